Source: an optimization exercise on an open RTL-to-GDS flow (aim: a short achievable clock period and few clock cycles). Production flows keep margins and buffers that such runs may drop. In this exercise RTL edits were held to simulation tests only and were not proved equivalent to the original. Order is by start time. A run may have started before the one above it ended, and the first run may already hold edits. Not every run is shown, and edits may drop behaviour that the tests do not exercise.

$ cat flow/design.v
module daisa_core (
    input  wire        clk,
    input  wire        rst,           
    input  wire [15:0] start,         
    input  wire        irq,           
    output reg         mem_req,
    output reg         mem_we,
    output reg  [15:0] mem_addr,
    output reg  [7:0]  mem_wdata,
    input  wire        mem_ack,
    input  wire [7:0]  mem_rdata,
    output wire        halted,
    output reg  [1:0]  halt_reason    
);
    localparam [3:0] S_FETCH = 4'd0,
                     S_IMM   = 4'd1,
                     S_EXEC  = 4'd2,
                     S_MEM   = 4'd3,
                     S_CHECK = 4'd4,
                     S_INT1  = 4'd5,
                     S_INT2  = 4'd6,
                     S_VEC1  = 4'd7,
                     S_VEC2  = 4'd8,
                     S_HALT  = 4'd9;
    localparam [1:0] R_HLT = 2'd0, R_OPC = 2'd1, R_ARG = 2'd2, R_IMM = 2'd3;
    localparam [4:0] F_JF = 5'd0,  F_JN = 5'd1,  F_CALLN = 5'd2, F_JCC = 5'd3,
                     F_CALLF = 5'd4, F_PUSH = 5'd5, F_LDA = 5'd6, F_POP = 5'd7,
                     F_STA = 5'd8, F_LDM = 5'd9, F_STM = 5'd10, F_LDDS = 5'd11,
                     F_STDS = 5'd12, F_LDSS = 5'd13, F_STSS = 5'd14, F_SWP = 5'd15,
                     F_ADD = 5'd16, F_ADC = 5'd17, F_SUB = 5'd18, F_AND = 5'd19,
                     F_OR = 5'd20, F_XOR = 5'd21, F_DEC = 5'd22, F_INC = 5'd23;
    localparam [5:0] N_NOP = 6'd0, N_RET = 6'd1, N_IRET = 6'd2, N_HLT = 6'd3,
                     N_SHL = 6'd4, N_SHR = 6'd5, N_SRA = 6'd6, N_ROL = 6'd7,
                     N_ROR = 6'd8, N_INCA = 6'd9, N_DECA = 6'd10, N_CLR = 6'd11,
                     N_CFLAGS = 6'd12, N_PUSHCSR = 6'd13, N_POPCSR = 6'd14,
                     N_LDACSR = 6'd15, N_STACSR = 6'd16, N_ENI = 6'd17, N_DSI = 6'd18;
    localparam [2:0] D_NONE = 3'd0, D_A = 3'd1, D_REG = 3'd2, D_CSR = 3'd3,
                     D_IP = 3'd4, D_CS = 3'd5;
    reg [7:0] a, cs, ip, ds, ss, csr;
    reg [7:0] rf [1:7];
    reg       fz, fc, fv, fn;
    reg       ie, ie_pend;
    reg [3:0]  state;
    reg [7:0]  ir, imm;
    reg [15:0] maddr;
    reg [7:0]  mwdata;
    reg        mwe;
    reg [2:0]  mdest;
    assign halted = (state == S_HALT);
    function automatic is_regonly(input [4:0] f);
        is_regonly = (f == F_POP) || (f == F_STA) || (f == F_STDS) || (f == F_STSS) ||
                     (f == F_SWP) || (f == F_DEC) || (f == F_INC);
    endfunction
    wire       rd_noarg   = (mem_rdata[7:6] == 2'b11);
    wire [4:0] rd_fam     = mem_rdata[7:3];
    wire       rd_bad_opc = rd_noarg && (mem_rdata[5:0] > N_DSI);
    wire       rd_bad_arg = !rd_noarg && is_regonly(rd_fam) && (mem_rdata[2:0] == 3'd0);
    wire       rd_need_imm = !rd_noarg &&
                             ((rd_fam == F_JCC) || (!is_regonly(rd_fam) && mem_rdata[2:0] == 3'd0));
    wire       noarg = (ir[7:6] == 2'b11);
    wire [5:0] nid   = ir[5:0];
    wire [4:0] fam   = ir[7:3];
    wire [2:0] fld   = ir[2:0];
    wire [15:0] pc      = {cs, ip};
    wire [15:0] pc_next = pc + 16'd1;
    wire [7:0] argval = (fld == 3'd0) ? imm : rf[fld];
    wire [7:0] regval = rf[fld];
    wire [7:0] memseg = (fld == 3'd6 || fld == 3'd7) ? ss : ds;
    wire [15:0] sp_inc = {ss, rf[6]} + 16'd1;
    wire [15:0] sp_dec = {ss, rf[6]} - 16'd1;
    reg  [7:0] alu_x, alu_y;
    reg        alu_cin, alu_sub;
    wire [8:0] alu_t = alu_sub ? ({1'b0, alu_x} - {1'b0, alu_y})
                               : ({1'b0, alu_x} + {1'b0, alu_y} + {8'd0, alu_cin});
    wire [7:0] alu_res = alu_t[7:0];
    wire       alu_c   = alu_t[8];
    wire       alu_v   = (alu_x[7] == alu_y[7]) && (alu_res[7] != alu_x[7]);
    always @(*) begin
        alu_x   = a;
        alu_y   = argval;
        alu_cin = 1'b0;
        alu_sub = 1'b0;
        if (noarg) begin
            alu_y = 8'd1;
            alu_sub = (nid == N_DECA);
        end else begin
            case (fam)
                F_ADC: alu_cin = fc;
                F_SUB: alu_sub = 1'b1;
                F_INC: begin alu_x = regval; alu_y = 8'd1; end
                F_DEC: begin alu_x = regval; alu_y = 8'd1; alu_sub = 1'b1; end
                default: ;
            endcase
        end
    end
    reg cond_flag;
    always @(*) begin
        case (fld[2:1])
            2'd0: cond_flag = fz;
            2'd1: cond_flag = fc;
            2'd2: cond_flag = fv;
            default: cond_flag = fn;
        endcase
    end
    wire cond_taken = cond_flag ^ fld[0];
    always @(*) begin
        mem_req   = 1'b0;
        mem_we    = 1'b0;
        mem_addr  = pc;
        mem_wdata = 8'd0;
        case (state)
            S_FETCH, S_IMM: mem_req = 1'b1;
            S_MEM: begin
                mem_req   = 1'b1;
                mem_we    = mwe;
                mem_addr  = maddr;
                mem_wdata = mwdata;
            end
            S_INT1: begin
                mem_req = 1'b1; mem_we = 1'b1;
                mem_addr = {ss, rf[6]}; mem_wdata = cs;
            end
            S_INT2: begin
                mem_req = 1'b1; mem_we = 1'b1;
                mem_addr = {ss, rf[6]}; mem_wdata = ip;
            end
            S_VEC1: begin mem_req = 1'b1; mem_addr = 16'hFFFE; end
            S_VEC2: begin mem_req = 1'b1; mem_addr = 16'hFFFF; end
            default: ;
        endcase
    end
    integer i;
    always @(posedge clk) begin
        if (rst) begin
            state       <= S_FETCH;
            a           <= 8'd0;
            cs          <= start[15:8];
            ip          <= start[7:0];
            ds          <= 8'd0;
            ss          <= 8'd0;
            csr         <= 8'd0;
            for (i = 1; i <= 7; i = i + 1) rf[i] <= 8'd0;
            fz          <= 1'b0;
            fc          <= 1'b0;
            fv          <= 1'b0;
            fn          <= 1'b0;
            ie          <= 1'b0;
            ie_pend     <= 1'b0;
            halt_reason <= R_HLT;
            ir          <= 8'd0;
            imm         <= 8'd0;
            maddr       <= 16'd0;
            mwdata      <= 8'd0;
            mwe         <= 1'b0;
            mdest       <= D_NONE;
        end else begin
            case (state)
            S_FETCH: if (mem_ack) begin
                ir <= mem_rdata;
                {cs, ip} <= pc_next;
                if (rd_bad_opc) begin
                    halt_reason <= R_OPC;
                    state <= S_HALT;
                end else if (rd_bad_arg) begin
                    halt_reason <= R_ARG;
                    state <= S_HALT;
                end else if (rd_need_imm) begin
                    if (pc == 16'hFFFF) begin
                        halt_reason <= R_IMM;
                        state <= S_HALT;
                    end else begin
                        state <= S_IMM;
                    end
                end else begin
                    state <= S_EXEC;
                end
            end
            S_IMM: if (mem_ack) begin
                imm <= mem_rdata;
                {cs, ip} <= pc_next;
                state <= S_EXEC;
            end
            S_EXEC: begin
                ie_pend <= 1'b0;
                state <= S_CHECK;
                if (noarg) begin
                    case (nid)
                        N_NOP: ;
                        N_RET: begin cs <= csr; ip <= rf[5]; end
                        N_IRET: begin
                            {ss, rf[6]} <= sp_dec;
                            maddr <= sp_dec;
                            mwe <= 1'b0;
                            mdest <= D_IP;
                            state <= S_MEM;
                        end
                        N_HLT: begin
                            halt_reason <= R_HLT;
                            state <= S_HALT;
                        end
                        N_SHL: begin
                            fc <= a[7];
                            a <= {a[6:0], 1'b0};
                            fz <= (a[6:0] == 7'd0);
                            fn <= a[6];
                        end
                        N_SHR: begin
                            fc <= 1'b0;
                            a <= {1'b0, a[7:1]};
                            fz <= (a[7:1] == 7'd0);
                            fn <= 1'b0;
                        end
                        N_SRA: begin
                            fc <= 1'b0;
                            a <= {a[7], a[7:1]};
                            fz <= (a[7:1] == 7'd0) && !a[7];
                            fn <= a[7];
                        end
                        N_ROL: begin
                            a <= {a[6:0], a[7]};
                            fz <= (a == 8'd0);
                            fn <= a[6];
                        end
                        N_ROR: begin
                            a <= {a[0], a[7:1]};
                            fz <= (a == 8'd0);
                            fn <= a[0];
                        end
                        N_INCA, N_DECA: begin
                            a <= alu_res;
                            fz <= (alu_res == 8'd0);
                            fn <= alu_res[7];
                            fc <= alu_c;
                            fv <= alu_v;
                        end
                        N_CLR: a <= 8'd0;
                        N_CFLAGS: begin fz <= 1'b0; fc <= 1'b0; fv <= 1'b0; fn <= 1'b0; end
                        N_PUSHCSR: begin
                            maddr <= {ss, rf[6]};
                            mwdata <= csr;
                            mwe <= 1'b1;
                            mdest <= D_NONE;
                            {ss, rf[6]} <= sp_inc;
                            state <= S_MEM;
                        end
                        N_POPCSR: begin
                            {ss, rf[6]} <= sp_dec;
                            maddr <= sp_dec;
                            mwe <= 1'b0;
                            mdest <= D_CSR;
                            state <= S_MEM;
                        end
                        N_LDACSR: a <= csr;
                        N_STACSR: csr <= a;
                        N_ENI: ie_pend <= 1'b1;
                        N_DSI: ie <= 1'b0;
                        default: ;
                    endcase
                end else begin
                    case (fam)
                        F_JF: begin cs <= a; ip <= argval; end
                        F_JN: ip <= argval;
                        F_CALLN: begin csr <= cs; rf[5] <= ip; ip <= argval; end
                        F_JCC: if (cond_taken) ip <= imm;
                        F_CALLF: begin csr <= cs; rf[5] <= ip; cs <= a; ip <= argval; end
                        F_PUSH: begin
                            maddr <= {ss, rf[6]};
                            mwdata <= argval;
                            mwe <= 1'b1;
                            mdest <= D_NONE;
                            {ss, rf[6]} <= sp_inc;
                            state <= S_MEM;
                        end
                        F_LDA: a <= argval;
                        F_POP: begin
                            {ss, rf[6]} <= sp_dec;
                            maddr <= sp_dec;
                            mwe <= 1'b0;
                            mdest <= D_REG;
                            state <= S_MEM;
                        end
                        F_STA: rf[fld] <= a;
                        F_LDM: begin
                            maddr <= {memseg, argval};
                            mwe <= 1'b0;
                            mdest <= D_A;
                            state <= S_MEM;
                        end
                        F_STM: begin
                            maddr <= {memseg, argval};
                            mwdata <= a;
                            mwe <= 1'b1;
                            mdest <= D_NONE;
                            state <= S_MEM;
                        end
                        F_LDDS: ds <= argval;
                        F_STDS: rf[fld] <= ds;
                        F_LDSS: ss <= argval;
                        F_STSS: rf[fld] <= ss;
                        F_SWP: begin rf[fld] <= a; a <= regval; end
                        F_ADD, F_ADC, F_SUB: begin
                            a <= alu_res;
                            fz <= (alu_res == 8'd0);
                            fn <= alu_res[7];
                            fc <= alu_c;
                            fv <= alu_v;
                        end
                        F_AND, F_OR, F_XOR: begin
                            a <= (fam == F_AND) ? (a & argval) :
                                 (fam == F_OR)  ? (a | argval) : (a ^ argval);
                            fz <= (((fam == F_AND) ? (a & argval) :
                                    (fam == F_OR)  ? (a | argval) : (a ^ argval)) == 8'd0);
                            fn <= (fam == F_AND) ? (a[7] & argval[7]) :
                                  (fam == F_OR)  ? (a[7] | argval[7]) : (a[7] ^ argval[7]);
                            fc <= (fam == F_XOR);
                            fv <= 1'b0;
                        end
                        F_INC, F_DEC: begin
                            rf[fld] <= alu_res;
                            fz <= (alu_res == 8'd0);
                            fn <= alu_res[7];
                            fc <= alu_c;
                            fv <= alu_v;
                        end
                        default: ;
                    endcase
                end
            end
            S_MEM: if (mem_ack) begin
                state <= S_CHECK;
                case (mdest)
                    D_A:   a <= mem_rdata;
                    D_REG: rf[fld] <= mem_rdata;
                    D_CSR: csr <= mem_rdata;
                    D_IP: begin
                        ip <= mem_rdata;
                        {ss, rf[6]} <= sp_dec;
                        maddr <= sp_dec;
                        mdest <= D_CS;
                        state <= S_MEM;
                    end
                    D_CS: begin
                        cs <= mem_rdata;
                        ie_pend <= 1'b1;
                    end
                    default: ;
                endcase
            end
            S_CHECK: begin
                ie_pend <= 1'b0;
                if (ie && irq) begin
                    ie <= ie_pend;
                    state <= S_INT1;
                end else begin
                    ie <= ie | ie_pend;
                    state <= S_FETCH;
                end
            end
            S_INT1: if (mem_ack) begin
                {ss, rf[6]} <= sp_inc;
                state <= S_INT2;
            end
            S_INT2: if (mem_ack) begin
                {ss, rf[6]} <= sp_inc;
                state <= S_VEC1;
            end
            S_VEC1: if (mem_ack) begin
                cs <= mem_rdata;
                state <= S_VEC2;
            end
            S_VEC2: if (mem_ack) begin
                ip <= mem_rdata;
                state <= S_FETCH;
            end
            default: state <= S_HALT;
            endcase
        end
    end
endmodule
$ cat flow/run.sh
#!/bin/bash
# synth_recipe.tcl (not shown) runs the flow's synth.tcl, then flattens the netlist and writes it again
# the make line also repeats each setting of config.mk as NAME=value (left out here)
make -C /OpenROAD-flow-scripts/flow DESIGN_CONFIG=/design/flow/config.mk WORK_HOME=/design/flow/orfs CLKGATE_MAP_FILE= SYNTH_SCRIPT=/design/flow/synth_recipe.tcl finish
$ cat flow/config.mk
export PLATFORM = sky130hd
export DESIGN_NAME = daisa_core
export DESIGN_NICKNAME = daisa_core
export VERILOG_FILES = /design/flow/design.v
export SDC_FILE = /design/flow/constraint.sdc
export NUM_CORES = 4
export LEC_CHECK = 0
export CAP_MARGIN = 20
export CORE_MARGIN = 2
export CORE_UTILIZATION = 40
export PLACE_DENSITY = 0.6
export SLEW_MARGIN = 20
$ cat flow/constraint.sdc
create_clock -name core_clock -period 10.0 [get_ports {clk}]
set_input_delay 2.0000 -clock core_clock [delete_from_list [all_inputs] [get_ports {clk}]]
set_output_delay 2.0000 -clock core_clock [all_outputs]
set_load 0.01 [all_outputs]
==> out/metrics.cfg, run 1 <==
[synthesis]
ys_ff_latch=171
synth.distinct_cells=88
netlist_top_cells_area=edfxtp_1 17%, dfxtp_1 13%, a21oi_1 6.1%
postSynthCellCount=1742
yosysSeqAreaShare_pct=30.8
synth-edff-count=80
synth_top_area_share_pct=17.5
syn_area_mm2=0.0137
synth_fp_nets=1807
yosysWarnings=1
synth.avg_cell_area_um2=7.88
synth-main-ff-cell=dfxtp_1
synth_most_common_cell=nor2_1
ys_top_cells_by_count=207 x nor2_1, 199 x nand2_1, 166 x a21oi_1
async_reset_ff_share_pct=0
yosysTopAreaCell=edfxtp_1

[worst_setup_path]
path_class=flop to flop
cp-start-kind=flop
critPathCaptureType=flop
cp_top_family=multiplexers
rr_worst_depth=15
max_stage_delay_ps=750
cp_max_fo=16
crit_arrival_ps=6430
cp_cell_sequence=mux4_2 -> mux2i_1 -> a21oi_1 -> inv_1 -> nand2_1 -> fa_1 -> fa_1 -> nor3b_1 -> o311ai_0 -> and4_1 -> nor4_1 -> buf_4 -> mux2_2 -> mux2i_1 -> o21ai_0
required_ps=10180
r2r_slack_ps=3750
path_buf_inv=2
r2r-end=rf[5][6]
cp_slowest_cell=dfxtp_1

[layout]
multi_input_area_mm2=0.00870
syn2layout_area_growth_pct=10.8
post-route-util_pct=45.1
num-fill-cells=3425
fin_cells=2173
final_net_count=1776
layout-drive-gt1-share_pct=8.12
regArea_mm2=0.00422

[detailed_routing]
postRouteWirelength_um=60500
num_vias=14566
avgRoutedWirePerCell_um=27.8
dr.first_iter.drc_count=2286
drc=0
drt_pre_antenna_iters=7
vias_per_cell=6.70
antenna_left=0

[clock_tree]
post_cts_buffers=0
cts_resized=0
tritoncts=built
worstSkewPairLatency_ps=470
holdBufCountCts=0
h-tree-depth=4
cts_root_buf=clkbuf_16
clkSlewWorstSetupHoldPaths_ps=80
clockBufferDepth=2
clkSinkCount=171
numCtsBuffers=17

[global_routing]
grt_pass1_vias=13446
grt-ovfl-total=0
grt_first_pass_wirelength_um=89700
antenna_found_initial=1
grt_max_degree=76
track_usage_pct=33.6

[timing]
hold_viol=0
rsz0062_at_grt=false
finClkSkew_ps=16.7
fin_tns_setup_ps=0
setup_viol=0
fmax_ghz=0.160
slew_headroom_pct=25.6
tightestPinTransition_ps=1080
period_share_pct=62.5
maxSlewViolCount=0
finalCriticalPeriod_ps=6250
finalWorstSetupSlack_ps=3750

[placement]
port-buffer-count=56
dp_slack_ps=3960
dp_hpwl_um=43800
gp_congestion=1.02
dp.cells=2140

[floorplanning]
die_x_um=189
die_area_mm2=0.0358
rows=67
core_area_mm2=0.0337
die_h_um=189
pin_count=57
initial_core_util_pct=40.7

[hold_path]
min_to=maddr[0]
hold_class=flop to flop
worstHoldStart=maddr[0]
whs_path_depth=2

[flow_run]
drv_cap=0

[run_status]
status=timing/DRC/antenna clean

[layer usage]
layer / wire (um) / vias to the layer above / track usage, %
li1: - / 6386 / -
met1: 24100 / 6959 / 45.9
met2: 26600 / 1045 / 51.2
met3: 6700 / 176 / 5.91
met4: 3060 / 0 / 16.2
met5: 0 / - / 0
[tightest hold or removal path: stages, from the launching register on]
cell	delay, ps
dfxtp_1	310
nand2_1	50
a21oi_1	50
[logic make-up after synthesis]
logic type	after synthesis	synth area share (%)
flip-flops	171	30.8
buffers and inverters	217	6.31
adder cells (fa/ha/maj)	38	3.61
XOR/XNOR	47	3.00
AO/OA/AOI/OAI	566	27.3
AND/OR/NAND/NOR	626	21.6
multiplexers	77	7.42
[worst max path at each step]
stage               cells after the start  slack [ps]  startpoint       end
finish                                 15        3750        flop  rf[5][6]
global route                           15        3610        flop  rf[6][6]
CTS                                    15        3940        flop  rf[5][6]
detailed placement                     15        3960        flop  rf[5][6]
global placement                       16        4110        flop  rf[5][6]
floorplan                              15        5540        flop  rf[6][6]
[stage by stage]
stage	hold WS, ps	instance area, um^2
floorplan	432	13700
global placement	440	14600
detailed placement	446	14600
CTS	456	15200
global route	469	15200
finish	455	15200
[area by class of cell]
cell class,instances,area share [%]
Tap cell,448,3.68
Antenna cell,1,0.0165
Inverter,64,1.58
Clock inverter,15,0.971
Sequential cell,171,27.8
Timing Repair Buffer,103,5.99
Multi-Input combinational cell,1354,57.2
Clock buffer,17,2.80
[registers in the layout, indices dropped and copies added (netlist names), 2 cells and up, named ones only]
| signal | count |
|---|---|
| mwdata | 8 |
| mdest | 3 |
| ss | 8 |
| cs | 8 |
| ip | 8 |
| a | 8 |
| rf | 64 |
| imm | 8 |
| csr | 8 |
| halt_reason | 2 |
| state | 4 |
| maddr | 16 |
| ds | 8 |
| ir | 8 |
[layout by cell type, fill, tap and decap left out, types with 10 or more instances in the layout]
| cell type | count |
|---|---|
| mux4_2 | 17 |
| ha_1 | 34 |
| o21ai_0 | 110 |
| or3_1 | 11 |
| mux2i_1 | 50 |
| edfxtp_1 | 80 |
| xnor2_1 | 28 |
| inv_1 | 64 |
| nand2_1 | 199 |
| nor2b_1 | 12 |
| nand3_1 | 37 |
| nor3_1 | 27 |
| o22ai_1 | 23 |
| dfxtp_1 | 91 |
| nand4_1 | 20 |
| nor3b_1 | 10 |
| a22oi_1 | 45 |
| a221oi_1 | 30 |
| xor2_1 | 19 |
| a31oi_1 | 15 |
| and3_1 | 14 |
| a21oi_1 | 166 |
| clkbuf_16 | 17 |
| o221ai_1 | 21 |
| o21a_1 | 12 |
| and2_1 | 10 |
| nor4_1 | 10 |
| clkdlybuf4s50_1 | 55 |
| buf_4 | 48 |
| a211oi_1 | 17 |
| nor2_1 | 207 |
| o211ai_1 | 13 |
| a21o_1 | 10 |
| nand2b_1 | 14 |
Testbench counts, summed over its fixed seeds: cycles 345,973.
Power of run 1 is not shown: the default activity estimate is doubtful for this run.
==> run 2, diff against run 1 <==
==> flow/design.v (replaced) <==
module daisa_core (
    input  wire        clk,
    input  wire        rst,           
    input  wire [15:0] start,         
    input  wire        irq,           
    output reg         mem_req,
    output reg         mem_we,
    output reg  [15:0] mem_addr,
    output reg  [7:0]  mem_wdata,
    input  wire        mem_ack,
    input  wire [7:0]  mem_rdata,
    output reg         halted,
    output reg  [1:0]  halt_reason    
);
    localparam [2:0] K_OP   = 3'd0,    
                     K_IMM  = 3'd1,    
                     K_DATA = 3'd2,    
                     K_INT1 = 3'd3,    
                     K_INT2 = 3'd4,    
                     K_VEC1 = 3'd5,    
                     K_VEC2 = 3'd6,    
                     K_HALT = 3'd7;
    localparam [1:0] R_HLT = 2'd0, R_OPC = 2'd1, R_ARG = 2'd2, R_IMM = 2'd3;
    localparam [4:0] F_JF = 5'd0,  F_JN = 5'd1,  F_CALLN = 5'd2, F_JCC = 5'd3,
                     F_CALLF = 5'd4, F_PUSH = 5'd5, F_LDA = 5'd6, F_POP = 5'd7,
                     F_STA = 5'd8, F_LDM = 5'd9, F_STM = 5'd10, F_LDDS = 5'd11,
                     F_STDS = 5'd12, F_LDSS = 5'd13, F_STSS = 5'd14, F_SWP = 5'd15,
                     F_ADD = 5'd16, F_ADC = 5'd17, F_SUB = 5'd18, F_AND = 5'd19,
                     F_OR = 5'd20, F_XOR = 5'd21, F_DEC = 5'd22, F_INC = 5'd23;
    localparam [5:0] N_NOP = 6'd0, N_RET = 6'd1, N_IRET = 6'd2, N_HLT = 6'd3,
                     N_SHL = 6'd4, N_SHR = 6'd5, N_SRA = 6'd6, N_ROL = 6'd7,
                     N_ROR = 6'd8, N_INCA = 6'd9, N_DECA = 6'd10, N_CLR = 6'd11,
                     N_CFLAGS = 6'd12, N_PUSHCSR = 6'd13, N_POPCSR = 6'd14,
                     N_LDACSR = 6'd15, N_STACSR = 6'd16, N_ENI = 6'd17, N_DSI = 6'd18;
    localparam [2:0] D_NONE = 3'd0, D_A = 3'd1, D_REG = 3'd2, D_CSR = 3'd3,
                     D_IP = 3'd4, D_CS = 3'd5;
    reg [7:0] a, cs, ip, ds, ss, csr;
    reg [7:0] rf [1:7];
    reg [7:0] zr;            
    reg       fc, fv;
    reg       ie, ie_pend;
    reg [2:0] kind;
    reg       chk;           
    reg [7:0] ir;            
    reg [2:0] mdest;
    wire fz = (zr == 8'd0);
    wire fn = zr[7];
    wire [7:0] d = mem_rdata;
    wire [15:0] pc      = {cs, ip};
    wire [15:0] pc_next = pc + 16'd1;
    wire [7:0]  cs_n    = pc_next[15:8];
    wire [7:0]  ip_n    = pc_next[7:0];
    wire [15:0] sp      = {ss, rf[6]};
    wire [15:0] sp_inc  = sp + 16'd1;
    wire [15:0] sp_dec  = sp - 16'd1;
    wire [7:0] rv [0:7];             
    wire [8:0] add_k [0:7];
    wire [8:0] adc_k [0:7];
    wire [8:0] sub_k [0:7];
    wire [8:0] inc_k [0:7];
    wire [8:0] dec_k [0:7];
    wire       addv_k [0:7];
    wire       adcv_k [0:7];
    wire       subv_k [0:7];
    wire       incv_k [0:7];
    wire       decv_k [0:7];
    wire [15:0] maddr_k [0:7];       
    assign rv[0] = 8'd0;
    genvar k;
    generate
        for (k = 1; k <= 7; k = k + 1) begin : g_rk
            assign rv[k] = rf[k];
        end
        for (k = 0; k <= 7; k = k + 1) begin : g_pre
            assign add_k[k]  = {1'b0, a} + {1'b0, rv[k]};
            assign adc_k[k]  = {1'b0, a} + {1'b0, rv[k]} + {8'd0, fc};
            assign sub_k[k]  = {1'b0, a} - {1'b0, rv[k]};
            assign inc_k[k]  = {1'b0, rv[k]} + 9'd1;
            assign dec_k[k]  = {1'b0, rv[k]} - 9'd1;
            assign addv_k[k] = (a[7] == rv[k][7]) && (add_k[k][7] != a[7]);
            assign adcv_k[k] = (a[7] == rv[k][7]) && (adc_k[k][7] != a[7]);
            assign subv_k[k] = (a[7] == rv[k][7]) && (sub_k[k][7] != a[7]);
            assign incv_k[k] = !rv[k][7] && inc_k[k][7];
            assign decv_k[k] = 1'b0 ? 1'b0 : (!rv[k][7] && dec_k[k][7]);
            assign maddr_k[k] = {(k == 6 || k == 7) ? ss : ds, rv[k]};
        end
    endgenerate
    wire [8:0] inca = {1'b0, a} + 9'd1;
    wire [8:0] deca = {1'b0, a} - 9'd1;
    wire       incav = !a[7] && inca[7];
    wire       decav = !a[7] && deca[7];
    wire       o_noarg = (d[7:6] == 2'b11);
    wire [5:0] o_nid   = d[5:0];
    wire [4:0] o_fam   = d[7:3];
    wire [2:0] o_f     = d[2:0];
    wire o_regonly = (o_fam == F_POP) || (o_fam == F_STA) || (o_fam == F_STDS) || (o_fam == F_STSS) ||
                     (o_fam == F_SWP) || (o_fam == F_DEC) || (o_fam == F_INC);
    wire o_bad_opc  = o_noarg && (o_nid > N_DSI);
    wire o_bad_arg  = !o_noarg && o_regonly && (o_f == 3'd0);
    wire o_need_imm = !o_noarg && ((o_fam == F_JCC) || (!o_regonly && o_f == 3'd0));
    wire [7:0] o_rv = rv[o_f];
    wire [4:0] i_fam = ir[7:3];
    wire [2:0] i_f   = ir[2:0];
    wire [8:0] iadd = {1'b0, a} + {1'b0, d} + {8'd0, (i_fam == F_ADC) & fc};
    wire [8:0] isub = {1'b0, a} - {1'b0, d};
    wire       iaddv = (a[7] == d[7]) && (iadd[7] != a[7]);
    wire       isubv = (a[7] == d[7]) && (isub[7] != a[7]);
    reg cond_flag;
    always @(*) begin
        case (i_f[2:1])
            2'd0: cond_flag = fz;
            2'd1: cond_flag = fc;
            2'd2: cond_flag = fv;
            default: cond_flag = fn;
        endcase
    end
    wire cond_taken = cond_flag ^ i_f[0];
    wire take_int = chk && ie && irq;
    wire ie_base  = chk ? (ie | ie_pend) : ie;
    reg [7:0]  n_a, n_cs, n_ip, n_ds, n_ss, n_csr, n_zr, n_ir;
    reg [7:0]  n_rf [1:7];
    reg        n_fc, n_fv, n_ie, n_ie_pend, n_chk;
    reg [2:0]  n_kind, n_mdest;
    reg        n_req, n_we, n_halted;
    reg [15:0] n_addr;
    reg [7:0]  n_wdata;
    reg [1:0]  n_reason;
    integer i;
    always @(*) begin
        n_a = a; n_cs = cs; n_ip = ip; n_ds = ds; n_ss = ss; n_csr = csr;
        n_zr = zr; n_ir = ir;
        for (i = 1; i <= 7; i = i + 1) n_rf[i] = rf[i];
        n_fc = fc; n_fv = fv; n_ie = ie; n_ie_pend = ie_pend; n_chk = chk;
        n_kind = kind; n_mdest = mdest;
        n_req = mem_req; n_we = mem_we; n_halted = halted;
        n_addr = mem_addr; n_wdata = mem_wdata; n_reason = halt_reason;
        case (kind)
        K_INT1: begin
            {n_ss, n_rf[6]} = sp_inc;
            n_addr  = sp_inc;
            n_wdata = ip;
            n_kind  = K_INT2;
        end
        K_INT2: begin
            {n_ss, n_rf[6]} = sp_inc;
            n_we   = 1'b0;
            n_addr = 16'hFFFE;
            n_kind = K_VEC1;
        end
        K_VEC1: begin
            n_cs   = d;
            n_addr = 16'hFFFF;
            n_kind = K_VEC2;
        end
        K_VEC2: begin
            n_ip   = d;
            n_addr = {cs, d};
            n_chk  = 1'b0;
            n_kind = K_OP;
        end
        K_DATA: begin
            n_we   = 1'b0;
            n_addr = pc;
            n_chk  = 1'b1;
            n_kind = K_OP;
            case (mdest)
                D_A:   n_a = d;
                D_REG: n_rf[i_f] = d;
                D_CSR: n_csr = d;
                D_IP: begin
                    n_ip = d;
                    {n_ss, n_rf[6]} = sp_dec;
                    n_addr  = sp_dec;
                    n_mdest = D_CS;
                    n_kind  = K_DATA;
                end
                D_CS: begin
                    n_cs = d;
                    n_addr = {d, ip};
                    n_ie_pend = 1'b1;
                end
                default: ;
            endcase
        end
        K_IMM: begin
            {n_cs, n_ip} = pc_next;
            n_we   = 1'b0;
            n_addr = pc_next;
            n_chk  = 1'b1;
            n_kind = K_OP;
            case (i_fam)
                F_JF: begin
                    n_cs = a; n_ip = d;
                    n_addr = {a, d};
                end
                F_JN: begin
                    n_ip = d;
                    n_addr = {cs_n, d};
                end
                F_CALLN: begin
                    n_csr = cs_n; n_rf[5] = ip_n; n_ip = d;
                    n_addr = {cs_n, d};
                end
                F_JCC: if (cond_taken) begin
                    n_ip = d;
                    n_addr = {cs_n, d};
                end
                F_CALLF: begin
                    n_csr = cs_n; n_rf[5] = ip_n; n_cs = a; n_ip = d;
                    n_addr = {a, d};
                end
                F_PUSH: begin
                    n_addr  = sp;
                    n_wdata = d;
                    n_we    = 1'b1;
                    n_mdest = D_NONE;
                    {n_ss, n_rf[6]} = sp_inc;
                    n_kind  = K_DATA;
                end
                F_LDA: n_a = d;
                F_LDM: begin
                    n_addr  = {ds, d};
                    n_mdest = D_A;
                    n_kind  = K_DATA;
                end
                F_STM: begin
                    n_addr  = {ds, d};
                    n_wdata = a;
                    n_we    = 1'b1;
                    n_mdest = D_NONE;
                    n_kind  = K_DATA;
                end
                F_LDDS: n_ds = d;
                F_LDSS: n_ss = d;
                F_ADD, F_ADC: begin
                    n_a = iadd[7:0]; n_zr = iadd[7:0]; n_fc = iadd[8]; n_fv = iaddv;
                end
                F_SUB: begin
                    n_a = isub[7:0]; n_zr = isub[7:0]; n_fc = isub[8]; n_fv = isubv;
                end
                F_AND: begin n_a = a & d; n_zr = a & d; n_fc = 1'b0; n_fv = 1'b0; end
                F_OR:  begin n_a = a | d; n_zr = a | d; n_fc = 1'b0; n_fv = 1'b0; end
                F_XOR: begin n_a = a ^ d; n_zr = a ^ d; n_fc = 1'b1; n_fv = 1'b0; end
                default: ;
            endcase
        end
        K_OP: begin
            if (take_int) begin
                n_ie      = ie_pend;
                n_ie_pend = 1'b0;
                n_chk     = 1'b0;
                n_we      = 1'b1;
                n_addr    = sp;
                n_wdata   = cs;
                n_kind    = K_INT1;
            end else begin
                n_ie      = ie_base;
                n_ie_pend = 1'b0;
                n_ir      = d;
                {n_cs, n_ip} = pc_next;
                n_we   = 1'b0;
                n_addr = pc_next;
                n_chk  = 1'b1;
                n_kind = K_OP;
                if (o_bad_opc) begin
                    n_reason = R_OPC;
                    n_halted = 1'b1; n_req = 1'b0; n_kind = K_HALT;
                end else if (o_bad_arg) begin
                    n_reason = R_ARG;
                    n_halted = 1'b1; n_req = 1'b0; n_kind = K_HALT;
                end else if (o_need_imm) begin
                    if (pc == 16'hFFFF) begin
                        n_reason = R_IMM;
                        n_halted = 1'b1; n_req = 1'b0; n_kind = K_HALT;
                    end else begin
                        n_kind = K_IMM;
                    end
                end else if (o_noarg) begin
                    case (o_nid)
                        N_NOP: ;
                        N_RET: begin
                            n_cs = csr; n_ip = rf[5];
                            n_addr = {csr, rf[5]};
                        end
                        N_IRET: begin
                            {n_ss, n_rf[6]} = sp_dec;
                            n_addr  = sp_dec;
                            n_mdest = D_IP;
                            n_kind  = K_DATA;
                        end
                        N_HLT: begin
                            n_reason = R_HLT;
                            n_halted = 1'b1; n_req = 1'b0; n_kind = K_HALT;
                        end
                        N_SHL: begin
                            n_fc = a[7];
                            n_a  = {a[6:0], 1'b0};
                            n_zr = {a[6:0], 1'b0};
                        end
                        N_SHR: begin
                            n_fc = 1'b0;
                            n_a  = {1'b0, a[7:1]};
                            n_zr = {1'b0, a[7:1]};
                        end
                        N_SRA: begin
                            n_fc = 1'b0;
                            n_a  = {a[7], a[7:1]};
                            n_zr = {a[7], a[7:1]};
                        end
                        N_ROL: begin
                            n_a  = {a[6:0], a[7]};
                            n_zr = {a[6:0], a[7]};
                        end
                        N_ROR: begin
                            n_a  = {a[0], a[7:1]};
                            n_zr = {a[0], a[7:1]};
                        end
                        N_INCA: begin
                            n_a = inca[7:0]; n_zr = inca[7:0]; n_fc = inca[8]; n_fv = incav;
                        end
                        N_DECA: begin
                            n_a = deca[7:0]; n_zr = deca[7:0]; n_fc = deca[8]; n_fv = decav;
                        end
                        N_CLR: n_a = 8'd0;
                        N_CFLAGS: begin n_zr = 8'd1; n_fc = 1'b0; n_fv = 1'b0; end
                        N_PUSHCSR: begin
                            n_addr  = sp;
                            n_wdata = csr;
                            n_we    = 1'b1;
                            n_mdest = D_NONE;
                            {n_ss, n_rf[6]} = sp_inc;
                            n_kind  = K_DATA;
                        end
                        N_POPCSR: begin
                            {n_ss, n_rf[6]} = sp_dec;
                            n_addr  = sp_dec;
                            n_mdest = D_CSR;
                            n_kind  = K_DATA;
                        end
                        N_LDACSR: n_a = csr;
                        N_STACSR: n_csr = a;
                        N_ENI: n_ie_pend = 1'b1;
                        N_DSI: n_ie = 1'b0;
                        default: ;
                    endcase
                end else begin
                    case (o_fam)
                        F_JF: begin
                            n_cs = a; n_ip = o_rv;
                            n_addr = {a, o_rv};
                        end
                        F_JN: begin
                            n_ip = o_rv;
                            n_addr = {cs_n, o_rv};
                        end
                        F_CALLN: begin
                            n_csr = cs_n; n_rf[5] = ip_n; n_ip = o_rv;
                            n_addr = {cs_n, o_rv};
                        end
                        F_CALLF: begin
                            n_csr = cs_n; n_rf[5] = ip_n; n_cs = a; n_ip = o_rv;
                            n_addr = {a, o_rv};
                        end
                        F_PUSH: begin
                            n_addr  = sp;
                            n_wdata = o_rv;
                            n_we    = 1'b1;
                            n_mdest = D_NONE;
                            {n_ss, n_rf[6]} = sp_inc;
                            n_kind  = K_DATA;
                        end
                        F_LDA: n_a = o_rv;
                        F_POP: begin
                            {n_ss, n_rf[6]} = sp_dec;
                            n_addr  = sp_dec;
                            n_mdest = D_REG;
                            n_kind  = K_DATA;
                        end
                        F_STA: n_rf[o_f] = a;
                        F_LDM: begin
                            n_addr  = maddr_k[o_f];
                            n_mdest = D_A;
                            n_kind  = K_DATA;
                        end
                        F_STM: begin
                            n_addr  = maddr_k[o_f];
                            n_wdata = a;
                            n_we    = 1'b1;
                            n_mdest = D_NONE;
                            n_kind  = K_DATA;
                        end
                        F_LDDS: n_ds = o_rv;
                        F_STDS: n_rf[o_f] = ds;
                        F_LDSS: n_ss = o_rv;
                        F_STSS: n_rf[o_f] = ss;
                        F_SWP: begin n_rf[o_f] = a; n_a = o_rv; end
                        F_ADD: begin
                            n_a = add_k[o_f][7:0]; n_zr = add_k[o_f][7:0];
                            n_fc = add_k[o_f][8]; n_fv = addv_k[o_f];
                        end
                        F_ADC: begin
                            n_a = adc_k[o_f][7:0]; n_zr = adc_k[o_f][7:0];
                            n_fc = adc_k[o_f][8]; n_fv = adcv_k[o_f];
                        end
                        F_SUB: begin
                            n_a = sub_k[o_f][7:0]; n_zr = sub_k[o_f][7:0];
                            n_fc = sub_k[o_f][8]; n_fv = subv_k[o_f];
                        end
                        F_AND: begin n_a = a & o_rv; n_zr = a & o_rv; n_fc = 1'b0; n_fv = 1'b0; end
                        F_OR:  begin n_a = a | o_rv; n_zr = a | o_rv; n_fc = 1'b0; n_fv = 1'b0; end
                        F_XOR: begin n_a = a ^ o_rv; n_zr = a ^ o_rv; n_fc = 1'b1; n_fv = 1'b0; end
                        F_INC: begin
                            n_rf[o_f] = inc_k[o_f][7:0]; n_zr = inc_k[o_f][7:0];
                            n_fc = inc_k[o_f][8]; n_fv = incv_k[o_f];
                        end
                        F_DEC: begin
                            n_rf[o_f] = dec_k[o_f][7:0]; n_zr = dec_k[o_f][7:0];
                            n_fc = dec_k[o_f][8]; n_fv = decv_k[o_f];
                        end
                        default: ;
                    endcase
                end
            end
        end
        default: ;   
        endcase
    end
    always @(posedge clk) begin
        if (rst) begin
            kind        <= K_OP;
            chk         <= 1'b0;
            mem_req     <= 1'b1;
            mem_we      <= 1'b0;
            mem_addr    <= start;
            mem_wdata   <= 8'd0;
            halted      <= 1'b0;
            halt_reason <= R_HLT;
            a           <= 8'd0;
            cs          <= start[15:8];
            ip          <= start[7:0];
            ds          <= 8'd0;
            ss          <= 8'd0;
            csr         <= 8'd0;
            for (i = 1; i <= 7; i = i + 1) rf[i] <= 8'd0;
            zr          <= 8'd1;
            fc          <= 1'b0;
            fv          <= 1'b0;
            ie          <= 1'b0;
            ie_pend     <= 1'b0;
            ir          <= 8'd0;
            mdest       <= D_NONE;
        end else if (mem_ack) begin
            kind        <= n_kind;
            chk         <= n_chk;
            mem_req     <= n_req;
            mem_we      <= n_we;
            mem_addr    <= n_addr;
            mem_wdata   <= n_wdata;
            halted      <= n_halted;
            halt_reason <= n_reason;
            a           <= n_a;
            cs          <= n_cs;
            ip          <= n_ip;
            ds          <= n_ds;
            ss          <= n_ss;
            csr         <= n_csr;
            for (i = 1; i <= 7; i = i + 1) rf[i] <= n_rf[i];
            zr          <= n_zr;
            fc          <= n_fc;
            fv          <= n_fv;
            ie          <= n_ie;
            ie_pend     <= n_ie_pend;
            ir          <= n_ir;
            mdest       <= n_mdest;
        end
    end
endmodule
--- a/flow/config.mk
+++ b/flow/config.mk
@@ -9,4 +9,5 @@
 export CORE_MARGIN = 2
 export CORE_UTILIZATION = 40
 export PLACE_DENSITY = 0.6
+export SETUP_SLACK_MARGIN = 5
 export SLEW_MARGIN = 20
==> out/metrics.cfg, run 2 <==
[run_status]
status=timing/DRC/antenna clean

[worst_setup_path]
cp_max_fo=31  ; +15
cp_top_family=compound AO/OA/AOI/OAI gates
critPathCaptureType=flop
max_stage_delay_ps=420  ; -330 ps
path_class=primary input to flop
cp-start-kind=primary input
cp_cell_sequence=buf_2 -> buf_12 -> nand2b_2 -> nor2_1 -> buf_4 -> a22oi_1 -> nand3_2 -> buf_4 -> ha_1 -> a21oi_1 -> o211ai_1 -> a211oi_2 -> o211ai_1 -> a21oi_1 -> a311oi_1 -> a211o_1
path_buf_inv=4  ; +2
cp_slowest_cell=nand2b_2
crit_arrival_ps=5620  ; -810 ps
required_ps=10400  ; +220 ps

[timing]
setup_viol=0  ; unchanged
rsz0062_at_grt=true
hold_ws_ps=451  ; -4.22 ps
slew_headroom_pct=17.1  ; -8.6 points
hold_viol=0  ; unchanged
period_share_pct=52.2  ; -10 points
maxSlewViolCount=0  ; unchanged
fmax_ghz=0.192  ; +20%
finalCriticalPeriod_ps=5220  ; -1040 ps
finalWorstSetupSlack_ps=4780  ; +1040 ps
finClkSkew_ps=22.0  ; +5.33 ps
tightestPinTransition_ps=1230  ; +148 ps
fin_tns_setup_ps=0  ; unchanged

[clock_tree]
clockBufferDepth=2  ; unchanged
numCtsBuffers=17  ; unchanged
holdBufCountCts=0  ; unchanged
cts_root_buf=clkbuf_16
clkSinkCount=160  ; -6.4%
clkSlewWorstSetupHoldPaths_ps=90  ; about the same
worstSkewPairLatency_ps=520  ; +50 ps
tritoncts=built
h-tree-depth=4  ; unchanged

[global_routing]
busiest_layer=met1
grt_pass1_vias=31657  ; +140%
grt-ovfl-total=0  ; unchanged
track_usage_pct=53.2  ; +20 points
grt_util_met3_pct=30.2  ; +24 points
grt_use_met1_pct=71.3  ; +25 points
grt_use_met2_pct=68.7  ; +17 points
grt_first_pass_wirelength_um=263000  ; +190%
grt_max_degree=65  ; -14%
antenna_found_initial=14  ; +13

[synthesis]
synth.avg_cell_area_um2=7.02  ; -11%
synth.distinct_cells=124  ; +41%
postSynthCellCount=3889  ; +120%
ys_ff_latch=160  ; -6.4%
async_reset_ff_share_pct=0  ; unchanged
synth-edff-count=32  ; -60%
synth_most_common_cell=nor2_1
yosysWarnings=3  ; +2
synth_fp_nets=4134  ; +130%
ys_top_cells_by_count=446 x nor2_1, 324 x a21oi_1, 323 x nand2_1
syn_area_mm2=0.0273  ; +99%
synth-main-ff-cell=dfxtp_1
yosysSeqAreaShare_pct=12.9  ; -18 points
yosysTopAreaCell=dfxtp_1
netlist_top_cells_area=dfxtp_1 9.4%, ha_1 9.2%, nor2_1 6.1%
synth_top_area_share_pct=9.38  ; -8.1 points

[floorplanning]
die_area_mm2=0.0704  ; +96%
core_area_mm2=0.0674  ; +100%
pin_count=57  ; unchanged
die_h_um=265  ; +40%
initial_core_util_pct=40.5  ; -0.22 points
die_x_um=265  ; +40%
rows=95  ; +42%

[detailed_routing]
drc=0  ; unchanged
num_vias=36175  ; +150%
dr.first_iter.drc_count=8108  ; +250%
vias_per_cell=7.67  ; +14%
avgRoutedWirePerCell_um=41.5  ; +49%
antenna_left=0  ; unchanged
postRouteWirelength_um=196000  ; +220%
drt_pre_antenna_iters=13  ; +6

[placement]
dp_slack_ps=2770  ; -1190 ps
dp_hpwl_um=146000  ; +230%
port-buffer-count=56  ; unchanged
gp_congestion=1.15  ; +13%

[layout]
layout-drive-gt1-share_pct=10.7  ; +2.5 points
post-route-util_pct=45.0  ; -0.090 points
syn2layout_area_growth_pct=11.2
layout_commonest_cell=nor2_1
largest_reg_flops=56  ; -13%
final_net_count=4072  ; +130%
layout_common_cells=436 x nor2_1, 321 x a21oi_1, 318 x nand2_1, 252 x o21ai_0, 198 x ha_1

[flow_run]
drv_cap=0  ; unchanged

[hold_path]
hold_class=flop to flop

run 2: area by class of cell:
| type | count | area [um^2] |
|---|---|---|
| Fill cell | 7015 | 37000 |
| Multi-Input combinational cell | 3244 | 22300 |
| Sequential cell | 160 | 3540 |
| Timing Repair Buffer | 239 | 2210 |
| Tap cell | 873 | 1090 |
| Inverter | 165 | 636 |
| Clock buffer | 17 | 425 |
| Clock inverter | 15 | 185 |
| Antenna cell | 6 | 15.0 |
run 2: worst paths after layout:
kind                              startpoint     end  slack (ps)  cells past startpoint
worst max register to register          a[3]      fv        4850                     12
worst min-delay path                  halted  halted         450                      2
worst min register to register        halted  halted         450                      2
worst max-delay path            mem_rdata[0]   zr[0]        4780                     16
run 2: metal layers:
metal	share of wire, %	up-vias
met3	19	862
li1	-	14438
met5	0.086	-
met4	6.2	12
met1	39	17217
met2	36	3646
run 2: worst min-delay path, stage by stage, from the launching register on:
cell,delay [ps]
dfxtp_1,310
inv_1,40
a21oi_1,50
run 2: cell families after synthesis:
group	count (synthesis)	synth area share, %
muxes	108	4.17
and+or+nand+nor	1347	23.7
AOI/OAI and AO/OA	1350	34.1
DFF	160	12.9
buffers and inverters	485	7.50
adders and majority gates	218	10.4
xor gates and xnor gates	221	7.14
run 2: stage by stage:
stage / std cells / area [um^2]
floorplan: 3889 / 27300
global placement: 4649 / 28700
detailed placement: 4651 / 28800
CTS: 4697 / 29900
global route: 4713 / 30300
finish: 4719 / 30400
run 2: timing repair:
action | 4_1_cts | 5_1_grt
setup endpoints to repair | 146 | 99
setup buffers | 13 | 12
cloned | 1 | 3
pin swaps | 9 | 8
gates resized for setup | 99 | 62
Testbench counts for the RTL of run 2, summed over its fixed seeds: cycles 157,065.
Power of run 2 is not shown: the default activity estimate is doubtful for this run.
==> run 3, diff against run 2 <==
==> flow/design.v (replaced) <==
module daisa_core (
    input  wire        clk,
    input  wire        rst,           
    input  wire [15:0] start,         
    input  wire        irq,           
    output reg         mem_req,
    output reg         mem_we,
    output reg  [15:0] mem_addr,
    output reg  [7:0]  mem_wdata,
    input  wire        mem_ack,
    input  wire [7:0]  mem_rdata,
    output reg         halted,
    output reg  [1:0]  halt_reason    
);
    localparam [3:0] B_IDLE  = 4'd0,
                     B_FETCH = 4'd1,    
                     B_DATA  = 4'd2,    
                     B_IRET1 = 4'd3,    
                     B_IRET2 = 4'd4,    
                     B_INT1  = 4'd5,    
                     B_INT2  = 4'd6,    
                     B_VEC1  = 4'd7,    
                     B_VEC2  = 4'd8;    
    localparam [1:0] R_HLT = 2'd0, R_OPC = 2'd1, R_ARG = 2'd2, R_IMM = 2'd3;
    localparam [1:0] D_NONE = 2'd0, D_A = 2'd1, D_REG = 2'd2, D_CSR = 2'd3;
    localparam C_NEEDIMM = 0,  C_HALT  = 1,  C_ALU   = 2,  C_LOGIC = 3,
               C_INCA    = 4,  C_DECA  = 5,  C_SHL   = 6,  C_SHR   = 7,
               C_SRA     = 8,  C_ROL   = 9,  C_ROR   = 10, C_LDA   = 11,
               C_SWP     = 12, C_CLR   = 13, C_LDACSR = 14, C_RID  = 15,
               C_STA     = 16, C_STDS  = 17, C_STSS  = 18, C_JMP   = 19,
               C_JCC     = 20, C_RET   = 21, C_IRET  = 22, C_PUSH  = 23,
               C_POP     = 24, C_LDM   = 25, C_STM   = 26, C_LDDS  = 27,
               C_LDSS    = 28, C_STACSR = 29, C_CFLAGS = 30, C_ENI = 31,
               C_DSI     = 32, C_FLD0  = 33, C_CALL  = 34, C_FAR   = 35,
               C_F       = 36,   
               C_YP      = 44,   
               C_YN      = 52,   
               NC = 60;
    function automatic [NC-1:0] classify(input [7:0] b);
        reg noarg, regonly, bad_opc, bad_arg, ok;
        reg [5:0] id;
        reg [4:0] fam;
        reg [2:0] f;
        integer j;
        begin
            noarg   = (b[7:6] == 2'b11);
            id      = b[5:0];
            fam     = b[7:3];
            f       = b[2:0];
            regonly = (fam == 5'd7) || (fam == 5'd8) || (fam == 5'd12) || (fam == 5'd14) ||
                      (fam == 5'd15) || (fam == 5'd22) || (fam == 5'd23);
            bad_opc = noarg && (id > 6'd18);
            bad_arg = !noarg && regonly && (f == 3'd0);
            ok      = !bad_opc && !bad_arg;
            classify = {NC{1'b0}};
            classify[C_NEEDIMM] = !noarg && ((fam == 5'd3) || (!regonly && f == 3'd0));
            classify[C_HALT]    = bad_opc || bad_arg || (noarg && id == 6'd3);
            classify[C_ALU]     = !noarg && (fam == 5'd16 || fam == 5'd17 || fam == 5'd18);
            classify[C_LOGIC]   = !noarg && (fam == 5'd19 || fam == 5'd20 || fam == 5'd21);
            classify[C_INCA]    = noarg && id == 6'd9;
            classify[C_DECA]    = noarg && id == 6'd10;
            classify[C_SHL]     = noarg && id == 6'd4;
            classify[C_SHR]     = noarg && id == 6'd5;
            classify[C_SRA]     = noarg && id == 6'd6;
            classify[C_ROL]     = noarg && id == 6'd7;
            classify[C_ROR]     = noarg && id == 6'd8;
            classify[C_LDA]     = !noarg && fam == 5'd6;
            classify[C_SWP]     = ok && !noarg && fam == 5'd15;
            classify[C_CLR]     = noarg && id == 6'd11;
            classify[C_LDACSR]  = noarg && id == 6'd15;
            classify[C_RID]     = ok && !noarg && (fam == 5'd22 || fam == 5'd23);
            classify[C_STA]     = ok && !noarg && fam == 5'd8;
            classify[C_STDS]    = ok && !noarg && fam == 5'd12;
            classify[C_STSS]    = ok && !noarg && fam == 5'd14;
            classify[C_JMP]     = !noarg && (fam == 5'd0 || fam == 5'd1 || fam == 5'd2 || fam == 5'd4);
            classify[C_JCC]     = !noarg && fam == 5'd3;
            classify[C_RET]     = noarg && id == 6'd1;
            classify[C_IRET]    = noarg && id == 6'd2;
            classify[C_PUSH]    = (!noarg && fam == 5'd5) || (noarg && id == 6'd13);
            classify[C_POP]     = (ok && !noarg && fam == 5'd7) || (noarg && id == 6'd14);
            classify[C_LDM]     = !noarg && fam == 5'd9;
            classify[C_STM]     = !noarg && fam == 5'd10;
            classify[C_LDDS]    = !noarg && fam == 5'd11;
            classify[C_LDSS]    = !noarg && fam == 5'd13;
            classify[C_STACSR]  = noarg && id == 6'd16;
            classify[C_CFLAGS]  = noarg && id == 6'd12;
            classify[C_ENI]     = noarg && id == 6'd17;
            classify[C_DSI]     = noarg && id == 6'd18;
            classify[C_FLD0]    = (f == 3'd0);
            classify[C_CALL]    = !noarg && (fam == 5'd2 || fam == 5'd4);
            classify[C_FAR]     = !noarg && (fam == 5'd0 || fam == 5'd4);
            for (j = 0; j < 8; j = j + 1) begin
                classify[C_F + j]  = (f == j);
                classify[C_YP + j] = (f == j) && !b[4];
                classify[C_YN + j] = (f == j) && b[4];
            end
        end
    endfunction
    reg [7:0] a, cs, ip, ds, ss, csr;
    reg [7:0] rf [1:7];
    reg [7:0] zr;            
    reg       fc, fv;
    reg       ie, ie_pend;
    reg [3:0]    bk;             
    reg [1:0]    mdest;          
    reg [2:0]    mreg;           
    reg          chk;            
    reg [7:0]    q0, q1, q2;     
    reg [NC-1:0] k0, k1, k2;     
    reg [1:0]    qn;             
    reg [15:0]   lf;             
    reg          redir;          
    reg          irq_q;          
    reg          wlast;          
    reg          wflush;         
    wire fz = (zr == 8'd0);
    wire fn = zr[7];
    wire [7:0] d = mem_rdata;
    wire [NC-1:0] kd = classify(d);
    wire [15:0] pc = {cs, ip};
    wire [7:0] cs_inc, ip_inc, ip_inc2, lf_hi_inc, lf_lo_inc, ss_inc, ss_dec, sp_lo_inc, sp_lo_dec;
    genvar gb;
    generate
        for (gb = 0; gb < 8; gb = gb + 1) begin : g_inc
            if (gb == 0) begin : g0
                assign cs_inc[0]    = ~cs[0];
                assign ip_inc[0]    = ~ip[0];
                assign lf_hi_inc[0] = ~lf[8];
                assign lf_lo_inc[0] = ~lf[0];
                assign ss_inc[0]    = ~ss[0];
                assign ss_dec[0]    = ~ss[0];
                assign sp_lo_inc[0] = ~rf[6][0];
                assign sp_lo_dec[0] = ~rf[6][0];
                assign ip_inc2[0]   = ip[0];
            end else begin : gn
                assign cs_inc[gb]    = cs[gb] ^ (&cs[gb-1:0]);
                assign ip_inc[gb]    = ip[gb] ^ (&ip[gb-1:0]);
                assign lf_hi_inc[gb] = lf[8+gb] ^ (&lf[8+gb-1:8]);
                assign lf_lo_inc[gb] = lf[gb] ^ (&lf[gb-1:0]);
                assign ss_inc[gb]    = ss[gb] ^ (&ss[gb-1:0]);
                assign ss_dec[gb]    = ss[gb] ^ ~(|ss[gb-1:0]);
                assign sp_lo_inc[gb] = rf[6][gb] ^ (&rf[6][gb-1:0]);
                assign sp_lo_dec[gb] = rf[6][gb] ^ ~(|rf[6][gb-1:0]);
                if (gb == 1) begin : g1
                    assign ip_inc2[1] = ~ip[1];
                end else begin : g2
                    assign ip_inc2[gb] = ip[gb] ^ (&ip[gb-1:1]);
                end
            end
        end
    endgenerate
    wire [15:0] pc1    = {(&ip) ? cs_inc : cs, ip_inc};
    wire [15:0] pc2    = {(&ip[7:1]) ? cs_inc : cs, ip_inc2};
    wire [15:0] lf1    = {(&lf[7:0]) ? lf_hi_inc : lf[15:8], lf_lo_inc};
    wire [15:0] sp     = {ss, rf[6]};
    wire [15:0] sp_inc = {(&rf[6]) ? ss_inc : ss, sp_lo_inc};
    wire [15:0] sp_dec = {(~|rf[6]) ? ss_dec : ss, sp_lo_dec};
    wire at_end = (&cs) & (&ip);
    wire [2:0] fld = q0[2:0];
    wire ready = (qn != 2'd0) && (!k0[C_NEEDIMM] || qn[1] || at_end);
    wire exec_ok = (bk == B_IDLE || bk == B_FETCH) && !halted && ready && !wflush &&
                   !(wlast && chk && ie);
    wire [15:0] pcl  = k0[C_NEEDIMM] ? pc2 : pc1;    
    wire [7:0]  cs_n = pcl[15:8];
    wire [7:0]  ip_n = pcl[7:0];
    reg [7:0] regval, argval, alu_y;
    integer j;
    always @(*) begin
        regval = 8'd0;
        argval = {8{k0[C_F]}} & q1;
        alu_y  = ({8{k0[C_YP]}} & q1) | ({8{k0[C_YN]}} & ~q1);
        for (j = 1; j < 8; j = j + 1) begin
            regval = regval | ({8{k0[C_F + j]}} & rf[j]);
            argval = argval | ({8{k0[C_F + j]}} & rf[j]);
            alu_y  = alu_y | ({8{k0[C_YP + j]}} & rf[j]) | ({8{k0[C_YN + j]}} & ~rf[j]);
        end
    end
    wire [7:0] memseg = (fld == 3'd6 || fld == 3'd7) ? ss : ds;
    wire       alu_cin = q0[4] | (q0[3] & fc);
    wire [7:0] kg0 = a & alu_y;
    wire [7:0] kp0 = a ^ alu_y;
    wire [7:0] g0 = {kg0[7:1], kg0[0] | (kp0[0] & alu_cin)};
    wire [7:0] p0 = kp0;
    wire [7:0] g1, p1, g2, p2, g3;
    generate
        for (gb = 0; gb < 8; gb = gb + 1) begin : g_ks
            if (gb >= 1) begin : l1
                assign g1[gb] = g0[gb] | (p0[gb] & g0[gb-1]);
                assign p1[gb] = p0[gb] & p0[gb-1];
            end else begin : l1z
                assign g1[gb] = g0[gb];
                assign p1[gb] = p0[gb];
            end
            if (gb >= 2) begin : l2
                assign g2[gb] = g1[gb] | (p1[gb] & g1[gb-2]);
                assign p2[gb] = p1[gb] & p1[gb-2];
            end else begin : l2z
                assign g2[gb] = g1[gb];
                assign p2[gb] = p1[gb];
            end
            if (gb >= 4) begin : l3
                assign g3[gb] = g2[gb] | (p2[gb] & g2[gb-4]);
            end else begin : l3z
                assign g3[gb] = g2[gb];
            end
        end
    endgenerate
    wire [7:0] alu_carry = {g3[6:0], alu_cin};     
    wire [7:0] alu_res   = kp0 ^ alu_carry;
    wire       alu_c     = q0[4] ? ~g3[7] : g3[7];
    wire       alu_v     = (a[7] == argval[7]) && (alu_res[7] != a[7]);
    wire [7:0] a_inc, a_dec;
    generate
        for (gb = 0; gb < 8; gb = gb + 1) begin : g_aid
            if (gb == 0) begin : b0
                assign a_inc[0] = ~a[0];
                assign a_dec[0] = ~a[0];
            end else begin : bn
                assign a_inc[gb] = a[gb] ^ (&a[gb-1:0]);
                assign a_dec[gb] = a[gb] ^ ~(|a[gb-1:0]);
            end
        end
    endgenerate
    wire [7:0] r_inc [1:7];
    wire [7:0] r_dec [1:7];
    genvar gr;
    generate
        for (gr = 1; gr <= 7; gr = gr + 1) begin : g_rid
            for (gb = 0; gb < 8; gb = gb + 1) begin : g_b
                if (gb == 0) begin : b0
                    assign r_inc[gr][0] = ~rf[gr][0];
                    assign r_dec[gr][0] = ~rf[gr][0];
                end else begin : bn
                    assign r_inc[gr][gb] = rf[gr][gb] ^ (&rf[gr][gb-1:0]);
                    assign r_dec[gr][gb] = rf[gr][gb] ^ ~(|rf[gr][gb-1:0]);
                end
            end
        end
    endgenerate
    wire [7:0] rid_res = q0[3] ? r_inc[fld] : r_dec[fld];    
    wire       rid_c   = q0[3] ? (&regval) : ~(|regval);
    wire       rid_v   = !regval[7] && rid_res[7];
    wire [7:0] logic_res = !q0[5] ? (a & argval) :
                           q0[3]  ? (a ^ argval) : (a | argval);
    reg cond_flag;
    always @(*) begin
        case (fld[2:1])
            2'd0: cond_flag = fz;
            2'd1: cond_flag = fc;
            2'd2: cond_flag = fv;
            default: cond_flag = fn;
        endcase
    end
    wire cond_taken = cond_flag ^ fld[0];
    wire take_int = chk && ie && irq_q;
    wire ie_base  = chk ? (ie | ie_pend) : ie;
    wire whit = ((mem_addr == pc)  && (qn != 2'd0)) ||
                ((mem_addr == pc1) && qn[1]) ||
                ((mem_addr == pc2) && (qn == 2'd3));
    wire halt_now = k0[C_HALT] || (k0[C_NEEDIMM] && at_end);
    wire jump_now = k0[C_JMP] || (k0[C_JCC] && cond_taken) || k0[C_RET];
    wire [15:0] jtarget = k0[C_RET] ? {csr, rf[5]} :
                          k0[C_JCC] ? {cs_n, q1} :
                          {k0[C_FAR] ? a : cs_n, argval};
    wire data_now = k0[C_PUSH] || k0[C_POP] || k0[C_LDM] || k0[C_STM];
    wire early = (bk == B_FETCH) && (qn == 2'd1) && k0[C_NEEDIMM] && !at_end &&
                 (k0[C_JMP] || (k0[C_JCC] && cond_taken));
    wire [7:0] early_hi = k0[C_FAR] ? a : pc2[15:8];
    wire [7:0] shl_r = {a[6:0], 1'b0};
    wire [7:0] shr_r = {1'b0, a[7:1]};
    wire [7:0] sra_r = {a[7], a[7:1]};
    wire [7:0] rol_r = {a[6:0], a[7]};
    wire [7:0] ror_r = {a[0], a[7:1]};
    wire wr_a = k0[C_ALU] | k0[C_LOGIC] | k0[C_INCA] | k0[C_DECA] | k0[C_SHL] | k0[C_SHR] |
                k0[C_SRA] | k0[C_ROL] | k0[C_ROR] | k0[C_LDA] | k0[C_SWP] | k0[C_CLR] | k0[C_LDACSR];
    wire [7:0] ex_a = ({8{k0[C_ALU]}}    & alu_res)   | ({8{k0[C_LOGIC]}}  & logic_res) |
                      ({8{k0[C_INCA]}}   & a_inc)     | ({8{k0[C_DECA]}}   & a_dec)     |
                      ({8{k0[C_SHL]}}    & shl_r)     | ({8{k0[C_SHR]}}    & shr_r)     |
                      ({8{k0[C_SRA]}}    & sra_r)     | ({8{k0[C_ROL]}}    & rol_r)     |
                      ({8{k0[C_ROR]}}    & ror_r)     | ({8{k0[C_LDA]}}    & argval)    |
                      ({8{k0[C_SWP]}}    & regval)    | ({8{k0[C_LDACSR]}} & csr)       |
                      ({8{!wr_a}}        & a);
    wire wr_z = k0[C_ALU] | k0[C_LOGIC] | k0[C_INCA] | k0[C_DECA] | k0[C_SHL] | k0[C_SHR] |
                k0[C_SRA] | k0[C_ROL] | k0[C_ROR] | k0[C_RID] | k0[C_CFLAGS];
    wire [7:0] ex_zr = ({8{k0[C_ALU]}}    & alu_res)   | ({8{k0[C_LOGIC]}}  & logic_res) |
                       ({8{k0[C_INCA]}}   & a_inc)     | ({8{k0[C_DECA]}}   & a_dec)     |
                       ({8{k0[C_SHL]}}    & shl_r)     | ({8{k0[C_SHR]}}    & shr_r)     |
                       ({8{k0[C_SRA]}}    & sra_r)     | ({8{k0[C_ROL]}}    & rol_r)     |
                       ({8{k0[C_ROR]}}    & ror_r)     | ({8{k0[C_RID]}}    & rid_res)   |
                       ({7'd0, k0[C_CFLAGS]})          | ({8{!wr_z}}        & zr);
    wire wr_c = k0[C_ALU] | k0[C_LOGIC] | k0[C_INCA] | k0[C_DECA] | k0[C_SHL] | k0[C_SHR] |
                k0[C_SRA] | k0[C_RID] | k0[C_CFLAGS];
    wire ex_fc = (k0[C_ALU] & alu_c) | (k0[C_LOGIC] & q0[5] & q0[3]) |
                 (k0[C_INCA] & (&a)) | (k0[C_DECA] & ~(|a)) | (k0[C_SHL] & a[7]) |
                 (k0[C_RID] & rid_c) | (!wr_c & fc);
    wire wr_v = k0[C_ALU] | k0[C_LOGIC] | k0[C_INCA] | k0[C_DECA] | k0[C_RID] | k0[C_CFLAGS];
    wire ex_fv = (k0[C_ALU] & alu_v) | (k0[C_INCA] & !a[7] & a_inc[7]) |
                 (k0[C_DECA] & !a[7] & a_dec[7]) | (k0[C_RID] & rid_v) | (!wr_v & fv);
    reg [7:0]    n_a, n_cs, n_ip, n_ds, n_ss, n_csr, n_zr;
    reg [7:0]    n_rf [1:7];
    reg          n_fc, n_fv, n_ie, n_ie_pend, n_chk;
    reg [3:0]    n_bk;
    reg [1:0]    n_mdest;
    reg [2:0]    n_mreg;
    reg          n_req, n_we, n_halted;
    reg [15:0]   n_addr, n_lf;
    reg [7:0]    n_wdata;
    reg [1:0]    n_reason;
    reg [7:0]    n_q0, n_q1, n_q2;
    reg [NC-1:0] n_k0, n_k1, n_k2;
    reg [1:0]    n_qn;
    reg [1:0]    cons;           
    reg          flush;          
    reg          bus_set;        
    reg [1:0]    base;
    reg          n_redir;
    integer i;
    always @(*) begin
        n_a = a; n_cs = cs; n_ip = ip; n_ds = ds; n_ss = ss; n_csr = csr;
        n_zr = zr;
        for (i = 1; i <= 7; i = i + 1) n_rf[i] = rf[i];
        n_fc = fc; n_fv = fv; n_ie = ie; n_ie_pend = ie_pend; n_chk = chk;
        n_mdest = mdest; n_mreg = mreg;
        n_we = 1'b0; n_halted = halted;
        n_addr = mem_addr; n_wdata = mem_wdata; n_reason = halt_reason;
        n_lf = lf;
        n_bk = B_IDLE;
        cons = 2'd0;
        flush = 1'b0;
        bus_set = 1'b0;
        case (bk)
        B_INT1: begin
            {n_ss, n_rf[6]} = sp_inc;
            n_addr  = sp_inc;
            n_wdata = ip;
            n_we    = 1'b1;
            n_bk    = B_INT2;
            bus_set = 1'b1;
        end
        B_INT2: begin
            {n_ss, n_rf[6]} = sp_inc;
            n_addr  = 16'hFFFE;
            n_bk    = B_VEC1;
            bus_set = 1'b1;
        end
        B_VEC1: begin
            n_cs    = d;
            n_addr  = 16'hFFFF;
            n_bk    = B_VEC2;
            bus_set = 1'b1;
        end
        B_VEC2: begin
            n_ip    = d;
            n_addr  = {cs, d};
            n_lf    = {cs, d};
            n_bk    = B_FETCH;
            bus_set = 1'b1;
        end
        B_IRET1: begin
            n_ip = d;
            {n_ss, n_rf[6]} = sp_dec;
            n_addr  = sp_dec;
            n_bk    = B_IRET2;
            bus_set = 1'b1;
        end
        B_IRET2: begin
            n_cs = d;
            n_ie_pend = 1'b1;
            n_addr  = {d, ip};
            n_lf    = {d, ip};
            n_bk    = B_FETCH;
            bus_set = 1'b1;
        end
        B_DATA: begin
            case (mdest)
                D_A:   n_a = d;
                D_REG: n_rf[mreg] = d;
                D_CSR: n_csr = d;
                default: ;
            endcase
        end
        default: begin   
            if (wflush) begin
                flush   = 1'b1;
                n_addr  = pc;
                n_lf    = pc;
                n_bk    = B_FETCH;
                bus_set = 1'b1;
            end else if (exec_ok) begin
                n_ie      = k0[C_DSI] ? 1'b0 : ie_base;
                n_ie_pend = k0[C_ENI];
                n_chk     = 1'b1;
                cons      = k0[C_NEEDIMM] ? 2'd2 : 2'd1;
                {n_cs, n_ip} = pcl;
                n_a  = ex_a;
                n_zr = ex_zr;
                n_fc = ex_fc;
                n_fv = ex_fv;
                for (i = 1; i <= 7; i = i + 1) begin
                    if (fld == i) begin
                        if (k0[C_RID]) n_rf[i] = q0[3] ? r_inc[i] : r_dec[i];
                        if (k0[C_STA] || k0[C_SWP]) n_rf[i] = a;
                        if (k0[C_STDS]) n_rf[i] = ds;
                        if (k0[C_STSS]) n_rf[i] = ss;
                    end
                end
                if (k0[C_CALL]) begin
                    n_csr = cs_n;
                    n_rf[5] = ip_n;
                end
                if (k0[C_STACSR]) n_csr = a;
                if (k0[C_LDDS]) n_ds = argval;
                if (k0[C_LDSS]) n_ss = argval;
                if (jump_now) begin
                    n_cs = k0[C_RET] ? csr : k0[C_FAR] ? a : cs_n;
                    n_ip = k0[C_RET] ? rf[5] : k0[C_JCC] ? q1 : argval;
                end
                if (halt_now) begin
                    n_reason = k0[C_NEEDIMM] ? R_IMM :
                               (q0[7:6] == 2'b11) ? ((q0[5:0] == 6'd3) ? R_HLT : R_OPC) : R_ARG;
                    n_halted = 1'b1;
                    flush    = 1'b1;
                    bus_set  = 1'b1;
                end else if (k0[C_IRET]) begin
                    {n_ss, n_rf[6]} = sp_dec;
                    flush   = 1'b1;
                    n_addr  = sp_dec;
                    n_bk    = B_IRET1;
                    bus_set = 1'b1;
                end else if (jump_now) begin
                    if (!redir) begin
                        flush   = 1'b1;
                        n_addr  = jtarget;
                        n_lf    = jtarget;
                        n_bk    = B_FETCH;
                        bus_set = 1'b1;
                    end
                end else if (k0[C_PUSH]) begin
                    n_addr  = sp;
                    n_wdata = q0[7] ? csr : argval;      
                    n_we    = 1'b1;
                    n_mdest = D_NONE;
                    {n_ss, n_rf[6]} = sp_inc;
                    n_bk    = B_DATA;
                    bus_set = 1'b1;
                end else if (k0[C_POP]) begin
                    {n_ss, n_rf[6]} = sp_dec;
                    n_addr  = sp_dec;
                    n_mdest = q0[7] ? D_CSR : D_REG;     
                    n_mreg  = fld;
                    n_bk    = B_DATA;
                    bus_set = 1'b1;
                end else if (k0[C_LDM] || k0[C_STM]) begin
                    n_addr  = {memseg, argval};
                    n_wdata = a;
                    n_we    = k0[C_STM];
                    n_mdest = k0[C_STM] ? D_NONE : D_A;
                    n_bk    = B_DATA;
                    bus_set = 1'b1;
                end
            end
        end
        endcase
        base = qn - cons;
        n_q0 = q0; n_q1 = q1; n_q2 = q2;
        n_k0 = k0; n_k1 = k1; n_k2 = k2;
        case (cons)
            2'd1: begin n_q0 = q1; n_q1 = q2; n_k0 = k1; n_k1 = k2; end
            2'd2: begin n_q0 = q2; n_k0 = k2; end
            default: ;
        endcase
        if (bk == B_FETCH) begin
            case (base)
                2'd0: begin n_q0 = d; n_k0 = kd; end
                2'd1: begin n_q1 = d; n_k1 = kd; end
                default: begin n_q2 = d; n_k2 = kd; end
            endcase
        end
        n_qn = flush ? 2'd0 : base + {1'b0, bk == B_FETCH};
        n_redir = 1'b0;
        if (!bus_set && !halted) begin
            if (early) begin
                n_addr  = {early_hi, d};
                n_lf    = {early_hi, d};
                n_bk    = B_FETCH;
                n_redir = 1'b1;
            end else if (n_qn != 2'd3) begin
                n_addr = lf1;
                n_lf   = lf1;
                n_bk   = B_FETCH;
            end
        end
        if (n_halted) n_bk = B_IDLE;
        n_req = (n_bk != B_IDLE);
        if (exec_ok && take_int) begin
            n_a = a; n_cs = cs; n_ip = ip; n_ds = ds; n_ss = ss; n_csr = csr;
            n_zr = zr;
            for (i = 1; i <= 7; i = i + 1) n_rf[i] = rf[i];
            n_fc = fc; n_fv = fv;
            n_mdest = mdest; n_mreg = mreg;
            n_halted = halted; n_reason = halt_reason;
            n_ie      = ie_pend;
            n_ie_pend = 1'b0;
            n_chk     = 1'b0;
            n_qn      = 2'd0;
            n_redir   = 1'b0;
            n_addr    = sp;
            n_lf      = lf;
            n_wdata   = cs;
            n_we      = 1'b1;
            n_bk      = B_INT1;
            n_req     = 1'b1;
        end
    end
    wire en = mem_ack || !mem_req;
    always @(posedge clk) begin
        if (rst) begin
            bk          <= B_FETCH;
            chk         <= 1'b0;
            mem_req     <= 1'b1;
            mem_we      <= 1'b0;
            mem_addr    <= start;
            mem_wdata   <= 8'd0;
            lf          <= start;
            redir       <= 1'b0;
            irq_q       <= 1'b0;
            wlast       <= 1'b0;
            wflush      <= 1'b0;
            halted      <= 1'b0;
            halt_reason <= R_HLT;
            a           <= 8'd0;
            cs          <= start[15:8];
            ip          <= start[7:0];
            ds          <= 8'd0;
            ss          <= 8'd0;
            csr         <= 8'd0;
            for (i = 1; i <= 7; i = i + 1) rf[i] <= 8'd0;
            zr          <= 8'd1;
            fc          <= 1'b0;
            fv          <= 1'b0;
            ie          <= 1'b0;
            ie_pend     <= 1'b0;
            mdest       <= D_NONE;
            mreg        <= 3'd0;
            q0          <= 8'd0;
            q1          <= 8'd0;
            q2          <= 8'd0;
            k0          <= {NC{1'b0}};
            k1          <= {NC{1'b0}};
            k2          <= {NC{1'b0}};
            qn          <= 2'd0;
        end else if (en) begin
            bk          <= n_bk;
            chk         <= n_chk;
            mem_req     <= n_req;
            mem_we      <= n_we;
            mem_addr    <= n_addr;
            mem_wdata   <= n_wdata;
            lf          <= n_lf;
            redir       <= n_redir;
            irq_q       <= irq;
            wlast       <= mem_req && mem_we;
            wflush      <= (bk == B_DATA) && mem_we && whit;
            halted      <= n_halted;
            halt_reason <= n_reason;
            a           <= n_a;
            cs          <= n_cs;
            ip          <= n_ip;
            ds          <= n_ds;
            ss          <= n_ss;
            csr         <= n_csr;
            for (i = 1; i <= 7; i = i + 1) rf[i] <= n_rf[i];
            zr          <= n_zr;
            fc          <= n_fc;
            fv          <= n_fv;
            ie          <= n_ie;
            ie_pend     <= n_ie_pend;
            mdest       <= n_mdest;
            mreg        <= n_mreg;
            q0          <= n_q0;
            q1          <= n_q1;
            q2          <= n_q2;
            k0          <= n_k0;
            k1          <= n_k1;
            k2          <= n_k2;
            qn          <= n_qn;
        end
    end
endmodule
==> flow/flow/run.sh (new file) <==
#!/bin/bash
set -euo pipefail
sed 's/SETUP_SLACK_MARGIN=[0-9.]*/SETUP_SLACK_MARGIN=7/' standard.sh > standard_m.sh
grep -q 'SETUP_SLACK_MARGIN=7' standard_m.sh
bash standard_m.sh > standard.log 2>&1
==> flow/standard.sh (new file) <==
#!/bin/bash
# synth_recipe.tcl (not shown) runs the flow's synth.tcl, then flattens the netlist and writes it again
# the make line also repeats each setting of config.mk as NAME=value (left out here)
make -C /OpenROAD-flow-scripts/flow DESIGN_CONFIG=/design/flow/config.mk WORK_HOME=/design/flow/orfs CLKGATE_MAP_FILE= SYNTH_SCRIPT=/design/flow/synth_recipe.tcl "${@:-finish}"
--- a/flow/config.mk
+++ b/flow/config.mk
@@ -7,7 +7,7 @@
 export LEC_CHECK = 0
 export CAP_MARGIN = 20
 export CORE_MARGIN = 2
-export CORE_UTILIZATION = 40
-export PLACE_DENSITY = 0.6
+export CORE_UTILIZATION = 30
+export PLACE_DENSITY = 0.5
 export SETUP_SLACK_MARGIN = 5
 export SLEW_MARGIN = 20
removed: flow/run.sh
==> out/metrics.cfg, run 3 <==
[placement]
dp_hpwl_um=121000  ; -17%
gp_congestion=0.987  ; -14%
port-buffer-count=56  ; unchanged

[floorplanning]
rows=119  ; +25%
pin_count=57  ; unchanged
die_area_mm2=0.108  ; +54%
initial_core_util_pct=30.2  ; -10 points
die_h_um=329  ; +24%
die_x_um=329  ; +24%
core_area_mm2=0.105  ; +56%

[synthesis]
postSynthCellCount=4404  ; +13%
yosysTopAreaCell=dfxtp_1
syn_area_mm2=0.0317  ; +16%
ys_top_cells_by_count=574 x nand2_1, 428 x nor2_1, 379 x o21ai_0
yosysSeqAreaShare_pct=25.4  ; +12 points
synth_most_common_cell=nand2_1
synth.distinct_cells=99  ; -20%
async_reset_ff_share_pct=0  ; unchanged
synth.avg_cell_area_um2=7.21  ; +2.7%
synth-edff-count=48  ; +50%
netlist_top_cells_area=dfxtp_1 21%, nand2_1 6.8%, o21ai_0 6.0%
ys_ff_latch=378  ; +140%
yosysWarnings=19  ; +16
synth_fp_nets=4530  ; +9.6%
synth-main-ff-cell=dfxtp_1
synth_top_area_share_pct=20.8  ; +11 points

[hold_path]
whs_path_depth=2  ; unchanged
hold_class=flop to flop
min_to=irq_q
worstHoldStart=irq_q

[worst_setup_path]
r2r_start=k0[19]
critPathCaptureType=flop
r2r-end=mem_addr[0]
crit_arrival_ps=3830  ; -1790 ps
required_ps=10380  ; -20 ps
critPathLaunch=k0[19]
path_class=flop to flop
rr_worst_depth=8  ; -4
cp_max_fo=13  ; -58%
r2r_slack_ps=6560  ; +1710 ps
cp-start-kind=flop

[detailed_routing]
num_vias=39825  ; +10%
dr.first_iter.drc_count=6529  ; -19%
antenna_left=0  ; unchanged
drc=0  ; unchanged
drt_pre_antenna_iters=7  ; -6
postRouteWirelength_um=202000  ; +2.9%
vias_per_cell=6.58  ; -14%
avgRoutedWirePerCell_um=33.3  ; -20%

[layout]
layout_common_cells=538 x nand2_1, 363 x nor2_1, 336 x buf_4, 306 x o21ai_0, 295 x a21oi_1
layout_commonest_cell=nand2_1
num-fill-cells=10708  ; +53%
syn2layout_area_growth_pct=38.8
layout-drive-gt1-share_pct=28.2  ; +18 points
final_net_count=4737  ; +16%

[timing]
slew_headroom_pct=21.8  ; +4.7 points
hold_viol=0  ; unchanged
rsz0062_at_grt=true
tightestPinTransition_ps=1170  ; -66.0 ps
setup_viol=0  ; unchanged
finClkSkew_ps=32.1  ; +10.1 ps
fmax_ghz=0.290  ; +51%
period_share_pct=34.4  ; -18 points
maxSlewViolCount=0  ; unchanged
fin_tns_setup_ps=0  ; unchanged
finalCriticalPeriod_ps=3440  ; -1770 ps

[global_routing]
grt-ovfl-total=0  ; unchanged
track_usage_pct=34.2  ; -19 points
grt_max_degree=86  ; +32%
antenna_found_initial=12  ; -2
grt_first_pass_wirelength_um=270000  ; +2.4%
grt_pass1_vias=35364  ; +12%

[clock_tree]
clockBufferDepth=3  ; +1
worstSkewPairLatency_ps=680  ; +160 ps
clkSinkCount=378  ; +140%
h-tree-depth=2  ; -2
numCtsBuffers=51  ; +34
clkSlewWorstSetupHoldPaths_ps=60  ; -30 ps
cts_root_buf=clkbuf_16
tritoncts=built

[run_status]
status=timing/DRC/antenna clean

[flow_run]
drv_cap=0  ; unchanged

-- run 3: changes by cell type after synthesis, moves of 35 or more --
cell | before | now
nor3_1 | 129 | 76
a311oi_1 | 11 | 55
xnor2_1 | 167 | 101
a22oi_1 | 43 | 104
a211oi_1 | 86 | 177
mux2i_1 | 98 | 145
o21ai_0 | 256 | 379
o221ai_1 | 53 | 18
ha_1 | 200 | 96
inv_1 | 155 | 105
dfxtp_1 | 128 | 330
nand2_1 | 323 | 574
buf_2 | 93 | 35
clkbuf_1 | 187 | 356
-- run 3: layer usage --
metal	global-route usage [%]	wire (um)	vias to the layer above
met1	45.2	76300	19117
met4	19.0	16200	10
li1	-	-	16699
met3	10.0	27500	859
met5	0.348	112	-
met2	49.4	81500	3140
-- run 3: how the worst max path moves through the flow --
stage | endpoint | cells past startpoint
6_report | mem_addr[0] | 8
5_1_grt | mem_addr[0] | 15
4_1_cts | mem_addr[7] | 1
3_5_place_dp | rf[2][1] | 8
3_3_place_gp | k2[15] | 8
2_1_floorplan | k1[17] | 9
-- run 3: cell families after synthesis --
kind of cell             Yosys count  synth area share (%)
AND/OR/NAND/NOR                 1498                  21.4
adder cells (fa/ha/maj)          100                  3.97
flip-flops                       378                  25.4
AO/OA/AOI/OAI                   1542                  32.3
multiplexers                     173                  5.57
XOR/XNOR                         157                  4.40
buffers and inverters            556                  7.00
-- run 3: final cells by class --
| class | count | area (um^2) | area share, % |
|---|---|---|---|
| diodes | 5 | 12.5 | 0.0284 |
| clock buffers | 76 | 1530 | 3.48 |
| clock inverters | 19 | 297 | 0.673 |
| inverters | 114 | 483 | 1.10 |
| multi-input cells | 3476 | 24800 | 56.3 |
| flip-flops and latches | 378 | 8240 | 18.7 |
| well taps | 1391 | 1740 | 3.95 |
| repair buffers | 589 | 6940 | 15.7 |
| repair inverters | 1 | 5.00 | 0.0114 |
-- run 3: what timing repair did --
action,CTS,global route
gates cloned,37,34
resized for setup,692,282
pin swaps,144,137
setup buffers,225,133
endpoints found under the setup margin,454,370
hold buffers,0,0
-- run 3: critical path: stages (launching register included) --
cell and delay [ps]:
dfxtp_1 500, nor2_2 890, o22ai_2 320, o31ai_4 470, buf_6 160, a211o_4 250, buf_12 200, mux2i_1 210
o221ai_1 120
-- run 3: metrics by stage --
step	util (%)	setup slack (ps)	std cells	cell area (um^2)	hold slack (ps)
2_1_floorplan	-	6500	4404	33500	432
3_3_place_gp	32.5	5020	5519	34100	448
3_5_place_dp	32.5	5000	5520	34200	450
4_1_cts	39.0	6650	5877	41000	459
5_1_grt	41.9	6580	6044	44000	480
6_report	41.9	6560	6049	44000	455
Testbench counts for the RTL of run 3, summed over its fixed seeds: cycles 164,999.
Power of run 3 is not shown: the default activity estimate is doubtful for this run.
==> run 4, diff against run 3 <==
--- a/flow/design.v
+++ b/flow/design.v
@@ -106,7 +106,7 @@
     reg [2:0]    mreg;           
     reg          chk;            
     reg [7:0]    q0, q1, q2;     
-    reg [NC-1:0] k0, k1, k2;     
+    reg [NC-1:0] k0;             
     reg [1:0]    qn;             
     reg [15:0]   lf;             
     reg          redir;          
@@ -116,7 +116,9 @@
     wire fz = (zr == 8'd0);
     wire fn = zr[7];
     wire [7:0] d = mem_rdata;
-    wire [NC-1:0] kd = classify(d);
+    wire [NC-1:0] kd  = classify(d);
+    wire [NC-1:0] kq1 = classify(q1);
+    wire [NC-1:0] kq2 = classify(q2);
     wire [15:0] pc = {cs, ip};
     wire [7:0] cs_inc, ip_inc, ip_inc2, lf_hi_inc, lf_lo_inc, ss_inc, ss_dec, sp_lo_inc, sp_lo_dec;
     genvar gb;
@@ -307,7 +309,7 @@
     reg [7:0]    n_wdata;
     reg [1:0]    n_reason;
     reg [7:0]    n_q0, n_q1, n_q2;
-    reg [NC-1:0] n_k0, n_k1, n_k2;
+    reg [NC-1:0] n_k0;
     reg [1:0]    n_qn;
     reg [1:0]    cons;           
     reg          flush;          
@@ -315,6 +317,7 @@
     reg [1:0]    base;
     reg          n_redir;
     integer i;
+    wire room = exec_ok || !((qn == 2'd3) || (qn == 2'd2 && bk == B_FETCH));
     always @(*) begin
         n_a = a; n_cs = cs; n_ip = ip; n_ds = ds; n_ss = ss; n_csr = csr;
         n_zr = zr;
@@ -463,17 +466,17 @@
         endcase
         base = qn - cons;
         n_q0 = q0; n_q1 = q1; n_q2 = q2;
-        n_k0 = k0; n_k1 = k1; n_k2 = k2;
+        n_k0 = k0;
         case (cons)
-            2'd1: begin n_q0 = q1; n_q1 = q2; n_k0 = k1; n_k1 = k2; end
-            2'd2: begin n_q0 = q2; n_k0 = k2; end
+            2'd1: begin n_q0 = q1; n_q1 = q2; n_k0 = kq1; end
+            2'd2: begin n_q0 = q2; n_k0 = kq2; end
             default: ;
         endcase
         if (bk == B_FETCH) begin
             case (base)
                 2'd0: begin n_q0 = d; n_k0 = kd; end
-                2'd1: begin n_q1 = d; n_k1 = kd; end
-                default: begin n_q2 = d; n_k2 = kd; end
+                2'd1: n_q1 = d;
+                default: n_q2 = d;
             endcase
         end
         n_qn = flush ? 2'd0 : base + {1'b0, bk == B_FETCH};
@@ -484,7 +487,7 @@
                 n_lf    = {early_hi, d};
                 n_bk    = B_FETCH;
                 n_redir = 1'b1;
-            end else if (n_qn != 2'd3) begin
+            end else if (room) begin
                 n_addr = lf1;
                 n_lf   = lf1;
                 n_bk   = B_FETCH;
@@ -542,12 +545,6 @@
             ie_pend     <= 1'b0;
             mdest       <= D_NONE;
             mreg        <= 3'd0;
-            q0          <= 8'd0;
-            q1          <= 8'd0;
-            q2          <= 8'd0;
-            k0          <= {NC{1'b0}};
-            k1          <= {NC{1'b0}};
-            k2          <= {NC{1'b0}};
             qn          <= 2'd0;
         end else if (en) begin
             bk          <= n_bk;
@@ -577,13 +574,15 @@
             ie_pend     <= n_ie_pend;
             mdest       <= n_mdest;
             mreg        <= n_mreg;
-            q0          <= n_q0;
-            q1          <= n_q1;
-            q2          <= n_q2;
-            k0          <= n_k0;
-            k1          <= n_k1;
-            k2          <= n_k2;
             qn          <= n_qn;
         end
     end
+    always @(posedge clk) begin
+        if (en) begin
+            q0 <= n_q0;
+            q1 <= n_q1;
+            q2 <= n_q2;
+            k0 <= n_k0;
+        end
+    end
 endmodule
==> out/metrics.cfg, run 4 <==
[timing]
setup_viol=0  ; unchanged
tightestPinTransition_ps=1040  ; -124 ps
period_share_pct=32.9  ; -1.6 points
finalCriticalPeriod_ps=3290  ; -158 ps
slew_headroom_pct=30.2  ; +8.5 points
rsz0062_at_grt=true
fin_tns_setup_ps=0  ; unchanged
fmax_ghz=0.304  ; +4.8%
hold_viol=0  ; unchanged
finClkSkew_ps=37.6  ; +5.55 ps
maxSlewViolCount=0  ; unchanged

[layout]
layout_commonest_cell=buf_4
final_net_count=4110  ; -13%
final_area_mm2=0.0379  ; -14%
fin_cells=5193  ; -14%
layout_common_cells=365 x buf_4, 349 x nand2_1, 291 x nor2_1, 239 x a21oi_1, 235 x o21ai_0
largest_reg_flops=59
layout-drive-gt1-share_pct=29.8  ; +1.6 points
syn2layout_area_growth_pct=39.1
num-fill-cells=9049  ; -15%

[floorplanning]
pin_count=57  ; unchanged
core_area_mm2=0.0900  ; -14%
rows=110  ; -7.6%
die_area_mm2=0.0934  ; -14%
die_h_um=306  ; -7.2%
initial_core_util_pct=30.3  ; +0.11 points
die_x_um=306  ; -7.2%

[clock_tree]
h-tree-depth=2  ; unchanged
worstSkewPairLatency_ps=610  ; -70 ps
clkSlewWorstSetupHoldPaths_ps=60  ; about the same
clockBufferDepth=3  ; unchanged
clkSinkCount=260  ; -31%
numCtsBuffers=38  ; -25%
tritoncts=built
cts_root_buf=clkbuf_16

[synthesis]
synth-main-ff-cell=edfxtp_1
async_reset_ff_share_pct=0  ; unchanged
ys_ff_latch=260  ; -31%
yosysTopAreaCell=edfxtp_1
synth.distinct_cells=98  ; -1.0%
yosysWarnings=19  ; unchanged
ys_top_cells_by_count=386 x nand2_1, 333 x o21ai_0, 327 x nor2_1
netlist_top_cells_area=edfxtp_1 14%, dfxtp_1 9.5%, o21ai_0 6.1%
synth_top_area_share_pct=14.4  ; -6.4 points
synth_fp_nets=3856  ; -15%
syn_area_mm2=0.0273  ; -14%
synth_most_common_cell=nand2_1
postSynthCellCount=3730  ; -15%
synth.avg_cell_area_um2=7.31  ; +1.5%
yosysSeqAreaShare_pct=23.9  ; -1.5 points
synth-edff-count=131  ; +170%

[detailed_routing]
postRouteWirelength_um=175000  ; -13%
vias_per_cell=6.75  ; +2.5%
dr.first_iter.drc_count=5923  ; -9.3%
antenna_left=0  ; unchanged
drt_pre_antenna_iters=10  ; +3
num_vias=35027  ; -12%
drc=0  ; unchanged
avgRoutedWirePerCell_um=33.6  ; +0.85%

[placement]
placed_area_mm2=0.0292  ; -15%
port-buffer-count=56  ; unchanged
dp.cells=4672  ; -15%
dp_hpwl_um=112000  ; -7.3%
gp_congestion=1.07  ; +8.2%

[global_routing]
antenna_found_initial=11  ; -1
grt_first_pass_wirelength_um=237000  ; -12%
grt_pass1_vias=31459  ; -11%
track_usage_pct=34.8  ; +0.63 points
grt_max_degree=74  ; -14%
grt-ovfl-total=0  ; unchanged

[worst_setup_path]
cp_cell_sequence=buf_4 -> a222oi_1 -> nand4_1 -> buf_4 -> clkinvlp_4 -> ha_1 -> a21oi_1 -> a21oi_1 -> a221o_1 -> buf_4 -> a21oi_4 -> a2bb2oi_2 -> nor2_1
cp_slowest_cell=edfxtp_1
crit_path_frequent_cell=buf_4
cp-start-kind=flop
critPathCaptureType=flop
max_stage_delay_ps=500  ; -390 ps
path_class=flop to flop
cp_max_fo=5  ; -8
required_ps=10460  ; +80 ps
crit_arrival_ps=3750  ; -80 ps

[hold_path]
hold_class=flop to flop

[flow_run]
drv_cap=0  ; unchanged

[run_status]
status=timing/DRC/antenna clean

run 4: cells by family (layout without fill, tap and decap cells):
| kind of cell | count (synthesis) | count (layout) | share of synthesized area [%] |
|---|---|---|---|
| mux | 179 | 179 | 6.63 |
| fa+ha+maj | 98 | 98 | 4.55 |
| buf+inv | 492 | 769 | 7.10 |
| simple gates | 1264 | 1268 | 22.1 |
| flops | 260 | 260 | 23.9 |
| compound gates | 1277 | 1279 | 30.6 |
| xor+xnor | 160 | 160 | 5.19 |
| other cells | 0 | 4 | 0 |
run 4: worst paths after layout:
kind                              end  cells past startpoint   start  slack (ps)
worst max-delay path            zr[4]                     13  k0[43]        6710
worst min register to register  zr[3]                      2   zr[3]         460
worst max register to register  zr[4]                     13  k0[43]        6710
worst min-delay path            zr[3]                      2   zr[3]         460
run 4: worst max-delay path: cells and delay by family (launching register included):
family          cells  cell delay [ps]
compound gates      6             1300
fa+ha+maj           1              290
buf+inv             4              850
flops               1              500
simple gates        2              190
run 4: layout make-up:
cell class	instances	area (um^2)	area share, %
repair buffers	577	6140	16.2
multi-input cells	2984	21900	57.6
diodes	4	10.0	0.0264
well taps	1176	1470	3.88
inverters	119	544	1.43
repair inverters	4	57.6	0.152
clock inverters	15	158	0.415
clock buffers	54	1100	2.91
flip-flops and latches	260	6590	17.4
run 4: layer usage:
metal | track usage, % | vias to the layer above | wire length [um]
met4 | 22.4 | 16 | 15200
li1 | - | 14434 | -
met1 | 44.0 | 16688 | 63300
met3 | 11.4 | 881 | 24700
met5 | 0 | - | 117
met2 | 50.5 | 3008 | 71100
run 4: timing repair:
action	in CTS	in global routing
endpoints found under the setup margin	411	230
pin swaps	96	173
hold buffers	0	0
cloned	30	14
gates resized for setup	582	392
setup buffers	275	129
run 4: through the flow:
| stage | utilization, % | hold WS [ps] | setup WS (ps) |
|---|---|---|---|
| finish | 42.2 | 461 | 6710 |
| global route | 42.1 | 476 | 6630 |
| CTS | 38.9 | 457 | 6730 |
| detailed placement | 32.4 | 450 | 4960 |
| global placement | 32.4 | 444 | 5050 |
| floorplan | - | 436 | 6410 |
Testbench counts for the RTL of run 4, summed over its fixed seeds: cycles 164,999.
Power of run 4 is not shown: the default activity estimate is doubtful for this run.
==> run 5, diff against run 4 <==
--- a/flow/design.v
+++ b/flow/design.v
@@ -105,13 +105,11 @@
     reg [1:0]    mdest;          
     reg [2:0]    mreg;           
     reg          chk;            
-    reg [7:0]    q0, q1, q2;     
+    reg [7:0]    q0, q1, q2, q3;  
     reg [NC-1:0] k0;             
-    reg [1:0]    qn;             
+    reg [2:0]    qn;             
     reg [15:0]   lf;             
     reg          redir;          
-    reg          irq_q;          
-    reg          wlast;          
     reg          wflush;         
     wire fz = (zr == 8'd0);
     wire fn = zr[7];
@@ -154,14 +152,26 @@
     wire [15:0] pc1    = {(&ip) ? cs_inc : cs, ip_inc};
     wire [15:0] pc2    = {(&ip[7:1]) ? cs_inc : cs, ip_inc2};
     wire [15:0] lf1    = {(&lf[7:0]) ? lf_hi_inc : lf[15:8], lf_lo_inc};
+    wire [7:0]  lf_lo_inc2;
+    generate
+        for (gb = 0; gb < 8; gb = gb + 1) begin : g_lf2
+            if (gb == 0) begin : b0
+                assign lf_lo_inc2[0] = lf[0];
+            end else if (gb == 1) begin : b1
+                assign lf_lo_inc2[1] = ~lf[1];
+            end else begin : bn
+                assign lf_lo_inc2[gb] = lf[gb] ^ (&lf[gb-1:1]);
+            end
+        end
+    endgenerate
+    wire [15:0] lf2    = {(&lf[7:1]) ? lf_hi_inc : lf[15:8], lf_lo_inc2};
     wire [15:0] sp     = {ss, rf[6]};
     wire [15:0] sp_inc = {(&rf[6]) ? ss_inc : ss, sp_lo_inc};
     wire [15:0] sp_dec = {(~|rf[6]) ? ss_dec : ss, sp_lo_dec};
     wire at_end = (&cs) & (&ip);
     wire [2:0] fld = q0[2:0];
-    wire ready = (qn != 2'd0) && (!k0[C_NEEDIMM] || qn[1] || at_end);
-    wire exec_ok = (bk == B_IDLE || bk == B_FETCH) && !halted && ready && !wflush &&
-                   !(wlast && chk && ie);
+    wire ready = (qn != 3'd0) && (!k0[C_NEEDIMM] || qn[2] || qn[1] || at_end);
+    wire exec_ok = (bk == B_IDLE || bk == B_FETCH) && !halted && ready && !wflush;
     wire [15:0] pcl  = k0[C_NEEDIMM] ? pc2 : pc1;    
     wire [7:0]  cs_n = pcl[15:8];
     wire [7:0]  ip_n = pcl[7:0];
@@ -254,18 +264,17 @@
         endcase
     end
     wire cond_taken = cond_flag ^ fld[0];
-    wire take_int = chk && ie && irq_q;
+    wire take_int = chk && ie && irq;
     wire ie_base  = chk ? (ie | ie_pend) : ie;
-    wire whit = ((mem_addr == pc)  && (qn != 2'd0)) ||
-                ((mem_addr == pc1) && qn[1]) ||
-                ((mem_addr == pc2) && (qn == 2'd3));
+    wire [15:0] wdist = mem_addr - pc;
+    wire whit = (wdist < {13'd0, qn});
     wire halt_now = k0[C_HALT] || (k0[C_NEEDIMM] && at_end);
     wire jump_now = k0[C_JMP] || (k0[C_JCC] && cond_taken) || k0[C_RET];
     wire [15:0] jtarget = k0[C_RET] ? {csr, rf[5]} :
                           k0[C_JCC] ? {cs_n, q1} :
                           {k0[C_FAR] ? a : cs_n, argval};
     wire data_now = k0[C_PUSH] || k0[C_POP] || k0[C_LDM] || k0[C_STM];
-    wire early = (bk == B_FETCH) && (qn == 2'd1) && k0[C_NEEDIMM] && !at_end &&
+    wire early = (bk == B_FETCH) && (qn == 3'd1) && k0[C_NEEDIMM] && !at_end &&
                  (k0[C_JMP] || (k0[C_JCC] && cond_taken));
     wire [7:0] early_hi = k0[C_FAR] ? a : pc2[15:8];
     wire [7:0] shl_r = {a[6:0], 1'b0};
@@ -308,16 +317,76 @@
     reg [15:0]   n_addr, n_lf;
     reg [7:0]    n_wdata;
     reg [1:0]    n_reason;
-    reg [7:0]    n_q0, n_q1, n_q2;
+    reg [7:0]    n_q0, n_q1, n_q2, n_q3;
     reg [NC-1:0] n_k0;
-    reg [1:0]    n_qn;
-    reg [1:0]    cons;           
+    reg [2:0]    n_qn;
+    reg [2:0]    cons;           
     reg          flush;          
     reg          bus_set;        
-    reg [1:0]    base;
+    reg [2:0]    base;
+    reg          use_hit;
+    reg          lfr;            
+    reg [1:0]    n_ladv;
     reg          n_redir;
     integer i;
-    wire room = exec_ok || !((qn == 2'd3) || (qn == 2'd2 && bk == B_FETCH));
+    wire       arrive = (bk == B_FETCH);
+    wire [2:0] qn_m1  = qn - 3'd1;
+    wire [2:0] qn_m2  = qn - 3'd2;
+    wire [2:0] base_w = exec_ok ? (k0[C_NEEDIMM] ? qn_m2 : qn_m1) : qn;
+    wire [2:0] c_0    = qn + {2'd0, arrive};
+    wire [2:0] c_1    = qn_m1 + {2'd0, arrive};
+    wire [2:0] c_2    = qn_m2 + {2'd0, arrive};
+    wire [2:0] cnt    = exec_ok ? (k0[C_NEEDIMM] ? c_2 : c_1) : c_0;
+    wire       hroom  = exec_ok ? (k0[C_NEEDIMM] ? (c_2 <= 3'd2) : (c_1 <= 3'd2)) : (c_0 <= 3'd2);
+    wire       room   = (cnt != 3'd4);
+    reg [7:0]  cdat [0:31];
+    reg [10:0] ctag [0:31];
+    reg [31:0] cval;
+    wire [5:0]  li1 = {1'b0, lf[4:0]} + 6'd1;
+    wire [5:0]  li2 = {1'b0, lf[4:0]} + 6'd2;
+    wire [5:0]  li3 = {1'b0, lf[4:0]} + 6'd3;
+    wire [10:0] lt  = lf[15:5];
+    wire [10:0] lt1;
+    generate
+        for (gb = 0; gb < 11; gb = gb + 1) begin : g_lt1
+            if (gb == 0) begin : b0
+                assign lt1[0] = ~lt[0];
+            end else begin : bn
+                assign lt1[gb] = lt[gb] ^ (&lt[gb-1:0]);
+            end
+        end
+    endgenerate
+    wire        lk1 = cval[li1[4:0]] && (ctag[li1[4:0]] == (li1[5] ? lt1 : lt));
+    wire        lk2 = cval[li2[4:0]] && (ctag[li2[4:0]] == (li2[5] ? lt1 : lt));
+    wire        lk3 = cval[li3[4:0]] && (ctag[li3[4:0]] == (li3[5] ? lt1 : lt));
+    reg         ph1, ph2, ph3, pstale;
+    reg [7:0]   pb1, pb2, pb3;
+    reg [1:0]   ladv;            
+    wire        chit  = !pstale && ((ladv == 2'd0) ? ph1 : (ladv == 2'd1) ? ph2 :
+                                    (ladv == 2'd2) ? ph3 : 1'b0);
+    wire [7:0]  cbyte = (ladv == 2'd0) ? pb1 : (ladv == 2'd1) ? pb2 : pb3;
+    wire [NC-1:0] kc  = classify(cbyte);
+    wire [NC-1:0] kq3 = classify(q3);
+    always @(posedge clk) begin
+        if (en) begin
+            ph1 <= lk1; ph2 <= lk2; ph3 <= lk3;
+            pb1 <= cdat[li1[4:0]]; pb2 <= cdat[li2[4:0]]; pb3 <= cdat[li3[4:0]];
+        end
+        if (rst) begin
+            ladv   <= 2'd3;
+            pstale <= 1'b1;
+        end else if (en) begin
+            ladv   <= n_ladv;
+            pstale <= mem_req && mem_we;
+        end
+        if (rst) begin
+            cval <= 32'd0;
+        end else if (en && mem_req) begin
+            cval[mem_addr[4:0]] <= 1'b1;
+            ctag[mem_addr[4:0]] <= mem_addr[15:5];
+            cdat[mem_addr[4:0]] <= mem_we ? mem_wdata : d;
+        end
+    end
     always @(*) begin
         n_a = a; n_cs = cs; n_ip = ip; n_ds = ds; n_ss = ss; n_csr = csr;
         n_zr = zr;
@@ -327,8 +396,9 @@
         n_we = 1'b0; n_halted = halted;
         n_addr = mem_addr; n_wdata = mem_wdata; n_reason = halt_reason;
         n_lf = lf;
+        lfr  = 1'b0;
         n_bk = B_IDLE;
-        cons = 2'd0;
+        cons = 3'd0;
         flush = 1'b0;
         bus_set = 1'b0;
         case (bk)
@@ -356,6 +426,7 @@
             n_ip    = d;
             n_addr  = {cs, d};
             n_lf    = {cs, d};
+            lfr     = 1'b1;
             n_bk    = B_FETCH;
             bus_set = 1'b1;
         end
@@ -371,6 +442,7 @@
             n_ie_pend = 1'b1;
             n_addr  = {d, ip};
             n_lf    = {d, ip};
+            lfr     = 1'b1;
             n_bk    = B_FETCH;
             bus_set = 1'b1;
         end
@@ -387,13 +459,14 @@
                 flush   = 1'b1;
                 n_addr  = pc;
                 n_lf    = pc;
+                lfr     = 1'b1;
                 n_bk    = B_FETCH;
                 bus_set = 1'b1;
             end else if (exec_ok) begin
                 n_ie      = k0[C_DSI] ? 1'b0 : ie_base;
                 n_ie_pend = k0[C_ENI];
                 n_chk     = 1'b1;
-                cons      = k0[C_NEEDIMM] ? 2'd2 : 2'd1;
+                cons      = k0[C_NEEDIMM] ? 3'd2 : 3'd1;
                 {n_cs, n_ip} = pcl;
                 n_a  = ex_a;
                 n_zr = ex_zr;
@@ -435,6 +508,7 @@
                         flush   = 1'b1;
                         n_addr  = jtarget;
                         n_lf    = jtarget;
+                        lfr     = 1'b1;
                         n_bk    = B_FETCH;
                         bus_set = 1'b1;
                     end
@@ -464,35 +538,52 @@
             end
         end
         endcase
-        base = qn - cons;
-        n_q0 = q0; n_q1 = q1; n_q2 = q2;
+        use_hit = !bus_set && !halted && !early && !mem_we && chit &&
+                  hroom;
+        base = base_w;
+        n_q0 = q0; n_q1 = q1; n_q2 = q2; n_q3 = q3;
         n_k0 = k0;
         case (cons)
-            2'd1: begin n_q0 = q1; n_q1 = q2; n_k0 = kq1; end
-            2'd2: begin n_q0 = q2; n_k0 = kq2; end
+            3'd1: begin n_q0 = q1; n_q1 = q2; n_q2 = q3; n_k0 = kq1; end
+            3'd2: begin n_q0 = q2; n_q1 = q3; n_k0 = kq2; end
             default: ;
         endcase
-        if (bk == B_FETCH) begin
+        if (arrive) begin
             case (base)
-                2'd0: begin n_q0 = d; n_k0 = kd; end
-                2'd1: n_q1 = d;
-                default: n_q2 = d;
+                3'd0: begin n_q0 = d; n_k0 = kd; end
+                3'd1: n_q1 = d;
+                3'd2: n_q2 = d;
+                default: n_q3 = d;
             endcase
         end
-        n_qn = flush ? 2'd0 : base + {1'b0, bk == B_FETCH};
+        if (use_hit) begin
+            case (cnt)
+                3'd0: begin n_q0 = cbyte; n_k0 = kc; end
+                3'd1: n_q1 = cbyte;
+                default: n_q2 = cbyte;
+            endcase
+        end
+        n_qn = flush ? 3'd0 : cnt + {2'd0, use_hit};
         n_redir = 1'b0;
         if (!bus_set && !halted) begin
             if (early) begin
                 n_addr  = {early_hi, d};
                 n_lf    = {early_hi, d};
+                lfr     = 1'b1;
                 n_bk    = B_FETCH;
                 n_redir = 1'b1;
+            end else if (use_hit) begin
+                n_addr = lf2;
+                n_lf   = lf2;
+                n_bk   = B_FETCH;
             end else if (room) begin
                 n_addr = lf1;
                 n_lf   = lf1;
                 n_bk   = B_FETCH;
             end
         end
+        n_ladv = lfr ? 2'd3 : (!bus_set && !halted && !early) ?
+                 (use_hit ? 2'd2 : room ? 2'd1 : 2'd0) : 2'd0;
         if (n_halted) n_bk = B_IDLE;
         n_req = (n_bk != B_IDLE);
         if (exec_ok && take_int) begin
@@ -505,10 +596,11 @@
             n_ie      = ie_pend;
             n_ie_pend = 1'b0;
             n_chk     = 1'b0;
-            n_qn      = 2'd0;
+            n_qn      = 3'd0;
             n_redir   = 1'b0;
             n_addr    = sp;
             n_lf      = lf;
+            n_ladv    = 2'd3;
             n_wdata   = cs;
             n_we      = 1'b1;
             n_bk      = B_INT1;
@@ -526,8 +618,6 @@
             mem_wdata   <= 8'd0;
             lf          <= start;
             redir       <= 1'b0;
-            irq_q       <= 1'b0;
-            wlast       <= 1'b0;
             wflush      <= 1'b0;
             halted      <= 1'b0;
             halt_reason <= R_HLT;
@@ -545,7 +635,7 @@
             ie_pend     <= 1'b0;
             mdest       <= D_NONE;
             mreg        <= 3'd0;
-            qn          <= 2'd0;
+            qn          <= 3'd0;
         end else if (en) begin
             bk          <= n_bk;
             chk         <= n_chk;
@@ -555,8 +645,6 @@
             mem_wdata   <= n_wdata;
             lf          <= n_lf;
             redir       <= n_redir;
-            irq_q       <= irq;
-            wlast       <= mem_req && mem_we;
             wflush      <= (bk == B_DATA) && mem_we && whit;
             halted      <= n_halted;
             halt_reason <= n_reason;
@@ -582,6 +670,7 @@
             q0 <= n_q0;
             q1 <= n_q1;
             q2 <= n_q2;
+            q3 <= n_q3;
             k0 <= n_k0;
         end
     end
--- a/flow/config.mk
+++ b/flow/config.mk
@@ -8,6 +8,6 @@
 export CAP_MARGIN = 20
 export CORE_MARGIN = 2
 export CORE_UTILIZATION = 30
-export PLACE_DENSITY = 0.5
+export PLACE_DENSITY = 0.65
 export SETUP_SLACK_MARGIN = 5
 export SLEW_MARGIN = 20
==> out/metrics.cfg, run 5 <==
[detailed_routing]
avgRoutedWirePerCell_um=34.4  ; +2.2%
drt_pre_antenna_iters=13  ; +3
drc=0  ; unchanged
dr.first_iter.drc_count=12372  ; +110%
vias_per_cell=6.78  ; +0.48%
num_vias=65328  ; +87%
antenna_left=0  ; unchanged
postRouteWirelength_um=331000  ; +90%

[synthesis]
yosysSeqAreaShare_pct=40.2  ; +16 points
netlist_top_cells_area=edfxtp_1 35%, mux4_2 17%, dfxtp_1 4.9%
synth-main-ff-cell=edfxtp_1
synth_top_area_share_pct=35.2  ; +21 points
synth_most_common_cell=edfxtp_1
syn_area_mm2=0.0659  ; +140%
synth.distinct_cells=112  ; +14%
async_reset_ff_share_pct=0  ; unchanged
synth.avg_cell_area_um2=10.7  ; +46%
synth-edff-count=774  ; +490%
yosysWarnings=19  ; unchanged
synth_fp_nets=6316  ; +64%
yosysTopAreaCell=edfxtp_1
ys_top_cells_by_count=774 x edfxtp_1, 587 x nor2_1, 546 x a21oi_1
ys_ff_latch=937  ; +260%
postSynthCellCount=6155  ; +65%

[floorplanning]
core_area_mm2=0.219  ; +140%
rows=172  ; +56%
die_area_mm2=0.224  ; +140%
die_h_um=473  ; +55%
initial_core_util_pct=30.1  ; -0.21 points
die_x_um=473  ; +55%
pin_count=57  ; unchanged

[timing]
rsz0062_at_grt=true
fmax_ghz=0.276  ; -9.2%
maxSlewViolCount=0  ; unchanged
finalCriticalPeriod_ps=3620  ; +334 ps
slew_headroom_pct=13.3  ; -17 points
setup_viol=0  ; unchanged
period_share_pct=36.2  ; +3.3 points
fin_tns_setup_ps=0  ; unchanged
finClkSkew_ps=62.5  ; +24.8 ps
hold_viol=0  ; unchanged
tightestPinTransition_ps=1300  ; +253 ps

[clock_tree]
tritoncts=built
clkSinkCount=937  ; +260%
h-tree-depth=3  ; +1
worstSkewPairLatency_ps=790  ; +180 ps
clkSlewWorstSetupHoldPaths_ps=60  ; about the same
numCtsBuffers=101  ; +170%
cts_root_buf=clkbuf_16
clockBufferDepth=3  ; unchanged

[layout]
largest_reg_flops=352  ; +500%
layout_common_cells=774 x edfxtp_1, 546 x buf_4, 485 x mux4_2, 481 x nor2_1, 447 x nand2_1
fin_cells=9639  ; +86%
num-fill-cells=20076  ; +120%
layout-drive-gt1-share_pct=37.7  ; +7.8 points
regArea_mm2=0.0266  ; +300%
syn2layout_area_growth_pct=33.3
layout_commonest_cell=edfxtp_1
final_area_mm2=0.0879  ; +130%
multi_input_area_mm2=0.0418  ; +91%
final_net_count=6832  ; +66%

[worst_setup_path]
required_ps=8000  ; -2460 ps
cp_max_fo=3  ; -2
cp_slowest_cell=edfxtp_1
path_class=flop to output port
critPathLaunch=mem_addr[9]
cp_cell_sequence=buf_12 -> buf_6
cp-start-kind=flop
r2r_start=k0[41]
max_stage_delay_ps=510  ; about the same
crit_arrival_ps=1620  ; -2130 ps
critPathCaptureType=output port

[global_routing]
grt_max_degree=86  ; +16%
grt-ovfl-total=0  ; unchanged
grt_pass1_vias=60108  ; +91%
grt_first_pass_wirelength_um=450000  ; +90%
antenna_found_initial=16  ; +5
track_usage_pct=27.6  ; -7.2 points

[placement]
port-buffer-count=56  ; unchanged
gp_congestion=1.04  ; -3.0%
dp_hpwl_um=185000  ; +65%
dp.cells=8688  ; +86%
placed_area_mm2=0.0701  ; +140%

[hold_path]
hold_class=flop to flop
worstHoldStart=zr[6]

[run_status]
status=timing/DRC/antenna clean

[flow_run]
drv_cap=0  ; unchanged

## run 5: what timing repair did
action / 4_1_cts / 5_1_grt
setup buffers: 448 / 179
resized for setup: 1095 / 422
gates cloned: 91 / 30
hold buffers: 0 / 0
setup endpoints to repair: 1198 / 273
pin swaps: 246 / 245
## run 5: metal layers
layer  wire length [um]  up-vias  GRT usage (%)
met4              35800       24           21.5
li1                   -    25180              -
met1             107000    31449           32.8
met3              54100     2084           10.9
met2             134000     6591           39.7
met5                324        -              0
## run 5: worst max-delay path: cells and delay by family (launching register included)
kind / cells / cell delay, ps
buffers and inverters: 2 / 330
DFF: 1 / 510
## run 5: metrics by stage
stage,utilization [%],hold WS [ps],worst slack [ps]
global route,40.1,515,6420
global placement,32.0,444,4740
detailed placement,32.0,455,4610
floorplan,-,436,4930
finish,40.1,475,6380
CTS,38.3,474,6440
## run 5: cell type report
| class | count | share of cell area, % |
|---|---|---|
| Tap cell | 2871 | 4.09 |
| Clock buffer | 123 | 3.05 |
| Antenna cell | 13 | 0.0370 |
| Sequential cell | 937 | 30.2 |
| Multi-Input combinational cell | 4517 | 47.5 |
| Timing Repair Buffer | 960 | 13.5 |
| Timing Repair inverter | 1 | 0.00569 |
| Inverter | 153 | 0.777 |
| Clock inverter | 64 | 0.862 |
## run 5: path summary, 6_finish.rpt
kind	endpoint	slack (ps)	cells after the start
max	mem_addr[9]	6380	2
min	zr[6]	480	2
min reg2reg	zr[6]	480	2
max reg2reg	a[7]	6450	14
## run 5: kinds of logic after synthesis
group,Yosys count,share of synthesized area (%)
buffers and inverters,717,4.70
muxes,803,21.6
AOI/OAI and AO/OA,1728,16.9
adders and majority gates,135,2.59
xor gates and xnor gates,197,2.66
and+or+nand+nor,1638,11.4
DFF,937,40.2
Testbench counts for the RTL of run 5, summed over its fixed seeds: cycles 156,162.
Power of run 5 is not shown: the default activity estimate is doubtful for this run.
==> run 6, diff against run 5 <==
==> flow/design.v: back to that of run 4 <==
==> out/metrics.cfg, run 6 <==
[hold_path]
whs_path_depth=2  ; unchanged
min_to=zr[3]
worstHoldStart=zr[3]
hold_class=flop to flop

[global_routing]
grt-ovfl-total=0  ; unchanged
grt_pass1_vias=33021  ; -45%
grt_first_pass_wirelength_um=240000  ; -47%
grt_max_degree=60  ; -30%
track_usage_pct=35.1  ; +7.4 points
antenna_found_initial=12  ; -4

[synthesis]
synth.avg_cell_area_um2=7.31  ; -32%
ys_top_cells_by_count=386 x nand2_1, 333 x o21ai_0, 327 x nor2_1
synth-edff-count=131  ; -83%
postSynthCellCount=3730  ; -39%
synth.distinct_cells=98  ; -13%
synth_most_common_cell=nand2_1
yosysTopAreaCell=edfxtp_1
synth_fp_nets=3856  ; -39%
ys_ff_latch=260  ; -72%
syn_area_mm2=0.0273  ; -59%
async_reset_ff_share_pct=0  ; unchanged
yosysSeqAreaShare_pct=23.9  ; -16 points
yosysWarnings=19  ; unchanged
synth_top_area_share_pct=14.4  ; -21 points
netlist_top_cells_area=edfxtp_1 14%, dfxtp_1 9.5%, o21ai_0 6.1%
synth-main-ff-cell=edfxtp_1

[clock_tree]
numCtsBuffers=37  ; -63%
clkSlewWorstSetupHoldPaths_ps=60  ; about the same
clkSinkCount=260  ; -72%
tritoncts=built
cts_root_buf=clkbuf_16
worstSkewPairLatency_ps=600  ; -190 ps
clockBufferDepth=3  ; unchanged
h-tree-depth=2  ; -1

[timing]
period_share_pct=33.4  ; -2.8 points
hold_viol=0  ; unchanged
finalWorstSetupSlack_ps=6660  ; +281 ps
tightestPinTransition_ps=1200  ; -92.1 ps
finalCriticalPeriod_ps=3340  ; -281 ps
slew_headroom_pct=19.1  ; +5.8 points
fin_tns_setup_ps=0  ; unchanged
maxSlewViolCount=0  ; unchanged
rsz0062_at_grt=true
fmax_ghz=0.299  ; +8.4%
finClkSkew_ps=43.7  ; -18.8 ps
setup_viol=0  ; unchanged
hold_ws_ps=462  ; -13.6 ps

[detailed_routing]
vias_per_cell=6.94  ; +2.4%
num_vias=36355  ; -44%
dr.first_iter.drc_count=6878  ; -44%
wl_met2_um=69500  ; -48%
met1_length_um=60500  ; -43%
postRouteWirelength_um=177000  ; -47%
routed.top_layer=met5
drc=0  ; unchanged
avgRoutedWirePerCell_um=33.7  ; -1.8%
wl_met3_um=28600  ; -47%
antenna_left=0  ; unchanged
drt_pre_antenna_iters=11  ; -2

[layout]
final_net_count=4160  ; -39%
largest_reg_flops=59  ; -83%
layout_common_cells=399 x buf_4, 344 x nand2_1, 285 x nor2_1, 235 x a21oi_1, 223 x o21ai_0
syn2layout_area_growth_pct=42.3
layout-drive-gt1-share_pct=32.3  ; -5.4 points
num-fill-cells=8735  ; -56%
layout_commonest_cell=buf_4
fin_cells=5240  ; -46%

[worst_setup_path]
required_ps=10460  ; +2460 ps
cp_max_fo=10  ; +7
path_class=flop to flop
r2r-end=a[7]
r2r_start=rf[7][5]
cp-start-kind=flop
rr_worst_depth=12  ; -2
r2r_slack_ps=6660  ; +210 ps
crit_arrival_ps=3800  ; +2180 ps
critPathCaptureType=flop

[run_status]
status=timing/DRC/antenna clean

[placement]
dp.cells=4680  ; -46%
dp_hpwl_um=110000  ; -40%
dp_slack_ps=5030  ; +423 ps
gp_congestion=1.07  ; +3.4%
port-buffer-count=56  ; unchanged

[floorplanning]
die_area_mm2=0.0934  ; -58%
die_h_um=306  ; -35%
die_x_um=306  ; -35%
rows=110  ; -36%
pin_count=57  ; unchanged
core_area_mm2=0.0900  ; -59%
initial_core_util_pct=30.3  ; +0.21 points

[flow_run]
drv_cap=0  ; unchanged

-- run 6: changes by cell type in the layout (fill, tap and decap cells not counted), sizes merged, moves of 59 or more --
cell    delta
nand3     +59
mux2      -98
mux4     -485
buf      -296
clkbuf    -93
nand2    -115
nor2     -274
a211oi    -97
nor3      -69
edfxtp   -643
a21oi    -246
-- run 6: how the worst max path moves through the flow --
stage / endpoint / slack, ps / cells after the start / start
finish: a[7] / 6660 / 12 / rf[7][5]
global route: a[7] / 6580 / 12 / k0[57]
CTS: wflush / 6730 / 11 / mem_ack
detailed placement: bk[0] / 5030 / 6 / mem_ack
global placement: bk[0] / 5080 / 6 / mem_ack
floorplan: k0[18] / 6410 / 9 / mem_rdata[1]
-- run 6: what timing repair did --
action,4_1_cts,5_1_grt
setup buffers,308,137
pin swaps,183,208
resized for setup,749,316
cloned,39,7
hold buffers,0,0
endpoints found under the setup margin,411,234
-- run 6: layout make-up --
| cell class | count | area (um^2) | area share, % |
|---|---|---|---|
| repair inverters | 3 | 48.8 | 0.126 |
| inverters | 119 | 531 | 1.37 |
| clock inverters | 17 | 193 | 0.496 |
| repair buffers | 629 | 6740 | 17.4 |
| multi-input cells | 2984 | 22200 | 57.3 |
| clock buffers | 47 | 1000 | 2.59 |
| diodes | 5 | 12.5 | 0.0322 |
| well taps | 1176 | 1470 | 3.79 |
| flip-flops and latches | 260 | 6580 | 17.0 |
-- run 6: kinds of logic after synthesis --
logic type	synth area share (%)
fa+ha+maj	4.55
xor+xnor	5.19
mux	6.63
flops	23.9
buf+inv	7.10
simple gates	22.1
compound gates	30.6
-- run 6: critical path, cell delays in order, from the launching register on --
cell	delay, ps
dfxtp_1	810
mux2i_1	280
nand4_1	100
or2_2	290
ha_1	370
nor3_1	250
nor2_1	90
o41ai_2	80
xnor2_2	150
a221oi_2	450
nand3_1	130
a22oi_1	170
nor2_1	60
-- run 6: routing by layer --
layer,global-route usage (%),vias to the layer above
met5,0,-
met2,50.1,3638
met3,12.8,1168
met1,43.0,16996
met4,26.0,10
li1,-,14543
-- run 6: per-stage QoR --
step | cell area [um^2] | util [%]
after floorplan | 28300 | -
after global placement | 29200 | 32.5
after detailed placement | 29200 | 32.5
after CTS | 36100 | 40.1
after global routing | 38800 | 43.1
final | 38800 | 43.1
Testbench counts for the RTL of run 6, summed over its fixed seeds: cycles 164,999.
Power of run 6 is not shown: the default activity estimate is doubtful for this run.
==> run 7, diff against run 6 <==
--- a/flow/design.v
+++ b/flow/design.v
@@ -105,13 +105,11 @@
     reg [1:0]    mdest;          
     reg [2:0]    mreg;           
     reg          chk;            
-    reg [7:0]    q0, q1, q2;     
+    reg [7:0]    q0, q1, q2, q3;  
     reg [NC-1:0] k0;             
-    reg [1:0]    qn;             
+    reg [2:0]    qn;             
     reg [15:0]   lf;             
     reg          redir;          
-    reg          irq_q;          
-    reg          wlast;          
     reg          wflush;         
     wire fz = (zr == 8'd0);
     wire fn = zr[7];
@@ -154,14 +152,26 @@
     wire [15:0] pc1    = {(&ip) ? cs_inc : cs, ip_inc};
     wire [15:0] pc2    = {(&ip[7:1]) ? cs_inc : cs, ip_inc2};
     wire [15:0] lf1    = {(&lf[7:0]) ? lf_hi_inc : lf[15:8], lf_lo_inc};
+    wire [7:0]  lf_lo_inc2;
+    generate
+        for (gb = 0; gb < 8; gb = gb + 1) begin : g_lf2
+            if (gb == 0) begin : b0
+                assign lf_lo_inc2[0] = lf[0];
+            end else if (gb == 1) begin : b1
+                assign lf_lo_inc2[1] = ~lf[1];
+            end else begin : bn
+                assign lf_lo_inc2[gb] = lf[gb] ^ (&lf[gb-1:1]);
+            end
+        end
+    endgenerate
+    wire [15:0] lf2    = {(&lf[7:1]) ? lf_hi_inc : lf[15:8], lf_lo_inc2};
     wire [15:0] sp     = {ss, rf[6]};
     wire [15:0] sp_inc = {(&rf[6]) ? ss_inc : ss, sp_lo_inc};
     wire [15:0] sp_dec = {(~|rf[6]) ? ss_dec : ss, sp_lo_dec};
     wire at_end = (&cs) & (&ip);
     wire [2:0] fld = q0[2:0];
-    wire ready = (qn != 2'd0) && (!k0[C_NEEDIMM] || qn[1] || at_end);
-    wire exec_ok = (bk == B_IDLE || bk == B_FETCH) && !halted && ready && !wflush &&
-                   !(wlast && chk && ie);
+    wire ready = (qn != 3'd0) && (!k0[C_NEEDIMM] || qn[2] || qn[1] || at_end);
+    wire exec_ok = (bk == B_IDLE || bk == B_FETCH) && !halted && ready && !wflush;
     wire [15:0] pcl  = k0[C_NEEDIMM] ? pc2 : pc1;    
     wire [7:0]  cs_n = pcl[15:8];
     wire [7:0]  ip_n = pcl[7:0];
@@ -254,18 +264,17 @@
         endcase
     end
     wire cond_taken = cond_flag ^ fld[0];
-    wire take_int = chk && ie && irq_q;
+    wire take_int = chk && ie && irq;
     wire ie_base  = chk ? (ie | ie_pend) : ie;
-    wire whit = ((mem_addr == pc)  && (qn != 2'd0)) ||
-                ((mem_addr == pc1) && qn[1]) ||
-                ((mem_addr == pc2) && (qn == 2'd3));
+    wire [15:0] wdist = mem_addr - pc;
+    wire whit = (wdist < {13'd0, qn});
     wire halt_now = k0[C_HALT] || (k0[C_NEEDIMM] && at_end);
     wire jump_now = k0[C_JMP] || (k0[C_JCC] && cond_taken) || k0[C_RET];
     wire [15:0] jtarget = k0[C_RET] ? {csr, rf[5]} :
                           k0[C_JCC] ? {cs_n, q1} :
                           {k0[C_FAR] ? a : cs_n, argval};
     wire data_now = k0[C_PUSH] || k0[C_POP] || k0[C_LDM] || k0[C_STM];
-    wire early = (bk == B_FETCH) && (qn == 2'd1) && k0[C_NEEDIMM] && !at_end &&
+    wire early = (bk == B_FETCH) && (qn == 3'd1) && k0[C_NEEDIMM] && !at_end &&
                  (k0[C_JMP] || (k0[C_JCC] && cond_taken));
     wire [7:0] early_hi = k0[C_FAR] ? a : pc2[15:8];
     wire [7:0] shl_r = {a[6:0], 1'b0};
@@ -308,16 +317,72 @@
     reg [15:0]   n_addr, n_lf;
     reg [7:0]    n_wdata;
     reg [1:0]    n_reason;
-    reg [7:0]    n_q0, n_q1, n_q2;
+    reg [7:0]    n_q0, n_q1, n_q2, n_q3;
     reg [NC-1:0] n_k0;
-    reg [1:0]    n_qn;
-    reg [1:0]    cons;           
+    reg [2:0]    n_qn;
+    reg [2:0]    cons;           
     reg          flush;          
     reg          bus_set;        
-    reg [1:0]    base;
+    reg [2:0]    base;
+    reg          use_hit;
+    reg          lfr;            
+    reg [1:0]    n_ladv;
     reg          n_redir;
     integer i;
-    wire room = exec_ok || !((qn == 2'd3) || (qn == 2'd2 && bk == B_FETCH));
+    wire       arrive = (bk == B_FETCH);
+    wire [2:0] qn_m1  = qn - 3'd1;
+    wire [2:0] qn_m2  = qn - 3'd2;
+    wire [2:0] base_w = exec_ok ? (k0[C_NEEDIMM] ? qn_m2 : qn_m1) : qn;
+    wire [2:0] c_0    = qn + {2'd0, arrive};
+    wire [2:0] c_1    = qn_m1 + {2'd0, arrive};
+    wire [2:0] c_2    = qn_m2 + {2'd0, arrive};
+    wire [2:0] cnt    = exec_ok ? (k0[C_NEEDIMM] ? c_2 : c_1) : c_0;
+    wire       hroom  = exec_ok ? (k0[C_NEEDIMM] ? (c_2 <= 3'd2) : (c_1 <= 3'd2)) : (c_0 <= 3'd2);
+    wire       room   = (cnt != 3'd4);
+    reg [7:0]  cdat [0:15];
+    reg [11:0] ctag [0:15];
+    reg [15:0] cval;
+    wire [4:0]  li2 = {1'b0, lf[3:0]} + 5'd2;
+    wire [4:0]  li3 = {1'b0, lf[3:0]} + 5'd3;
+    wire [11:0] lt  = lf[15:4];
+    wire [11:0] lt1;
+    generate
+        for (gb = 0; gb < 12; gb = gb + 1) begin : g_lt1
+            if (gb == 0) begin : b0
+                assign lt1[0] = ~lt[0];
+            end else begin : bn
+                assign lt1[gb] = lt[gb] ^ (&lt[gb-1:0]);
+            end
+        end
+    endgenerate
+    wire        lk2 = cval[li2[3:0]] && (ctag[li2[3:0]] == (li2[4] ? lt1 : lt));
+    wire        lk3 = cval[li3[3:0]] && (ctag[li3[3:0]] == (li3[4] ? lt1 : lt));
+    reg         ph2, ph3, pstale;
+    reg [7:0]   pb2, pb3;
+    reg [1:0]   ladv;            
+    wire        chit  = !pstale && ((ladv == 2'd1) ? ph2 : (ladv == 2'd2) ? ph3 : 1'b0);
+    wire [7:0]  cbyte = (ladv == 2'd1) ? pb2 : pb3;
+    wire [NC-1:0] kc  = classify(cbyte);
+    always @(posedge clk) begin
+        if (en) begin
+            ph2 <= lk2; ph3 <= lk3;
+            pb2 <= cdat[li2[3:0]]; pb3 <= cdat[li3[3:0]];
+        end
+        if (rst) begin
+            ladv   <= 2'd3;
+            pstale <= 1'b1;
+        end else if (en) begin
+            ladv   <= n_ladv;
+            pstale <= mem_req && mem_we;
+        end
+        if (rst) begin
+            cval <= 16'd0;
+        end else if (en && mem_req) begin
+            cval[mem_addr[3:0]] <= 1'b1;
+            ctag[mem_addr[3:0]] <= mem_addr[15:4];
+            cdat[mem_addr[3:0]] <= mem_we ? mem_wdata : d;
+        end
+    end
     always @(*) begin
         n_a = a; n_cs = cs; n_ip = ip; n_ds = ds; n_ss = ss; n_csr = csr;
         n_zr = zr;
@@ -327,8 +392,9 @@
         n_we = 1'b0; n_halted = halted;
         n_addr = mem_addr; n_wdata = mem_wdata; n_reason = halt_reason;
         n_lf = lf;
+        lfr  = 1'b0;
         n_bk = B_IDLE;
-        cons = 2'd0;
+        cons = 3'd0;
         flush = 1'b0;
         bus_set = 1'b0;
         case (bk)
@@ -356,6 +422,7 @@
             n_ip    = d;
             n_addr  = {cs, d};
             n_lf    = {cs, d};
+            lfr     = 1'b1;
             n_bk    = B_FETCH;
             bus_set = 1'b1;
         end
@@ -371,6 +438,7 @@
             n_ie_pend = 1'b1;
             n_addr  = {d, ip};
             n_lf    = {d, ip};
+            lfr     = 1'b1;
             n_bk    = B_FETCH;
             bus_set = 1'b1;
         end
@@ -387,13 +455,14 @@
                 flush   = 1'b1;
                 n_addr  = pc;
                 n_lf    = pc;
+                lfr     = 1'b1;
                 n_bk    = B_FETCH;
                 bus_set = 1'b1;
             end else if (exec_ok) begin
                 n_ie      = k0[C_DSI] ? 1'b0 : ie_base;
                 n_ie_pend = k0[C_ENI];
                 n_chk     = 1'b1;
-                cons      = k0[C_NEEDIMM] ? 2'd2 : 2'd1;
+                cons      = k0[C_NEEDIMM] ? 3'd2 : 3'd1;
                 {n_cs, n_ip} = pcl;
                 n_a  = ex_a;
                 n_zr = ex_zr;
@@ -435,6 +504,7 @@
                         flush   = 1'b1;
                         n_addr  = jtarget;
                         n_lf    = jtarget;
+                        lfr     = 1'b1;
                         n_bk    = B_FETCH;
                         bus_set = 1'b1;
                     end
@@ -464,35 +534,52 @@
             end
         end
         endcase
-        base = qn - cons;
-        n_q0 = q0; n_q1 = q1; n_q2 = q2;
+        use_hit = !bus_set && !halted && !early && !mem_we && chit &&
+                  hroom;
+        base = base_w;
+        n_q0 = q0; n_q1 = q1; n_q2 = q2; n_q3 = q3;
         n_k0 = k0;
         case (cons)
-            2'd1: begin n_q0 = q1; n_q1 = q2; n_k0 = kq1; end
-            2'd2: begin n_q0 = q2; n_k0 = kq2; end
+            3'd1: begin n_q0 = q1; n_q1 = q2; n_q2 = q3; n_k0 = kq1; end
+            3'd2: begin n_q0 = q2; n_q1 = q3; n_k0 = kq2; end
             default: ;
         endcase
-        if (bk == B_FETCH) begin
+        if (arrive) begin
             case (base)
-                2'd0: begin n_q0 = d; n_k0 = kd; end
-                2'd1: n_q1 = d;
-                default: n_q2 = d;
+                3'd0: begin n_q0 = d; n_k0 = kd; end
+                3'd1: n_q1 = d;
+                3'd2: n_q2 = d;
+                default: n_q3 = d;
             endcase
         end
-        n_qn = flush ? 2'd0 : base + {1'b0, bk == B_FETCH};
+        if (use_hit) begin
+            case (cnt)
+                3'd0: begin n_q0 = cbyte; n_k0 = kc; end
+                3'd1: n_q1 = cbyte;
+                default: n_q2 = cbyte;
+            endcase
+        end
+        n_qn = flush ? 3'd0 : cnt + {2'd0, use_hit};
         n_redir = 1'b0;
         if (!bus_set && !halted) begin
             if (early) begin
                 n_addr  = {early_hi, d};
                 n_lf    = {early_hi, d};
+                lfr     = 1'b1;
                 n_bk    = B_FETCH;
                 n_redir = 1'b1;
+            end else if (use_hit) begin
+                n_addr = lf2;
+                n_lf   = lf2;
+                n_bk   = B_FETCH;
             end else if (room) begin
                 n_addr = lf1;
                 n_lf   = lf1;
                 n_bk   = B_FETCH;
             end
         end
+        n_ladv = lfr ? 2'd3 : (!bus_set && !halted && !early) ?
+                 (use_hit ? 2'd2 : room ? 2'd1 : 2'd0) : 2'd0;
         if (n_halted) n_bk = B_IDLE;
         n_req = (n_bk != B_IDLE);
         if (exec_ok && take_int) begin
@@ -505,10 +592,11 @@
             n_ie      = ie_pend;
             n_ie_pend = 1'b0;
             n_chk     = 1'b0;
-            n_qn      = 2'd0;
+            n_qn      = 3'd0;
             n_redir   = 1'b0;
             n_addr    = sp;
             n_lf      = lf;
+            n_ladv    = 2'd3;
             n_wdata   = cs;
             n_we      = 1'b1;
             n_bk      = B_INT1;
@@ -526,8 +614,6 @@
             mem_wdata   <= 8'd0;
             lf          <= start;
             redir       <= 1'b0;
-            irq_q       <= 1'b0;
-            wlast       <= 1'b0;
             wflush      <= 1'b0;
             halted      <= 1'b0;
             halt_reason <= R_HLT;
@@ -545,7 +631,7 @@
             ie_pend     <= 1'b0;
             mdest       <= D_NONE;
             mreg        <= 3'd0;
-            qn          <= 2'd0;
+            qn          <= 3'd0;
         end else if (en) begin
             bk          <= n_bk;
             chk         <= n_chk;
@@ -555,8 +641,6 @@
             mem_wdata   <= n_wdata;
             lf          <= n_lf;
             redir       <= n_redir;
-            irq_q       <= irq;
-            wlast       <= mem_req && mem_we;
             wflush      <= (bk == B_DATA) && mem_we && whit;
             halted      <= n_halted;
             halt_reason <= n_reason;
@@ -582,6 +666,7 @@
             q0 <= n_q0;
             q1 <= n_q1;
             q2 <= n_q2;
+            q3 <= n_q3;
             k0 <= n_k0;
         end
     end
==> out/metrics.cfg, run 7 <==
[worst_setup_path]
path_class=flop to flop
cp_top_family=compound AO/OA/AOI/OAI gates
r2r_start=ip[3]
path_buf_inv=0  ; unchanged
crit_arrival_ps=4360  ; +560 ps
critPathCaptureType=flop
max_stage_delay_ps=1070  ; +260 ps
cp-start-kind=flop
rr_worst_depth=9  ; -3
cp_slowest_cell=o21ai_0
required_ps=10530  ; +70 ps
cp_cell_sequence=and2_1 -> nand3_1 -> or3_1 -> xor2_1 -> o21ai_0 -> a22oi_2 -> a21oi_4 -> nor3_2 -> o31ai_1
cp_max_fo=7  ; -3
r2r-end=mem_addr[15]
r2r_slack_ps=6170  ; -490 ps

[placement]
dp_hpwl_um=144000  ; +30%
port-buffer-count=56  ; unchanged
placed_area_mm2=0.0500  ; +71%
gp_congestion=1.04  ; -3.0%

[detailed_routing]
avgRoutedWirePerCell_um=32.5  ; -3.7%
drt_pre_antenna_iters=10  ; -1
drc=0  ; unchanged
postRouteWirelength_um=241000  ; +36%
num_vias=48918  ; +35%
antenna_left=0  ; unchanged
dr.first_iter.drc_count=8577  ; +25%
vias_per_cell=6.60  ; -4.9%

[global_routing]
grt_first_pass_wirelength_um=332000  ; +38%
track_usage_pct=28.6  ; -6.5 points
grt_pass1_vias=45160  ; +37%
grt-ovfl-total=0  ; unchanged
grt_max_degree=85  ; +42%
antenna_found_initial=8  ; -4

[clock_tree]
clkSinkCount=624  ; +140%
worstSkewPairLatency_ps=730  ; +130 ps
clockBufferDepth=3  ; unchanged
h-tree-depth=3  ; +1
holdBufCountCts=0  ; unchanged
cts_root_buf=clkbuf_16
numCtsBuffers=76  ; +110%
tritoncts=built
clkSlewWorstSetupHoldPaths_ps=60  ; about the same

[floorplanning]
initial_core_util_pct=30.2  ; -0.068 points
core_area_mm2=0.154  ; +71%
die_x_um=398  ; +30%
die_area_mm2=0.159  ; +70%
pin_count=57  ; unchanged
rows=144  ; +31%
die_h_um=398  ; +30%

[synthesis]
netlist_top_cells_area=edfxtp_1 31%, mux4_2 10%, dfxtp_1 6.3%
yosysSeqAreaShare_pct=37.0  ; +13 points
synth-main-ff-cell=edfxtp_1
syn_area_mm2=0.0466  ; +71%
ys_ff_latch=624  ; +140%
yosysTopAreaCell=edfxtp_1
synth.distinct_cells=106  ; +8.2%
postSynthCellCount=4962  ; +33%
synth-edff-count=477  ; +260%
synth_top_area_share_pct=30.7  ; +16 points
ys_top_cells_by_count=483 x nand2_1, 477 x edfxtp_1, 472 x nor2_1
synth_fp_nets=5124  ; +33%
async_reset_ff_share_pct=0  ; unchanged
synth.avg_cell_area_um2=9.40  ; +29%
synth_most_common_cell=nand2_1
yosysWarnings=19  ; unchanged

[timing]
slew_headroom_pct=5.36  ; -14 points
fin_tns_setup_ps=0  ; unchanged
fmax_ghz=0.261  ; -13%
hold_viol=0  ; unchanged
tightestPinTransition_ps=1400  ; +201 ps
finClkSkew_ps=65.2  ; +21.5 ps
rsz0062_at_grt=true
period_share_pct=38.3  ; +4.9 points
finalCriticalPeriod_ps=3830  ; +490 ps
setup_viol=0  ; unchanged
maxSlewViolCount=0  ; unchanged

[hold_path]
min_to=cval[12]
whs_path_depth=2  ; unchanged
hold_class=flop to flop
worstHoldStart=cval[12]

[run_status]
status=timing/DRC/antenna clean

[layout]
multi_input_area_mm2=0.0306  ; +38%
final_area_mm2=0.0616  ; +59%
post-route-util_pct=39.9  ; -3.2 points
layout-drive-gt1-share_pct=29.8  ; -2.5 points
num-fill-cells=14652  ; +68%
layout_commonest_cell=edfxtp_1
largest_reg_flops=192  ; +230%
final_net_count=5456  ; +31%
syn2layout_area_growth_pct=32.0
layout_common_cells=477 x edfxtp_1, 451 x nand2_1, 408 x nor2_1, 395 x buf_4, 325 x a21oi_1
regArea_mm2=0.0174  ; +160%

[flow_run]
drv_cap=0  ; unchanged

## run 7: cell types whose count changed in the layout (fill, tap and decap cells not counted), moves of 44 or more
cell	before	now
edfxtp_1	131	477
nor3_1	47	108
nand2_1	344	451
mux2i_1	161	230
a21oi_1	235	325
nor2_1	285	408
mux4_2	0	210
clkbuf_16	43	87
## run 7: final cells by class
cell class / count / area share (%)
inverters: 155 / 1.07
well taps: 2044 / 4.15
multi-input cells: 3765 / 49.7
flip-flops and latches: 624 / 28.2
diodes: 13 / 0.0528
repair buffers: 670 / 12.5
clock buffers: 96 / 3.33
clock inverters: 44 / 0.977
repair inverters: 2 / 0.0528
## run 7: metal layers
layer,track usage [%],share of wire (%),vias up
li1,-,-,19649
met1,35.2,34,23487
met2,41.3,41,4540
met3,11.5,16,1240
met4,18.6,8.7,2
met5,0,0.0029,-
## run 7: what timing repair did
action                     CTS  global route
setup buffers              316           118
resized for setup          768           222
cloned                      55            13
pin swaps                  177           144
setup endpoints to repair  816           448
## run 7: logic make-up (layout without fill, tap and decap cells)
family / count (synthesis) / count (layout) / synth area share, %
and+or+nand+nor: 1522 / 1538 / 15.2
AOI/OAI and AO/OA: 1441 / 1445 / 20.0
DFF: 624 / 624 / 37.0
buffers and inverters: 593 / 967 / 5.02
muxes: 479 / 479 / 16.0
xor gates and xnor gates: 168 / 168 / 3.15
adders and majority gates: 135 / 135 / 3.66
other: 0 / 13 / 0
## run 7: worst max-delay path by stage
stage,to,from,depth (start not counted)
after detailed placement,k0[59],wflush,9
after global placement,k0[43],wflush,10
after floorplan,cdat[1][0],rst,5
after CTS,zr[7],k0[45],13
final,mem_addr[15],ip[3],9
after global routing,mem_addr[15],ip[7],9
## run 7: worst min-delay path, delay by kind of cell (launching register included)
kind | cells | cell delay (ps)
AO/OA/AOI/OAI | 1 | 50
flip-flops | 1 | 340
AND/OR/NAND/NOR | 1 | 70
## run 7: per-stage QoR
step,hold slack [ps],std cells,setup slack (ps)
final,490,7413,6170
after global routing,519,7401,6160
after CTS,470,7269,6490
after detailed placement,455,6758,4840
after global placement,443,6757,4980
after floorplan,436,4962,6420
Testbench counts for the RTL of run 7, summed over its fixed seeds: cycles 157,174.
Power of run 7 is not shown: the default activity estimate is doubtful for this run.
==> run 8, diff against run 7 <==
--- a/flow/design.v
+++ b/flow/design.v
@@ -105,9 +105,9 @@
     reg [1:0]    mdest;          
     reg [2:0]    mreg;           
     reg          chk;            
-    reg [7:0]    q0, q1, q2, q3;  
+    reg [7:0]    q0, q1, q2;     
     reg [NC-1:0] k0;             
-    reg [2:0]    qn;             
+    reg [1:0]    qn;             
     reg [15:0]   lf;             
     reg          redir;          
     reg          wflush;         
@@ -152,25 +152,12 @@
     wire [15:0] pc1    = {(&ip) ? cs_inc : cs, ip_inc};
     wire [15:0] pc2    = {(&ip[7:1]) ? cs_inc : cs, ip_inc2};
     wire [15:0] lf1    = {(&lf[7:0]) ? lf_hi_inc : lf[15:8], lf_lo_inc};
-    wire [7:0]  lf_lo_inc2;
-    generate
-        for (gb = 0; gb < 8; gb = gb + 1) begin : g_lf2
-            if (gb == 0) begin : b0
-                assign lf_lo_inc2[0] = lf[0];
-            end else if (gb == 1) begin : b1
-                assign lf_lo_inc2[1] = ~lf[1];
-            end else begin : bn
-                assign lf_lo_inc2[gb] = lf[gb] ^ (&lf[gb-1:1]);
-            end
-        end
-    endgenerate
-    wire [15:0] lf2    = {(&lf[7:1]) ? lf_hi_inc : lf[15:8], lf_lo_inc2};
     wire [15:0] sp     = {ss, rf[6]};
     wire [15:0] sp_inc = {(&rf[6]) ? ss_inc : ss, sp_lo_inc};
     wire [15:0] sp_dec = {(~|rf[6]) ? ss_dec : ss, sp_lo_dec};
     wire at_end = (&cs) & (&ip);
     wire [2:0] fld = q0[2:0];
-    wire ready = (qn != 3'd0) && (!k0[C_NEEDIMM] || qn[2] || qn[1] || at_end);
+    wire ready = (qn != 2'd0) && (!k0[C_NEEDIMM] || qn[1] || at_end);
     wire exec_ok = (bk == B_IDLE || bk == B_FETCH) && !halted && ready && !wflush;
     wire [15:0] pcl  = k0[C_NEEDIMM] ? pc2 : pc1;    
     wire [7:0]  cs_n = pcl[15:8];
@@ -266,15 +253,16 @@
     wire cond_taken = cond_flag ^ fld[0];
     wire take_int = chk && ie && irq;
     wire ie_base  = chk ? (ie | ie_pend) : ie;
-    wire [15:0] wdist = mem_addr - pc;
-    wire whit = (wdist < {13'd0, qn});
+    wire whit = ((mem_addr == pc)  && (qn != 2'd0)) ||
+                ((mem_addr == pc1) && qn[1]) ||
+                ((mem_addr == pc2) && (qn == 2'd3));
     wire halt_now = k0[C_HALT] || (k0[C_NEEDIMM] && at_end);
     wire jump_now = k0[C_JMP] || (k0[C_JCC] && cond_taken) || k0[C_RET];
     wire [15:0] jtarget = k0[C_RET] ? {csr, rf[5]} :
                           k0[C_JCC] ? {cs_n, q1} :
                           {k0[C_FAR] ? a : cs_n, argval};
     wire data_now = k0[C_PUSH] || k0[C_POP] || k0[C_LDM] || k0[C_STM];
-    wire early = (bk == B_FETCH) && (qn == 3'd1) && k0[C_NEEDIMM] && !at_end &&
+    wire early = (bk == B_FETCH) && (qn == 2'd1) && k0[C_NEEDIMM] && !at_end &&
                  (k0[C_JMP] || (k0[C_JCC] && cond_taken));
     wire [7:0] early_hi = k0[C_FAR] ? a : pc2[15:8];
     wire [7:0] shl_r = {a[6:0], 1'b0};
@@ -317,72 +305,16 @@
     reg [15:0]   n_addr, n_lf;
     reg [7:0]    n_wdata;
     reg [1:0]    n_reason;
-    reg [7:0]    n_q0, n_q1, n_q2, n_q3;
+    reg [7:0]    n_q0, n_q1, n_q2;
     reg [NC-1:0] n_k0;
-    reg [2:0]    n_qn;
-    reg [2:0]    cons;           
+    reg [1:0]    n_qn;
+    reg [1:0]    cons;           
     reg          flush;          
     reg          bus_set;        
-    reg [2:0]    base;
-    reg          use_hit;
-    reg          lfr;            
-    reg [1:0]    n_ladv;
+    reg [1:0]    base;
     reg          n_redir;
     integer i;
-    wire       arrive = (bk == B_FETCH);
-    wire [2:0] qn_m1  = qn - 3'd1;
-    wire [2:0] qn_m2  = qn - 3'd2;
-    wire [2:0] base_w = exec_ok ? (k0[C_NEEDIMM] ? qn_m2 : qn_m1) : qn;
-    wire [2:0] c_0    = qn + {2'd0, arrive};
-    wire [2:0] c_1    = qn_m1 + {2'd0, arrive};
-    wire [2:0] c_2    = qn_m2 + {2'd0, arrive};
-    wire [2:0] cnt    = exec_ok ? (k0[C_NEEDIMM] ? c_2 : c_1) : c_0;
-    wire       hroom  = exec_ok ? (k0[C_NEEDIMM] ? (c_2 <= 3'd2) : (c_1 <= 3'd2)) : (c_0 <= 3'd2);
-    wire       room   = (cnt != 3'd4);
-    reg [7:0]  cdat [0:15];
-    reg [11:0] ctag [0:15];
-    reg [15:0] cval;
-    wire [4:0]  li2 = {1'b0, lf[3:0]} + 5'd2;
-    wire [4:0]  li3 = {1'b0, lf[3:0]} + 5'd3;
-    wire [11:0] lt  = lf[15:4];
-    wire [11:0] lt1;
-    generate
-        for (gb = 0; gb < 12; gb = gb + 1) begin : g_lt1
-            if (gb == 0) begin : b0
-                assign lt1[0] = ~lt[0];
-            end else begin : bn
-                assign lt1[gb] = lt[gb] ^ (&lt[gb-1:0]);
-            end
-        end
-    endgenerate
-    wire        lk2 = cval[li2[3:0]] && (ctag[li2[3:0]] == (li2[4] ? lt1 : lt));
-    wire        lk3 = cval[li3[3:0]] && (ctag[li3[3:0]] == (li3[4] ? lt1 : lt));
-    reg         ph2, ph3, pstale;
-    reg [7:0]   pb2, pb3;
-    reg [1:0]   ladv;            
-    wire        chit  = !pstale && ((ladv == 2'd1) ? ph2 : (ladv == 2'd2) ? ph3 : 1'b0);
-    wire [7:0]  cbyte = (ladv == 2'd1) ? pb2 : pb3;
-    wire [NC-1:0] kc  = classify(cbyte);
-    always @(posedge clk) begin
-        if (en) begin
-            ph2 <= lk2; ph3 <= lk3;
-            pb2 <= cdat[li2[3:0]]; pb3 <= cdat[li3[3:0]];
-        end
-        if (rst) begin
-            ladv   <= 2'd3;
-            pstale <= 1'b1;
-        end else if (en) begin
-            ladv   <= n_ladv;
-            pstale <= mem_req && mem_we;
-        end
-        if (rst) begin
-            cval <= 16'd0;
-        end else if (en && mem_req) begin
-            cval[mem_addr[3:0]] <= 1'b1;
-            ctag[mem_addr[3:0]] <= mem_addr[15:4];
-            cdat[mem_addr[3:0]] <= mem_we ? mem_wdata : d;
-        end
-    end
+    wire room = exec_ok || !((qn == 2'd3) || (qn == 2'd2 && bk == B_FETCH));
     always @(*) begin
         n_a = a; n_cs = cs; n_ip = ip; n_ds = ds; n_ss = ss; n_csr = csr;
         n_zr = zr;
@@ -392,9 +324,8 @@
         n_we = 1'b0; n_halted = halted;
         n_addr = mem_addr; n_wdata = mem_wdata; n_reason = halt_reason;
         n_lf = lf;
-        lfr  = 1'b0;
         n_bk = B_IDLE;
-        cons = 3'd0;
+        cons = 2'd0;
         flush = 1'b0;
         bus_set = 1'b0;
         case (bk)
@@ -422,7 +353,6 @@
             n_ip    = d;
             n_addr  = {cs, d};
             n_lf    = {cs, d};
-            lfr     = 1'b1;
             n_bk    = B_FETCH;
             bus_set = 1'b1;
         end
@@ -438,7 +368,6 @@
             n_ie_pend = 1'b1;
             n_addr  = {d, ip};
             n_lf    = {d, ip};
-            lfr     = 1'b1;
             n_bk    = B_FETCH;
             bus_set = 1'b1;
         end
@@ -455,14 +384,13 @@
                 flush   = 1'b1;
                 n_addr  = pc;
                 n_lf    = pc;
-                lfr     = 1'b1;
                 n_bk    = B_FETCH;
                 bus_set = 1'b1;
             end else if (exec_ok) begin
                 n_ie      = k0[C_DSI] ? 1'b0 : ie_base;
                 n_ie_pend = k0[C_ENI];
                 n_chk     = 1'b1;
-                cons      = k0[C_NEEDIMM] ? 3'd2 : 3'd1;
+                cons      = k0[C_NEEDIMM] ? 2'd2 : 2'd1;
                 {n_cs, n_ip} = pcl;
                 n_a  = ex_a;
                 n_zr = ex_zr;
@@ -504,7 +432,6 @@
                         flush   = 1'b1;
                         n_addr  = jtarget;
                         n_lf    = jtarget;
-                        lfr     = 1'b1;
                         n_bk    = B_FETCH;
                         bus_set = 1'b1;
                     end
@@ -534,52 +461,35 @@
             end
         end
         endcase
-        use_hit = !bus_set && !halted && !early && !mem_we && chit &&
-                  hroom;
-        base = base_w;
-        n_q0 = q0; n_q1 = q1; n_q2 = q2; n_q3 = q3;
+        base = qn - cons;
+        n_q0 = q0; n_q1 = q1; n_q2 = q2;
         n_k0 = k0;
         case (cons)
-            3'd1: begin n_q0 = q1; n_q1 = q2; n_q2 = q3; n_k0 = kq1; end
-            3'd2: begin n_q0 = q2; n_q1 = q3; n_k0 = kq2; end
+            2'd1: begin n_q0 = q1; n_q1 = q2; n_k0 = kq1; end
+            2'd2: begin n_q0 = q2; n_k0 = kq2; end
             default: ;
         endcase
-        if (arrive) begin
+        if (bk == B_FETCH) begin
             case (base)
-                3'd0: begin n_q0 = d; n_k0 = kd; end
-                3'd1: n_q1 = d;
-                3'd2: n_q2 = d;
-                default: n_q3 = d;
+                2'd0: begin n_q0 = d; n_k0 = kd; end
+                2'd1: n_q1 = d;
+                default: n_q2 = d;
             endcase
         end
-        if (use_hit) begin
-            case (cnt)
-                3'd0: begin n_q0 = cbyte; n_k0 = kc; end
-                3'd1: n_q1 = cbyte;
-                default: n_q2 = cbyte;
-            endcase
-        end
-        n_qn = flush ? 3'd0 : cnt + {2'd0, use_hit};
+        n_qn = flush ? 2'd0 : base + {1'b0, bk == B_FETCH};
         n_redir = 1'b0;
         if (!bus_set && !halted) begin
             if (early) begin
                 n_addr  = {early_hi, d};
                 n_lf    = {early_hi, d};
-                lfr     = 1'b1;
                 n_bk    = B_FETCH;
                 n_redir = 1'b1;
-            end else if (use_hit) begin
-                n_addr = lf2;
-                n_lf   = lf2;
-                n_bk   = B_FETCH;
             end else if (room) begin
                 n_addr = lf1;
                 n_lf   = lf1;
                 n_bk   = B_FETCH;
             end
         end
-        n_ladv = lfr ? 2'd3 : (!bus_set && !halted && !early) ?
-                 (use_hit ? 2'd2 : room ? 2'd1 : 2'd0) : 2'd0;
         if (n_halted) n_bk = B_IDLE;
         n_req = (n_bk != B_IDLE);
         if (exec_ok && take_int) begin
@@ -592,11 +502,10 @@
             n_ie      = ie_pend;
             n_ie_pend = 1'b0;
             n_chk     = 1'b0;
-            n_qn      = 3'd0;
+            n_qn      = 2'd0;
             n_redir   = 1'b0;
             n_addr    = sp;
             n_lf      = lf;
-            n_ladv    = 2'd3;
             n_wdata   = cs;
             n_we      = 1'b1;
             n_bk      = B_INT1;
@@ -631,7 +540,7 @@
             ie_pend     <= 1'b0;
             mdest       <= D_NONE;
             mreg        <= 3'd0;
-            qn          <= 3'd0;
+            qn          <= 2'd0;
         end else if (en) begin
             bk          <= n_bk;
             chk         <= n_chk;
@@ -666,7 +575,6 @@
             q0 <= n_q0;
             q1 <= n_q1;
             q2 <= n_q2;
-            q3 <= n_q3;
             k0 <= n_k0;
         end
     end
--- a/flow/config.mk
+++ b/flow/config.mk
@@ -8,6 +8,6 @@
 export CAP_MARGIN = 20
 export CORE_MARGIN = 2
 export CORE_UTILIZATION = 30
-export PLACE_DENSITY = 0.65
+export PLACE_DENSITY = 0.5
 export SETUP_SLACK_MARGIN = 5
 export SLEW_MARGIN = 20
==> out/metrics.cfg, run 8 <==
[clock_tree]
clkSlewWorstSetupHoldPaths_ps=60  ; about the same
holdBufCountCts=0  ; unchanged
cts_root_buf=clkbuf_16
numCtsBuffers=39  ; -49%
tritoncts=built
clockBufferDepth=3  ; unchanged
h-tree-depth=2  ; -1
worstSkewPairLatency_ps=630  ; -100 ps
clkSinkCount=258  ; -59%

[synthesis]
async_reset_ff_share_pct=0  ; unchanged
postSynthCellCount=3794  ; -24%
synth_most_common_cell=nor2_1
synth_top_area_share_pct=14.4  ; -16 points
synth.distinct_cells=98  ; -7.5%
syn_area_mm2=0.0273  ; -42%
synth_fp_nets=3920  ; -23%
yosysWarnings=19  ; unchanged
ys_top_cells_by_count=420 x nor2_1, 379 x a21oi_1, 363 x nand2_1
ys_ff_latch=258  ; -59%
synth-main-ff-cell=edfxtp_1
synth-edff-count=131  ; -73%
netlist_top_cells_area=edfxtp_1 14%, dfxtp_1 9.3%, a21oi_1 7.0%
synth.avg_cell_area_um2=7.18  ; -24%
yosysSeqAreaShare_pct=23.8  ; -13 points
yosysTopAreaCell=edfxtp_1

[placement]
gp_congestion=1.08  ; +3.8%
dp_hpwl_um=113000  ; -21%
placed_area_mm2=0.0292  ; -42%
port-buffer-count=56  ; unchanged
dp_slack_ps=4960  ; +125 ps

[global_routing]
grt_max_degree=74  ; -13%
track_usage_pct=35.3  ; +6.7 points
antenna_found_initial=10  ; +2
grt_pass1_vias=32530  ; -28%
grt_first_pass_wirelength_um=242000  ; -27%
grt-ovfl-total=0  ; unchanged

[worst_setup_path]
cp_max_fo=6  ; -1
critPathCaptureType=flop
cp_cell_sequence=buf_12 -> or4_4 -> nor3_4 -> buf_6 -> o21a_4 -> o22a_1 -> o41ai_4 -> buf_4 -> a22oi_4 -> buf_12 -> a21o_1 -> a311o_1 -> nand2_1
cp_top_family=compound AO/OA/AOI/OAI gates
path_buf_inv=4  ; +4
cp-start-kind=flop
max_stage_delay_ps=520  ; -550 ps
cp_slowest_cell=or4_4
path_class=flop to flop
crit_arrival_ps=3810  ; -550 ps
crit_path_frequent_cell=buf_12
required_ps=10360  ; -170 ps

[layout]
syn2layout_area_growth_pct=42.1
final_net_count=4184  ; -23%
layout-drive-gt1-share_pct=30.7  ; +0.91 points
final_area_mm2=0.0387  ; -37%
layout_common_cells=361 x nor2_1, 327 x buf_4, 325 x nand2_1, 308 x a21oi_1, 210 x o21ai_0
layout_commonest_cell=nor2_1
largest_reg_flops=59  ; -69%
multi_input_area_mm2=0.0224  ; -27%
num-fill-cells=8960  ; -39%
regArea_mm2=0.00653  ; -62%

[floorplanning]
die_x_um=305  ; -23%
rows=110  ; -24%
die_h_um=305  ; -23%
pin_count=57  ; unchanged
core_area_mm2=0.0900  ; -42%
initial_core_util_pct=30.3  ; +0.035 points
die_area_mm2=0.0933  ; -41%

[detailed_routing]
vias_per_cell=6.82  ; +3.3%
postRouteWirelength_um=175000  ; -27%
drt_pre_antenna_iters=10  ; unchanged
drc=0  ; unchanged
antenna_left=0  ; unchanged
num_vias=35921  ; -27%
avgRoutedWirePerCell_um=33.2  ; +2.2%
dr.first_iter.drc_count=6251  ; -27%

[run_status]
status=timing/DRC/antenna clean

[timing]
fin_tns_setup_ps=0  ; unchanged
finClkSkew_ps=59.5  ; -5.67 ps
slew_headroom_pct=27.0  ; +22 points
fmax_ghz=0.290  ; +11%
period_share_pct=34.5  ; -3.8 points
finalWorstSetupSlack_ps=6550  ; +379 ps
hold_ws_ps=483  ; -6.26 ps
tightestPinTransition_ps=1100  ; -310 ps
maxSlewViolCount=0  ; unchanged
setup_viol=0  ; unchanged
finalCriticalPeriod_ps=3450  ; -379 ps
rsz0062_at_grt=true
hold_viol=0  ; unchanged

[hold_path]
hold_class=flop to flop

[flow_run]
drv_cap=0  ; unchanged

run 8: final timing paths:
kind          start            to  slack, ps  depth (start not counted)
max          wflush  mem_addr[12]       6550                         13
min           zr[2]         zr[2]        480                          2
max reg2reg  wflush  mem_addr[12]       6550                         13
min reg2reg   zr[2]         zr[2]        480                          2
run 8: timing repair:
| action | CTS | global route |
|---|---|---|
| gates resized for setup | 807 | 340 |
| pin swaps | 211 | 153 |
| setup buffers | 285 | 102 |
| cloned | 39 | 4 |
| endpoints found under the setup margin | 410 | 280 |
run 8: cells by family (layout without fill, tap and decap cells):
kind of cell,after synthesis,after routing,synth area share (%)
AOI/OAI and AO/OA,1334,1338,31.1
muxes,178,178,6.55
buffers and inverters,487,770,6.93
xor gates and xnor gates,165,165,5.30
and+or+nand+nor,1272,1279,21.7
DFF,258,258,23.8
adders and majority gates,100,100,4.63
other,0,5,0
run 8: tightest hold or removal path, cell delays in order (launching register included):
cell and delay, ps:
dfxtp_1 320, nand2_1 60, a21oi_1 50
run 8: final cells by class:
| cell class | count | area share, % |
|---|---|---|
| repair inverters | 3 | 0.0678 |
| multi-input cells | 3060 | 57.9 |
| inverters | 115 | 1.24 |
| clock inverters | 22 | 0.885 |
| repair buffers | 581 | 16.4 |
| diodes | 5 | 0.0323 |
| clock buffers | 49 | 2.77 |
| well taps | 1176 | 3.80 |
| flip-flops and latches | 258 | 16.9 |
run 8: per-stage QoR:
stage          util (%)  cells
2_1_floorplan         -   3794
3_3_place_gp       32.5   4762
3_5_place_dp       32.5   4762
4_1_cts            40.5   5157
5_1_grt            43.0   5264
6_report           43.0   5269
run 8: metal layers:
| layer | track usage [%] | wire length [um] |
|---|---|---|
| met5 | 0 | 144 |
| met4 | 24.1 | 16300 |
| met3 | 12.5 | 25600 |
| met2 | 50.2 | 69100 |
| met1 | 44.6 | 63800 |
Testbench counts for the RTL of run 8, summed over its fixed seeds: cycles 162,501.
Power of run 8 is not shown: the default activity estimate is doubtful for this run.

## port drivers added, routing unchanged
No port has a modelled driver above. Below, the same layouts with a new extraction and two added sets of constraints. Step 1 sets driving cells, clkbuf_16 on the clock port and buf_2 on the other inputs (assumed; they add their load-dependent delay and slew). Step 2 adds t to the input delays and takes it off the output delays; t is the mean of the earliest and latest rising clock arrival at the registers after step 1. Input paths then give back, and output paths get back, about the clock's delay inside the block. a / b / c = no drivers / after step 1 / after step 2; a / b = the first two.
run | t (ns) | setup WS [ns] | worst register clock-pin slew, ns | worst data-port slew with drivers (ns)
run 1 | 0.511 | 3.749 / 3.749 / 3.749 | 0.08 / 0.08 | 0.04
run 2 | 0.569 | 4.785 / 4.823 / 4.254 | 0.09 / 0.09 | 0.06
run 3 | 0.738 | 6.555 / 6.555 / 6.035 | 0.07 / 0.07 | 0.22
run 4 | 0.659 | 6.713 / 6.667 / 6.172 | 0.07 / 0.07 | 0.33
run 5 | 0.849 | 6.379 / 6.299 / 5.917 | 0.07 / 0.07 | 0.18
run 6 | 0.653 | 6.660 / 6.660 / 6.103 | 0.07 / 0.07 | 0.30
run 7 | 0.766 | 6.170 / 6.170 / 5.815 | 0.07 / 0.07 | 0.12
run 8 | 0.671 | 6.549 / 6.549 / 6.119 | 0.07 / 0.07 | 0.06
After both steps setup and hold are still met in every run listed. For run 6, which loses most, drivers alone change the setup slack by 0.000 ns; drivers and shift together by -0.557 ns.
